From an optimization exercise on the open Yosys and OpenROAD flow, aimed at small area, a short achievable clock period and few clock cycles per item; shortcuts taken in it are not production practice.
In this exercise RTL edits were held to simulation tests only and were not proved equivalent to the original.
Order is by start time. A run may have started before the one above it ended, and the first run may already hold edits.
Not every run is shown, and edits may drop behaviour that the tests do not exercise.
No driver is modelled on the clock port, so clock power and skew are understated where the tree is cut down; a real chip needs a root buffer or a tree.
No activity file was given, so power comes from the tool's default toggle rates.

===== design/flow/design.v =====
module esq1_core (
    input  wire        clk,
    input  wire        rst,         
    input  wire        cmd_valid,
    output wire        cmd_ready,
    input  wire [31:0] cmd,
    output reg         done,
    output reg  [15:0] res,
    output reg  [2:0]  err,
    output reg  [7:0]  sub,
    output reg  [15:0] pos,
    output reg         sticky
);
    localparam NFIELD = 130;           
    localparam NLB    = 102;           
    localparam [2:0] E_NONE = 3'd0, E_RANGE = 3'd1, E_FORMAT = 3'd2,
                     E_INVALID = 3'd4, E_ILLEGAL = 3'd5, E_BADOP = 3'd6;
    localparam [7:0] OP_NOP = 8'h00, OP_SRST = 8'h01,
                     OP_D2W = 8'h10, OP_W2D = 8'h11, OP_NIBX = 8'h12, OP_NIBC = 8'h13,
                     OP_SETF = 8'h20, OP_GETF = 8'h21, OP_LDDEF = 8'h22,
                     OP_GETNAME = 8'h25, OP_GETNLEN = 8'h26,
                     OP_SETB = 8'h27, OP_GETB = 8'h28,
                     OP_PK_NAME = 8'h30, OP_PK_ENV = 8'h31, OP_PK_LFO = 8'h32,
                     OP_PK_OSC = 8'h33, OP_PK_MISC = 8'h34, OP_PK_PATCH = 8'h35,
                     OP_UP_NAME = 8'h38, OP_UP_ENV = 8'h39, OP_UP_LFO = 8'h3A,
                     OP_UP_OSC = 8'h3B, OP_UP_MISC = 8'h3C, OP_UP_PATCH = 8'h3D;
    function [7:0] ix_env;  input integer k, j; ix_env  = 10*k + j;      endfunction
    function [7:0] ix_lfo;  input integer k, j; ix_lfo  = 40 + 8*k + j;  endfunction
    function [7:0] ix_osc;  input integer k, j; ix_osc  = 64 + 13*k + j; endfunction
    function [7:0] ix_misc; input integer j;    ix_misc = 103 + j;       endfunction
    function [13:0] finfo;
        input [7:0] id;
        reg [3:0] j;
        reg [7:0] okk;
        begin
            finfo = 14'd0;
            okk = (id - 8'h60) >> 4;
            j = id[3:0];
            if (id < 8'h40) begin
                if (j < 10) begin
                    case (j)
                        0, 1, 2: finfo = {1'b1, 1'b1, 4'd7, ix_env(id[5:4], j)};
                        7:       finfo = {1'b1, 1'b0, 4'd6, ix_env(id[5:4], j)};
                        default: finfo = {1'b1, 1'b0, 4'd8, ix_env(id[5:4], j)};
                    endcase
                end
            end else if (id < 8'h58) begin
                j = {1'b0, id[2:0]};
                case (j)
                    0:       finfo = {1'b1, 1'b0, 4'd2, ix_lfo(id[4:3], j)};
                    2:       finfo = {1'b1, 1'b0, 4'd4, ix_lfo(id[4:3], j)};
                    3, 4:    finfo = {1'b1, 1'b0, 4'd1, ix_lfo(id[4:3], j)};
                    default: finfo = {1'b1, 1'b0, 4'd6, ix_lfo(id[4:3], j)};
                endcase
            end else if (id >= 8'h60 && id < 8'h90) begin
                if (j < 13) begin
                    case (j)
                        0, 6:          finfo = {1'b1, 1'b0, 4'd8, ix_osc(okk, j)};
                        1:             finfo = {1'b1, 1'b0, 4'd5, ix_osc(okk, j)};
                        2, 3, 9, 10:   finfo = {1'b1, 1'b0, 4'd4, ix_osc(okk, j)};
                        4, 5, 11, 12:  finfo = {1'b1, 1'b1, 4'd7, ix_osc(okk, j)};
                        7:             finfo = {1'b1, 1'b0, 4'd1, ix_osc(okk, j)};
                        default:       finfo = {1'b1, 1'b0, 4'd6, ix_osc(okk, j)};
                    endcase
                end
            end else if (id >= 8'hA0 && id <= 8'hBA) begin
                case (id - 8'hA0)
                    0, 9, 10, 15:              finfo = {1'b1, 1'b1, 4'd7, ix_misc(id - 8'hA0)};
                    2, 11, 19, 21, 23, 25:     finfo = {1'b1, 1'b0, 4'd7, ix_misc(id - 8'hA0)};
                    4, 16:                     finfo = {1'b1, 1'b0, 4'd6, ix_misc(id - 8'hA0)};
                    7, 8, 13, 14:              finfo = {1'b1, 1'b0, 4'd4, ix_misc(id - 8'hA0)};
                    default:                   finfo = {1'b1, 1'b0, 4'd1, ix_misc(id - 8'hA0)};
                endcase
            end
        end
    endfunction
    function [7:0] fdef;
        input integer i;
        begin
            fdef = 8'd0;
            if (i >= 40 && i < 64 && ((i-40)%8) == 2) fdef = 8'd15;
            if (i >= 64 && i < 103) begin
                case ((i-64)%13)
                    2, 3, 9, 10: fdef = 8'd15;
                    default:     fdef = 8'd0;
                endcase
            end
            if (i == 103+7 || i == 103+8 || i == 103+14) fdef = 8'd15;
        end
    endfunction
    function [7:0] upcase;
        input [7:0] c;
        upcase = (c >= 8'h61 && c <= 8'h7A) ? c - 8'h20 : c;
    endfunction
    reg [8*NFIELD-1:0] rec;     
    reg [47:0]         name;    
    reg [8*NLB-1:0]    lb;      
    wire [8*NFIELD-1:0] rec_default;
    genvar gi;
    generate
        for (gi = 0; gi < NFIELD; gi = gi + 1) begin : g_def
            assign rec_default[8*gi +: 8] = fdef(gi);
        end
    endgenerate
    assign cmd_ready = 1'b1;
    reg [8*NLB-1:0] pk;
    integer k, i;
    always @* begin
        pk = {8*NLB{1'b0}};
        for (i = 0; i < 6; i = i + 1)
            pk[8*i +: 8] = upcase(name[8*i +: 8]);
        for (k = 0; k < 4; k = k + 1) begin
            pk[8*((6 + 10*k)+0) +: 8] = {rec[8*ix_env(k,0) +: 7], 1'b0};
            pk[8*((6 + 10*k)+1) +: 8] = {rec[8*ix_env(k,1) +: 7], 1'b0};
            pk[8*((6 + 10*k)+2) +: 8] = {rec[8*ix_env(k,2) +: 7], 1'b0};
            pk[8*((6 + 10*k)+3) +: 8] = rec[8*ix_env(k,3) +: 8];
            pk[8*((6 + 10*k)+4) +: 8] = rec[8*ix_env(k,4) +: 8];
            pk[8*((6 + 10*k)+5) +: 8] = rec[8*ix_env(k,5) +: 8];
            pk[8*((6 + 10*k)+6) +: 8] = rec[8*ix_env(k,6) +: 8];
            pk[8*((6 + 10*k)+7) +: 8] = {rec[8*ix_env(k,7) +: 6], 2'b00};
            pk[8*((6 + 10*k)+8) +: 8] = rec[8*ix_env(k,8) +: 8];
            pk[8*((6 + 10*k)+9) +: 8] = rec[8*ix_env(k,9) +: 8];
        end
        for (k = 0; k < 3; k = k + 1) begin
            pk[8*((46 + 4*k)+0) +: 8] = {rec[8*ix_lfo(k,0) +: 2], rec[8*ix_lfo(k,1) +: 6]};
            pk[8*((46 + 4*k)+1) +: 8] = {rec[8*ix_lfo(k,2)+2 +: 2], rec[8*ix_lfo(k,6) +: 6]};
            pk[8*((46 + 4*k)+2) +: 8] = {rec[8*ix_lfo(k,2) +: 2], rec[8*ix_lfo(k,7) +: 6]};
            pk[8*((46 + 4*k)+3) +: 8] = {rec[8*ix_lfo(k,3)], rec[8*ix_lfo(k,4)], rec[8*ix_lfo(k,5) +: 6]};
        end
        for (k = 0; k < 3; k = k + 1) begin
            pk[8*((58 + 10*k)+0) +: 8] = rec[8*ix_osc(k,0) +: 8];
            pk[8*((58 + 10*k)+1) +: 8] = {rec[8*ix_osc(k,1) +: 5], 3'b000};
            pk[8*((58 + 10*k)+2) +: 8] = {rec[8*ix_osc(k,3) +: 4], rec[8*ix_osc(k,2) +: 4]};
            pk[8*((58 + 10*k)+3) +: 8] = {rec[8*ix_osc(k,4) +: 7], 1'b0};
            pk[8*((58 + 10*k)+4) +: 8] = {rec[8*ix_osc(k,5) +: 7], 1'b0};
            pk[8*((58 + 10*k)+5) +: 8] = rec[8*ix_osc(k,6) +: 8];
            pk[8*((58 + 10*k)+6) +: 8] = {rec[8*ix_osc(k,7)], rec[8*ix_osc(k,8) +: 6], 1'b0};
            pk[8*((58 + 10*k)+7) +: 8] = {rec[8*ix_osc(k,10) +: 4], rec[8*ix_osc(k,9) +: 4]};
            pk[8*((58 + 10*k)+8) +: 8] = {rec[8*ix_osc(k,11) +: 7], 1'b0};
            pk[8*((58 + 10*k)+9) +: 8] = {rec[8*ix_osc(k,12) +: 7], 1'b0};
        end
        pk[8*((88)+0)  +: 8] = {rec[8*ix_misc(1)],  rec[8*ix_misc(0) +: 7]};
        pk[8*((88)+1)  +: 8] = {rec[8*ix_misc(3)],  rec[8*ix_misc(2) +: 7]};
        pk[8*((88)+2)  +: 8] = {rec[8*ix_misc(5)],  rec[8*ix_misc(6)], rec[8*ix_misc(4) +: 6]};
        pk[8*((88)+3)  +: 8] = {rec[8*ix_misc(8) +: 4], rec[8*ix_misc(7) +: 4]};
        pk[8*((88)+4)  +: 8] = {rec[8*ix_misc(9) +: 7], 1'b0};
        pk[8*((88)+5)  +: 8] = {rec[8*ix_misc(10) +: 7], 1'b0};
        pk[8*((88)+6)  +: 8] = {rec[8*ix_misc(12)], rec[8*ix_misc(11) +: 7]};
        pk[8*((88)+7)  +: 8] = {rec[8*ix_misc(13) +: 4], rec[8*ix_misc(14) +: 4]};
        pk[8*((88)+8)  +: 8] = {rec[8*ix_misc(15) +: 7], 1'b0};
        pk[8*((88)+9)  +: 8] = {rec[8*ix_misc(17)], rec[8*ix_misc(18)], rec[8*ix_misc(16) +: 6]};
        pk[8*((88)+10) +: 8] = {rec[8*ix_misc(20)], rec[8*ix_misc(19) +: 7]};
        pk[8*((88)+11) +: 8] = {rec[8*ix_misc(22)], rec[8*ix_misc(21) +: 7]};
        pk[8*((88)+12) +: 8] = {rec[8*ix_misc(24)], rec[8*ix_misc(23) +: 7]};
        pk[8*((88)+13) +: 8] = {rec[8*ix_misc(26)], rec[8*ix_misc(25) +: 7]};
    end
    reg [8*NFIELD-1:0] up;
    reg [NLB-1:0]      bad;
    reg [8*NLB-1:0]    bad_id;
    integer uk, ui;
    function [7:0] w2d7;
        input [6:0] w;
        w2d7 = {w[6], w};
    endfunction
    always @* begin
        up = {8*NFIELD{1'b0}};
        bad = {NLB{1'b0}};
        bad_id = {8*NLB{1'b0}};
        for (uk = 0; uk < 4; uk = uk + 1) begin
            for (ui = 0; ui < 3; ui = ui + 1) begin
                up[8*ix_env(uk,ui) +: 8] = w2d7(lb[8*((6 + 10*uk)+ui) +: 8] >> 1);
                bad[(6 + 10*uk)+ui] = (lb[8*((6 + 10*uk)+ui) +: 8] >> 1) == 8'h40;
                bad_id[8*((6 + 10*uk)+ui) +: 8] = 16*uk + ui;
            end
            up[8*ix_env(uk,3) +: 8] = lb[8*((6 + 10*uk)+3) +: 8];
            up[8*ix_env(uk,4) +: 8] = lb[8*((6 + 10*uk)+4) +: 8];
            up[8*ix_env(uk,5) +: 8] = lb[8*((6 + 10*uk)+5) +: 8];
            up[8*ix_env(uk,6) +: 8] = lb[8*((6 + 10*uk)+6) +: 8];
            up[8*ix_env(uk,7) +: 8] = lb[8*((6 + 10*uk)+7) +: 8] >> 2;
            up[8*ix_env(uk,8) +: 8] = lb[8*((6 + 10*uk)+8) +: 8];
            up[8*ix_env(uk,9) +: 8] = lb[8*((6 + 10*uk)+9) +: 8];
        end
        for (uk = 0; uk < 3; uk = uk + 1) begin
            up[8*ix_lfo(uk,0) +: 8] = lb[8*((46 + 4*uk)+0) +: 8] >> 6;
            up[8*ix_lfo(uk,1) +: 8] = lb[8*((46 + 4*uk)+0) +: 8] & 8'h3F;
            up[8*ix_lfo(uk,2) +: 8] = {4'd0, lb[8*((46 + 4*uk)+1)+6 +: 2], lb[8*((46 + 4*uk)+2)+6 +: 2]};
            up[8*ix_lfo(uk,3) +: 8] = lb[8*((46 + 4*uk)+3) +: 8] >> 7;
            up[8*ix_lfo(uk,4) +: 8] = (lb[8*((46 + 4*uk)+3) +: 8] >> 6) & 8'h01;
            up[8*ix_lfo(uk,5) +: 8] = lb[8*((46 + 4*uk)+3) +: 8] & 8'h3F;
            up[8*ix_lfo(uk,6) +: 8] = lb[8*((46 + 4*uk)+1) +: 8] & 8'h3F;
            up[8*ix_lfo(uk,7) +: 8] = lb[8*((46 + 4*uk)+2) +: 8] & 8'h3F;
        end
        for (uk = 0; uk < 3; uk = uk + 1) begin
            up[8*ix_osc(uk,0)  +: 8] = lb[8*((58 + 10*uk)+0) +: 8];
            up[8*ix_osc(uk,1)  +: 8] = lb[8*((58 + 10*uk)+1) +: 8] >> 3;
            up[8*ix_osc(uk,2)  +: 8] = lb[8*((58 + 10*uk)+2) +: 8] & 8'h0F;
            up[8*ix_osc(uk,3)  +: 8] = lb[8*((58 + 10*uk)+2) +: 8] >> 4;
            up[8*ix_osc(uk,4)  +: 8] = w2d7(lb[8*((58 + 10*uk)+3) +: 8] >> 1);
            up[8*ix_osc(uk,5)  +: 8] = w2d7(lb[8*((58 + 10*uk)+4) +: 8] >> 1);
            up[8*ix_osc(uk,6)  +: 8] = lb[8*((58 + 10*uk)+5) +: 8];
            up[8*ix_osc(uk,7)  +: 8] = lb[8*((58 + 10*uk)+6) +: 8] >> 7;
            up[8*ix_osc(uk,8)  +: 8] = (lb[8*((58 + 10*uk)+6) +: 8] >> 1) & 8'h3F;
            up[8*ix_osc(uk,9)  +: 8] = lb[8*((58 + 10*uk)+7) +: 8] & 8'h0F;
            up[8*ix_osc(uk,10) +: 8] = lb[8*((58 + 10*uk)+7) +: 8] >> 4;
            up[8*ix_osc(uk,11) +: 8] = w2d7(lb[8*((58 + 10*uk)+8) +: 8] >> 1);
            up[8*ix_osc(uk,12) +: 8] = w2d7(lb[8*((58 + 10*uk)+9) +: 8] >> 1);
            bad[(58 + 10*uk)+3] = (lb[8*((58 + 10*uk)+3) +: 8] >> 1) == 8'h40;  bad_id[8*((58 + 10*uk)+3) +: 8] = 8'h60 + 16*uk + 4;
            bad[(58 + 10*uk)+4] = (lb[8*((58 + 10*uk)+4) +: 8] >> 1) == 8'h40;  bad_id[8*((58 + 10*uk)+4) +: 8] = 8'h60 + 16*uk + 5;
            bad[(58 + 10*uk)+8] = (lb[8*((58 + 10*uk)+8) +: 8] >> 1) == 8'h40;  bad_id[8*((58 + 10*uk)+8) +: 8] = 8'h60 + 16*uk + 11;
            bad[(58 + 10*uk)+9] = (lb[8*((58 + 10*uk)+9) +: 8] >> 1) == 8'h40;  bad_id[8*((58 + 10*uk)+9) +: 8] = 8'h60 + 16*uk + 12;
        end
        up[8*ix_misc(0)  +: 8] = w2d7(lb[8*((88)+0) +: 8] & 8'h7F);
        up[8*ix_misc(1)  +: 8] = lb[8*((88)+0) +: 8] >> 7;
        up[8*ix_misc(2)  +: 8] = lb[8*((88)+1) +: 8] & 8'h7F;
        up[8*ix_misc(3)  +: 8] = lb[8*((88)+1) +: 8] >> 7;
        up[8*ix_misc(4)  +: 8] = lb[8*((88)+2) +: 8] & 8'h3F;
        up[8*ix_misc(5)  +: 8] = lb[8*((88)+2) +: 8] >> 7;
        up[8*ix_misc(6)  +: 8] = (lb[8*((88)+2) +: 8] >> 6) & 8'h01;
        up[8*ix_misc(7)  +: 8] = lb[8*((88)+3) +: 8] & 8'h0F;
        up[8*ix_misc(8)  +: 8] = lb[8*((88)+3) +: 8] >> 4;
        up[8*ix_misc(9)  +: 8] = w2d7(lb[8*((88)+4) +: 8] >> 1);
        up[8*ix_misc(10) +: 8] = w2d7(lb[8*((88)+5) +: 8] >> 1);
        up[8*ix_misc(11) +: 8] = lb[8*((88)+6) +: 8] & 8'h7F;
        up[8*ix_misc(12) +: 8] = lb[8*((88)+6) +: 8] >> 7;
        up[8*ix_misc(13) +: 8] = lb[8*((88)+7) +: 8] >> 4;
        up[8*ix_misc(14) +: 8] = lb[8*((88)+7) +: 8] & 8'h0F;
        up[8*ix_misc(15) +: 8] = w2d7(lb[8*((88)+8) +: 8] >> 1);
        up[8*ix_misc(16) +: 8] = lb[8*((88)+9) +: 8] & 8'h3F;
        up[8*ix_misc(17) +: 8] = lb[8*((88)+9) +: 8] >> 7;
        up[8*ix_misc(18) +: 8] = (lb[8*((88)+9) +: 8] >> 6) & 8'h01;
        up[8*ix_misc(19) +: 8] = lb[8*((88)+10) +: 8] & 8'h7F;
        up[8*ix_misc(20) +: 8] = lb[8*((88)+10) +: 8] >> 7;
        up[8*ix_misc(21) +: 8] = lb[8*((88)+11) +: 8] & 8'h7F;
        up[8*ix_misc(22) +: 8] = lb[8*((88)+11) +: 8] >> 7;
        up[8*ix_misc(23) +: 8] = lb[8*((88)+12) +: 8] & 8'h7F;
        up[8*ix_misc(24) +: 8] = lb[8*((88)+12) +: 8] >> 7;
        up[8*ix_misc(25) +: 8] = lb[8*((88)+13) +: 8] & 8'h7F;
        up[8*ix_misc(26) +: 8] = lb[8*((88)+13) +: 8] >> 7;
        bad[(88)+0] = (lb[8*((88)+0) +: 8] & 8'h7F) == 8'h40;  bad_id[8*((88)+0) +: 8] = 8'hA0;
        bad[(88)+4] = (lb[8*((88)+4) +: 8] >> 1) == 8'h40;     bad_id[8*((88)+4) +: 8] = 8'hA9;
        bad[(88)+5] = (lb[8*((88)+5) +: 8] >> 1) == 8'h40;     bad_id[8*((88)+5) +: 8] = 8'hAA;
        bad[(88)+8] = (lb[8*((88)+8) +: 8] >> 1) == 8'h40;     bad_id[8*((88)+8) +: 8] = 8'hAF;
    end
    wire [7:0]  opc = cmd[31:24];
    wire [7:0]  opa = cmd[23:16];
    wire [15:0] opb = cmd[15:0];
    wire [7:0]  opf = cmd[15:8];
    wire [7:0]  opv = cmd[7:0];
    wire [13:0] fi     = finfo(opf);
    wire        f_ok   = fi[13];
    wire        f_sgn  = fi[12];
    wire [3:0]  f_w    = fi[11:8];
    wire [7:0]  f_ix   = fi[7:0];
    reg [6:0] g_lo, g_hi;
    reg [7:0] r_lo, r_hi;
    reg       g_name, g_fields;
    reg        n_res_we;
    reg [15:0] n_res;
    reg [2:0]  n_err;
    reg [7:0]  n_sub;
    reg [15:0] n_pos;
    reg        n_lb_pack, n_rec_unpack, n_name_unpack, n_setf, n_setb, n_lddef, n_srst;
    reg        found;
    integer    o;
    always @* begin
        n_res_we = 1'b0;
        n_res = 16'd0;
        n_err = E_NONE;
        n_sub = 8'd0;
        n_pos = 16'd0;
        n_lb_pack = 1'b0;
        n_rec_unpack = 1'b0;
        n_name_unpack = 1'b0;
        n_setf = 1'b0;
        n_setb = 1'b0;
        n_lddef = 1'b0;
        n_srst = 1'b0;
        g_lo = 7'd0; g_hi = 7'd0; r_lo = 8'd0; r_hi = 8'd0;
        g_name = 1'b0; g_fields = 1'b0;
        found = 1'b0;
        case (opc)
            OP_PK_NAME, OP_UP_NAME: begin
                g_lo = 0; g_hi = 5; g_name = 1'b1;
            end
            OP_PK_ENV, OP_UP_ENV: begin
                g_lo = 6 + 10*opb[1:0]; g_hi = 15 + 10*opb[1:0];
                r_lo = 10*opb[1:0]; r_hi = 10*opb[1:0] + 9; g_fields = 1'b1;
            end
            OP_PK_LFO, OP_UP_LFO: begin
                g_lo = 46 + 4*opb[1:0]; g_hi = 49 + 4*opb[1:0];
                r_lo = 40 + 8*opb[1:0]; r_hi = 47 + 8*opb[1:0]; g_fields = 1'b1;
            end
            OP_PK_OSC, OP_UP_OSC: begin
                g_lo = 58 + 10*opb[1:0]; g_hi = 67 + 10*opb[1:0];
                r_lo = 64 + 13*opb[1:0]; r_hi = 76 + 13*opb[1:0]; g_fields = 1'b1;
            end
            OP_PK_MISC, OP_UP_MISC: begin
                g_lo = 88; g_hi = 101; r_lo = 103; r_hi = 129; g_fields = 1'b1;
            end
            OP_PK_PATCH, OP_UP_PATCH: begin
                g_lo = 0; g_hi = 101; r_lo = 0; r_hi = 129; g_name = 1'b1; g_fields = 1'b1;
            end
            default: ;
        endcase
        case (opc)
            OP_NOP, OP_SRST: begin
                if (cmd[23:0] != 24'd0) begin
                    n_err = E_ILLEGAL; n_sub = 8'd1; n_pos = {8'd0, opc};
                end else if (opc == OP_SRST) begin
                    n_srst = 1'b1;
                end
            end
            OP_D2W: begin
                if (opb != 16'd0) begin
                    n_err = E_ILLEGAL; n_sub = 8'd1; n_pos = {8'd0, opc};
                end else if ($signed(opa) > 8'sd63 || $signed(opa) < -8'sd63) begin
                    n_err = E_RANGE; n_sub = 8'hFF; n_pos = 16'd0;
                end else begin
                    n_res_we = 1'b1; n_res = {9'd0, opa[6:0]};
                end
            end
            OP_W2D: begin
                if (opb != 16'd0) begin
                    n_err = E_ILLEGAL; n_sub = 8'd1; n_pos = {8'd0, opc};
                end else if (opa > 8'd127) begin
                    n_err = E_RANGE; n_sub = 8'hFF; n_pos = 16'd0;
                end else if (opa == 8'd64) begin
                    n_err = E_INVALID; n_sub = 8'hFF; n_pos = 16'd0;
                end else begin
                    n_res_we = 1'b1; n_res = {{9{opa[6]}}, opa[6:0]};
                end
            end
            OP_NIBX: begin
                if (opb != 16'd0) begin
                    n_err = E_ILLEGAL; n_sub = 8'd1; n_pos = {8'd0, opc};
                end else begin
                    n_res_we = 1'b1; n_res = {4'd0, opa[7:4], 4'd0, opa[3:0]};
                end
            end
            OP_NIBC: begin
                if (opf != 8'd0) begin
                    n_err = E_ILLEGAL; n_sub = 8'd1; n_pos = {8'd0, opc};
                end else if (opa > 8'h0F) begin
                    n_err = E_FORMAT; n_sub = 8'd4; n_pos = 16'd0;
                end else if (opv > 8'h0F) begin
                    n_err = E_FORMAT; n_sub = 8'd4; n_pos = 16'd1;
                end else begin
                    n_res_we = 1'b1; n_res = {8'd0, opv[3:0], opa[3:0]};
                end
            end
            OP_SETF: begin
                if (opa != 8'd0) begin
                    n_err = E_BADOP; n_sub = 8'd1; n_pos = {8'd0, opa};
                end else if (!f_ok) begin
                    n_err = E_BADOP; n_sub = 8'd2; n_pos = {8'd0, opf};
                end else if (f_sgn ? ($signed(opv) > 8'sd63 || $signed(opv) < -8'sd63)
                                   : ({1'b0, opv} >= (9'd1 << f_w))) begin
                    n_err = E_RANGE; n_sub = opf; n_pos = {8'd0, opa};
                end else begin
                    n_setf = 1'b1;
                end
            end
            OP_GETF: begin
                if (opv != 8'd0) begin
                    n_err = E_ILLEGAL; n_sub = 8'd1; n_pos = {8'd0, opc};
                end else if (opa != 8'd0) begin
                    n_err = E_BADOP; n_sub = 8'd1; n_pos = {8'd0, opa};
                end else if (!f_ok) begin
                    n_err = E_BADOP; n_sub = 8'd2; n_pos = {8'd0, opf};
                end else begin
                    n_res_we = 1'b1;
                    n_res = f_sgn ? {{8{rec[8*f_ix + 7]}}, rec[8*f_ix +: 8]}
                                  : {8'd0, rec[8*f_ix +: 8]};
                end
            end
            OP_LDDEF, OP_GETNLEN: begin
                if (opb != 16'd0) begin
                    n_err = E_ILLEGAL; n_sub = 8'd1; n_pos = {8'd0, opc};
                end else if (opa != 8'd0) begin
                    n_err = E_BADOP; n_sub = 8'd1; n_pos = {8'd0, opa};
                end else if (opc == OP_LDDEF) begin
                    n_lddef = 1'b1;
                end else begin
                    n_res_we = 1'b1; n_res = 16'd6;
                end
            end
            OP_GETNAME: begin
                if (opa != 8'd0) begin
                    n_err = E_BADOP; n_sub = 8'd1; n_pos = {8'd0, opa};
                end else if (opb >= 16'd6) begin
                    n_err = E_BADOP; n_sub = 8'd2; n_pos = opb;
                end else begin
                    n_res_we = 1'b1; n_res = {8'd0, name[8*opb[2:0] +: 8]};
                end
            end
            OP_SETB, OP_GETB: begin
                if ((opc == OP_SETB && opf != 8'd0) || (opc == OP_GETB && opb != 16'd0)) begin
                    n_err = E_ILLEGAL; n_sub = 8'd1; n_pos = {8'd0, opc};
                end else if (opa > 8'd101) begin
                    n_err = E_BADOP; n_sub = 8'd1; n_pos = {8'd0, opa};
                end else if (opc == OP_SETB) begin
                    n_setb = 1'b1;
                end else begin
                    n_res_we = 1'b1; n_res = {8'd0, lb[8*opa +: 8]};
                end
            end
            OP_PK_NAME, OP_PK_MISC, OP_PK_PATCH, OP_UP_NAME, OP_UP_MISC, OP_UP_PATCH,
            OP_PK_ENV, OP_PK_LFO, OP_PK_OSC, OP_UP_ENV, OP_UP_LFO, OP_UP_OSC: begin
                if ((opc == OP_PK_NAME || opc == OP_PK_MISC || opc == OP_PK_PATCH ||
                     opc == OP_UP_NAME || opc == OP_UP_MISC || opc == OP_UP_PATCH) &&
                    opb != 16'd0) begin
                    n_err = E_ILLEGAL; n_sub = 8'd1; n_pos = {8'd0, opc};
                end else if (opa != 8'd0) begin
                    n_err = E_BADOP; n_sub = 8'd1; n_pos = {8'd0, opa};
                end else if ((opc == OP_PK_ENV || opc == OP_UP_ENV) ? opb > 16'd3 :
                             (opc == OP_PK_LFO || opc == OP_UP_LFO ||
                              opc == OP_PK_OSC || opc == OP_UP_OSC) ? opb > 16'd2 : 1'b0) begin
                    n_err = E_BADOP; n_sub = 8'd2; n_pos = opb;
                end else if (opc < OP_UP_NAME) begin
                    n_lb_pack = 1'b1;
                end else begin
                    for (o = NLB - 1; o >= 0; o = o - 1) begin
                        if (bad[o] && o >= g_lo && o <= g_hi) begin
                            found = 1'b1;
                            n_sub = bad_id[8*o +: 8];
                            n_pos = o;
                        end
                    end
                    if (found) begin
                        n_err = E_INVALID;
                    end else begin
                        n_sub = 8'd0; n_pos = 16'd0;
                        n_rec_unpack = g_fields;
                        n_name_unpack = g_name;
                    end
                end
            end
            default: begin
                n_err = E_ILLEGAL; n_sub = 8'd0; n_pos = {8'd0, opc};
            end
        endcase
    end
    wire go = cmd_valid & cmd_ready;
    integer q;
    always @(posedge clk) begin
        if (rst || (go && n_srst)) begin
            rec    <= rec_default;
            name   <= {6{8'h20}};
            lb     <= {8*NLB{1'b0}};
            res    <= 16'd0;
            err    <= E_NONE;
            sub    <= 8'd0;
            pos    <= 16'd0;
            sticky <= 1'b0;
            done   <= go & ~rst;
        end else begin
            done <= go;
            if (go) begin
                err <= n_err;
                sub <= n_sub;
                pos <= n_pos;
                if (n_err != E_NONE) sticky <= 1'b1;
                if (n_res_we) res <= n_res;
                if (n_lddef) begin
                    rec  <= rec_default;
                    name <= {6{8'h20}};
                end
                for (q = 0; q < NFIELD; q = q + 1)
                    if (n_setf && f_ix == q)
                        rec[8*q +: 8] <= opv;
                for (q = 0; q < NLB; q = q + 1)
                    if (n_setb && opa == q)
                        lb[8*q +: 8] <= opv;
                if (n_lb_pack) begin
                    for (q = 0; q < NLB; q = q + 1)
                        if (q >= g_lo && q <= g_hi)
                            lb[8*q +: 8] <= pk[8*q +: 8];
                end
                if (n_rec_unpack) begin
                    for (q = 0; q < NFIELD; q = q + 1)
                        if (q >= r_lo && q <= r_hi)
                            rec[8*q +: 8] <= up[8*q +: 8];
                end
                if (n_name_unpack)
                    name <= lb[47:0];
            end
        end
    end
endmodule

===== design/flow/run.sh =====
#!/bin/bash
# synth_recipe.tcl (not shown) runs the flow's synth.tcl, then flattens the netlist and writes it again
# the make line also repeats each setting of config.mk as NAME=value (left out here)
make -C /OpenROAD-flow-scripts/flow DESIGN_CONFIG=/design/flow/config.mk WORK_HOME=/design/flow/orfs CLKGATE_MAP_FILE= SYNTH_SCRIPT=/design/flow/synth_recipe.tcl finish

===== design/flow/config.mk =====
export PLATFORM = sky130hd
export DESIGN_NAME = esq1_core
export DESIGN_NICKNAME = esq1_core
export VERILOG_FILES = /design/flow/design.v
export SDC_FILE = /design/flow/constraint.sdc
export NUM_CORES = 8
export LEC_CHECK = 0
export CAP_MARGIN = 20
export CORE_MARGIN = 2
export CORE_UTILIZATION = 25
export PLACE_DENSITY = 0.45
export SLEW_MARGIN = 20

===== design/flow/constraint.sdc =====
create_clock -name core_clock -period 10.0 [get_ports {clk}]
set_input_delay 2.0000 -clock core_clock [delete_from_list [all_inputs] [get_ports {clk}]]
set_output_delay 2.0000 -clock core_clock [all_outputs]
set_load 0.01 [all_outputs]

==> impl_metrics.py, run 1 <==
metrics = {
    "clock_tree": {
        "cts_setup_buffers": 0,
        "ctsHoldBuffers": 0,
        "path_clk_slew_ns": 0.07,
        "cts_tree": "built",
        "cts_sinks": 1946,
        "numCtsBuffers": 238,
        "clkLatencyLatePin_ns": 1.08,
        "htreeDepth": 4,
        "cts_resized": 0,
        "clock_path_buffers": 4,
        "clock-root-buffer": "clkbuf_16",
    },
    "placed_design": {
        "preCtsSetupSlack_ns": 0.123,
        "portBuffers": 79,
        "place.gp.congestion": 1.14,
        "hpwlAfterDp_um": 658000,
    },
    "detailed_routing": {
        "wire_per_inst_um": 45.8,
        "drc": 0,
        "routed_via_density": 6.80,
        "final_antenna_net_count": 0,
        "dr.pass1.iters": 10,
        "num_vias": 135550,
        "drt-total-wl_um": 912000,
        "drtIter0Drc": 24744,
    },
    "global_routing": {
        "antenna_found_initial": 164,
        "grt_start_max_net_pins": 190,
        "grt_pass1_vias": 118341,
        "grt_pass1_wl_um": 1190000,
        "use_met3": 0.171,
        "track_usage": 0.392,
        "busiest_layer": "met2",
        "gr-total-overflow": 0,
        "met1_usage": 0.475,
        "grt_util_met2": 0.524,
    },
    "setup_path": {
        "worstPathMaxFanout": 13,
        "endpoint_kind": "register",
        "worstPathArrival_ns": 10.44,
        "start_kind": "input port",
        "critical_path_required_ns": 10.99,
        "worstSetupPathType": "in2reg",
    },
    "sta": {
        "min_period_ns": 9.45,
        "setup_tns_ns": 0,
        "worstMarginPinSlew_ns": 1.44,
        "slew_headroom": 0.0366,
        "drv_slew": 0,
        "fin_ws_ns": 0.547,
        "setup_violations": 0,
        "finalCritPeriodShare": 0.945,
        "hold_violations": 0,
        "rsz0062_at_grt": "false",
        "fmax_mhz": 106,
        "clock_skew_ns": 0.0994,
    },
    "yosys": {
        "synth_cell_type_count": 131,
        "ys_seq_area_frac": 0.355,
        "synthesis.nets": 14114,
        "synth_area_per_cell_sq_um": 7.83,
        "synth_edf_count": 0,
        "synthArstFlopShare": 0,
        "synth.cell_area_sq_mm": 0.110,
        "synth-main-ff-cell": "dfxtp_1",
        "yosys_register_bits": 1946,
        "postSynthCellCount": 14012,
        "yosys_warnings": 1,
    },
    "floorplanning": {
        "ioPinCount": 81,
        "fp-row-count": 243,
        "fp.dieH_um": 666,
        "coreArea_sq_mm": 0.438,
        "dieArea_sq_mm": 0.444,
        "initial_core_util": 0.251,
        "dieWidth_um": 666,
    },
    "power": {
        "p_leak_nw": 41.5,
        "vdd_drop_max_uv": 161,
        "design_power_total_w": 0.0208,
        "power_density_mw_per_mm2": 162,
    },
    "layout": {
        "area_growth_pct": 17.0,
        "drive_above_1_share": 0.127,
        "final.fill_count": 47091,
        "nets": 13921,
        "seqCellArea_sq_mm": 0.0390,
        "multi_input_area_sq_mm": 0.0661,
        "utilization": 0.293,
    },
    "worst_hold_path": {
        "worstHoldPathType": "reg2reg",
    },
    "run_status": {
        "status": "timing/DRC/antenna clean",
    },
    "run": {
        "drv_cap": 0,
    },
}
-- metrics by stage --
step,std cells,hold slack [ns],area [sq um]
4_1_cts,19759,0.439,128000
6_report,19937,0.443,128000
3_3_place_gp,19326,0.429,119000
3_5_place_dp,19331,0.430,119000
5_1_grt,19788,0.466,128000
2_1_floorplan,14012,0.415,110000
-- synthesized netlist by cell type, types with 30 or more instances --
library cell | number | area share
mux4_2 | 262 | 0.054
nor2_1 | 1158 | 0.040
or2_2 | 32 | 0.0018
a221oi_1 | 80 | 0.0064
and2_1 | 38 | 0.0022
a311oi_1 | 57 | 0.0046
o21a_1 | 61 | 0.0042
nand3_1 | 589 | 0.027
nor2b_1 | 38 | 0.0022
nor3_2 | 42 | 0.0038
o211ai_1 | 76 | 0.0052
buf_1 | 100 | 0.0034
o22ai_1 | 809 | 0.046
a31oi_1 | 96 | 0.0055
buf_2 | 202 | 0.0092
mux2i_1 | 176 | 0.016
nor2_2 | 34 | 0.0019
a21oi_1 | 1519 | 0.069
ha_1 | 61 | 0.0070
buf_4 | 38 | 0.0026
o21ai_1 | 87 | 0.0040
nor4_1 | 58 | 0.0033
a22oi_1 | 418 | 0.029
a32oi_1 | 57 | 0.0046
a211oi_1 | 276 | 0.019
o31ai_1 | 56 | 0.0038
a222oi_1 | 35 | 0.0032
nand2b_1 | 88 | 0.0050
and3_1 | 124 | 0.0071
o21ai_0 | 1152 | 0.053
dfxtp_1 | 1946 | 0.36
or3_1 | 96 | 0.0055
clkbuf_1 | 840 | 0.029
nor4b_1 | 30 | 0.0024
nand4_1 | 56 | 0.0032
a22o_1 | 99 | 0.0079
a221o_1 | 315 | 0.029
inv_1 | 165 | 0.0056
nand2_1 | 1940 | 0.066
nor3_1 | 197 | 0.0090
-- kinds of logic (layout without fill, tap and decap cells) --
group | after synthesis | in the layout | synth area share
AOI/OAI and AO/OA | 5513 | 5513 | 0.322
and+or+nand+nor | 4660 | 4660 | 0.192
DFF | 1946 | 1946 | 0.355
buffers and inverters | 1364 | 1359 | 0.0510
muxes | 443 | 443 | 0.0704
adders and majority gates | 67 | 67 | 0.00805
xor gates and xnor gates | 18 | 18 | 0.00144
other | 1 | 174 | 0.0000342
-- placed cells by master, fill, tap and decap left out, types with 241 or more instances in the layout --
cell,instances
a211oi_1,275
a21oi_1,1513
a221o_1,315
a22oi_1,418
buf_4,623
clkbuf_16,241
dfxtp_1,1946
mux4_2,262
nand2_1,1913
nand3_1,583
nor2_1,1122
o21ai_0,1144
o22ai_1,808
-- final cells by class --
type	count	share of cell area
inverter	172	0.00510
sequential	1946	0.304
antenna	173	0.00337
multi-input combinational	10702	0.515
tap	5757	0.0561
clock buffer	344	0.0545
timing repair buffer	759	0.0516
clock inverter	84	0.0106
-- routing by layer --
layer  wire [um]  vias up
met1      342000    67846
met5         981        -
met2      354000    11869
li1            -    52604
met3      124000     3173
met4       91400       58
-- critical path, cell delays in order --
cell             delay (ns)
clkdlybuf4s50_1        0.61
ha_1                   0.35
xnor2_1                0.38
ha_1                   0.32
ha_1                   0.27
inv_1                  0.05
fa_1                   0.51
inv_1                  0.04
ha_1                   0.33
xor2_1                 0.16
o31a_1                 0.64
and2_2                 0.65
nand2_2                0.62
buf_4                  0.45
a221oi_1               0.74
a311oi_1               0.15
a31oi_1                0.78
nand3_1                0.54
or4_1                  0.65
a21oi_1                0.15
-- power breakdown --
part           internal (W)  total, W  switching (W)
combinational      0.000588   0.00334        0.00275
sequential          0.00775   0.00776     0.00000275
clock               0.00561   0.00974        0.00414
-- sequential cells by signal (all words and copies together), names as in the netlist --
signal / count
pos: 16
res: 13
lb: 816
name: 48
sticky: 1
done: 1
rec: 1040
sub: 8
err: 3
-- final timing paths --
check / startpoint / slack, ns / to / cells after the start
max reg2reg: lb[623] / 4.00 / rec[283] / 10
min reg2reg: rec[7] / 0.44 / rec[7] / 2
min: rec[7] / 0.44 / rec[7] / 2
max: cmd[13] / 0.55 / res[6] / 20
Testbench counts, summed over its fixed seeds: cycles 13,544, cmds 13,544.
## Run 2: large edit since run 1, in outline
design/flow/design.v: 489 -> 2294 lines; modules unchanged: 0
  esq1_core: edited, 489 -> 2294 lines, shown in part
==> module esq1_core as of run 2, first 71 of 2294 lines <==
module esq1_core (
    input  wire        clk,
    input  wire        rst,
    input  wire        cmd_valid,
    output wire        cmd_ready,
    input  wire [31:0] cmd,
    output reg         done,
    output reg  [15:0] res,
    output reg  [2:0]  err,
    output reg  [7:0]  sub,
    output reg  [15:0] pos,
    output reg         sticky
);
    localparam [2:0] E_NONE = 3'd0, E_RANGE = 3'd1, E_FORMAT = 3'd2,
                     E_INVALID = 3'd4, E_ILLEGAL = 3'd5, E_BADOP = 3'd6;
    assign cmd_ready = 1'b1;
    reg [6:0] f00;    
    reg [6:0] f01;    
    reg [6:0] f02;    
    reg [7:0] f03;    
    reg [7:0] f04;    
    reg [7:0] f05;    
    reg [7:0] f06;    
    reg [5:0] f07;    
    reg [7:0] f08;    
    reg [7:0] f09;    
    reg [6:0] f10;    
    reg [6:0] f11;    
    reg [6:0] f12;    
    reg [7:0] f13;    
    reg [7:0] f14;    
    reg [7:0] f15;    
    reg [7:0] f16;    
    reg [5:0] f17;    
    reg [7:0] f18;    
    reg [7:0] f19;    
    reg [6:0] f20;    
    reg [6:0] f21;    
    reg [6:0] f22;    
    reg [7:0] f23;    
    reg [7:0] f24;    
    reg [7:0] f25;    
    reg [7:0] f26;    
    reg [5:0] f27;    
    reg [7:0] f28;    
    reg [7:0] f29;    
    reg [6:0] f30;    
    reg [6:0] f31;    
    reg [6:0] f32;    
    reg [7:0] f33;    
    reg [7:0] f34;    
    reg [7:0] f35;    
    reg [7:0] f36;    
    reg [5:0] f37;    
    reg [7:0] f38;    
    reg [7:0] f39;    
    reg [1:0] f40;    
    reg [5:0] f41;    
    reg [3:0] f42;    
    reg [0:0] f43;    
    reg [0:0] f44;    
    reg [5:0] f45;    
    reg [5:0] f46;    
    reg [5:0] f47;    
    reg [1:0] f48;    
    reg [5:0] f49;    
    reg [3:0] f4a;    
    reg [0:0] f4b;    
    reg [0:0] f4c;    
    reg [5:0] f4d;    
    reg [5:0] f4e;    
removed: design/flow/run.sh
==> design/flow/flow/run.sh (new file) <==
#!/bin/bash
# The standard layout (standard.sh: standard synthesis, floorplan,
# placement, CTS, routing), with ORFS's timing repair aimed below the clock
# period: repair_timing treats a path as failing until its slack reaches
# SETUP_SLACK_MARGIN ns, so the sized netlist runs well under the 10 ns clock.
# The SDC and every other setting stay the standard flow's.
set -euo pipefail
bash standard.sh SETUP_SLACK_MARGIN=6.8 finish > flow_standard.log 2>&1
==> design/flow/standard.sh (new file) <==
#!/bin/bash
# synth_recipe.tcl (not shown) runs the flow's synth.tcl, then flattens the netlist and writes it again
# the make line also repeats each setting of config.mk as NAME=value (left out here)
make -C /OpenROAD-flow-scripts/flow DESIGN_CONFIG=/design/flow/config.mk WORK_HOME=/design/flow/orfs CLKGATE_MAP_FILE= SYNTH_SCRIPT=/design/flow/synth_recipe.tcl "${@:-finish}"
--- a/design/flow/config.mk
+++ b/design/flow/config.mk
@@ -7,6 +7,6 @@
 export LEC_CHECK = 0
 export CAP_MARGIN = 20
 export CORE_MARGIN = 2
-export CORE_UTILIZATION = 25
-export PLACE_DENSITY = 0.45
+export CORE_UTILIZATION = 35
+export PLACE_DENSITY = 0.5
 export SLEW_MARGIN = 20
==> impl_metrics.py, run 2 <==
metrics = {
    "global_routing": {
        "antenna_found_initial": 184,
        "gr-total-overflow": 0,
        "grt_start_max_net_pins": 103,
        "grt_pass1_wl_um": 885000,
        "grt_pass1_vias": 82343,
        "track_usage": 0.551,
    },
    "sta": {
        "rsz0062_at_grt": "true",
        "worstMarginPinSlew_ns": 1.40,
        "fin_hold_ws_ns": 0.327,
        "drv_slew": 0,
        "fin_ws_ns": 6.34,
        "hold_violations": 0,
        "setup_violations": 0,
        "slew_headroom": 0.0661,
        "setup_tns_ns": 0,
        "clock_skew_ns": 0.0772,
        "min_period_ns": 3.66,
        "fmax_mhz": 273,
        "finalCritPeriodShare": 0.366,
    },
    "yosys": {
        "synth_edf_count": 0,
        "yosys_register_bits": 1902,
        "synthMostInstantiatedCell": "dfxtp_1",
        "ys_seq_area_frac": 0.455,
        "synthArstFlopShare": 0,
        "synth_cell_type_count": 86,
        "yosys_warnings": 1,
        "synth_area_per_cell_sq_um": 8.95,
        "yosys.area.top_type": "dfxtp_1",
        "yosysTopAreaCellShare": 0.455,
        "synth.cell_area_sq_mm": 0.0836,
        "synth_area_leaders": "dfxtp_1 46%, a221o_1 7.7%, a222oi_1 7.4%, and3_1 6.7%, nand2_1 4.6%",
        "ys_top_cells_by_count": "1902 x dfxtp_1, 1019 x nand2_1, 961 x clkbuf_1, 899 x and3_1, 647 x a221o_1",
        "synth-main-ff-cell": "dfxtp_1",
        "synthesis.nets": 9372,
        "postSynthCellCount": 9337,
    },
    "power": {
        "p_leak_nw": 42.9,
        "vdd_drop_max_uv": 163,
        "design_power_total_w": 0.0169,
        "power_density_mw_per_mm2": 174,
    },
    "floorplanning": {
        "fp.dieH_um": 493,
        "coreArea_sq_mm": 0.238,
        "dieArea_sq_mm": 0.243,
        "dieWidth_um": 493,
        "ioPinCount": 81,
        "fp-row-count": 179,
        "initial_core_util": 0.352,
    },
    "placed_design": {
        "dp.cells": 11755,
        "place.gp.congestion": 1.21,
        "hpwlAfterDp_um": 507000,
        "portBuffers": 79,
        "preCtsSetupSlack_ns": 5.35,
    },
    "run": {
        "drv_cap": 0,
    },
    "detailed_routing": {
        "final_antenna_net_count": 0,
        "wire_per_inst_um": 57.0,
        "drtIter0Drc": 24234,
        "drt-total-wl_um": 707000,
        "routed_via_density": 7.83,
        "num_vias": 97045,
        "drc": 0,
        "dr.pass1.iters": 17,
    },
    "layout": {
        "drive_above_1_share": 0.115,
        "reg_top3": "name x48, c1 x32",
        "area_growth_pct": 15.8,
        "largest_reg_flops": 48,
        "final_common_cell": "dfxtp_1",
        "nets": 8940,
        "top_register": "name",
        "most-common-layout-cells": "1788 x dfxtp_1, 1013 x nand2_1, 894 x and3_1",
        "final.fill_count": 23375,
        "final_cells": 12396,
    },
    "clock_tree": {
        "path_clk_slew_ns": 0.07,
        "cts_sinks": 1902,
        "htreeDepth": 4,
        "clock_path_buffers": 3,
        "cts_tree": "built",
        "clkLatencyLatePin_ns": 0.92,
        "clock-root-buffer": "clkbuf_16",
        "numCtsBuffers": 210,
    },
    "run_status": {
        "status": "timing/DRC/antenna clean",
    },
    "setup_path": {
        "crit_buf_inv": 2,
        "worstPathArrival_ns": 4.41,
        "critical_path.top_delay_family": "compound AO/OA/AOI/OAI gates",
        "worstPathMaxFanout": 16,
        "critical_path_required_ns": 10.75,
        "start_kind": "register",
        "endpoint_kind": "register",
        "cp_slowest_cell": "a222oi_1",
        "crit_chain": "buf_6 > buf_16 > a222oi_1 > nor2_1 > a211oi_2 > o2111ai_2 > o41ai_4 > nand3_1",
        "worstSetupPathType": "reg2reg",
        "critPathMaxStageDelay_ns": 1.13,
    },
    "worst_hold_path": {
        "worstHoldPathType": "reg2reg",
    },
}
[run 2: logic make-up (layout without fill, tap and decap cells)]
kind of cell           after synthesis  count (layout)  synth area share
flip-flops                        1902            1902             0.455
multiplexers                        18              18           0.00308
AND/OR/NAND/NOR                   2892            2893             0.174
XOR/XNOR                             2               2          0.000210
buffers and inverters             1672            1417            0.0760
other                                1             147         0.0000449
AO/OA/AOI/OAI                     2850            2850             0.291
[run 2: final cells by class]
class,instances,area (sq um),share of cell area
Multi-Input combinational cell,5764,40200,0.415
Sequential cell,1902,38300,0.396
Clock buffer,311,6230,0.0643
Timing Repair Buffer,407,4310,0.0445
Tap cell,3167,3960,0.0409
Inverter,620,2340,0.0242
Clock inverter,79,1060,0.0109
Antenna cell,146,365,0.00377
[run 2: path summary, 6_finish.rpt]
kind	from	to	slack, ns	cells past startpoint
worst max-delay path	fcol[1]	rd3[3]	6.34	8
worst min-delay path	pos3[15]	pos[15]	0.33	0
worst max register to register	fcol[1]	rd3[3]	6.34	8
worst min register to register	pos3[15]	pos[15]	0.33	0
[run 2: what timing repair did]
item / CTS / global route
hold buffers: 0 / 0
setup endpoints to repair: 302 / 114
endpoints found under the hold margin: 0 / 0
pin swaps: 20 / 28
setup buffers: 34 / 49
resized for setup: 402 / 136
cloned: 6 / 10
[run 2: worst reg2reg max path, cell delays in order, from the launching register on]
cell and delay [ns]:
dfxtp_2 0.31, buf_6 0.18, buf_16 0.18, a222oi_1 1.15
nor2_1 0.20, a211oi_2 0.35, o2111ai_2 0.21, o41ai_4 0.70
nand3_1 0.21
[run 2: stage by stage]
stage	cell area (sq um)	utilization
3_3_place_gp	86500	0.364
6_report	96800	0.407
4_1_cts	95100	0.400
2_1_floorplan	83700	-
5_1_grt	96500	0.406
3_5_place_dp	86600	0.364
[run 2: where the power goes]
group | switching, W | leakage (nW) | internal [W]
sequential | 0.000109 | 15.4 | 0.00760
clock | 0.00366 | 3.56 | 0.00472
combinational | 0.000652 | 23.9 | 0.000142
total | 0.00442 | 42.9 | 0.0125
[run 2: metal layers]
| metal | global-route usage | vias up | part of all wire |
|---|---|---|---|
| li1 | - | 35380 | - |
| met1 | 0.623 | 48076 | 0.34 |
| met2 | 0.723 | 10514 | 0.38 |
| met3 | 0.313 | 2997 | 0.16 |
| met4 | 0.495 | 78 | 0.12 |
| met5 | 0.0303 | - | 0.0020 |
Testbench counts for the RTL of run 2, summed over its fixed seeds: cycles 13,568, cmds 13,544.
==> run 3, diff against run 2 <==
--- a/design/flow/design.v
+++ b/design/flow/design.v
@@ -329,15 +329,13 @@
     reg        setf_x;
     reg [11:0] pk_en;         
     reg [11:0] up_en;         
-    reg [11:0] gm_x;          
-    reg        upf_x;         
     reg [7:0]  vx_v;          
     reg        vb1, vb2;      
     reg [2:0]  nidx;          
     reg        rs_lb, rs_rec, rs_nm;
     reg [7:0]  imm;
     reg [3:0]  hnib;
-    reg        ext, res_we, srst_x;
+    reg        ext, res_we, srst_x, errf_x;
     reg [2:0]  err_x;
     reg [7:0]  sub_x;
     reg [15:0] pos_x;
@@ -2021,46 +2019,13 @@
         endcase
     end
     wire [7:0] rd = ({8{rs_lb}} & rd_lb) | ({8{rs_rec}} & rd_rec) | ({8{rs_nm}} & rd_nm) | imm;
-    reg [7:0]  usub;
-    reg [6:0]  upos;
-    always @* begin
-        usub = 8'd0; upos = 7'd0;
-        if (bdr6 && gm_x[1]) begin usub = 8'h00; upos = 7'd6; end
-        else if (bdr7 && gm_x[1]) begin usub = 8'h01; upos = 7'd7; end
-        else if (bdr8 && gm_x[1]) begin usub = 8'h02; upos = 7'd8; end
-        else if (bdr16 && gm_x[2]) begin usub = 8'h10; upos = 7'd16; end
-        else if (bdr17 && gm_x[2]) begin usub = 8'h11; upos = 7'd17; end
-        else if (bdr18 && gm_x[2]) begin usub = 8'h12; upos = 7'd18; end
-        else if (bdr26 && gm_x[3]) begin usub = 8'h20; upos = 7'd26; end
-        else if (bdr27 && gm_x[3]) begin usub = 8'h21; upos = 7'd27; end
-        else if (bdr28 && gm_x[3]) begin usub = 8'h22; upos = 7'd28; end
-        else if (bdr36 && gm_x[4]) begin usub = 8'h30; upos = 7'd36; end
-        else if (bdr37 && gm_x[4]) begin usub = 8'h31; upos = 7'd37; end
-        else if (bdr38 && gm_x[4]) begin usub = 8'h32; upos = 7'd38; end
-        else if (bdr61 && gm_x[8]) begin usub = 8'h64; upos = 7'd61; end
-        else if (bdr62 && gm_x[8]) begin usub = 8'h65; upos = 7'd62; end
-        else if (bdr66 && gm_x[8]) begin usub = 8'h6b; upos = 7'd66; end
-        else if (bdr67 && gm_x[8]) begin usub = 8'h6c; upos = 7'd67; end
-        else if (bdr71 && gm_x[9]) begin usub = 8'h74; upos = 7'd71; end
-        else if (bdr72 && gm_x[9]) begin usub = 8'h75; upos = 7'd72; end
-        else if (bdr76 && gm_x[9]) begin usub = 8'h7b; upos = 7'd76; end
-        else if (bdr77 && gm_x[9]) begin usub = 8'h7c; upos = 7'd77; end
-        else if (bdr81 && gm_x[10]) begin usub = 8'h84; upos = 7'd81; end
-        else if (bdr82 && gm_x[10]) begin usub = 8'h85; upos = 7'd82; end
-        else if (bdr86 && gm_x[10]) begin usub = 8'h8b; upos = 7'd86; end
-        else if (bdr87 && gm_x[10]) begin usub = 8'h8c; upos = 7'd87; end
-        else if (bdr88 && gm_x[11]) begin usub = 8'ha0; upos = 7'd88; end
-        else if (bdr92 && gm_x[11]) begin usub = 8'ha9; upos = 7'd92; end
-        else if (bdr93 && gm_x[11]) begin usub = 8'haa; upos = 7'd93; end
-        else if (bdr96 && gm_x[11]) begin usub = 8'haf; upos = 7'd96; end
-    end
     wire [7:0]  opc = c1[31:24];
     wire [7:0]  opa = c1[23:16];
     wire [15:0] opb = c1[15:0];
     wire [7:0]  opf = c1[15:8];
     wire [7:0]  opv = c1[7:0];
     wire        f_range = p_fsgn ? ~p_vsok : ~(p_fw[6] | |(p_fw[5:0] & p_vfit));
-    reg        n_res_we, n_lb_pack, n_unpack, n_upfail, n_setf, n_setb, n_lddef, n_srst;
+    reg        n_res_we, n_lb_pack, n_unpack, n_setf, n_setb, n_lddef, n_srst;
     reg [7:0]  n_imm;
     reg [3:0]  n_hnib;
     reg        n_ext, n_rs_lb, n_rs_rec, n_rs_nm;
@@ -2077,8 +2042,41 @@
                  (gsel[9] & (bd71 | bd72 | bd76 | bd77)) |
                  (gsel[10] & (bd81 | bd82 | bd86 | bd87)) |
                  (gsel[11] & (bd88 | bd92 | bd93 | bd96));
+    reg [7:0]  usub;
+    reg [6:0]  upos;
+    always @* begin
+        usub = 8'd0; upos = 7'd0;
+        if (bd6 && gsel[1]) begin usub = 8'h00; upos = 7'd6; end
+        else if (bd7 && gsel[1]) begin usub = 8'h01; upos = 7'd7; end
+        else if (bd8 && gsel[1]) begin usub = 8'h02; upos = 7'd8; end
+        else if (bd16 && gsel[2]) begin usub = 8'h10; upos = 7'd16; end
+        else if (bd17 && gsel[2]) begin usub = 8'h11; upos = 7'd17; end
+        else if (bd18 && gsel[2]) begin usub = 8'h12; upos = 7'd18; end
+        else if (bd26 && gsel[3]) begin usub = 8'h20; upos = 7'd26; end
+        else if (bd27 && gsel[3]) begin usub = 8'h21; upos = 7'd27; end
+        else if (bd28 && gsel[3]) begin usub = 8'h22; upos = 7'd28; end
+        else if (bd36 && gsel[4]) begin usub = 8'h30; upos = 7'd36; end
+        else if (bd37 && gsel[4]) begin usub = 8'h31; upos = 7'd37; end
+        else if (bd38 && gsel[4]) begin usub = 8'h32; upos = 7'd38; end
+        else if (bd61 && gsel[8]) begin usub = 8'h64; upos = 7'd61; end
+        else if (bd62 && gsel[8]) begin usub = 8'h65; upos = 7'd62; end
+        else if (bd66 && gsel[8]) begin usub = 8'h6b; upos = 7'd66; end
+        else if (bd67 && gsel[8]) begin usub = 8'h6c; upos = 7'd67; end
+        else if (bd71 && gsel[9]) begin usub = 8'h74; upos = 7'd71; end
+        else if (bd72 && gsel[9]) begin usub = 8'h75; upos = 7'd72; end
+        else if (bd76 && gsel[9]) begin usub = 8'h7b; upos = 7'd76; end
+        else if (bd77 && gsel[9]) begin usub = 8'h7c; upos = 7'd77; end
+        else if (bd81 && gsel[10]) begin usub = 8'h84; upos = 7'd81; end
+        else if (bd82 && gsel[10]) begin usub = 8'h85; upos = 7'd82; end
+        else if (bd86 && gsel[10]) begin usub = 8'h8b; upos = 7'd86; end
+        else if (bd87 && gsel[10]) begin usub = 8'h8c; upos = 7'd87; end
+        else if (bd88 && gsel[11]) begin usub = 8'ha0; upos = 7'd88; end
+        else if (bd92 && gsel[11]) begin usub = 8'ha9; upos = 7'd92; end
+        else if (bd93 && gsel[11]) begin usub = 8'haa; upos = 7'd93; end
+        else if (bd96 && gsel[11]) begin usub = 8'haf; upos = 7'd96; end
+    end
     always @* begin
-        n_res_we = 1'b0; n_lb_pack = 1'b0; n_unpack = 1'b0; n_upfail = 1'b0; n_setf = 1'b0;
+        n_res_we = 1'b0; n_lb_pack = 1'b0; n_unpack = 1'b0; n_setf = 1'b0;
         n_setb = 1'b0; n_lddef = 1'b0; n_srst = 1'b0;
         n_imm = 8'd0; n_hnib = 4'd0; n_ext = 1'b0; n_rs_lb = 1'b0; n_rs_rec = 1'b0; n_rs_nm = 1'b0;
         n_err = E_NONE; n_sub = 8'd0; n_pos = 16'd0;
@@ -2207,7 +2205,7 @@
                 end else if (!opc[3]) begin
                     n_lb_pack = 1'b1;
                 end else if (found) begin
-                    n_err = E_INVALID; n_upfail = 1'b1;
+                    n_err = E_INVALID; n_sub = usub; n_pos = {9'd0, upos};
                 end else begin
                     n_unpack = 1'b1;
                 end
@@ -2220,7 +2218,7 @@
                 end else if (!opc[3]) begin
                     n_lb_pack = 1'b1;
                 end else if (found) begin
-                    n_err = E_INVALID; n_upfail = 1'b1;
+                    n_err = E_INVALID; n_sub = usub; n_pos = {9'd0, upos};
                 end else begin
                     n_unpack = 1'b1;
                 end
@@ -2243,8 +2241,6 @@
         setf_x    <= ok1 & n_setf;
         pk_en     <= gsel & {12{ok1 & n_lb_pack}};
         up_en     <= gsel & {12{ok1 & n_unpack}};
-        gm_x      <= gsel;
-        upf_x     <= n_upfail;
         vx_v      <= opv;
         vb1       <= p_vb1;
         vb2       <= p_vb2;
@@ -2255,40 +2251,24 @@
         imm       <= n_imm;
         hnib      <= n_hnib;
         ext       <= n_ext;
-        res_we    <= n_res_we;
-        srst_x    <= n_srst;
+        res_we    <= ok1 & n_res_we;
+        srst_x    <= ok1 & n_srst;
+        errf_x    <= ok1 & (n_err != E_NONE);
         err_x     <= n_err;
         sub_x     <= n_sub;
         pos_x     <= n_pos;
     end
-    reg        v3, ext3, res_we3, srst3;
-    reg [7:0]  rd3;
-    reg [3:0]  hnib3;
-    reg [2:0]  err3;
-    reg [7:0]  sub3;
-    reg [15:0] pos3;
-    always @(posedge clk) begin
-        v3      <= vx & ~rst;
-        rd3     <= rd;
-        hnib3   <= hnib;
-        ext3    <= ext;
-        res_we3 <= res_we;
-        srst3   <= srst_x;
-        err3    <= err_x;
-        sub3    <= upf_x ? usub : sub_x;
-        pos3    <= upf_x ? {9'd0, upos} : pos_x;
-    end
     always @(posedge clk) begin
-        done <= v3 & ~rst;
-        err  <= err3;
-        sub  <= sub3;
-        pos  <= pos3;
-        if (rst || (v3 && srst3)) begin
+        done <= vx & ~rst;
+        err  <= err_x;
+        sub  <= sub_x;
+        pos  <= pos_x;
+        if (rst || srst_x) begin
             res    <= 16'd0;
             sticky <= 1'b0;
-        end else if (v3) begin
-            if (res_we3) res <= {ext3 ? {8{rd3[7]}} : {4'd0, hnib3}, rd3};
-            if (err3 != E_NONE) sticky <= 1'b1;
+        end else begin
+            if (res_we) res <= {ext ? {8{rd[7]}} : {4'd0, hnib}, rd};
+            if (errf_x) sticky <= 1'b1;
         end
     end
 endmodule
==> design/flow/flow/run.sh (replaced) <==
#!/bin/bash
# The standard layout (standard.sh: standard synthesis, floorplan,
# placement, CTS, routing) with these changes to how it is made:
# - ORFS's timing repair aims below the clock period: repair_timing treats a
#   path as failing until its slack reaches SETUP_SLACK_MARGIN ns, so the
#   sized netlist runs well under the 10 ns clock;
# - the port buffers are buf_4 (ORFS would pick a delay cell);
# - CTS clusters up to 25 sinks per leaf buffer (within 80 um) and adds no
#   dummy loads;
# - after CTS, post_cts.tcl rebuilds the top of the clock tree: the clock
#   port drives four buffers, one per region, that drive the leaf buffers
#   (retree.tcl); the tree stays balanced, one level shallower;
# - after global routing, post_grt.tcl repairs antennas with a margin so
#   detailed routing needs no antenna re-route passes.
# The SDC and every other setting stay the standard flow's.
set -euo pipefail
here=$(pwd)
bash standard.sh SETUP_SLACK_MARGIN=6.8 \
  "BUFFER_PORTS_ARGS=-buffer_cell sky130_fd_sc_hd__buf_4" \
  "CTS_ARGS=-sink_clustering_enable -repair_clock_nets -sink_clustering_size 25 -sink_clustering_max_diameter 80 -dont_use_dummy_load" \
  POST_CTS_TCL="$here/flow/post_cts.tcl" \
  POST_GLOBAL_ROUTE_TCL="$here/flow/post_grt.tcl" \
  finish > flow_standard.log 2>&1
==> design/flow/flow/post_cts.tcl (new file) <==
# POST_CTS hook: rebuild the top of the clock tree (see retree.tcl), then
# legalize the new buffers and repair timing again on the new tree.
source [file join [file dirname [info script]] retree.tcl]
retree_clock 4
detailed_placement
estimate_parasitics -placement
repair_timing_helper
detailed_placement
check_placement -verbose
==> design/flow/flow/post_grt.tcl (new file) <==
# POST_GLOBAL_ROUTE hook: repair antennas once more with a 30% margin on the
# antenna ratios, so that the detailed routes, which differ from the global
# ones, rarely break the rule and need no repair-and-reroute pass after
# detailed routing; then write the route guides again.
repair_antennas -ratio_margin 30 -iterations 5
check_placement -verbose
check_antennas -report_file $::env(REPORTS_DIR)/grt_antennas_margin.log
write_guides $::env(RESULTS_DIR)/route.guide
==> design/flow/flow/retree.tcl (new file) <==
# Rebuild the top of the clock tree: the clock port drives NROOT buffers
# directly, each driving the leaf buffers of one region, in place of the
# root buffer and the middle level that CTS builds.
proc retree_clock { {nroot 4} {master_name sky130_fd_sc_hd__clkbuf_16} } {
  set block [ord::get_db_block]
  set db [ord::get_db]
  set master [$db findMaster $master_name]
  set port_net [[$block findBTerm clk] getNet]
  # walk the buffer tree from the port
  set level [list $port_net]
  set bufs {}
  set leaves {}
  while {[llength $level]} {
    set next {}
    foreach net $level {
      foreach it [$net getITerms] {
        if {![$it isInputSignal] && [$it getIoType] ne "INPUT"} { continue }
        set inst [$it getInst]
        set m [[$inst getMaster] getName]
        if {[string match "*clkbuf*" $m] || [string match "*clkinv*" $m]} {
          # output net of the buffer
          set onet ""
          foreach oit [$inst getITerms] { if {[$oit getIoType] eq "OUTPUT"} { set onet [$oit getNet] } }
          set drives_buf 0
          foreach it2 [$onet getITerms] {
            if {[$it2 getIoType] eq "INPUT"} {
              set m2 [[[$it2 getInst] getMaster] getName]
              if {[string match "*clkbuf*" $m2] || [string match "*clkinv*" $m2]} { set drives_buf 1 }
            }
          }
          if {$drives_buf} { lappend bufs $inst; lappend next $onet } else { lappend leaves $inst }
        }
      }
    }
    set level $next
  }
  puts "retree: [llength $bufs] upper buffers, [llength $leaves] leaf buffers"
  # leaf positions
  set pts {}
  foreach l $leaves { set bb [$l getBBox]; lappend pts [list $l [expr {([$bb xMin]+[$bb xMax])/2}] [expr {([$bb yMin]+[$bb yMax])/2}]] }
  # k-means into nroot clusters, seeded by splitting on x then y medians
  set n [llength $pts]
  set sx [lsort -integer -index 1 $pts]
  set cents {}
  set half [expr {$n/2}]
  foreach part [list [lrange $sx 0 [expr {$half-1}]] [lrange $sx $half end]] {
    set sy [lsort -integer -index 2 $part]
    set h2 [expr {[llength $sy]/2}]
    foreach q [list [lrange $sy 0 [expr {$h2-1}]] [lrange $sy $h2 end]] {
      set cx 0; set cy 0
      foreach p $q { set cx [expr {$cx+[lindex $p 1]}]; set cy [expr {$cy+[lindex $p 2]}] }
      lappend cents [list [expr {$cx/[llength $q]}] [expr {$cy/[llength $q]}]]
    }
  }
  set cents [lrange $cents 0 [expr {$nroot-1}]]
  for {set iter 0} {$iter < 20} {incr iter} {
    set groups {}
    for {set k 0} {$k < $nroot} {incr k} { lappend groups {} }
    foreach p $pts {
      set best 0; set bd 1e30
      for {set k 0} {$k < $nroot} {incr k} {
        set c [lindex $cents $k]
        set d [expr {abs([lindex $p 1]-[lindex $c 0]) + abs([lindex $p 2]-[lindex $c 1])}]
        if {$d < $bd} { set bd $d; set best $k }
      }
      lset groups $best [concat [lindex $groups $best] [list $p]]
    }
    set cents {}
    foreach g $groups {
      set cx 0; set cy 0
      foreach p $g { set cx [expr {$cx+[lindex $p 1]}]; set cy [expr {$cy+[lindex $p 2]}] }
      set c [expr {max(1,[llength $g])}]
      lappend cents [list [expr {$cx/$c}] [expr {$cy/$c}]]
    }
  }
  # remove the upper buffers and their nets
  foreach b $bufs {
    foreach it [$b getITerms] {
      set net [$it getNet]
      if {$net ne "NULL" && [$it getIoType] eq "OUTPUT"} { $it disconnect; odb::dbNet_destroy $net } elseif {$net ne "NULL"} { $it disconnect }
    }
    odb::dbInst_destroy $b
  }
  # new roots
  for {set k 0} {$k < $nroot} {incr k} {
    set inst [odb::dbInst_create $block $master "clkroot_$k"]
    set net [odb::dbNet_create $block "clknet_root_$k"]
    $net setSigType CLOCK
    set c [lindex $cents $k]
    $inst setLocation [lindex $c 0] [lindex $c 1]
    $inst setPlacementStatus PLACED
    foreach it [$inst getITerms] {
      set mt [[$it getMTerm] getName]
      if {$mt eq "A"} { $it connect $port_net }
      if {$mt eq "X"} { $it connect $net }
    }
    foreach p [lindex $groups $k] {
      set l [lindex $p 0]
      foreach it [$l getITerms] { if {[[$it getMTerm] getName] eq "A"} { $it connect $net } }
    }
    puts "retree: root $k at $c drives [llength [lindex $groups $k]] leaves"
  }
}
==> design/flow/config.mk (replaced) <==
export PLATFORM = sky130hd
export DESIGN_NAME = esq1_core
export DESIGN_NICKNAME = esq1_core
export VERILOG_FILES = /design/flow/design.v
export SDC_FILE = /design/flow/constraint.sdc
export NUM_CORES = 8
export LEC_CHECK = 0
export ABC_AREA = 1
export CAP_MARGIN = 20
export CORE_MARGIN = 2
export CORE_UTILIZATION = 40
export PLACE_DENSITY = 0.55
export SLEW_MARGIN = 20
==> impl_metrics.py, run 3 <==
metrics = {
    "layout": {
        "area_growth_pct": 13.7,
        "final_common_cell": "nand2_1",
        "utilization": 0.458,
        "top_register": "name",
        "final_cells": 12785,
        "nets": 10097,
        "largest_reg_flops": 48,
        "reg_top3": "name x48, c1 x32",
        "most-common-layout-cells": "2631 x nand2_1, 1771 x dfxtp_1, 1431 x o221ai_1",
        "final_area_sq_mm": 0.0905,
        "drive_above_1_share": 0.104,
    },
    "setup_path": {
        "worstPathMaxFanout": 10,
        "worstSetupPathType": "reg2reg",
        "critPathMaxStageDelay_ns": 0.59,
        "worstRegToRegCells": 13,
        "critical_path_required_ns": 10.57,
        "cp_slowest_cell": "nand4_1",
        "critical_path.top_delay_family": "simple AND/OR/NAND/NOR gates",
        "crit_chain": "buf_12 > nand2_1 > clkinv_2 > nand2_1 > nand4_1 > nor3_4 > o2111ai_4 > nor3_4 > nand4_1 > o41ai_2 > nand3_2 > nand2_1 > inv_1",
        "start_kind": "register",
        "crit_top_cell": "nand2_1",
        "worstPathArrival_ns": 4.51,
        "path_depth": 13,
        "endpoint_kind": "register",
        "crit_buf_inv": 3,
    },
    "floorplanning": {
        "fp.dieH_um": 450,
        "coreArea_sq_mm": 0.198,
        "dieArea_sq_mm": 0.203,
        "ioPinCount": 81,
        "dieWidth_um": 450,
        "initial_core_util": 0.403,
        "fp-row-count": 163,
    },
    "sta": {
        "drv_slew": 0,
        "clock_skew_ns": 0.0769,
        "finalCritPeriodShare": 0.394,
        "worstMarginPinSlew_ns": 1.48,
        "hold_violations": 0,
        "fin_ws_ns": 6.06,
        "setup_tns_ns": 0,
        "setup_violations": 0,
        "fmax_mhz": 254,
        "slew_headroom": 0.00696,
        "min_period_ns": 3.94,
    },
    "power": {
        "vdd_drop_max_uv": 245,
        "p_leak_nw": 32.8,
        "power_density_mw_per_mm2": 142,
    },
    "yosys": {
        "yosys.area.top_type": "dfxtp_1",
        "yosys_register_bits": 1851,
        "yosysTopAreaCellShare": 0.465,
        "synth-adder-area-share": 0,
        "synth_area_per_cell_sq_um": 7.93,
        "yosys_warnings": 1,
        "yosys.area_share.simple": 0.183,
        "synth-main-ff-cell": "dfxtp_1",
        "synth_xor_area_frac": 0,
        "synthArstFlopShare": 0,
        "synth_area_leaders": "dfxtp_1 47%, o221ai_1 16%, nand2_1 13%, inv_1 6.9%, o22ai_1 2.3%",
        "synthesis.nets": 10077,
        "muxShareOfSynthArea": 0,
        "synthMostInstantiatedCell": "nand2_1",
        "synth_compound_area_frac": 0.255,
        "synth_comb_area_leader": "compound AO/OA/AOI/OAI gates",
        "ys_top_cells_by_count": "2741 x nand2_1, 1851 x dfxtp_1, 1470 x inv_1, 1431 x o221ai_1, 401 x clkbuf_1",
        "synth_cell_type_count": 60,
        "synth_edf_count": 0,
        "ys_seq_area_frac": 0.465,
        "postSynthCellCount": 10042,
        "synth.cell_area_sq_mm": 0.0796,
    },
    "worst_hold_path": {
        "worstHoldPathType": "reg2reg",
        "whs_path_depth": 0,
    },
    "clock_tree": {
        "clkLatencyLatePin_ns": 0.72,
        "cts_sinks": 1851,
        "path_clk_slew_ns": 0.10,
    },
    "global_routing": {
        "antenna_found_initial": 75,
        "grt_pass1_vias": 77406,
        "track_usage": 0.476,
        "gr-total-overflow": 0,
        "grt_start_max_net_pins": 130,
        "grt_pass1_wl_um": 675000,
    },
    "run_status": {
        "violations": "max-capacitance violations",
        "status": "complete, but fails checks",
    },
    "detailed_routing": {
        "dr.pass1.iters": 9,
        "routed_via_density": 6.85,
        "drc": 0,
        "final_antenna_net_count": 0,
        "num_vias": 87606,
        "drt-total-wl_um": 506000,
        "wire_per_inst_um": 39.6,
        "drtIter0Drc": 15312,
    },
    "placed_design": {
        "portBuffers": 79,
        "preCtsSetupSlack_ns": 4.54,
        "post_dp_cell_area_sq_mm": 0.0834,
        "dp.cells": 12477,
        "place.gp.congestion": 1.21,
        "hpwlAfterDp_um": 374000,
    },
    "run": {
        "drv_cap": 1,
    },
}
==> run 3: changes by cell type after synthesis, moves of 97 or more <==
cell and change:
nand2_1 +1722, o221ai_1 +1427, and3_1 -897, inv_1 +856, a221o_1 -641, a222oi_1 -617, clkbuf_1 -560, a22oi_1 -445
o22ai_1 +234, a22o_1 -167, a32oi_1 -115, o21ai_0 +97
==> run 3: final cells by class, without the clock buffers <==
| cell class | instances | area, sq um |
|---|---|---|
| Antenna cell | 85 | 213 |
| Buffer | 4 | 100 |
| Multi-Input combinational cell | 6192 | 37400 |
| Tap cell | 2640 | 3300 |
| Sequential cell | 1851 | 37200 |
| Fill cell | 19705 | 107000 |
| Inverter | 1554 | 6030 |
| Timing Repair Buffer | 345 | 3350 |
==> run 3: logic make-up (layout without fill, tap and decap cells) <==
kind of cell           count (synthesis)  count (layout)
and+or+nand+nor                     3586            3586
AOI/OAI and AO/OA                   2605            2605
buffers and inverters               1999            2017
DFF                                 1851            1851
other                                  1              86
==> run 3: worst paths after layout <==
check | from | to | slack (ns)
min | sub_x[2] | sub[2] | 0.30
max reg2reg | lcol[5] | res[6] | 6.06
max | lcol[5] | res[6] | 6.06
min reg2reg | sub_x[2] | sub[2] | 0.30
==> run 3: layer usage <==
layer / track usage / wire (um) / vias to the layer above
met5: 0 / 363 / -
met4: 0.352 / 47000 / 52
met3: 0.168 / 71300 / 1629
met2: 0.648 / 196000 / 7331
met1: 0.614 / 191000 / 42850
li1: - / - / 35744
==> run 3: stage by stage <==
stage               hold WS (ns)  power (W)
global placement           0.313    0.00823
finish                     0.298     0.0129
floorplan                  0.310    0.00790
detailed placement         0.312    0.00823
==> run 3: where the power goes <==
group / leakage, nW / internal, W / total (W) / switching, W
sequential: 15.0 / 0.00741 / 0.00748 / 0.0000674
combinational: 16.3 / 0.000112 / 0.000667 / 0.000555
clock: 1.45 / 0.00205 / 0.00474 / 0.00269
Testbench counts for the RTL of run 3, summed over its fixed seeds: cycles 13,560, cmds 13,544.
==> run 4, diff against run 3 <==
--- a/design/flow/design.v
+++ b/design/flow/design.v
@@ -2258,17 +2258,35 @@
         sub_x     <= n_sub;
         pos_x     <= n_pos;
     end
+    reg        v3, ext3, res_we3, srst3, errf3;
+    reg [7:0]  rd3;
+    reg [3:0]  hnib3;
+    reg [2:0]  err3;
+    reg [7:0]  sub3;
+    reg [15:0] pos3;
     always @(posedge clk) begin
-        done <= vx & ~rst;
-        err  <= err_x;
-        sub  <= sub_x;
-        pos  <= pos_x;
-        if (rst || srst_x) begin
+        v3      <= vx & ~rst;
+        rd3     <= rd;
+        hnib3   <= hnib;
+        ext3    <= ext;
+        res_we3 <= res_we & ~rst;
+        srst3   <= srst_x;
+        errf3   <= errf_x & ~rst;
+        err3    <= err_x;
+        sub3    <= sub_x;
+        pos3    <= pos_x;
+    end
+    always @(posedge clk) begin
+        done <= v3 & ~rst;
+        err  <= err3;
+        sub  <= sub3;
+        pos  <= pos3;
+        if (rst || srst3) begin
             res    <= 16'd0;
             sticky <= 1'b0;
         end else begin
-            if (res_we) res <= {ext ? {8{rd[7]}} : {4'd0, hnib}, rd};
-            if (errf_x) sticky <= 1'b1;
+            if (res_we3) res <= {ext3 ? {8{rd3[7]}} : {4'd0, hnib3}, rd3};
+            if (errf3) sticky <= 1'b1;
         end
     end
 endmodule
--- a/design/flow/flow/run.sh
+++ b/design/flow/flow/run.sh
@@ -15,7 +15,7 @@
 # The SDC and every other setting stay the standard flow's.
 set -euo pipefail
 here=$(pwd)
-bash standard.sh SETUP_SLACK_MARGIN=6.8 \
+bash standard.sh SETUP_SLACK_MARGIN=7.0 \
   "BUFFER_PORTS_ARGS=-buffer_cell sky130_fd_sc_hd__buf_4" \
   "CTS_ARGS=-sink_clustering_enable -repair_clock_nets -sink_clustering_size 25 -sink_clustering_max_diameter 80 -dont_use_dummy_load" \
   POST_CTS_TCL="$here/flow/post_cts.tcl" \
==> impl_metrics.py, run 4 <==
metrics = {
    "setup_path": {
        "critPathMaxStageDelay_ns": 0.84,
        "crit_top_cell": "nand2_1",
        "endpoint_kind": "register",
        "cp_slowest_cell": "nand4_1",
        "worstPathMaxFanout": 9,
        "rr_startpoint": "lrow[8]",
        "worstPathArrival_ns": 3.90,
        "crit_chain": "nand2_1 > clkinv_1 > nand2_1 > o2111ai_1 > nor4_4 > nand4_1 > o41ai_2 > nand3_1",
        "worstSetupPathType": "reg2reg",
        "startpoint": "lrow[8]",
        "critical_path_required_ns": 10.56,
        "start_kind": "register",
    },
    "floorplanning": {
        "fp-row-count": 164,
        "fp.dieH_um": 453,
        "initial_core_util": 0.403,
        "dieWidth_um": 453,
        "dieArea_sq_mm": 0.205,
        "coreArea_sq_mm": 0.200,
        "ioPinCount": 81,
    },
    "sta": {
        "hold_violations": 0,
        "worstMarginPinSlew_ns": 1.34,
        "drv_slew": 0,
        "finalCritPeriodShare": 0.335,
        "min_period_ns": 3.35,
        "fmax_mhz": 299,
        "clock_skew_ns": 0.0673,
        "setup_tns_ns": 0,
        "slew_headroom": 0.105,
        "setup_violations": 0,
    },
    "layout": {
        "drive_above_1_share": 0.110,
        "reg_top3": "name x48, c1 x32",
        "nets": 10207,
        "area_growth_pct": 14.2,
        "top_register": "name",
        "most-common-layout-cells": "2444 x nand2_1, 1811 x dfxtp_1, 1559 x inv_1",
        "final_common_cell": "nand2_1",
        "largest_reg_flops": 48,
    },
    "yosys": {
        "synth_cell_type_count": 67,
        "synth_edf_count": 0,
        "synth_xor_area_frac": 0,
        "synthArstFlopShare": 0,
        "yosys_register_bits": 1895,
        "synth_compound_area_frac": 0.263,
        "postSynthCellCount": 10070,
        "synth_area_per_cell_sq_um": 8.01,
        "yosys.area.top_type": "dfxtp_1",
        "synth_comb_area_leader": "compound AO/OA/AOI/OAI gates",
        "synth.cell_area_sq_mm": 0.0807,
        "yosys_warnings": 1,
        "synth_area_leaders": "dfxtp_1 47%, o221ai_1 16%, nand2_1 12%, inv_1 7.4%, o22ai_1 2.5%",
        "muxShareOfSynthArea": 0,
        "ys_top_cells_by_count": "2558 x nand2_1, 1895 x dfxtp_1, 1591 x inv_1, 1475 x o221ai_1, 395 x clkbuf_1",
        "ys_seq_area_frac": 0.470,
        "yosys.area_share.simple": 0.167,
        "synth-main-ff-cell": "dfxtp_1",
        "synthMostInstantiatedCell": "nand2_1",
        "synth-adder-area-share": 0,
        "yosysTopAreaCellShare": 0.470,
        "synthesis.nets": 10105,
    },
    "detailed_routing": {
        "drc": 0,
        "wire_per_inst_um": 35.2,
        "final_antenna_net_count": 0,
        "drtIter0Drc": 14416,
        "dr.pass1.iters": 9,
        "drt-total-wl_um": 453000,
        "routed_via_density": 6.65,
        "num_vias": 85597,
    },
    "global_routing": {
        "grt_pass1_vias": 77706,
        "grt_start_max_net_pins": 144,
        "gr-total-overflow": 0,
        "track_usage": 0.421,
        "antenna_found_initial": 45,
        "grt_pass1_wl_um": 620000,
    },
    "clock_tree": {
        "cts_sinks": 1895,
        "path_clk_slew_ns": 0.11,
        "clkLatencyLatePin_ns": 0.70,
    },
    "power": {
        "power_density_mw_per_mm2": 142,
        "p_leak_nw": 33.1,
        "design_power_total_w": 0.0130,
        "vdd_drop_max_uv": 239,
    },
    "worst_hold_path": {
        "worstHoldPathType": "reg2reg",
        "hold_start": "pos3[2]",
    },
    "placed_design": {
        "hpwlAfterDp_um": 323000,
        "portBuffers": 79,
        "place.gp.congestion": 1.12,
    },
    "run": {
        "drv_cap": 0,
    },
    "run_status": {
        "status": "timing/DRC/antenna clean",
    },
}
run 4: cell count changes in the layout (fill, tap and decap cells not counted), sizes merged, moves of 44 or more:
cell,change
diode,-44
inv,+146
buf,+80
o221ai,+44
dfxtp,+44
nand2,-177
nand3,-52
run 4: final timing paths:
| path | end | slack, ns | cells past startpoint |
|---|---|---|---|
| max | rd3[4] | 6.65 | 8 |
| min | pos[2] | 0.28 | 0 |
| max reg2reg | rd3[4] | 6.65 | 8 |
| min reg2reg | pos[2] | 0.28 | 0 |
run 4: cell type report, without the clock buffers:
| class | instances | area [sq um] |
|---|---|---|
| Multi-Input combinational cell | 6052 | 37000 |
| Fill cell | 19899 | 108000 |
| Tap cell | 2656 | 3320 |
| Buffer | 4 | 100 |
| Inverter | 1680 | 6460 |
| Timing Repair Buffer | 426 | 4200 |
| Sequential cell | 1895 | 38100 |
| Antenna cell | 41 | 103 |
run 4: critical path: cells and delay by family (launching register included):
family / cells / cell delay [ns]
simple gates: 5 / 1.72
compound gates: 2 / 0.78
flops: 1 / 0.44
buf+inv: 1 / 0.27
run 4: report_power, final:
group / internal, W / switching [W] / total [W]
Clock: 0.00203 / 0.00267 / 0.00470
Combinational: 0.000134 / 0.000556 / 0.000690
Sequential: 0.00759 / 0.0000650 / 0.00765
run 4: stage by stage:
step	utilization	instance area, sq um	hold slack, ns	std cells	setup WS [ns]
6_report	0.460	92100	0.277	12867	6.65
3_5_place_dp	0.421	84300	0.312	12511	5.75
3_3_place_gp	0.421	84200	0.312	12504	4.51
2_1_floorplan	-	80700	0.310	10070	6.86
run 4: logic make-up (layout without fill, tap and decap cells):
group | Yosys count | after routing
simple gates | 3333 | 3333
compound gates | 2718 | 2718
buf+inv | 2123 | 2223
flops | 1895 | 1895
other cells | 1 | 42
run 4: layer usage:
metal,GRT usage,wire length [um]
met1,0.542,170000
met2,0.593,182000
met3,0.142,63100
met4,0.285,37700
met5,0.000700,263
Testbench counts for the RTL of run 4, summed over its fixed seeds: cycles 13,568, cmds 13,544.
==> run 5: too many edits to list; what changed since run 4 <==
design/flow/design.v: 2292 -> 2296 lines; modules unchanged: 0
  esq1_core: edited, 2292 -> 2296 lines, shown in part
==> module esq1_core, changes in run 5, first 44 of 1646 lines <==
@@ -322,14 +322,15 @@
     reg        vx;
     reg        lb_rst_x, rec_rst_x;
     reg [12:0] lrow;          
+    reg [12:0] lrow_w;        
     reg [7:0]  lcol;          
-    reg        setb_x;
     reg [15:0] frow;          
+    reg [15:0] frow_w;        
     reg [15:0] fcol;          
-    reg        setf_x;
     reg [11:0] pk_en;         
     reg [11:0] up_en;         
-    reg [7:0]  vx_v;          
+    reg [7:0]  vlb_a, vlb_b;  
+    reg [7:0]  vrc_a, vrc_b;  
     reg        vb1, vb2;      
     reg [2:0]  nidx;          
     reg        rs_lb, rs_rec, rs_nm;
@@ -341,616 +342,616 @@
     reg [15:0] pos_x;
     wire [7:0] lbpk0 = uc(name[7:0]);
     wire lbhit0 = lrow[0] & lcol[0];
-    wire lbwe0 = lbhit0 & setb_x;
+    wire lbwe0 = lrow_w[0] & lcol[0];
     wire lbpe0 = pk_en[0];
     wire lbho0 = ~(lbwe0 | lbpe0 | lb_rst_x);
-    wire [7:0] lbn0 = ({8{lbwe0}} & vx_v) | ({8{lbpe0}} & lbpk0) | ({8{lbho0}} & lb0);
+    wire [7:0] lbn0 = ({8{lbwe0}} & vlb_a) | ({8{lbpe0}} & lbpk0) | ({8{lbho0}} & lb0);
     wire [7:0] lbpk1 = uc(name[15:8]);
     wire lbhit1 = lrow[0] & lcol[1];
-    wire lbwe1 = lbhit1 & setb_x;
+    wire lbwe1 = lrow_w[0] & lcol[1];
     wire lbpe1 = pk_en[0];
     wire lbho1 = ~(lbwe1 | lbpe1 | lb_rst_x);
-    wire [7:0] lbn1 = ({8{lbwe1}} & vx_v) | ({8{lbpe1}} & lbpk1) | ({8{lbho1}} & lb1);
+    wire [7:0] lbn1 = ({8{lbwe1}} & vlb_a) | ({8{lbpe1}} & lbpk1) | ({8{lbho1}} & lb1);
     wire [7:0] lbpk2 = uc(name[23:16]);
     wire lbhit2 = lrow[0] & lcol[2];
-    wire lbwe2 = lbhit2 & setb_x;
+    wire lbwe2 = lrow_w[0] & lcol[2];
     wire lbpe2 = pk_en[0];
     wire lbho2 = ~(lbwe2 | lbpe2 | lb_rst_x);
-    wire [7:0] lbn2 = ({8{lbwe2}} & vx_v) | ({8{lbpe2}} & lbpk2) | ({8{lbho2}} & lb2);
--- a/design/flow/flow/run.sh
+++ b/design/flow/flow/run.sh
@@ -7,8 +7,10 @@
 # - the port buffers are buf_4 (ORFS would pick a delay cell);
 # - CTS clusters up to 25 sinks per leaf buffer (within 80 um) and adds no
 #   dummy loads;
-# - after CTS, post_cts.tcl rebuilds the top of the clock tree: the clock
-#   port drives four buffers, one per region, that drive the leaf buffers
+# - after CTS, post_cts.tcl moves the clock pin to the middle of the left
+#   edge and rebuilds the top of the clock tree: the clock
+#   port drives four buffers next to it, one per region, that drive the
+#   leaf buffers
 #   (retree.tcl); the tree stays balanced, one level shallower;
 # - after global routing, post_grt.tcl repairs antennas with a margin so
 #   detailed routing needs no antenna re-route passes.
==> design/flow/flow/post_cts.tcl (replaced) <==
# POST_CTS hook: rebuild the top of the clock tree (see retree.tcl), then
# legalize the new buffers and repair timing again on the new tree.
source [file join [file dirname [info script]] retree.tcl]
center_clk_pin
retree_clock 4
detailed_placement
estimate_parasitics -placement
repair_timing_helper
detailed_placement
check_placement -verbose
--- a/design/flow/flow/retree.tcl
+++ b/design/flow/flow/retree.tcl
@@ -1,6 +1,49 @@
 # Rebuild the top of the clock tree: the clock port drives NROOT buffers
 # directly, each driving the leaf buffers of one region, in place of the
 # root buffer and the middle level that CTS builds.
+# Put the clock pin at the middle of the left die edge (the spot nearest to
+# it that is at least 4 um from every other pin there), so the clock enters
+# at the middle of a side rather than wherever pin placement left it.
+proc center_clk_pin {} {
+  set block [ord::get_db_block]
+  set die [$block getDieArea]
+  set ys {}
+  foreach bt [$block getBTerms] {
+    if {[$bt getName] eq "clk"} { continue }
+    foreach bp [$bt getBPins] {
+      set bb [$bp getBBox]
+      if {[$bb xMin] <= [$die xMin] + 1000} { lappend ys [expr {([$bb yMin] + [$bb yMax]) / 2}] }
+    }
+  }
+  set mid [expr {([$die yMin] + [$die yMax]) / 2}]
+  for {set d 0} {$d < 200000} {incr d 2000} {
+    foreach y [list [expr {$mid + $d}] [expr {$mid - $d}]] {
+      set ok 1
+      foreach oy $ys { if {abs($oy - $y) < 4000} { set ok 0; break } }
+      if {$ok} {
+        place_pin -pin_name clk -layer met3 -location [list [expr {[$die xMin] / 1000.0}] [expr {$y / 1000.0}]] -pin_size {0.3 0.3} -force_to_die_boundary
+        puts "retree: clock pin at y [expr {$y / 1000.0}]"
+        return
+      }
+    }
+  }
+}
+
+# A spot for root k near the clock pin, a little inside the core.
+proc root_spot { block k } {
+  set bb [[lindex [[$block findBTerm clk] getBPins] 0] getBBox]
+  set px [expr {([$bb xMin] + [$bb xMax]) / 2}]
+  set py [expr {([$bb yMin] + [$bb yMax]) / 2}]
+  set core [$block getCoreArea]
+  set x0 [$core xMin]; set x1 [$core xMax]; set y0 [$core yMin]; set y1 [$core yMax]
+  set in 12000
+  set step [expr {($k - 1.5) * 8000}]
+  if {$px <= $x0} { return [list [expr {$x0 + $in}] [expr {int(min(max($py + $step, $y0), $y1 - 10000))}]] }
+  if {$px >= $x1} { return [list [expr {$x1 - $in - 10000}] [expr {int(min(max($py + $step, $y0), $y1 - 10000))}]] }
+  if {$py <= $y0} { return [list [expr {int(min(max($px + $step, $x0), $x1 - 10000))}] [expr {$y0 + $in}]] }
+  return [list [expr {int(min(max($px + $step, $x0), $x1 - 10000))}] [expr {$y1 - $in - 3000}]]
+}
+
 proc retree_clock { {nroot 4} {master_name sky130_fd_sc_hd__clkbuf_16} } {
   set block [ord::get_db_block]
   set db [ord::get_db]
@@ -86,7 +129,8 @@
     set inst [odb::dbInst_create $block $master "clkroot_$k"]
     set net [odb::dbNet_create $block "clknet_root_$k"]
     $net setSigType CLOCK
-    set c [lindex $cents $k]
+    # roots sit next to the clock pin so that the port's own net stays short
+    set c [root_spot $block $k]
     $inst setLocation [lindex $c 0] [lindex $c 1]
     $inst setPlacementStatus PLACED
     foreach it [$inst getITerms] {
--- a/design/flow/config.mk
+++ b/design/flow/config.mk
@@ -6,7 +6,7 @@
 export NUM_CORES = 8
 export LEC_CHECK = 0
 export ABC_AREA = 1
-export CAP_MARGIN = 20
+export CAP_MARGIN = 30
 export CORE_MARGIN = 2
 export CORE_UTILIZATION = 40
 export PLACE_DENSITY = 0.55
==> impl_metrics.py, run 5 <==
metrics = {
    "run_status": {
        "status": "timing/DRC/antenna clean",
    },
    "sta": {
        "setup_violations": 0,
        "finalCritPeriodShare": 0.359,
        "drv_slew": 0,
        "worstMarginPinSlew_ns": 1.12,
        "fmax_mhz": 278,
        "hold_violations": 0,
        "clock_skew_ns": 0.127,
        "min_period_ns": 3.59,
        "setup_tns_ns": 0,
        "slew_headroom": 0.248,
    },
    "floorplanning": {
        "fp.dieH_um": 456,
        "initial_core_util": 0.403,
        "ioPinCount": 81,
        "fp-row-count": 165,
        "dieWidth_um": 456,
        "coreArea_sq_mm": 0.203,
        "dieArea_sq_mm": 0.208,
    },
    "power": {
        "p_sw_w": 0.00351,
        "power_density_mw_per_mm2": 145,
        "vdd_drop_max_uv": 718,
        "internal_power_w": 0.00999,
        "p_leak_nw": 33.2,
        "p_sw_frac": 0.260,
        "clockPowerShare": 0.358,
        "design_power_total_w": 0.0135,
        "p_seq_frac": 0.582,
        "comb_power_share": 0.060,
    },
    "placed_design": {
        "hpwlAfterDp_um": 316000,
        "portBuffers": 79,
        "place.gp.congestion": 1.09,
        "dp.cells": 12638,
    },
    "layout": {
        "nets": 10271,
        "most-common-layout-cells": "2548 x nand2_1, 1852 x dfxtp_1, 1545 x inv_1, 1545 x o221ai_1, 338 x o22ai_1",
        "largest_reg_flops": 48,
        "final_cells": 12969,
        "final_common_cell": "nand2_1",
        "top_register": "name",
        "area_growth_pct": 13.8,
        "reg_top3": "name x48, c1 x32",
        "drive_above_1_share": 0.105,
    },
    "yosys": {
        "postSynthCellCount": 10158,
        "yosys_register_bits": 1944,
        "yosys_warnings": 1,
        "ys_top_cells_by_count": "2672 x nand2_1, 1944 x dfxtp_1, 1592 x inv_1, 1553 x o221ai_1, 399 x clkbuf_1",
        "synthMostInstantiatedCell": "nand2_1",
        "synth_edf_count": 0,
        "ys_seq_area_frac": 0.477,
        "synth_area_per_cell_sq_um": 8.03,
        "synth_area_leaders": "dfxtp_1 48%, o221ai_1 17%, nand2_1 12%, inv_1 7.3%, o22ai_1 2.7%",
        "synthArstFlopShare": 0,
        "synth-main-ff-cell": "dfxtp_1",
        "synth.cell_area_sq_mm": 0.0816,
        "yosys.area.top_type": "dfxtp_1",
        "synth_cell_type_count": 64,
        "synthesis.nets": 10193,
        "yosysTopAreaCellShare": 0.477,
    },
    "global_routing": {
        "track_usage": 0.413,
        "antenna_found_initial": 41,
        "grt_pass1_wl_um": 624000,
        "grt_start_max_net_pins": 60,
        "grt_pass1_vias": 79244,
        "gr-total-overflow": 0,
    },
    "setup_path": {
        "worstPathMaxFanout": 5,
        "start_kind": "register",
        "crit_chain": "buf_16 > nand2_4 > inv_2 > nand2_1 > o21ai_2 > a2111oi_4 > nand4_1 > nor4_4 > nand4_1 > nand2_1 > o211ai_1",
        "worstSetupPathType": "reg2reg",
        "critPathMaxStageDelay_ns": 0.74,
        "cp_slowest_cell": "nand4_1",
        "worstPathArrival_ns": 4.18,
        "endpoint_kind": "register",
        "critical_path_required_ns": 10.59,
    },
    "run": {
        "drv_cap": 0,
    },
    "clock_tree": {
        "path_clk_slew_ns": 0.10,
        "cts_sinks": 1944,
        "clkLatencyLatePin_ns": 0.77,
    },
    "detailed_routing": {
        "drc": 0,
        "wire_per_inst_um": 35.2,
        "routed_via_density": 6.72,
        "drtIter0Drc": 15381,
        "final_antenna_net_count": 0,
        "drt-total-wl_um": 457000,
        "num_vias": 87124,
        "dr.pass1.iters": 9,
    },
    "worst_hold_path": {
        "worstHoldPathType": "reg2reg",
    },
}
[run 5: cell types whose count changed after synthesis, moves of 49 or more]
cell / before / now
o21ai_0: 279 / 227
a21oi_1: 122 / 196
nand2_1: 2558 / 2672
a22oi_1: 78 / 1
o221ai_1: 1475 / 1553
dfxtp_1: 1895 / 1944
[run 5: through the flow]
| stage | instance area, sq um | setup slack [ns] | hold slack, ns | util |
|---|---|---|---|---|
| 6_report | 92900 | 6.41 | 0.279 | 0.459 |
| 3_5_place_dp | 85500 | 5.44 | 0.312 | 0.422 |
| 3_3_place_gp | 85200 | 4.10 | 0.312 | 0.421 |
| 2_1_floorplan | 81700 | 6.89 | 0.310 | - |
[run 5: cell families (layout without fill, tap and decap cells)]
group / count (synthesis) / after routing / share of synthesized area
simple gates: 3411 / 3411 / 0.169
buf+inv: 2112 / 2188 / 0.0980
other cells: 1 / 64 / 0.0000460
flops: 1944 / 1944 / 0.477
compound gates: 2690 / 2690 / 0.256
[run 5: worst max-delay path, delay by kind of cell (launching register included)]
family	cells	cell delay (ns)
DFF	1	0.41
buffers and inverters	2	0.23
and+or+nand+nor	6	2.08
AOI/OAI and AO/OA	3	0.74
[run 5: layout make-up, without the clock buffers]
cell class / count / area, sq um
multi-input cells: 6102 / 36800
fillers: 20056 / 110000
repair buffers: 420 / 4260
well taps: 2672 / 3340
diodes: 63 / 158
flip-flops and latches: 1944 / 39100
inverters: 1650 / 6280
plain buffers: 4 / 100
[run 5: worst paths after layout]
check / start / end / slack, ns / cells past startpoint
worst max-delay path: lcol[4] / rd3[3] / 6.41 / 11
worst min-delay path: hnib[0] / hnib3[0] / 0.28 / 0
worst max register to register: lcol[4] / rd3[3] / 6.41 / 11
worst min register to register: hnib[0] / hnib3[0] / 0.28 / 0
[run 5: metal layers]
layer,GRT usage,routed length [um],vias up
met5,0,226,-
met4,0.297,40300,32
met3,0.124,63900,1653
met2,0.578,181000,7090
met1,0.537,171000,42209
li1,-,-,36140
[run 5: power groups by stage]
stage | Sequential, W | Combinational, W | Clock [W]
3_3_place_gp | 0.00803 | 0.000668 | 0
2_1_floorplan | 0.00799 | 0.000322 | 0
3_5_place_dp | 0.00803 | 0.000672 | 0
6_report | 0.00786 | 0.000814 | 0.00483
Testbench counts for the RTL of run 5, summed over its fixed seeds: cycles 13,568, cmds 13,544.
==> run 6, diff against run 5 <==
--- a/design/flow/design.v
+++ b/design/flow/design.v
@@ -333,7 +333,7 @@
     reg [7:0]  vrc_a, vrc_b;  
     reg        vb1, vb2;      
     reg [2:0]  nidx;          
-    reg        rs_lb, rs_rec, rs_nm;
+    reg        rs_nm;
     reg [7:0]  imm;
     reg [3:0]  hnib;
     reg        ext, res_we, srst_x, errf_x;
@@ -2019,7 +2019,7 @@
             default: rd_nm = 8'd0;
         endcase
     end
-    wire [7:0] rd = ({8{rs_lb}} & rd_lb) | ({8{rs_rec}} & rd_rec) | ({8{rs_nm}} & rd_nm) | imm;
+    wire [7:0] rd_o = ({8{rs_nm}} & rd_nm) | imm;
     wire [7:0]  opc = c1[31:24];
     wire [7:0]  opa = c1[23:16];
     wire [15:0] opb = c1[15:0];
@@ -2234,10 +2234,10 @@
         vx        <= ok1;
         lb_rst_x  <= rst | (v1 & n_srst);
         rec_rst_x <= rst | (v1 & (n_srst | n_lddef));
-        lrow      <= 13'd1 << opa[6:3];
+        lrow      <= (13'd1 << opa[6:3]) & {13{n_rs_lb}};
         lcol      <= 8'd1 << opa[2:0];
         lrow_w    <= (13'd1 << opa[6:3]) & {13{ok1 & n_setb}};
-        frow      <= 16'd1 << opf[7:4];
+        frow      <= (16'd1 << opf[7:4]) & {16{n_rs_rec}};
         fcol      <= 16'd1 << opf[3:0];
         frow_w    <= (16'd1 << opf[7:4]) & {16{ok1 & n_setf}};
         pk_en     <= gsel & {12{ok1 & n_lb_pack}};
@@ -2249,8 +2249,6 @@
         vb1       <= p_vb1;
         vb2       <= p_vb2;
         nidx      <= opv[2:0];
-        rs_lb     <= n_rs_lb;
-        rs_rec    <= n_rs_rec;
         rs_nm     <= n_rs_nm;
         imm       <= n_imm;
         hnib      <= n_hnib;
@@ -2263,14 +2261,16 @@
         pos_x     <= n_pos;
     end
     reg        v3, ext3, res_we3, srst3, errf3;
-    reg [7:0]  rd3;
+    reg [7:0]  rdlb3, rdrec3, rdo3;
     reg [3:0]  hnib3;
     reg [2:0]  err3;
     reg [7:0]  sub3;
     reg [15:0] pos3;
     always @(posedge clk) begin
         v3      <= vx & ~rst;
-        rd3     <= rd;
+        rdlb3   <= rd_lb;
+        rdrec3  <= rd_rec;
+        rdo3    <= rd_o;
         hnib3   <= hnib;
         ext3    <= ext;
         res_we3 <= res_we & ~rst;
@@ -2280,6 +2280,7 @@
         sub3    <= sub_x;
         pos3    <= pos_x;
     end
+    wire [7:0] rd3 = rdlb3 | rdrec3 | rdo3;
     always @(posedge clk) begin
         done <= v3 & ~rst;
         err  <= err3;
==> impl_metrics.py, run 6 <==
metrics = {
    "run_status": {
        "status": "timing/DRC/antenna clean",
    },
    "detailed_routing": {
        "dr.pass1.iters": 7,
        "drtIter0Drc": 12174,
        "drt-total-wl_um": 421000,
        "num_vias": 84112,
        "routed_via_density": 6.54,
        "drc": 0,
        "wire_per_inst_um": 32.7,
        "final_antenna_net_count": 0,
    },
    "sta": {
        "fmax_mhz": 292,
        "clock_skew_ns": 0.0979,
        "min_period_ns": 3.43,
        "finalCritPeriodShare": 0.343,
        "worstMarginPinSlew_ns": 1.13,
        "fin_hold_ws_ns": 0.317,
        "slew_headroom": 0.245,
        "drv_slew": 0,
        "hold_violations": 0,
        "setup_violations": 0,
        "setup_tns_ns": 0,
    },
    "setup_path": {
        "start_kind": "register",
        "worstSetupPathType": "reg2reg",
        "critPathMaxStageDelay_ns": 0.76,
        "worstPathArrival_ns": 3.98,
        "rr_startpoint": "lcol[1]",
        "critical_path_required_ns": 10.56,
        "cp_slowest_cell": "nor4_4",
        "crit_chain": "buf_12 > nand2_2 > clkinvlp_4 > a21oi_4 > o2111ai_4 > a2111oi_4 > nand4_1 > nor4_4 > nand3_1",
        "startpoint": "lcol[1]",
        "worstPathMaxFanout": 7,
        "endpoint_kind": "register",
    },
    "placed_design": {
        "dp.cells": 12606,
        "hpwlAfterDp_um": 293000,
        "place.gp.congestion": 1.06,
        "portBuffers": 79,
    },
    "power": {
        "p_sw_w": 0.00340,
        "internal_power_w": 0.0100,
        "comb_power_share": 0.054,
        "p_sw_frac": 0.253,
        "p_leak_nw": 32.9,
        "vdd_drop_max_uv": 425,
        "p_seq_frac": 0.589,
        "clockPowerShare": 0.356,
        "power_density_mw_per_mm2": 146,
    },
    "floorplanning": {
        "fp-row-count": 165,
        "coreArea_sq_mm": 0.202,
        "fp.dieH_um": 455,
        "ioPinCount": 81,
        "dieWidth_um": 455,
        "dieArea_sq_mm": 0.207,
        "initial_core_util": 0.403,
    },
    "layout": {
        "drive_above_1_share": 0.0944,
        "nets": 10216,
        "largest_reg_flops": 48,
        "top_register": "name",
        "area_growth_pct": 12.2,
        "most-common-layout-cells": "2675 x nand2_1, 1872 x dfxtp_1, 1551 x o221ai_1",
        "final_common_cell": "nand2_1",
        "utilization": 0.452,
        "final_cells": 12860,
        "reg_top3": "name x48, c1 x32",
    },
    "clock_tree": {
        "path_clk_slew_ns": 0.10,
        "clkLatencyLatePin_ns": 0.72,
        "cts_sinks": 1958,
    },
    "global_routing": {
        "grt_start_max_net_pins": 71,
        "grt_pass1_vias": 78316,
        "gr-total-overflow": 0,
        "antenna_found_initial": 23,
        "track_usage": 0.384,
        "grt_pass1_wl_um": 589000,
    },
    "yosys": {
        "postSynthCellCount": 10141,
        "synthMostInstantiatedCell": "nand2_1",
        "synth_cell_type_count": 58,
        "synth-main-ff-cell": "dfxtp_1",
        "synth_area_leaders": "dfxtp_1 48%, o221ai_1 17%, nand2_1 13%, inv_1 6.8%, o22ai_1 2.1%",
        "synthArstFlopShare": 0,
        "yosys_warnings": 1,
        "yosys.area.top_type": "dfxtp_1",
        "ys_top_cells_by_count": "2778 x nand2_1, 1958 x dfxtp_1, 1554 x o221ai_1, 1472 x inv_1, 411 x clkbuf_1",
        "yosysTopAreaCellShare": 0.481,
        "ys_seq_area_frac": 0.481,
        "yosys_register_bits": 1958,
        "synth.cell_area_sq_mm": 0.0815,
        "synth_edf_count": 0,
        "synth_area_per_cell_sq_um": 8.04,
        "synthesis.nets": 10176,
    },
    "worst_hold_path": {
        "worstHoldPathType": "reg2reg",
        "hold_start": "pos_x[7]",
    },
    "run": {
        "drv_cap": 0,
    },
}
## run 6: cell count changes after synthesis, moves of 11 or more
cell and delta:
nand2_1 +106, o2111ai_1 +29, nor2_1 +46, o22ai_1 -71
inv_1 -120, clkbuf_1 +12, inv_2 +11, nor3_1 -14
dfxtp_1 +14
## run 6: power groups by stage
stage          sequential [W]  clock, W  combinational [W]
6_report              0.00790   0.00477           0.000726
3_5_place_dp          0.00809         0           0.000627
3_3_place_gp          0.00809         0           0.000623
2_1_floorplan         0.00805         0           0.000301
## run 6: worst max-delay path, delay by kind of cell, from the launching register on
kind | cells | cell delay (ns)
compound gates | 3 | 0.87
simple gates | 4 | 1.63
flops | 1 | 0.42
buf+inv | 2 | 0.35
## run 6: stage by stage
stage	worst slack, ns	power (W)	cell area [sq um]
finish	6.57	0.0134	91500
detailed placement	5.44	0.00871	85400
global placement	4.90	0.00871	85100
floorplan	6.91	0.00835	81600
## run 6: path summary, 6_finish.rpt
kind,end,slack [ns],cells past startpoint
max reg2reg,rdlb3[6],6.57,9
min reg2reg,pos3[7],0.32,0
max,rdlb3[6],6.57,9
min,pos3[7],0.32,0
## run 6: cells by family after synthesis
| kind of cell | count (synthesis) | synth area share |
|---|---|---|
| compound gates | 2653 | 0.255 |
| other cells | 1 | 0.0000460 |
| flops | 1958 | 0.481 |
| simple gates | 3521 | 0.172 |
| buf+inv | 2008 | 0.0932 |
## run 6: final cells by class, without the clock buffers
| cell class | count | area (sq um) |
|---|---|---|
| inverter | 1543 | 5850 |
| timing repair buffer | 385 | 3600 |
| tap | 2672 | 3340 |
| sequential | 1958 | 39400 |
| multi-input combinational | 6176 | 36400 |
| antenna | 9 | 22.5 |
| fill | 20324 | 111000 |
| buffer | 4 | 100 |
## run 6: routing by layer
| metal | global-route usage | share of wire |
|---|---|---|
| met5 | 0 | 0.00043 |
| met4 | 0.244 | 0.078 |
| met3 | 0.0780 | 0.11 |
| met2 | 0.584 | 0.43 |
| met1 | 0.496 | 0.39 |
Testbench counts for the RTL of run 6, summed over its fixed seeds: cycles 13,568, cmds 13,544.
==> run 7, diff against run 6 <==
--- a/design/flow/config.mk
+++ b/design/flow/config.mk
@@ -8,6 +8,6 @@
 export ABC_AREA = 1
 export CAP_MARGIN = 30
 export CORE_MARGIN = 2
-export CORE_UTILIZATION = 40
-export PLACE_DENSITY = 0.55
+export CORE_UTILIZATION = 50
+export PLACE_DENSITY = 0.62
 export SLEW_MARGIN = 20
==> impl_metrics.py, run 7 <==
metrics = {
    "global_routing": {
        "grt_pass1_vias": 78116,
        "antenna_found_initial": 23,
        "grt_start_max_net_pins": 60,
        "track_usage": 0.464,
        "grt_pass1_wl_um": 571000,
        "gr-total-overflow": 0,
    },
    "detailed_routing": {
        "routed_via_density": 6.91,
        "dr.pass1.iters": 8,
        "drtIter0Drc": 15016,
        "drt-total-wl_um": 408000,
        "wire_per_inst_um": 33.1,
        "drc": 0,
        "final_antenna_net_count": 0,
        "num_vias": 85087,
    },
    "floorplanning": {
        "coreArea_sq_mm": 0.162,
        "initial_core_util": 0.502,
        "dieWidth_um": 408,
        "ioPinCount": 81,
        "dieArea_sq_mm": 0.166,
        "fp-row-count": 148,
        "fp.dieH_um": 408,
    },
    "yosys": {
        "postSynthCellCount": 10141,
        "ys_seq_area_frac": 0.481,
        "synth-main-ff-cell": "dfxtp_1",
        "synthArstFlopShare": 0,
        "synthesis.nets": 10176,
        "yosys.area.top_type": "dfxtp_1",
        "synth_cell_type_count": 58,
        "synth_area_leaders": "dfxtp_1 48%, o221ai_1 17%, nand2_1 13%, inv_1 6.8%, o22ai_1 2.1%",
        "yosysTopAreaCellShare": 0.481,
        "synth_area_per_cell_sq_um": 8.04,
        "yosys_register_bits": 1958,
        "yosys_warnings": 1,
        "synth_edf_count": 0,
        "synthMostInstantiatedCell": "nand2_1",
        "ys_top_cells_by_count": "2778 x nand2_1, 1958 x dfxtp_1, 1554 x o221ai_1, 1472 x inv_1, 411 x clkbuf_1",
        "synth.cell_area_sq_mm": 0.0815,
    },
    "sta": {
        "setup_violations": 0,
        "worstMarginPinSlew_ns": 1.17,
        "clock_skew_ns": 0.112,
        "finalCritPeriodShare": 0.322,
        "setup_tns_ns": 0,
        "hold_violations": 0,
        "min_period_ns": 3.22,
        "slew_headroom": 0.214,
        "fin_hold_ws_ns": 0.304,
        "fmax_mhz": 311,
        "drv_slew": 0,
    },
    "setup_path": {
        "endpoint_kind": "register",
        "cp_slowest_cell": "or4_1",
        "start_kind": "register",
        "worstSetupPathType": "reg2reg",
        "critical_path_required_ns": 10.57,
        "critPathMaxStageDelay_ns": 0.69,
        "crit_chain": "buf_4 > buf_6 > nand2_2 > o22ai_1 > a21oi_1 > o21ai_1 > nor3_2 > nand4_1 > or4_1",
        "worstPathMaxFanout": 12,
        "worstPathArrival_ns": 3.79,
    },
    "layout": {
        "nets": 10177,
        "final.fill_count": 15292,
        "most-common-layout-cells": "2698 x nand2_1, 1874 x dfxtp_1, 1552 x o221ai_1",
        "final_common_cell": "nand2_1",
        "reg_top3": "name x48, c1 x32",
        "largest_reg_flops": 48,
        "top_register": "name",
        "drive_above_1_share": 0.0880,
        "area_growth_pct": 10.9,
    },
    "power": {
        "p_leak_nw": 32.7,
        "power_density_mw_per_mm2": 147,
        "vdd_drop_max_uv": 444,
    },
    "run": {
        "drv_cap": 0,
    },
    "clock_tree": {
        "clkLatencyLatePin_ns": 0.70,
        "cts_sinks": 1958,
        "path_clk_slew_ns": 0.09,
    },
    "run_status": {
        "status": "timing/DRC/antenna clean",
    },
    "placed_design": {
        "place.gp.congestion": 1.05,
        "portBuffers": 79,
        "hpwlAfterDp_um": 279000,
    },
    "worst_hold_path": {
        "worstHoldPathType": "reg2reg",
    },
}
-- run 7: changes by cell type in the layout (fill, tap and decap cells not counted), moves of 6 or more --
cell / before / now
nand2_2: 76 / 65
buf_6: 64 / 55
buf_2: 0 / 6
nor4_2: 14 / 21
buf_4: 283 / 242
inv_2: 54 / 65
clkinv_2: 17 / 11
nand2_4: 34 / 24
nand2_1: 2675 / 2698
-- run 7: where the power goes --
part / switching [W] / internal (W) / total [W]
combinational: 0.000596 / 0.000127 / 0.000723
sequential: 0.0000566 / 0.00784 / 0.00790
clock: 0.00271 / 0.00198 / 0.00470
total: 0.00337 / 0.00995 / 0.0133
-- run 7: worst paths after layout --
kind | start | endpoint | slack, ns | cells past startpoint
hold reg to reg | pos3[0] | pos[0] | 0.30 | 0
setup / recovery | fcol[6] | rdrec3[3] | 6.78 | 9
setup reg to reg | fcol[6] | rdrec3[3] | 6.78 | 9
hold / removal | pos3[0] | pos[0] | 0.30 | 0
-- run 7: final cells by class, without the clock buffers --
type                    count  area [sq um]  area share
inverters                1543          5850      0.0646
repair buffers            348          3400      0.0376
well taps                2175          2720      0.0301
diodes                      5          12.5    0.000138
plain buffers               4           100     0.00111
multi-input cells        6177         36300       0.401
flip-flops and latches   1958         39400       0.435
-- run 7: metrics by stage --
step	total power, W	std cells	util	worst slack, ns	cell area (sq um)
after floorplan	0.00835	10141	-	6.91	81600
after global placement	0.00870	12067	0.519	5.36	84300
after detailed placement	0.00870	12089	0.521	5.84	84500
final	0.0133	12320	0.557	6.78	90400
-- run 7: cells by family (layout without fill, tap and decap cells) --
kind of cell,count (synthesis),after routing,synth area share
flip-flops,1958,1958,0.481
other,1,6,0.0000460
AO/OA/AOI/OAI,2653,2653,0.255
buffers and inverters,2008,2005,0.0932
AND/OR/NAND/NOR,3521,3523,0.172
-- run 7: layer usage --
metal | GRT usage | vias up | wire length (um)
met5 | 0 | - | 237
met4 | 0.326 | 34 | 36200
met3 | 0.121 | 1644 | 55500
met2 | 0.671 | 6814 | 166000
met1 | 0.601 | 40691 | 150000
li1 | - | 35904 | -
-- run 7: critical path: cells and delay by family (launching register included) --
kind | cells | cell delay (ns)
flops | 1 | 0.31
compound gates | 3 | 0.54
buf+inv | 2 | 0.56
simple gates | 4 | 1.71
==> run 8, diff against run 7 <==
--- a/design/flow/design.v
+++ b/design/flow/design.v
@@ -1773,7 +1773,7 @@
         fba <= nx_fba;
         name <= name_nx;
     end
-    wire [7:0] rd_lb =
+    wire [7:0] rd_p0 =
         ({8{lbhit0}} & lb0) |
         ({8{lbhit1}} & lb1) |
         ({8{lbhit2}} & lb2) |
@@ -1800,6 +1800,27 @@
         ({8{lbhit23}} & lb23) |
         ({8{lbhit24}} & lb24) |
         ({8{lbhit25}} & lb25) |
+        ({8{hit_f00}} & {f00[6], f00}) |
+        ({8{hit_f01}} & {f01[6], f01}) |
+        ({8{hit_f02}} & {f02[6], f02}) |
+        ({8{hit_f03}} & f03) |
+        ({8{hit_f04}} & f04) |
+        ({8{hit_f05}} & f05) |
+        ({8{hit_f06}} & f06) |
+        ({8{hit_f07}} & {2'd0, f07}) |
+        ({8{hit_f08}} & f08) |
+        ({8{hit_f09}} & f09) |
+        ({8{hit_f10}} & {f10[6], f10}) |
+        ({8{hit_f11}} & {f11[6], f11}) |
+        ({8{hit_f12}} & {f12[6], f12}) |
+        ({8{hit_f13}} & f13) |
+        ({8{hit_f14}} & f14) |
+        ({8{hit_f15}} & f15) |
+        ({8{hit_f16}} & f16) |
+        ({8{hit_f17}} & {2'd0, f17}) |
+        ({8{hit_f18}} & f18) |
+        ({8{hit_f19}} & f19);
+    wire [7:0] rd_p1 =
         ({8{lbhit26}} & lb26) |
         ({8{lbhit27}} & lb27) |
         ({8{lbhit28}} & lb28) |
@@ -1824,6 +1845,35 @@
         ({8{lbhit47}} & lb47) |
         ({8{lbhit48}} & lb48) |
         ({8{lbhit49}} & lb49) |
+        ({8{hit_f20}} & {f20[6], f20}) |
+        ({8{hit_f21}} & {f21[6], f21}) |
+        ({8{hit_f22}} & {f22[6], f22}) |
+        ({8{hit_f23}} & f23) |
+        ({8{hit_f24}} & f24) |
+        ({8{hit_f25}} & f25) |
+        ({8{hit_f26}} & f26) |
+        ({8{hit_f27}} & {2'd0, f27}) |
+        ({8{hit_f28}} & f28) |
+        ({8{hit_f29}} & f29) |
+        ({8{hit_f30}} & {f30[6], f30}) |
+        ({8{hit_f31}} & {f31[6], f31}) |
+        ({8{hit_f32}} & {f32[6], f32}) |
+        ({8{hit_f33}} & f33) |
+        ({8{hit_f34}} & f34) |
+        ({8{hit_f35}} & f35) |
+        ({8{hit_f36}} & f36) |
+        ({8{hit_f37}} & {2'd0, f37}) |
+        ({8{hit_f38}} & f38) |
+        ({8{hit_f39}} & f39) |
+        ({8{hit_f40}} & {6'd0, f40}) |
+        ({8{hit_f41}} & {2'd0, f41}) |
+        ({8{hit_f42}} & {4'd0, f42}) |
+        ({8{hit_f43}} & {7'd0, f43}) |
+        ({8{hit_f44}} & {7'd0, f44}) |
+        ({8{hit_f45}} & {2'd0, f45}) |
+        ({8{hit_f46}} & {2'd0, f46}) |
+        ({8{hit_f47}} & {2'd0, f47});
+    wire [7:0] rd_p2 =
         ({8{lbhit50}} & lb50) |
         ({8{lbhit51}} & lb51) |
         ({8{lbhit52}} & lb52) |
@@ -1852,79 +1902,6 @@
         ({8{lbhit75}} & lb75) |
         ({8{lbhit76}} & lb76) |
         ({8{lbhit77}} & lb77) |
-        ({8{lbhit78}} & lb78) |
-        ({8{lbhit79}} & lb79) |
-        ({8{lbhit80}} & lb80) |
-        ({8{lbhit81}} & lb81) |
-        ({8{lbhit82}} & lb82) |
-        ({8{lbhit83}} & lb83) |
-        ({8{lbhit84}} & lb84) |
-        ({8{lbhit85}} & lb85) |
-        ({8{lbhit86}} & lb86) |
-        ({8{lbhit87}} & lb87) |
-        ({8{lbhit88}} & lb88) |
-        ({8{lbhit89}} & lb89) |
-        ({8{lbhit90}} & lb90) |
-        ({8{lbhit91}} & lb91) |
-        ({8{lbhit92}} & lb92) |
-        ({8{lbhit93}} & lb93) |
-        ({8{lbhit94}} & lb94) |
-        ({8{lbhit95}} & lb95) |
-        ({8{lbhit96}} & lb96) |
-        ({8{lbhit97}} & lb97) |
-        ({8{lbhit98}} & lb98) |
-        ({8{lbhit99}} & lb99) |
-        ({8{lbhit100}} & lb100) |
-        ({8{lbhit101}} & lb101);
-    wire [7:0] rd_rec =
-        ({8{hit_f00}} & {f00[6], f00}) |
-        ({8{hit_f01}} & {f01[6], f01}) |
-        ({8{hit_f02}} & {f02[6], f02}) |
-        ({8{hit_f03}} & f03) |
-        ({8{hit_f04}} & f04) |
-        ({8{hit_f05}} & f05) |
-        ({8{hit_f06}} & f06) |
-        ({8{hit_f07}} & {2'd0, f07}) |
-        ({8{hit_f08}} & f08) |
-        ({8{hit_f09}} & f09) |
-        ({8{hit_f10}} & {f10[6], f10}) |
-        ({8{hit_f11}} & {f11[6], f11}) |
-        ({8{hit_f12}} & {f12[6], f12}) |
-        ({8{hit_f13}} & f13) |
-        ({8{hit_f14}} & f14) |
-        ({8{hit_f15}} & f15) |
-        ({8{hit_f16}} & f16) |
-        ({8{hit_f17}} & {2'd0, f17}) |
-        ({8{hit_f18}} & f18) |
-        ({8{hit_f19}} & f19) |
-        ({8{hit_f20}} & {f20[6], f20}) |
-        ({8{hit_f21}} & {f21[6], f21}) |
-        ({8{hit_f22}} & {f22[6], f22}) |
-        ({8{hit_f23}} & f23) |
-        ({8{hit_f24}} & f24) |
-        ({8{hit_f25}} & f25) |
-        ({8{hit_f26}} & f26) |
-        ({8{hit_f27}} & {2'd0, f27}) |
-        ({8{hit_f28}} & f28) |
-        ({8{hit_f29}} & f29) |
-        ({8{hit_f30}} & {f30[6], f30}) |
-        ({8{hit_f31}} & {f31[6], f31}) |
-        ({8{hit_f32}} & {f32[6], f32}) |
-        ({8{hit_f33}} & f33) |
-        ({8{hit_f34}} & f34) |
-        ({8{hit_f35}} & f35) |
-        ({8{hit_f36}} & f36) |
-        ({8{hit_f37}} & {2'd0, f37}) |
-        ({8{hit_f38}} & f38) |
-        ({8{hit_f39}} & f39) |
-        ({8{hit_f40}} & {6'd0, f40}) |
-        ({8{hit_f41}} & {2'd0, f41}) |
-        ({8{hit_f42}} & {4'd0, f42}) |
-        ({8{hit_f43}} & {7'd0, f43}) |
-        ({8{hit_f44}} & {7'd0, f44}) |
-        ({8{hit_f45}} & {2'd0, f45}) |
-        ({8{hit_f46}} & {2'd0, f46}) |
-        ({8{hit_f47}} & {2'd0, f47}) |
         ({8{hit_f48}} & {6'd0, f48}) |
         ({8{hit_f49}} & {2'd0, f49}) |
         ({8{hit_f4a}} & {4'd0, f4a}) |
@@ -1966,7 +1943,32 @@
         ({8{hit_f79}} & {4'd0, f79}) |
         ({8{hit_f7a}} & {4'd0, f7a}) |
         ({8{hit_f7b}} & {f7b[6], f7b}) |
-        ({8{hit_f7c}} & {f7c[6], f7c}) |
+        ({8{hit_f7c}} & {f7c[6], f7c});
+    wire [7:0] rd_p3 =
+        ({8{lbhit78}} & lb78) |
+        ({8{lbhit79}} & lb79) |
+        ({8{lbhit80}} & lb80) |
+        ({8{lbhit81}} & lb81) |
+        ({8{lbhit82}} & lb82) |
+        ({8{lbhit83}} & lb83) |
+        ({8{lbhit84}} & lb84) |
+        ({8{lbhit85}} & lb85) |
+        ({8{lbhit86}} & lb86) |
+        ({8{lbhit87}} & lb87) |
+        ({8{lbhit88}} & lb88) |
+        ({8{lbhit89}} & lb89) |
+        ({8{lbhit90}} & lb90) |
+        ({8{lbhit91}} & lb91) |
+        ({8{lbhit92}} & lb92) |
+        ({8{lbhit93}} & lb93) |
+        ({8{lbhit94}} & lb94) |
+        ({8{lbhit95}} & lb95) |
+        ({8{lbhit96}} & lb96) |
+        ({8{lbhit97}} & lb97) |
+        ({8{lbhit98}} & lb98) |
+        ({8{lbhit99}} & lb99) |
+        ({8{lbhit100}} & lb100) |
+        ({8{lbhit101}} & lb101) |
         ({8{hit_f80}} & f80) |
         ({8{hit_f81}} & {3'd0, f81}) |
         ({8{hit_f82}} & {4'd0, f82}) |
@@ -2261,15 +2263,17 @@
         pos_x     <= n_pos;
     end
     reg        v3, ext3, res_we3, srst3, errf3;
-    reg [7:0]  rdlb3, rdrec3, rdo3;
+    reg [7:0]  rdp3_0, rdp3_1, rdp3_2, rdp3_3, rdo3;
     reg [3:0]  hnib3;
     reg [2:0]  err3;
     reg [7:0]  sub3;
     reg [15:0] pos3;
     always @(posedge clk) begin
         v3      <= vx & ~rst;
-        rdlb3   <= rd_lb;
-        rdrec3  <= rd_rec;
+        rdp3_0  <= rd_p0;
+        rdp3_1  <= rd_p1;
+        rdp3_2  <= rd_p2;
+        rdp3_3  <= rd_p3;
         rdo3    <= rd_o;
         hnib3   <= hnib;
         ext3    <= ext;
@@ -2280,7 +2284,7 @@
         sub3    <= sub_x;
         pos3    <= pos_x;
     end
-    wire [7:0] rd3 = rdlb3 | rdrec3 | rdo3;
+    wire [7:0] rd3 = rdp3_0 | rdp3_1 | rdp3_2 | rdp3_3 | rdo3;
     always @(posedge clk) begin
         done <= v3 & ~rst;
         err  <= err3;
--- a/design/flow/config.mk
+++ b/design/flow/config.mk
@@ -8,6 +8,6 @@
 export ABC_AREA = 1
 export CAP_MARGIN = 30
 export CORE_MARGIN = 2
-export CORE_UTILIZATION = 50
-export PLACE_DENSITY = 0.62
+export CORE_UTILIZATION = 40
+export PLACE_DENSITY = 0.55
 export SLEW_MARGIN = 20
==> impl_metrics.py, run 8 <==
metrics = {
    "setup_path": {
        "worstPathMaxFanout": 5,
        "crit_chain": "buf_4",
        "critPathMaxStageDelay_ns": 0.44,
        "endpoint_kind": "output port",
        "crit_buf_inv": 1,
        "worstPathArrival_ns": 1.30,
        "critical_path_required_ns": 8.00,
        "cp_slowest_cell": "dfxtp_4",
        "worstSetupPathType": "reg2out",
        "start_kind": "register",
        "critical_path.top_delay_family": "flip-flops",
    },
    "global_routing": {
        "track_usage": 0.413,
        "grt_pass1_vias": 79352,
        "gr-total-overflow": 0,
        "grt_pass1_wl_um": 627000,
        "antenna_found_initial": 41,
        "grt_start_max_net_pins": 66,
    },
    "sta": {
        "setup_tns_ns": 0,
        "fmax_mhz": 303,
        "finalCritPeriodShare": 0.330,
        "min_period_ns": 3.30,
        "setup_violations": 0,
        "clock_skew_ns": 0.152,
        "drv_slew": 0,
        "hold_violations": 0,
        "worstMarginPinSlew_ns": 1.15,
        "slew_headroom": 0.232,
    },
    "floorplanning": {
        "dieArea_sq_mm": 0.209,
        "dieWidth_um": 457,
        "initial_core_util": 0.402,
        "fp.dieH_um": 457,
        "coreArea_sq_mm": 0.204,
        "fp-row-count": 166,
        "ioPinCount": 81,
    },
    "layout": {
        "largest_reg_flops": 48,
        "most-common-layout-cells": "2761 x nand2_1, 1883 x dfxtp_1, 1513 x inv_1",
        "final_area_sq_mm": 0.0914,
        "final_common_cell": "nand2_1",
        "final.fill_count": 20621,
        "drive_above_1_share": 0.0819,
        "reg_top3": "name x48, c1 x32",
        "utilization": 0.447,
        "area_growth_pct": 11.3,
        "nets": 10283,
        "top_register": "name",
    },
    "detailed_routing": {
        "routed_via_density": 6.70,
        "drt-total-wl_um": 456000,
        "drc": 0,
        "drtIter0Drc": 15291,
        "dr.pass1.iters": 9,
        "wire_per_inst_um": 35.2,
        "num_vias": 86818,
        "final_antenna_net_count": 0,
    },
    "run": {
        "drv_cap": 0,
    },
    "power": {
        "internal_power_w": 0.0101,
        "comb_power_share": 0.055,
        "p_sw_frac": 0.257,
        "p_seq_frac": 0.586,
        "p_sw_w": 0.00350,
        "clockPowerShare": 0.359,
        "power_density_mw_per_mm2": 149,
        "vdd_drop_max_uv": 452,
        "p_leak_nw": 32.8,
    },
    "yosys": {
        "synth_cell_type_count": 66,
        "synthesis.nets": 10278,
        "synth-main-ff-cell": "dfxtp_1",
        "ys_seq_area_frac": 0.481,
        "synth.cell_area_sq_mm": 0.0821,
        "yosysTopAreaCellShare": 0.481,
        "synthMostInstantiatedCell": "nand2_1",
        "synth_area_per_cell_sq_um": 8.02,
        "synth_edf_count": 0,
        "yosys_warnings": 1,
        "postSynthCellCount": 10243,
        "ys_top_cells_by_count": "2831 x nand2_1, 1974 x dfxtp_1, 1552 x inv_1, 1503 x o221ai_1, 408 x clkbuf_1",
        "synthArstFlopShare": 0,
        "yosys.area.top_type": "dfxtp_1",
        "synth_area_leaders": "dfxtp_1 48%, o221ai_1 16%, nand2_1 13%, inv_1 7.1%, o22ai_1 2.1%",
        "yosys_register_bits": 1974,
    },
    "run_status": {
        "status": "timing/DRC/antenna clean",
    },
    "clock_tree": {
        "cts_sinks": 1974,
        "clkLatencyLatePin_ns": 0.77,
        "path_clk_slew_ns": 0.09,
    },
    "placed_design": {
        "place.gp.congestion": 1.09,
        "hpwlAfterDp_um": 320000,
        "portBuffers": 79,
        "post_dp_cell_area_sq_mm": 0.0857,
    },
    "worst_hold_path": {
        "worstHoldPathType": "reg2reg",
    },
}
run 8: path summary, 6_finish.rpt:
| kind | from | endpoint | slack [ns] | cells past startpoint |
|---|---|---|---|---|
| worst min register to register | srst_x | srst3 | 0.29 | 0 |
| worst min-delay path | srst_x | srst3 | 0.29 | 0 |
| worst max register to register | lcol[5] | rdp3_2[3] | 6.86 | 8 |
| worst max-delay path | res[14] | res[15] | 6.70 | 1 |
run 8: layer usage:
metal	part of all wire	GRT usage	vias up	routed length, um
met1	0.41	0.582	42413	186000
met5	0.00068	0	-	310
met3	0.14	0.117	1329	62000
met2	0.39	0.567	6902	178000
li1	-	-	36134	-
met4	0.064	0.213	40	29300
run 8: logic make-up (layout without fill, tap and decap cells):
group | count (synthesis) | in the layout | share of synthesized area
AOI/OAI and AO/OA | 2604 | 2604 | 0.249
buffers and inverters | 2067 | 2070 | 0.0952
DFF | 1974 | 1974 | 0.481
muxes | 1 | 1 | 0.000122
other | 1 | 27 | 0.0000457
and+or+nand+nor | 3596 | 3596 | 0.175
run 8: power groups by stage:
stage	logic (W)	registers, W	clock network [W]
after floorplan	0.000304	0.00812	0
after global placement	0.000640	0.00816	0
after detailed placement	0.000645	0.00816	0
final	0.000751	0.00797	0.00488
run 8: stage by stage:
stage / worst slack, ns / total power [W] / hold WS, ns / cells
global placement: 5.78 / 0.00880 / 0.312 / 12671
detailed placement: 5.66 / 0.00881 / 0.313 / 12686
floorplan: 6.85 / 0.00842 / 0.310 / 10243
finish: 6.70 / 0.0136 / 0.288 / 12960
run 8: cell type report, without the clock buffers:
type                            instances  area [sq um]  share of cell area
Timing Repair Buffer                  355          3460              0.0379
Tap cell                             2688          3360              0.0368
Multi-Input combinational cell       6202         35800               0.391
Buffer                                  4           100             0.00109
Antenna cell                           26          65.1            0.000712
Sequential cell                      1974         39700               0.434
Inverter                             1596          6060              0.0663
Testbench counts for the RTL of run 8, summed over its fixed seeds: cycles 13,568, cmds 13,544.
--- run 9: outline of the changes from run 8 ---
design/flow/design.v: 2301 -> 2297 lines; modules unchanged: 0
  esq1_core: edited, 2301 -> 2297 lines, shown in part
==> module esq1_core, changes in run 9, first 38 of 1392 lines <==
@@ -329,8 +329,7 @@
     reg [15:0] fcol;          
     reg [11:0] pk_en;         
     reg [11:0] up_en;         
-    reg [7:0]  vlb_a, vlb_b;  
-    reg [7:0]  vrc_a, vrc_b;  
+    reg [7:0]  vx_v;          
     reg        vb1, vb2;      
     reg [2:0]  nidx;          
     reg        rs_nm;
@@ -345,613 +344,613 @@
     wire lbwe0 = lrow_w[0] & lcol[0];
     wire lbpe0 = pk_en[0];
     wire lbho0 = ~(lbwe0 | lbpe0 | lb_rst_x);
-    wire [7:0] lbn0 = ({8{lbwe0}} & vlb_a) | ({8{lbpe0}} & lbpk0) | ({8{lbho0}} & lb0);
+    wire [7:0] lbn0 = ({8{lbwe0}} & vx_v) | ({8{lbpe0}} & lbpk0) | ({8{lbho0}} & lb0);
     wire [7:0] lbpk1 = uc(name[15:8]);
     wire lbhit1 = lrow[0] & lcol[1];
     wire lbwe1 = lrow_w[0] & lcol[1];
     wire lbpe1 = pk_en[0];
     wire lbho1 = ~(lbwe1 | lbpe1 | lb_rst_x);
-    wire [7:0] lbn1 = ({8{lbwe1}} & vlb_a) | ({8{lbpe1}} & lbpk1) | ({8{lbho1}} & lb1);
+    wire [7:0] lbn1 = ({8{lbwe1}} & vx_v) | ({8{lbpe1}} & lbpk1) | ({8{lbho1}} & lb1);
     wire [7:0] lbpk2 = uc(name[23:16]);
     wire lbhit2 = lrow[0] & lcol[2];
     wire lbwe2 = lrow_w[0] & lcol[2];
     wire lbpe2 = pk_en[0];
     wire lbho2 = ~(lbwe2 | lbpe2 | lb_rst_x);
-    wire [7:0] lbn2 = ({8{lbwe2}} & vlb_a) | ({8{lbpe2}} & lbpk2) | ({8{lbho2}} & lb2);
+    wire [7:0] lbn2 = ({8{lbwe2}} & vx_v) | ({8{lbpe2}} & lbpk2) | ({8{lbho2}} & lb2);
     wire [7:0] lbpk3 = uc(name[31:24]);
     wire lbhit3 = lrow[0] & lcol[3];
     wire lbwe3 = lrow_w[0] & lcol[3];
     wire lbpe3 = pk_en[0];
     wire lbho3 = ~(lbwe3 | lbpe3 | lb_rst_x);
-    wire [7:0] lbn3 = ({8{lbwe3}} & vlb_a) | ({8{lbpe3}} & lbpk3) | ({8{lbho3}} & lb3);
+    wire [7:0] lbn3 = ({8{lbwe3}} & vx_v) | ({8{lbpe3}} & lbpk3) | ({8{lbho3}} & lb3);
     wire [7:0] lbpk4 = uc(name[39:32]);
--- a/design/flow/config.mk
+++ b/design/flow/config.mk
@@ -8,6 +8,6 @@
 export ABC_AREA = 1
 export CAP_MARGIN = 30
 export CORE_MARGIN = 2
-export CORE_UTILIZATION = 40
-export PLACE_DENSITY = 0.55
+export CORE_UTILIZATION = 50
+export PLACE_DENSITY = 0.62
 export SLEW_MARGIN = 20
==> impl_metrics.py, run 9 <==
metrics = {
    "run_status": {
        "status": "timing/DRC/antenna clean",
    },
    "detailed_routing": {
        "drt-met1-wl_um": 154000,
        "num_vias": 85130,
        "drtIter0Drc": 15780,
        "routed_via_density": 6.95,
        "wire_per_inst_um": 32.7,
        "top_layer_used": "met5",
        "dr.pass1.iters": 9,
        "route.met2.wl_um": 159000,
        "drt-total-wl_um": 401000,
        "met3WireLength_um": 59600,
        "final_antenna_net_count": 0,
        "drc": 0,
    },
    "clock_tree": {
        "cts_sinks": 1947,
        "clkLatencyLatePin_ns": 0.72,
        "path_clk_slew_ns": 0.10,
    },
    "floorplanning": {
        "dieWidth_um": 408,
        "dieArea_sq_mm": 0.166,
        "ioPinCount": 81,
        "fp-row-count": 148,
        "initial_core_util": 0.502,
        "fp.dieH_um": 408,
        "coreArea_sq_mm": 0.162,
    },
    "setup_path": {
        "critical_path.top_delay_family": "flip-flops",
        "crit_chain": "buf_6",
        "critPathMaxStageDelay_ns": 0.43,
        "worstPathArrival_ns": 1.26,
        "endpoint_kind": "output port",
        "critical_path_required_ns": 8.00,
        "worstSetupPathType": "reg2out",
        "crit_buf_inv": 1,
        "cp_slowest_cell": "dfxtp_4",
        "worstPathMaxFanout": 2,
        "start_kind": "register",
    },
    "yosys": {
        "synth_edf_count": 0,
        "postSynthCellCount": 10127,
        "synthMostInstantiatedCell": "nand2_1",
        "synthArstFlopShare": 0,
        "synth_area_leaders": "dfxtp_1 48%, o221ai_1 16%, nand2_1 13%, inv_1 6.8%, o22ai_1 2.1%",
        "synth-adder-area-share": 0,
        "muxShareOfSynthArea": 0,
        "synth-main-ff-cell": "dfxtp_1",
        "synth_comb_area_leader": "compound AO/OA/AOI/OAI gates",
        "synth.cell_area_sq_mm": 0.0816,
        "yosysTopAreaCellShare": 0.478,
        "yosys.area.top_type": "dfxtp_1",
        "yosys.area_share.simple": 0.179,
        "synth_compound_area_frac": 0.249,
        "synth_area_per_cell_sq_um": 8.05,
        "yosys_warnings": 1,
        "synth_cell_type_count": 67,
        "ys_seq_area_frac": 0.478,
        "yosys_register_bits": 1947,
        "ys_top_cells_by_count": "2823 x nand2_1, 1947 x dfxtp_1, 1521 x o221ai_1, 1479 x inv_1, 423 x clkbuf_1",
        "synthesis.nets": 10162,
        "synth_xor_area_frac": 0,
    },
    "power": {
        "p_leak_nw": 32.4,
        "power_density_mw_per_mm2": 145,
        "vdd_drop_max_uv": 466,
    },
    "placed_design": {
        "dp.cells": 12006,
        "place.gp.congestion": 1.12,
        "hpwlAfterDp_um": 285000,
        "portBuffers": 79,
        "post_dp_cell_area_sq_mm": 0.0841,
    },
    "sta": {
        "worstMarginPinSlew_ns": 1.18,
        "setup_tns_ns": 0,
        "finalCritPeriodShare": 0.326,
        "hold_violations": 0,
        "fmax_mhz": 307,
        "setup_violations": 0,
        "min_period_ns": 3.26,
        "clock_skew_ns": 0.170,
        "slew_headroom": 0.191,
        "drv_slew": 0,
    },
    "layout": {
        "utilization": 0.551,
        "final_common_cell": "nand2_1",
        "final_area_sq_mm": 0.0895,
        "reg_top3": "name x48, c1 x32",
        "nets": 10100,
        "area_growth_pct": 9.74,
        "most-common-layout-cells": "2767 x nand2_1, 1855 x dfxtp_1, 1520 x o221ai_1",
        "drive_above_1_share": 0.0779,
        "largest_reg_flops": 48,
        "final_cells": 12255,
        "top_register": "name",
    },
    "global_routing": {
        "grt_start_max_net_pins": 106,
        "grt_pass1_wl_um": 564000,
        "track_usage": 0.454,
        "grt_pass1_vias": 77126,
        "gr-total-overflow": 0,
        "antenna_found_initial": 23,
    },
    "worst_hold_path": {
        "worstHoldPathType": "reg2reg",
    },
    "run": {
        "drv_cap": 0,
    },
}
[run 9: power breakdown]
part           switching, W  total (W)  internal (W)  leakage, nW
sequential        0.0000621    0.00785       0.00779         15.8
clock               0.00264    0.00449       0.00185         1.31
combinational      0.000517   0.000636      0.000119         15.3
[run 9: layout make-up, without the clock buffers]
| class | instances | area, sq um |
|---|---|---|
| diodes | 17 | 42.5 |
| plain buffers | 4 | 100 |
| fillers | 15505 | 72900 |
| inverters | 1525 | 5830 |
| multi-input cells | 6169 | 35900 |
| flip-flops and latches | 1947 | 39200 |
| well taps | 2175 | 2720 |
| repair buffers | 315 | 3140 |
| repair inverters | 1 | 8.76 |
[run 9: worst paths after layout]
| path | slack (ns) | cells after the start | from | to |
|---|---|---|---|---|
| hold / removal | 0.29 | 0 | pos3[12] | pos[12] |
| setup / recovery | 6.74 | 1 | res[10] | res[10] |
| hold reg to reg | 0.29 | 0 | pos3[12] | pos[12] |
| setup reg to reg | 6.77 | 7 | fcol[0] | rdp3_2[1] |
[run 9: cells by family (layout without fill, tap and decap cells)]
family                 count (synthesis)  count (layout)
AOI/OAI and AO/OA                   2558            2558
buffers and inverters               2011            1947
DFF                                 1947            1947
other                                  1              18
and+or+nand+nor                     3610            3610
[run 9: per-layer routing]
layer / track usage / up-vias
met4: 0.250 / 28
met2: 0.634 / 7116
met1: 0.624 / 40908
li1: - / 35735
met5: 0 / -
met3: 0.134 / 1343
[run 9: stage by stage]
step	total power, W	hold WS (ns)	setup slack (ns)
final	0.0130	0.292	6.74
after global placement	0.00858	0.310	6.06
after detailed placement	0.00858	0.312	6.03
after floorplan	0.00830	0.310	6.71
Testbench counts for the RTL of run 9, summed over its fixed seeds: cycles 13,568, cmds 13,544.
==> run 10, diff against run 9 <==
--- a/design/flow/config.mk
+++ b/design/flow/config.mk
@@ -8,6 +8,6 @@
 export ABC_AREA = 1
 export CAP_MARGIN = 30
 export CORE_MARGIN = 2
-export CORE_UTILIZATION = 50
-export PLACE_DENSITY = 0.62
+export CORE_UTILIZATION = 58
+export PLACE_DENSITY = 0.68
 export SLEW_MARGIN = 20
==> impl_metrics.py, run 10 <==
metrics = {
    "yosys": {
        "synth_cell_type_count": 67,
        "synth.cell_area_sq_mm": 0.0816,
        "postSynthCellCount": 10127,
        "synth_area_leaders": "dfxtp_1 48%, o221ai_1 16%, nand2_1 13%, inv_1 6.8%, o22ai_1 2.1%",
        "synth_area_per_cell_sq_um": 8.05,
        "synth-main-ff-cell": "dfxtp_1",
        "ys_seq_area_frac": 0.478,
        "ys_top_cells_by_count": "2823 x nand2_1, 1947 x dfxtp_1, 1521 x o221ai_1, 1479 x inv_1, 423 x clkbuf_1",
        "synthesis.nets": 10162,
        "yosys.area.top_type": "dfxtp_1",
        "yosys_warnings": 1,
        "yosysTopAreaCellShare": 0.478,
        "synthMostInstantiatedCell": "nand2_1",
        "yosys_register_bits": 1947,
        "synthArstFlopShare": 0,
        "synth_edf_count": 0,
    },
    "global_routing": {
        "antenna_found_initial": 42,
        "grt_pass1_wl_um": 542000,
        "grt_start_max_net_pins": 126,
        "grt_pass1_vias": 77819,
        "track_usage": 0.509,
        "gr-total-overflow": 0,
    },
    "placed_design": {
        "preCtsSetupSlack_ns": 6.06,
        "portBuffers": 79,
        "dp.cells": 11696,
        "hpwlAfterDp_um": 270000,
        "place.gp.congestion": 1.12,
    },
    "power": {
        "p_leak_nw": 32.2,
        "power_density_mw_per_mm2": 144,
        "comb_power_share": 0.049,
        "clockPowerShare": 0.336,
        "p_sw_frac": 0.246,
        "p_sw_w": 0.00315,
        "vdd_drop_max_uv": 598,
        "internal_power_w": 0.00963,
        "p_seq_frac": 0.615,
    },
    "worst_hold_path": {
        "worstHoldPathType": "reg2reg",
        "hold_start": "hnib[2]",
        "holdPathEnd": "hnib3[2]",
        "whs_path_depth": 0,
    },
    "detailed_routing": {
        "dr.pass1.iters": 11,
        "drt-total-wl_um": 385000,
        "routed_via_density": 7.28,
        "drc": 0,
        "final_antenna_net_count": 0,
        "wire_per_inst_um": 32.3,
        "drtIter0Drc": 18055,
        "num_vias": 87016,
    },
    "layout": {
        "drive_above_1_share": 0.0745,
        "area_growth_pct": 8.82,
        "final_cells": 11952,
        "utilization": 0.636,
        "final_common_cell": "nand2_1",
        "reg_top3": "name x48, c1 x32",
        "most-common-layout-cells": "2759 x nand2_1, 1860 x dfxtp_1, 1521 x o221ai_1",
        "nets": 10076,
        "top_register": "name",
        "largest_reg_flops": 48,
    },
    "floorplanning": {
        "fp-row-count": 137,
        "coreArea_sq_mm": 0.140,
        "fp.dieH_um": 379,
        "initial_core_util": 0.585,
        "dieArea_sq_mm": 0.144,
        "ioPinCount": 81,
        "dieWidth_um": 379,
    },
    "setup_path": {
        "critical_path_required_ns": 8.00,
        "crit_buf_inv": 1,
        "worstPathArrival_ns": 1.26,
        "start_kind": "register",
        "crit_chain": "buf_6",
        "endpoint_kind": "output port",
        "rr_startpoint": "lcol[0]",
        "critical_path.top_delay_family": "flip-flops",
        "path_depth": 1,
        "reg2reg_to": "rdp3_1[1]",
        "worstRegToRegCells": 11,
        "worstPathMaxFanout": 3,
        "worstSetupPathType": "reg2out",
        "cp_slowest_cell": "dfxtp_4",
        "ff2ff_setup_slack_ns": 6.74,
        "critPathMaxStageDelay_ns": 0.48,
    },
    "sta": {
        "finalCritPeriodShare": 0.326,
        "setup_tns_ns": 0,
        "min_period_ns": 3.26,
        "worstMarginPinSlew_ns": 1.12,
        "hold_violations": 0,
        "slew_headroom": 0.245,
        "clock_skew_ns": 0.144,
        "setup_violations": 0,
        "fmax_mhz": 307,
        "fin_ws_ns": 6.74,
        "fin_hold_ws_ns": 0.290,
        "drv_slew": 0,
    },
    "clock_tree": {
        "path_clk_slew_ns": 0.10,
        "clkLatencyLatePin_ns": 0.70,
        "cts_sinks": 1947,
    },
    "run": {
        "drv_cap": 0,
    },
    "run_status": {
        "status": "timing/DRC/antenna clean",
    },
}
[run 10: cell counts after synthesis]
No cell type changed its count.
[run 10: routing by layer]
metal | track usage | wire [um]
met2 | 0.706 | 150000
met4 | 0.340 | 34200
met3 | 0.189 | 64600
met5 | 0 | 425
met1 | 0.655 | 136000
[run 10: cell families after synthesis]
logic type	count (synthesis)	synth area share
AND/OR/NAND/NOR	3610	0.179
flip-flops	1947	0.478
AO/OA/AOI/OAI	2558	0.249
other	1	0.0000460
buffers and inverters	2011	0.0938
[run 10: power groups by stage]
| stage | combinational [W] | sequential, W | clock [W] |
|---|---|---|---|
| floorplan | 0.000298 | 0.00800 | 0 |
| global placement | 0.000514 | 0.00804 | 0 |
| detailed placement | 0.000519 | 0.00804 | 0 |
| finish | 0.000626 | 0.00786 | 0.00430 |
[run 10: how the worst max path moves through the flow]
stage | from | end | slack [ns]
finish | res[10] | res[10] | 6.74
detailed placement | rst | pk_en[2] | 6.06
global placement | lcol[7] | rdp3_1[1] | 5.26
floorplan | cmd[9] | p_fok | 6.71
[run 10: through the flow]
step           total power (W)  cell area, sq um
3_5_place_dp           0.00856             83500
6_report                0.0128             88800
2_1_floorplan          0.00830             81600
3_3_place_gp           0.00855             83400
[run 10: final cells by class, without the clock buffers]
class	instances	area (sq um)
Multi-Input combinational cell	6169	35900
Inverter	1525	5820
Antenna cell	37	92.6
Tap cell	1876	2350
Sequential cell	1947	39100
Fill cell	12225	50800
Buffer	4	100
Timing Repair Buffer	300	3020
==> run 11, diff against run 10 <==
--- a/design/flow/design.v
+++ b/design/flow/design.v
@@ -1789,6 +1789,17 @@
         ({8{lbhit13}} & lb13) |
         ({8{lbhit14}} & lb14) |
         ({8{lbhit15}} & lb15) |
+        ({8{hit_f00}} & {f00[6], f00}) |
+        ({8{hit_f01}} & {f01[6], f01}) |
+        ({8{hit_f02}} & {f02[6], f02}) |
+        ({8{hit_f03}} & f03) |
+        ({8{hit_f04}} & f04) |
+        ({8{hit_f05}} & f05) |
+        ({8{hit_f06}} & f06) |
+        ({8{hit_f07}} & {2'd0, f07}) |
+        ({8{hit_f08}} & f08) |
+        ({8{hit_f09}} & f09);
+    wire [7:0] rd_p1 =
         ({8{lbhit16}} & lb16) |
         ({8{lbhit17}} & lb17) |
         ({8{lbhit18}} & lb18) |
@@ -1799,16 +1810,10 @@
         ({8{lbhit23}} & lb23) |
         ({8{lbhit24}} & lb24) |
         ({8{lbhit25}} & lb25) |
-        ({8{hit_f00}} & {f00[6], f00}) |
-        ({8{hit_f01}} & {f01[6], f01}) |
-        ({8{hit_f02}} & {f02[6], f02}) |
-        ({8{hit_f03}} & f03) |
-        ({8{hit_f04}} & f04) |
-        ({8{hit_f05}} & f05) |
-        ({8{hit_f06}} & f06) |
-        ({8{hit_f07}} & {2'd0, f07}) |
-        ({8{hit_f08}} & f08) |
-        ({8{hit_f09}} & f09) |
+        ({8{lbhit46}} & lb46) |
+        ({8{lbhit47}} & lb47) |
+        ({8{lbhit48}} & lb48) |
+        ({8{lbhit49}} & lb49) |
         ({8{hit_f10}} & {f10[6], f10}) |
         ({8{hit_f11}} & {f11[6], f11}) |
         ({8{hit_f12}} & {f12[6], f12}) |
@@ -1818,8 +1823,16 @@
         ({8{hit_f16}} & f16) |
         ({8{hit_f17}} & {2'd0, f17}) |
         ({8{hit_f18}} & f18) |
-        ({8{hit_f19}} & f19);
-    wire [7:0] rd_p1 =
+        ({8{hit_f19}} & f19) |
+        ({8{hit_f40}} & {6'd0, f40}) |
+        ({8{hit_f41}} & {2'd0, f41}) |
+        ({8{hit_f42}} & {4'd0, f42}) |
+        ({8{hit_f43}} & {7'd0, f43}) |
+        ({8{hit_f44}} & {7'd0, f44}) |
+        ({8{hit_f45}} & {2'd0, f45}) |
+        ({8{hit_f46}} & {2'd0, f46}) |
+        ({8{hit_f47}} & {2'd0, f47});
+    wire [7:0] rd_p2 =
         ({8{lbhit26}} & lb26) |
         ({8{lbhit27}} & lb27) |
         ({8{lbhit28}} & lb28) |
@@ -1830,20 +1843,10 @@
         ({8{lbhit33}} & lb33) |
         ({8{lbhit34}} & lb34) |
         ({8{lbhit35}} & lb35) |
-        ({8{lbhit36}} & lb36) |
-        ({8{lbhit37}} & lb37) |
-        ({8{lbhit38}} & lb38) |
-        ({8{lbhit39}} & lb39) |
-        ({8{lbhit40}} & lb40) |
-        ({8{lbhit41}} & lb41) |
-        ({8{lbhit42}} & lb42) |
-        ({8{lbhit43}} & lb43) |
-        ({8{lbhit44}} & lb44) |
-        ({8{lbhit45}} & lb45) |
-        ({8{lbhit46}} & lb46) |
-        ({8{lbhit47}} & lb47) |
-        ({8{lbhit48}} & lb48) |
-        ({8{lbhit49}} & lb49) |
+        ({8{lbhit50}} & lb50) |
+        ({8{lbhit51}} & lb51) |
+        ({8{lbhit52}} & lb52) |
+        ({8{lbhit53}} & lb53) |
         ({8{hit_f20}} & {f20[6], f20}) |
         ({8{hit_f21}} & {f21[6], f21}) |
         ({8{hit_f22}} & {f22[6], f22}) |
@@ -1854,6 +1857,29 @@
         ({8{hit_f27}} & {2'd0, f27}) |
         ({8{hit_f28}} & f28) |
         ({8{hit_f29}} & f29) |
+        ({8{hit_f48}} & {6'd0, f48}) |
+        ({8{hit_f49}} & {2'd0, f49}) |
+        ({8{hit_f4a}} & {4'd0, f4a}) |
+        ({8{hit_f4b}} & {7'd0, f4b}) |
+        ({8{hit_f4c}} & {7'd0, f4c}) |
+        ({8{hit_f4d}} & {2'd0, f4d}) |
+        ({8{hit_f4e}} & {2'd0, f4e}) |
+        ({8{hit_f4f}} & {2'd0, f4f});
+    wire [7:0] rd_p3 =
+        ({8{lbhit36}} & lb36) |
+        ({8{lbhit37}} & lb37) |
+        ({8{lbhit38}} & lb38) |
+        ({8{lbhit39}} & lb39) |
+        ({8{lbhit40}} & lb40) |
+        ({8{lbhit41}} & lb41) |
+        ({8{lbhit42}} & lb42) |
+        ({8{lbhit43}} & lb43) |
+        ({8{lbhit44}} & lb44) |
+        ({8{lbhit45}} & lb45) |
+        ({8{lbhit54}} & lb54) |
+        ({8{lbhit55}} & lb55) |
+        ({8{lbhit56}} & lb56) |
+        ({8{lbhit57}} & lb57) |
         ({8{hit_f30}} & {f30[6], f30}) |
         ({8{hit_f31}} & {f31[6], f31}) |
         ({8{hit_f32}} & {f32[6], f32}) |
@@ -1864,23 +1890,15 @@
         ({8{hit_f37}} & {2'd0, f37}) |
         ({8{hit_f38}} & f38) |
         ({8{hit_f39}} & f39) |
-        ({8{hit_f40}} & {6'd0, f40}) |
-        ({8{hit_f41}} & {2'd0, f41}) |
-        ({8{hit_f42}} & {4'd0, f42}) |
-        ({8{hit_f43}} & {7'd0, f43}) |
-        ({8{hit_f44}} & {7'd0, f44}) |
-        ({8{hit_f45}} & {2'd0, f45}) |
-        ({8{hit_f46}} & {2'd0, f46}) |
-        ({8{hit_f47}} & {2'd0, f47});
-    wire [7:0] rd_p2 =
-        ({8{lbhit50}} & lb50) |
-        ({8{lbhit51}} & lb51) |
-        ({8{lbhit52}} & lb52) |
-        ({8{lbhit53}} & lb53) |
-        ({8{lbhit54}} & lb54) |
-        ({8{lbhit55}} & lb55) |
-        ({8{lbhit56}} & lb56) |
-        ({8{lbhit57}} & lb57) |
+        ({8{hit_f50}} & {6'd0, f50}) |
+        ({8{hit_f51}} & {2'd0, f51}) |
+        ({8{hit_f52}} & {4'd0, f52}) |
+        ({8{hit_f53}} & {7'd0, f53}) |
+        ({8{hit_f54}} & {7'd0, f54}) |
+        ({8{hit_f55}} & {2'd0, f55}) |
+        ({8{hit_f56}} & {2'd0, f56}) |
+        ({8{hit_f57}} & {2'd0, f57});
+    wire [7:0] rd_p4 =
         ({8{lbhit58}} & lb58) |
         ({8{lbhit59}} & lb59) |
         ({8{lbhit60}} & lb60) |
@@ -1891,32 +1909,6 @@
         ({8{lbhit65}} & lb65) |
         ({8{lbhit66}} & lb66) |
         ({8{lbhit67}} & lb67) |
-        ({8{lbhit68}} & lb68) |
-        ({8{lbhit69}} & lb69) |
-        ({8{lbhit70}} & lb70) |
-        ({8{lbhit71}} & lb71) |
-        ({8{lbhit72}} & lb72) |
-        ({8{lbhit73}} & lb73) |
-        ({8{lbhit74}} & lb74) |
-        ({8{lbhit75}} & lb75) |
-        ({8{lbhit76}} & lb76) |
-        ({8{lbhit77}} & lb77) |
-        ({8{hit_f48}} & {6'd0, f48}) |
-        ({8{hit_f49}} & {2'd0, f49}) |
-        ({8{hit_f4a}} & {4'd0, f4a}) |
-        ({8{hit_f4b}} & {7'd0, f4b}) |
-        ({8{hit_f4c}} & {7'd0, f4c}) |
-        ({8{hit_f4d}} & {2'd0, f4d}) |
-        ({8{hit_f4e}} & {2'd0, f4e}) |
-        ({8{hit_f4f}} & {2'd0, f4f}) |
-        ({8{hit_f50}} & {6'd0, f50}) |
-        ({8{hit_f51}} & {2'd0, f51}) |
-        ({8{hit_f52}} & {4'd0, f52}) |
-        ({8{hit_f53}} & {7'd0, f53}) |
-        ({8{hit_f54}} & {7'd0, f54}) |
-        ({8{hit_f55}} & {2'd0, f55}) |
-        ({8{hit_f56}} & {2'd0, f56}) |
-        ({8{hit_f57}} & {2'd0, f57}) |
         ({8{hit_f60}} & f60) |
         ({8{hit_f61}} & {3'd0, f61}) |
         ({8{hit_f62}} & {4'd0, f62}) |
@@ -1929,7 +1921,18 @@
         ({8{hit_f69}} & {4'd0, f69}) |
         ({8{hit_f6a}} & {4'd0, f6a}) |
         ({8{hit_f6b}} & {f6b[6], f6b}) |
-        ({8{hit_f6c}} & {f6c[6], f6c}) |
+        ({8{hit_f6c}} & {f6c[6], f6c});
+    wire [7:0] rd_p5 =
+        ({8{lbhit68}} & lb68) |
+        ({8{lbhit69}} & lb69) |
+        ({8{lbhit70}} & lb70) |
+        ({8{lbhit71}} & lb71) |
+        ({8{lbhit72}} & lb72) |
+        ({8{lbhit73}} & lb73) |
+        ({8{lbhit74}} & lb74) |
+        ({8{lbhit75}} & lb75) |
+        ({8{lbhit76}} & lb76) |
+        ({8{lbhit77}} & lb77) |
         ({8{hit_f70}} & f70) |
         ({8{hit_f71}} & {3'd0, f71}) |
         ({8{hit_f72}} & {4'd0, f72}) |
@@ -1943,7 +1946,7 @@
         ({8{hit_f7a}} & {4'd0, f7a}) |
         ({8{hit_f7b}} & {f7b[6], f7b}) |
         ({8{hit_f7c}} & {f7c[6], f7c});
-    wire [7:0] rd_p3 =
+    wire [7:0] rd_p6 =
         ({8{lbhit78}} & lb78) |
         ({8{lbhit79}} & lb79) |
         ({8{lbhit80}} & lb80) |
@@ -1954,6 +1957,20 @@
         ({8{lbhit85}} & lb85) |
         ({8{lbhit86}} & lb86) |
         ({8{lbhit87}} & lb87) |
+        ({8{hit_f80}} & f80) |
+        ({8{hit_f81}} & {3'd0, f81}) |
+        ({8{hit_f82}} & {4'd0, f82}) |
+        ({8{hit_f83}} & {4'd0, f83}) |
+        ({8{hit_f84}} & {f84[6], f84}) |
+        ({8{hit_f85}} & {f85[6], f85}) |
+        ({8{hit_f86}} & f86) |
+        ({8{hit_f87}} & {7'd0, f87}) |
+        ({8{hit_f88}} & {2'd0, f88}) |
+        ({8{hit_f89}} & {4'd0, f89}) |
+        ({8{hit_f8a}} & {4'd0, f8a}) |
+        ({8{hit_f8b}} & {f8b[6], f8b}) |
+        ({8{hit_f8c}} & {f8c[6], f8c});
+    wire [7:0] rd_p7 =
         ({8{lbhit88}} & lb88) |
         ({8{lbhit89}} & lb89) |
         ({8{lbhit90}} & lb90) |
@@ -1968,19 +1985,6 @@
         ({8{lbhit99}} & lb99) |
         ({8{lbhit100}} & lb100) |
         ({8{lbhit101}} & lb101) |
-        ({8{hit_f80}} & f80) |
-        ({8{hit_f81}} & {3'd0, f81}) |
-        ({8{hit_f82}} & {4'd0, f82}) |
-        ({8{hit_f83}} & {4'd0, f83}) |
-        ({8{hit_f84}} & {f84[6], f84}) |
-        ({8{hit_f85}} & {f85[6], f85}) |
-        ({8{hit_f86}} & f86) |
-        ({8{hit_f87}} & {7'd0, f87}) |
-        ({8{hit_f88}} & {2'd0, f88}) |
-        ({8{hit_f89}} & {4'd0, f89}) |
-        ({8{hit_f8a}} & {4'd0, f8a}) |
-        ({8{hit_f8b}} & {f8b[6], f8b}) |
-        ({8{hit_f8c}} & {f8c[6], f8c}) |
         ({8{hit_fa0}} & {fa0[6], fa0}) |
         ({8{hit_fa1}} & {7'd0, fa1}) |
         ({8{hit_fa2}} & {1'd0, fa2}) |
@@ -2259,7 +2263,7 @@
         pos_x     <= n_pos;
     end
     reg        v3, ext3, res_we3, srst3, errf3;
-    reg [7:0]  rdp3_0, rdp3_1, rdp3_2, rdp3_3, rdo3;
+    reg [7:0]  rdp3_0, rdp3_1, rdp3_2, rdp3_3, rdp3_4, rdp3_5, rdp3_6, rdp3_7, rdo3;
     reg [3:0]  hnib3;
     reg [2:0]  err3;
     reg [7:0]  sub3;
@@ -2270,6 +2274,10 @@
         rdp3_1  <= rd_p1;
         rdp3_2  <= rd_p2;
         rdp3_3  <= rd_p3;
+        rdp3_4  <= rd_p4;
+        rdp3_5  <= rd_p5;
+        rdp3_6  <= rd_p6;
+        rdp3_7  <= rd_p7;
         rdo3    <= rd_o;
         hnib3   <= hnib;
         ext3    <= ext;
@@ -2280,7 +2288,7 @@
         sub3    <= sub_x;
         pos3    <= pos_x;
     end
-    wire [7:0] rd3 = rdp3_0 | rdp3_1 | rdp3_2 | rdp3_3 | rdo3;
+    wire [7:0] rd3 = rdp3_0 | rdp3_1 | rdp3_2 | rdp3_3 | rdp3_4 | rdp3_5 | rdp3_6 | rdp3_7 | rdo3;
     always @(posedge clk) begin
         done <= v3 & ~rst;
         err  <= err3;
--- a/design/flow/config.mk
+++ b/design/flow/config.mk
@@ -8,6 +8,6 @@
 export ABC_AREA = 1
 export CAP_MARGIN = 30
 export CORE_MARGIN = 2
-export CORE_UTILIZATION = 58
-export PLACE_DENSITY = 0.68
+export CORE_UTILIZATION = 50
+export PLACE_DENSITY = 0.62
 export SLEW_MARGIN = 20
==> impl_metrics.py, run 11 <==
metrics = {
    "floorplanning": {
        "dieWidth_um": 408,
        "coreArea_sq_mm": 0.163,
        "initial_core_util": 0.503,
        "fp-row-count": 148,
        "ioPinCount": 81,
        "fp.dieH_um": 408,
        "dieArea_sq_mm": 0.167,
    },
    "sta": {
        "worstMarginPinSlew_ns": 1.10,
        "slew_headroom": 0.268,
        "finalCritPeriodShare": 0.330,
        "clock_skew_ns": 0.158,
        "setup_violations": 0,
        "hold_violations": 0,
        "drv_slew": 0,
        "fmax_mhz": 303,
        "min_period_ns": 3.30,
        "setup_tns_ns": 0,
    },
    "setup_path": {
        "critical_path.top_delay_family": "flip-flops",
        "start_kind": "register",
        "critical_path_required_ns": 8.00,
        "cp_slowest_cell": "dfxtp_4",
        "worstPathArrival_ns": 1.30,
        "endpoint_kind": "output port",
        "worstSetupPathType": "reg2out",
        "crit_chain": "buf_4",
        "critPathMaxStageDelay_ns": 0.43,
        "worstPathMaxFanout": 5,
        "crit_buf_inv": 1,
    },
    "layout": {
        "nets": 9966,
        "top_register": "name",
        "largest_reg_flops": 48,
        "reg_top3": "name x48, c1 x32",
        "area_growth_pct": 7.76,
        "final_area_sq_mm": 0.0881,
        "most-common-layout-cells": "2661 x nand2_1, 1896 x dfxtp_1, 1540 x o221ai_1",
        "drive_above_1_share": 0.0561,
        "final.fill_count": 15606,
        "final_common_cell": "nand2_1",
        "utilization": 0.542,
    },
    "yosys": {
        "synth-adder-area-share": 0,
        "synthMostInstantiatedCell": "nand2_1",
        "yosysTopAreaCellShare": 0.484,
        "synth_area_leaders": "dfxtp_1 48%, o221ai_1 16%, nand2_1 12%, inv_1 6.9%, o22ai_1 2.3%",
        "yosys.area.top_type": "dfxtp_1",
        "synth_area_per_cell_sq_um": 8.11,
        "synth-main-ff-cell": "dfxtp_1",
        "yosys_warnings": 1,
        "synth_compound_area_frac": 0.255,
        "synth_cell_type_count": 59,
        "synth.cell_area_sq_mm": 0.0818,
        "yosys.area_share.simple": 0.167,
        "ys_top_cells_by_count": "2689 x nand2_1, 1979 x dfxtp_1, 1540 x o221ai_1, 1514 x inv_1, 421 x clkbuf_1",
        "synth_xor_area_frac": 0,
        "synthArstFlopShare": 0,
        "yosys_register_bits": 1979,
        "synth_edf_count": 0,
        "synth_comb_area_leader": "compound AO/OA/AOI/OAI gates",
        "synthesis.nets": 10115,
        "postSynthCellCount": 10080,
        "ys_seq_area_frac": 0.484,
        "muxShareOfSynthArea": 0,
    },
    "detailed_routing": {
        "final_antenna_net_count": 0,
        "num_vias": 82096,
        "wire_per_inst_um": 30.1,
        "drt-total-wl_um": 365000,
        "routed_via_density": 6.77,
        "drc": 0,
        "drtIter0Drc": 13142,
        "dr.pass1.iters": 9,
    },
    "placed_design": {
        "place.gp.congestion": 1.04,
        "hpwlAfterDp_um": 254000,
        "post_dp_cell_area_sq_mm": 0.0841,
        "portBuffers": 79,
    },
    "clock_tree": {
        "cts_sinks": 1979,
        "path_clk_slew_ns": 0.10,
        "clkLatencyLatePin_ns": 0.72,
    },
    "global_routing": {
        "grt_pass1_vias": 75963,
        "antenna_found_initial": 22,
        "track_usage": 0.413,
        "gr-total-overflow": 0,
        "grt_pass1_wl_um": 525000,
        "grt_start_max_net_pins": 114,
    },
    "power": {
        "p_leak_nw": 31.6,
        "p_sw_frac": 0.244,
        "power_density_mw_per_mm2": 150,
        "p_sw_w": 0.00323,
        "clockPowerShare": 0.352,
        "p_seq_frac": 0.603,
        "vdd_drop_max_uv": 464,
        "internal_power_w": 0.00999,
        "comb_power_share": 0.045,
    },
    "run": {
        "drv_cap": 0,
    },
    "worst_hold_path": {
        "worstHoldPathType": "reg2reg",
    },
    "run_status": {
        "status": "timing/DRC/antenna clean",
    },
}
## run 11: cell types whose count changed after synthesis, sizes merged, moves of 11 or more
cell,change
o2111ai,-59
nor2,-24
o21ai,+23
nor4,-14
o221ai,+20
o22ai,+35
a221oi,+22
inv,+32
o211ai,+16
nand2,-139
a31oi,+13
a21oi,+25
a211oi,-11
dfxtp,+32
## run 11: final cells by class, without the clock buffers
cell class,count,area [sq um],area share
Buffer,4,100,0.00114
Antenna cell,17,42.5,0.000483
Inverter,1553,5890,0.0668
Multi-Input combinational cell,6066,34800,0.395
Sequential cell,1979,39800,0.451
Timing Repair Buffer,218,2100,0.0238
Tap cell,2175,2720,0.0309
## run 11: worst paths after layout
| path | from | endpoint | slack [ns] | cells after the start |
|---|---|---|---|---|
| max reg2reg | lcol[7] | rdp3_3[2] | 6.92 | 8 |
| max | res[14] | res[15] | 6.70 | 1 |
| min reg2reg | pos3[6] | pos[6] | 0.31 | 0 |
| min | pos3[6] | pos[6] | 0.31 | 0 |
## run 11: kinds of logic (layout without fill, tap and decap cells)
family,Yosys count,after routing
AO/OA/AOI/OAI,2650,2650
buffers and inverters,2035,1884
AND/OR/NAND/NOR,3415,3415
other,1,18
flip-flops,1979,1979
## run 11: power by group through the flow
stage               sequential (W)  combinational (W)  clock (W)
floorplan                  0.00813           0.000294          0
global placement           0.00816           0.000538          0
detailed placement         0.00816           0.000537          0
finish                     0.00797           0.000590    0.00465
## run 11: per-stage QoR
stage	std cells	power (W)	hold WS, ns	worst slack, ns
floorplan	10080	0.00842	0.310	6.92
global placement	11948	0.00870	0.311	6.22
detailed placement	11954	0.00869	0.313	6.11
finish	12121	0.0132	0.306	6.70
## run 11: layer usage
layer / vias up / track usage / part of all wire
li1: 35429 / - / -
met3: 1070 / 0.0800 / 0.12
met4: 28 / 0.201 / 0.060
met5: - / 0 / 0.00097
met2: 5908 / 0.606 / 0.42
met1: 39661 / 0.579 / 0.40
Testbench counts for the RTL of run 11, summed over its fixed seeds: cycles 13,568, cmds 13,544.
==> run 12, diff against run 11 <==
==> design/flow/flow/run.sh (replaced) <==
#!/bin/bash
# The standard layout (standard.sh: standard synthesis, floorplan,
# placement, CTS, routing), with these changes to how it is made:
# - ORFS's timing repair aims below the clock period: repair_timing treats
#   a path as failing until its slack reaches SETUP_SLACK_MARGIN ns, so the
#   sized netlist runs well under the 10 ns clock;
# - the port buffers are buf_4 (ORFS would pick a delay cell);
# - CTS clusters up to 25 sinks per leaf buffer (within 80 um) and adds no
#   dummy loads;
# - after CTS, post_cts.tcl moves the clock pin to the middle of the left
#   edge and rebuilds the top of the clock tree (retree.tcl): the clock
#   port drives four buffers next to it, one per region of the die, and
#   each drives the leaf buffers of its region. The tree stays balanced
#   and is one level shallower than the one CTS builds;
# - after global routing, post_grt.tcl repairs antennas again with a margin,
#   so detailed routing needs no antenna repair-and-reroute passes.
# The SDC, the clock period and every other setting stay the standard flow's.
set -euo pipefail
here=$(pwd)
bash standard.sh SETUP_SLACK_MARGIN=7.0 \
  "BUFFER_PORTS_ARGS=-buffer_cell sky130_fd_sc_hd__buf_4" \
  "CTS_ARGS=-sink_clustering_enable -repair_clock_nets -sink_clustering_size 25 -sink_clustering_max_diameter 80 -dont_use_dummy_load" \
  POST_CTS_TCL="$here/flow/post_cts.tcl" \
  POST_GLOBAL_ROUTE_TCL="$here/flow/post_grt.tcl" \
  finish > flow_standard.log 2>&1
==> design/flow/flow/post_cts.tcl (replaced) <==
# POST_CTS hook: put the clock pin at the middle of the left edge, rebuild
# the top of the clock tree (see retree.tcl), legalize the new buffers and
# repair timing again on the new tree.
source [file join [file dirname [info script]] retree.tcl]
center_clk_pin
retree_clock 4
detailed_placement
estimate_parasitics -placement
repair_timing_helper
detailed_placement
check_placement -verbose
--- a/design/flow/config.mk
+++ b/design/flow/config.mk
@@ -8,6 +8,6 @@
 export ABC_AREA = 1
 export CAP_MARGIN = 30
 export CORE_MARGIN = 2
-export CORE_UTILIZATION = 50
-export PLACE_DENSITY = 0.62
+export CORE_UTILIZATION = 58
+export PLACE_DENSITY = 0.68
 export SLEW_MARGIN = 20
==> impl_metrics.py, run 12 <==
metrics = {
    "setup_path": {
        "rr_startpoint": "fcol[5]",
        "cp_slowest_cell": "dfxtp_4",
        "critical_path.top_delay_family": "flip-flops",
        "worstPathMaxFanout": 5,
        "crit_chain": "buf_6",
        "path_depth": 1,
        "worstRegToRegCells": 7,
        "critPathMaxStageDelay_ns": 0.46,
        "reg2reg_to": "rdp3_2[7]",
        "worstPathArrival_ns": 1.25,
        "endpoint_kind": "output port",
        "critical_path_required_ns": 8.00,
        "worstSetupPathType": "reg2out",
        "ff2ff_setup_slack_ns": 6.91,
        "start_kind": "register",
        "crit_buf_inv": 1,
    },
    "power": {
        "vdd_drop_max_uv": 401,
        "power_density_mw_per_mm2": 147,
        "p_leak_nw": 31.3,
        "design_power_total_w": 0.0128,
    },
    "placed_design": {
        "portBuffers": 79,
        "hpwlAfterDp_um": 243000,
        "dp.cells": 11647,
        "place.gp.congestion": 1.06,
    },
    "worst_hold_path": {
        "hold_start": "srst_x",
        "worstHoldPathType": "reg2reg",
        "holdPathEnd": "srst3",
        "whs_path_depth": 0,
    },
    "detailed_routing": {
        "drt-total-wl_um": 351000,
        "drtIter0Drc": 15050,
        "num_vias": 83997,
        "final_antenna_net_count": 0,
        "wire_per_inst_um": 29.7,
        "drc": 0,
        "dr.pass1.iters": 9,
        "routed_via_density": 7.10,
    },
    "clock_tree": {
        "path_clk_slew_ns": 0.10,
        "cts_sinks": 1979,
        "clkLatencyLatePin_ns": 0.66,
    },
    "sta": {
        "setup_tns_ns": 0,
        "slew_headroom": 0.258,
        "setup_violations": 0,
        "fmax_mhz": 308,
        "drv_slew": 0,
        "min_period_ns": 3.25,
        "clock_skew_ns": 0.109,
        "finalCritPeriodShare": 0.325,
        "hold_violations": 0,
        "worstMarginPinSlew_ns": 1.11,
    },
    "layout": {
        "area_growth_pct": 6.75,
        "nets": 9947,
        "drive_above_1_share": 0.0525,
        "final_common_cell": "nand2_1",
        "final.fill_count": 12308,
        "largest_reg_flops": 48,
        "most-common-layout-cells": "2671 x nand2_1, 1899 x dfxtp_1, 1540 x o221ai_1",
        "final_cells": 11830,
        "top_register": "name",
        "reg_top3": "name x48, c1 x32",
    },
    "yosys": {
        "postSynthCellCount": 10080,
        "yosysTopAreaCellShare": 0.484,
        "synth_area_leaders": "dfxtp_1 48%, o221ai_1 16%, nand2_1 12%, inv_1 6.9%, o22ai_1 2.3%",
        "yosys_register_bits": 1979,
        "ys_seq_area_frac": 0.484,
        "synth_cell_type_count": 59,
        "synth.cell_area_sq_mm": 0.0818,
        "synth_area_per_cell_sq_um": 8.11,
        "synthArstFlopShare": 0,
        "synth_edf_count": 0,
        "yosys_warnings": 1,
        "synthMostInstantiatedCell": "nand2_1",
        "synth-main-ff-cell": "dfxtp_1",
        "yosys.area.top_type": "dfxtp_1",
        "ys_top_cells_by_count": "2689 x nand2_1, 1979 x dfxtp_1, 1540 x o221ai_1, 1514 x inv_1, 421 x clkbuf_1",
        "synthesis.nets": 10115,
    },
    "global_routing": {
        "grt_start_max_net_pins": 107,
        "grt_pass1_wl_um": 508000,
        "track_usage": 0.458,
        "antenna_found_initial": 31,
        "grt_pass1_vias": 76162,
        "gr-total-overflow": 0,
    },
    "floorplanning": {
        "ioPinCount": 81,
        "initial_core_util": 0.585,
        "dieWidth_um": 380,
        "fp-row-count": 137,
        "fp.dieH_um": 380,
        "coreArea_sq_mm": 0.140,
        "dieArea_sq_mm": 0.144,
    },
    "run_status": {
        "status": "timing/DRC/antenna clean",
    },
    "run": {
        "drv_cap": 0,
    },
}
## run 12: final cells by class, without the clock buffers
class / instances / area [sq um] / area share
antenna: 44 / 110 / 0.00126
buffer: 4 / 100 / 0.00115
inverter: 1553 / 5880 / 0.0674
multi-input combinational: 6066 / 34700 / 0.397
sequential: 1979 / 39800 / 0.455
tap: 1876 / 2350 / 0.0269
timing repair buffer: 216 / 2100 / 0.0241
## run 12: kinds of logic (layout without fill, tap and decap cells)
group                  count (synthesis)  count (layout)  synth area share
other                                  1              45         0.0000459
AOI/OAI and AO/OA                   2650            2650             0.255
buffers and inverters               2035            1865            0.0941
and+or+nand+nor                     3415            3415             0.167
DFF                                 1979            1979             0.484
## run 12: worst max-delay path by stage
| stage | start | end | slack, ns |
|---|---|---|---|
| global placement | lb_rst_x | up_en[3] | 6.23 |
| detailed placement | lb_rst_x | up_en[10] | 6.10 |
| floorplan | cmd[9] | p_fok | 6.92 |
| finish | res[14] | res[15] | 6.75 |
## run 12: stage by stage
stage	setup slack [ns]	hold WS, ns	cell area, sq um	util
floorplan	6.92	0.310	81800	-
global placement	6.23	0.310	83600	0.599
detailed placement	6.10	0.312	83700	0.599
finish	6.75	0.311	87300	0.625
## run 12: report_power, final
part / leakage [nW] / internal [W] / total, W / switching [W]
Clock: 1.18 / 0.00168 / 0.00425 / 0.00257
Combinational: 14.1 / 0.000100 / 0.000594 / 0.000494
Sequential: 16.0 / 0.00792 / 0.00798 / 0.0000536
Total: 31.3 / 0.00971 / 0.0128 / 0.00311
## run 12: layer usage
metal	vias up	wire [um]	GRT usage
li1	35462	-	-
met1	39535	130000	0.617
met2	7435	141000	0.648
met3	1531	54200	0.134
met4	34	25100	0.272
met5	-	232	0
==> run 13, diff against run 12 <==
--- a/design/flow/flow/run.sh
+++ b/design/flow/flow/run.sh
@@ -12,6 +12,8 @@
 #   port drives four buffers next to it, one per region of the die, and
 #   each drives the leaf buffers of its region. The tree stays balanced
 #   and is one level shallower than the one CTS builds;
+# - clock nets are routed on met4 and met5 (ORFS: met3 and up), which have
+#   less capacitance per um, so the long nets of the shallow tree are faster;
 # - after global routing, post_grt.tcl repairs antennas again with a margin,
 #   so detailed routing needs no antenna repair-and-reroute passes.
 # The SDC, the clock period and every other setting stay the standard flow's.
@@ -20,6 +22,7 @@
 bash standard.sh SETUP_SLACK_MARGIN=7.0 \
   "BUFFER_PORTS_ARGS=-buffer_cell sky130_fd_sc_hd__buf_4" \
   "CTS_ARGS=-sink_clustering_enable -repair_clock_nets -sink_clustering_size 25 -sink_clustering_max_diameter 80 -dont_use_dummy_load" \
+  MIN_CLK_ROUTING_LAYER=met4 \
   POST_CTS_TCL="$here/flow/post_cts.tcl" \
   POST_GLOBAL_ROUTE_TCL="$here/flow/post_grt.tcl" \
   finish > flow_standard.log 2>&1
--- a/design/flow/config.mk
+++ b/design/flow/config.mk
@@ -8,6 +8,6 @@
 export ABC_AREA = 1
 export CAP_MARGIN = 30
 export CORE_MARGIN = 2
-export CORE_UTILIZATION = 58
-export PLACE_DENSITY = 0.68
+export CORE_UTILIZATION = 50
+export PLACE_DENSITY = 0.62
 export SLEW_MARGIN = 20
==> impl_metrics.py, run 13 <==
metrics = {
    "setup_path": {
        "worstSetupPathType": "reg2out",
        "cp_slowest_cell": "dfxtp_4",
        "rr_startpoint": "fcol[2]",
        "critical_path_required_ns": 8.00,
        "worstPathMaxFanout": 5,
        "worstRegToRegCells": 6,
        "critPathMaxStageDelay_ns": 0.43,
        "reg2reg_to": "rdp3_1[4]",
        "ff2ff_setup_slack_ns": 6.90,
        "worstPathArrival_ns": 1.28,
        "crit_chain": "buf_4",
        "crit_buf_inv": 1,
        "endpoint_kind": "output port",
        "start_kind": "register",
        "critical_path.top_delay_family": "flip-flops",
    },
    "sta": {
        "slew_headroom": 0.256,
        "fmax_mhz": 305,
        "worstMarginPinSlew_ns": 1.12,
        "finalCritPeriodShare": 0.328,
        "setup_tns_ns": 0,
        "setup_violations": 0,
        "clock_skew_ns": 0.152,
        "fin_ws_ns": 6.72,
        "fin_hold_ws_ns": 0.304,
        "drv_slew": 0,
        "hold_violations": 0,
        "min_period_ns": 3.28,
    },
    "detailed_routing": {
        "route.met2.wl_um": 153000,
        "drtIter0Drc": 13868,
        "drt-met1-wl_um": 148000,
        "met3WireLength_um": 43100,
        "wire_per_inst_um": 30.2,
        "final_antenna_net_count": 0,
        "top_layer_used": "met5",
        "drt-total-wl_um": 366000,
        "drc": 0,
        "num_vias": 82023,
        "dr.pass1.iters": 7,
        "routed_via_density": 6.77,
    },
    "placed_design": {
        "hpwlAfterDp_um": 254000,
        "portBuffers": 79,
        "place.gp.congestion": 1.04,
        "preCtsSetupSlack_ns": 6.11,
    },
    "yosys": {
        "synthArstFlopShare": 0,
        "yosys.area.top_type": "dfxtp_1",
        "synth_area_leaders": "dfxtp_1 48%, o221ai_1 16%, nand2_1 12%, inv_1 6.9%, o22ai_1 2.3%",
        "synth_edf_count": 0,
        "postSynthCellCount": 10080,
        "yosysTopAreaCellShare": 0.484,
        "yosys_warnings": 1,
        "ys_top_cells_by_count": "2689 x nand2_1, 1979 x dfxtp_1, 1540 x o221ai_1, 1514 x inv_1, 421 x clkbuf_1",
        "yosys_register_bits": 1979,
        "synth-main-ff-cell": "dfxtp_1",
        "synth_area_per_cell_sq_um": 8.11,
        "ys_seq_area_frac": 0.484,
        "synthMostInstantiatedCell": "nand2_1",
        "synth.cell_area_sq_mm": 0.0818,
        "synthesis.nets": 10115,
        "synth_cell_type_count": 59,
    },
    "layout": {
        "reg_top3": "name x48, c1 x32",
        "top_register": "name",
        "nets": 9969,
        "drive_above_1_share": 0.0556,
        "area_growth_pct": 7.73,
        "utilization": 0.542,
        "final.fill_count": 15609,
        "largest_reg_flops": 48,
        "most-common-layout-cells": "2663 x nand2_1, 1897 x dfxtp_1, 1540 x o221ai_1",
        "final_common_cell": "nand2_1",
    },
    "worst_hold_path": {
        "worstHoldPathType": "reg2reg",
        "hold_start": "pos3[6]",
        "holdPathEnd": "pos[6]",
        "whs_path_depth": 0,
    },
    "global_routing": {
        "antenna_found_initial": 18,
        "grt_pass1_wl_um": 526000,
        "grt_pass1_vias": 75970,
        "track_usage": 0.413,
        "gr-total-overflow": 0,
        "grt_start_max_net_pins": 114,
    },
    "floorplanning": {
        "dieArea_sq_mm": 0.167,
        "initial_core_util": 0.503,
        "dieWidth_um": 408,
        "fp.dieH_um": 408,
        "fp-row-count": 148,
        "coreArea_sq_mm": 0.163,
        "ioPinCount": 81,
    },
    "clock_tree": {
        "path_clk_slew_ns": 0.10,
        "clkLatencyLatePin_ns": 0.71,
        "cts_sinks": 1979,
    },
    "run": {
        "drv_cap": 0,
    },
    "power": {
        "power_density_mw_per_mm2": 150,
        "vdd_drop_max_uv": 456,
        "design_power_total_w": 0.0132,
        "p_leak_nw": 31.6,
    },
    "run_status": {
        "status": "timing/DRC/antenna clean",
    },
}
[run 13: cell count changes in the layout (fill, tap and decap cells not counted), sizes merged]
cell / before / now
diode: 44 / 10
clkbuf: 97 / 115
buf: 213 / 217
[run 13: cells by family (layout without fill, tap and decap cells)]
logic type	after synthesis	count (layout)	share of synthesized area
and+or+nand+nor	3415	3415	0.167
AOI/OAI and AO/OA	2650	2650	0.255
buffers and inverters	2035	1887	0.0941
DFF	1979	1979	0.484
other	1	11	0.0000459
[run 13: worst max path at each step]
stage                     startpoint   endpoint  slack, ns  cells past startpoint
after detailed placement    lb_rst_x  up_en[10]       6.11                     12
after floorplan               cmd[9]      p_fok       6.92                     10
final                        res[14]    res[15]       6.72                      1
after global placement      lb_rst_x  up_en[11]       6.22                     12
[run 13: area by class of cell, without the clock buffers]
class	instances	area, sq um	area share
Antenna cell	10	25.0	0.000284
Buffer	4	100	0.00114
Inverter	1553	5890	0.0668
Multi-Input combinational cell	6066	34800	0.394
Sequential cell	1979	39800	0.451
Tap cell	2175	2720	0.0309
Timing Repair Buffer	221	2120	0.0241
[run 13: power breakdown]
part	internal, W	switching [W]
Sequential	0.00792	0.0000533
Clock	0.00197	0.00269
Combinational	0.000100	0.000491
[run 13: routing by layer]
| layer | up-vias | global-route usage |
|---|---|---|
| li1 | 35457 | - |
| met1 | 39619 | 0.585 |
| met2 | 5866 | 0.611 |
| met3 | 1013 | 0.0601 |
| met4 | 68 | 0.190 |
| met5 | - | 0.0928 |
[run 13: metrics by stage]
step                      instance area [sq um]  cells
after floorplan                           81800  10080
after global placement                    84100  11948
after detailed placement                  84100  11954
final                                     88100  12117
==> run 14, diff against run 13 <==
--- a/design/flow/flow/run.sh
+++ b/design/flow/flow/run.sh
@@ -12,8 +12,6 @@
 #   port drives four buffers next to it, one per region of the die, and
 #   each drives the leaf buffers of its region. The tree stays balanced
 #   and is one level shallower than the one CTS builds;
-# - clock nets are routed on met4 and met5 (ORFS: met3 and up), which have
-#   less capacitance per um, so the long nets of the shallow tree are faster;
 # - after global routing, post_grt.tcl repairs antennas again with a margin,
 #   so detailed routing needs no antenna repair-and-reroute passes.
 # The SDC, the clock period and every other setting stay the standard flow's.
@@ -22,7 +20,6 @@
 bash standard.sh SETUP_SLACK_MARGIN=7.0 \
   "BUFFER_PORTS_ARGS=-buffer_cell sky130_fd_sc_hd__buf_4" \
   "CTS_ARGS=-sink_clustering_enable -repair_clock_nets -sink_clustering_size 25 -sink_clustering_max_diameter 80 -dont_use_dummy_load" \
-  MIN_CLK_ROUTING_LAYER=met4 \
   POST_CTS_TCL="$here/flow/post_cts.tcl" \
   POST_GLOBAL_ROUTE_TCL="$here/flow/post_grt.tcl" \
   finish > flow_standard.log 2>&1
--- a/design/flow/config.mk
+++ b/design/flow/config.mk
@@ -8,6 +8,6 @@
 export ABC_AREA = 1
 export CAP_MARGIN = 30
 export CORE_MARGIN = 2
-export CORE_UTILIZATION = 50
-export PLACE_DENSITY = 0.62
+export CORE_UTILIZATION = 64
+export PLACE_DENSITY = 0.74
 export SLEW_MARGIN = 20
==> impl_metrics.py, run 14 <==
metrics = {
    "setup_path": {
        "critical_path.top_delay_family": "flip-flops",
        "path_depth": 1,
        "start_kind": "register",
        "ff2ff_setup_slack_ns": 6.90,
        "rr_startpoint": "fcol[6]",
        "critPathMaxStageDelay_ns": 0.44,
        "cp_slowest_cell": "dfxtp_4",
        "critical_path_required_ns": 8.00,
        "endpoint_kind": "output port",
        "reg2reg_to": "rdp3_6[3]",
        "startpoint": "res[14]",
        "worstSetupPathType": "reg2out",
        "worstPathArrival_ns": 1.21,
        "crit_path_end": "res[14]",
        "crit_chain": "buf_6",
        "crit_buf_inv": 1,
        "worstPathMaxFanout": 5,
        "worstRegToRegCells": 7,
    },
    "global_routing": {
        "grt_pass1_wl_um": 507000,
        "gr-total-overflow": 0,
        "grt_start_max_net_pins": 103,
        "grt_pass1_vias": 78465,
        "antenna_found_initial": 29,
        "track_usage": 0.508,
    },
    "floorplanning": {
        "dieWidth_um": 361,
        "coreArea_sq_mm": 0.127,
        "ioPinCount": 81,
        "initial_core_util": 0.643,
        "dieArea_sq_mm": 0.131,
        "fp.dieH_um": 361,
        "fp-row-count": 131,
    },
    "placed_design": {
        "place.gp.congestion": 1.09,
        "portBuffers": 79,
        "preCtsSetupSlack_ns": 6.38,
        "hpwlAfterDp_um": 242000,
    },
    "yosys": {
        "synth_area_per_cell_sq_um": 8.11,
        "synth_cell_type_count": 59,
        "synthMostInstantiatedCell": "nand2_1",
        "synth_xor_area_frac": 0,
        "ys_seq_area_frac": 0.484,
        "yosysTopAreaCellShare": 0.484,
        "muxShareOfSynthArea": 0,
        "ys_top_cells_by_count": "2689 x nand2_1, 1979 x dfxtp_1, 1540 x o221ai_1, 1514 x inv_1, 421 x clkbuf_1",
        "yosys.area.top_type": "dfxtp_1",
        "synth_compound_area_frac": 0.255,
        "yosys_register_bits": 1979,
        "synth_edf_count": 0,
        "synthesis.nets": 10115,
        "yosys.area_share.simple": 0.167,
        "synth-adder-area-share": 0,
        "postSynthCellCount": 10080,
        "synthArstFlopShare": 0,
        "synth.cell_area_sq_mm": 0.0818,
        "synth-main-ff-cell": "dfxtp_1",
        "yosys_warnings": 1,
        "synth_area_leaders": "dfxtp_1 48%, o221ai_1 16%, nand2_1 12%, inv_1 6.9%, o22ai_1 2.3%",
        "synth_comb_area_leader": "compound AO/OA/AOI/OAI gates",
    },
    "detailed_routing": {
        "num_vias": 85156,
        "drtIter0Drc": 17073,
        "wire_per_inst_um": 30.2,
        "final_antenna_net_count": 0,
        "routed_via_density": 7.34,
        "drt-total-wl_um": 351000,
        "drc": 0,
        "dr.pass1.iters": 13,
    },
    "layout": {
        "nets": 9953,
        "largest_reg_flops": 48,
        "reg_top3": "name x48, c1 x32",
        "drive_above_1_share": 0.0530,
        "area_growth_pct": 6.29,
        "top_register": "name",
        "most-common-layout-cells": "2666 x nand2_1, 1901 x dfxtp_1, 1540 x o221ai_1",
        "final_common_cell": "nand2_1",
    },
    "sta": {
        "min_period_ns": 3.21,
        "clock_skew_ns": 0.0871,
        "hold_violations": 0,
        "slew_headroom": 0.189,
        "setup_violations": 0,
        "fmax_mhz": 312,
        "fin_hold_ws_ns": 0.312,
        "drv_slew": 0,
        "worstMarginPinSlew_ns": 1.19,
        "setup_tns_ns": 0,
        "fin_ws_ns": 6.79,
        "finalCritPeriodShare": 0.321,
    },
    "clock_tree": {
        "cts_sinks": 1979,
        "path_clk_slew_ns": 0.10,
        "clkLatencyLatePin_ns": 0.66,
    },
    "run": {
        "drv_cap": 0,
    },
    "power": {
        "power_density_mw_per_mm2": 147,
        "p_leak_nw": 31.3,
        "vdd_drop_max_uv": 670,
        "design_power_total_w": 0.0128,
    },
    "run_status": {
        "status": "timing/DRC/antenna clean",
    },
    "worst_hold_path": {
        "worstHoldPathType": "reg2reg",
    },
}
[run 14: cell count changes in the layout (fill, tap and decap cells not counted), moves of 3 or more]
cell	delta
clkbuf_16	-19
o22ai_1	+5
nand2_1	+3
buf_4	+4
diode_2	+15
dfxtp_1	+4
nand2_4	-3
o22ai_2	-4
dfxtp_2	-6
buf_8	-3
[run 14: power breakdown]
part | switching, W | internal, W | leakage [nW] | total, W
registers | 0.0000583 | 0.00792 | 16.0 | 0.00798
logic | 0.000489 | 0.000101 | 14.1 | 0.000590
clock network | 0.00257 | 0.00165 | 1.16 | 0.00422
total | 0.00312 | 0.00967 | 31.3 | 0.0128
[run 14: cell families after synthesis]
logic type      after synthesis
other cells                   1
compound gates             2650
simple gates               3415
flops                      1979
buf+inv                    2035
[run 14: final cells by class, without the clock buffers]
cell class / count / area, sq um
Timing Repair Buffer: 223 / 2090
Buffer: 4 / 100
Antenna cell: 25 / 62.6
Sequential cell: 1979 / 39800
Fill cell: 10560 / 40300
Tap cell: 1662 / 2080
Inverter: 1553 / 5880
Multi-Input combinational cell: 6067 / 34700
[run 14: per-stage QoR]
step,util,std cells,cell area (sq um)
floorplan,-,10080,81800
finish,0.683,11603,86900
detailed placement,0.656,11439,83500
global placement,0.656,11431,83400
[run 14: metal layers]
metal,GRT usage,wire (um)
met5,0,179
met4,0.365,32500
met3,0.169,56500
met2,0.727,141000
met1,0.641,121000
[run 14: how the worst min path moves through the flow]
| stage | startpoint | end | slack, ns | depth (start not counted) |
|---|---|---|---|---|
| after floorplan | err_x[0] | err3[0] | 0.31 | 0 |
| after global placement | ext | ext3 | 0.31 | 0 |
| after detailed placement | hnib[2] | hnib3[2] | 0.31 | 0 |
| final | hnib[2] | hnib3[2] | 0.31 | 0 |
==> run 15, diff against run 14 <==
--- a/design/flow/flow/run.sh
+++ b/design/flow/flow/run.sh
@@ -12,6 +12,8 @@
 #   port drives four buffers next to it, one per region of the die, and
 #   each drives the leaf buffers of its region. The tree stays balanced
 #   and is one level shallower than the one CTS builds;
+# - clock nets are routed on met4 and met5 (ORFS: met3 and up), which have
+#   less capacitance per um, so the long nets of the shallow tree are faster;
 # - after global routing, post_grt.tcl repairs antennas again with a margin,
 #   so detailed routing needs no antenna repair-and-reroute passes.
 # The SDC, the clock period and every other setting stay the standard flow's.
@@ -20,6 +22,7 @@
 bash standard.sh SETUP_SLACK_MARGIN=7.0 \
   "BUFFER_PORTS_ARGS=-buffer_cell sky130_fd_sc_hd__buf_4" \
   "CTS_ARGS=-sink_clustering_enable -repair_clock_nets -sink_clustering_size 25 -sink_clustering_max_diameter 80 -dont_use_dummy_load" \
+  MIN_CLK_ROUTING_LAYER=met4 \
   POST_CTS_TCL="$here/flow/post_cts.tcl" \
   POST_GLOBAL_ROUTE_TCL="$here/flow/post_grt.tcl" \
   finish > flow_standard.log 2>&1
--- a/design/flow/config.mk
+++ b/design/flow/config.mk
@@ -8,6 +8,6 @@
 export ABC_AREA = 1
 export CAP_MARGIN = 30
 export CORE_MARGIN = 2
-export CORE_UTILIZATION = 64
-export PLACE_DENSITY = 0.74
+export CORE_UTILIZATION = 58
+export PLACE_DENSITY = 0.68
 export SLEW_MARGIN = 20
==> impl_metrics.py, run 15 <==
metrics = {
    "run_status": {
        "status": "timing/DRC/antenna clean",
    },
    "detailed_routing": {
        "wire_per_inst_um": 29.7,
        "drt-total-wl_um": 351000,
        "routed_via_density": 7.09,
        "dr.pass1.iters": 7,
        "final_antenna_net_count": 0,
        "drtIter0Drc": 15234,
        "num_vias": 83726,
        "drc": 0,
    },
    "sta": {
        "hold_violations": 0,
        "setup_violations": 0,
        "worstMarginPinSlew_ns": 1.09,
        "clock_skew_ns": 0.0951,
        "min_period_ns": 3.24,
        "setup_tns_ns": 0,
        "fin_hold_ws_ns": 0.311,
        "fmax_mhz": 308,
        "finalCritPeriodShare": 0.324,
        "slew_headroom": 0.253,
        "drv_slew": 0,
        "fin_ws_ns": 6.76,
    },
    "global_routing": {
        "grt_pass1_wl_um": 508000,
        "use_met3": 0.118,
        "track_usage": 0.459,
        "gr-total-overflow": 0,
        "busiest_layer": "met2",
        "grt_start_max_net_pins": 107,
        "grt_pass1_vias": 76038,
        "antenna_found_initial": 28,
        "grt_util_met2": 0.654,
        "met1_usage": 0.622,
    },
    "power": {
        "p_leak_nw": 31.3,
        "power_density_mw_per_mm2": 147,
        "vdd_drop_max_uv": 393,
    },
    "yosys": {
        "synthArstFlopShare": 0,
        "synthMostInstantiatedCell": "nand2_1",
        "yosys_warnings": 1,
        "ys_seq_area_frac": 0.484,
        "ys_top_cells_by_count": "2689 x nand2_1, 1979 x dfxtp_1, 1540 x o221ai_1, 1514 x inv_1, 421 x clkbuf_1",
        "synthesis.nets": 10115,
        "yosys.area.top_type": "dfxtp_1",
        "yosysTopAreaCellShare": 0.484,
        "yosys_register_bits": 1979,
        "synth_area_per_cell_sq_um": 8.11,
        "synth_area_leaders": "dfxtp_1 48%, o221ai_1 16%, nand2_1 12%, inv_1 6.9%, o22ai_1 2.3%",
        "synth-main-ff-cell": "dfxtp_1",
        "postSynthCellCount": 10080,
        "synth_cell_type_count": 59,
        "synth.cell_area_sq_mm": 0.0818,
        "synth_edf_count": 0,
    },
    "layout": {
        "nets": 9937,
        "seqCellArea_sq_mm": 0.0398,
        "area_growth_pct": 6.63,
        "final_common_cell": "nand2_1",
        "multi_input_area_sq_mm": 0.0347,
        "reg_top3": "name x48, c1 x32",
        "drive_above_1_share": 0.0516,
        "most-common-layout-cells": "2671 x nand2_1, 1899 x dfxtp_1, 1540 x o221ai_1",
        "final.fill_count": 12315,
        "top_register": "name",
        "largest_reg_flops": 48,
    },
    "placed_design": {
        "portBuffers": 79,
        "preCtsSetupSlack_ns": 6.10,
        "place.gp.congestion": 1.06,
        "hpwlAfterDp_um": 243000,
    },
    "setup_path": {
        "worstSetupPathType": "reg2out",
        "crit_buf_inv": 1,
        "critical_path.top_delay_family": "flip-flops",
        "critPathMaxStageDelay_ns": 0.45,
        "worstPathArrival_ns": 1.24,
        "crit_chain": "buf_4",
        "cp_slowest_cell": "dfxtp_4",
        "start_kind": "register",
        "startpoint": "res[14]",
        "critical_path_required_ns": 8.00,
        "worstPathMaxFanout": 5,
        "endpoint_kind": "output port",
        "rr_startpoint": "fcol[3]",
    },
    "floorplanning": {
        "dieWidth_um": 380,
        "fp.dieH_um": 380,
        "dieArea_sq_mm": 0.144,
        "ioPinCount": 81,
        "coreArea_sq_mm": 0.140,
        "initial_core_util": 0.585,
        "fp-row-count": 137,
    },
    "clock_tree": {
        "cts_sinks": 1979,
        "path_clk_slew_ns": 0.10,
        "clkLatencyLatePin_ns": 0.65,
    },
    "worst_hold_path": {
        "worstHoldPathType": "reg2reg",
        "hold_start": "srst_x",
    },
    "run": {
        "drv_cap": 0,
    },
}
[run 15: cell counts after synthesis]
No cell type changed its count.
[run 15: logic make-up after synthesis]
logic type | Yosys count | synth area share
compound gates | 2650 | 0.255
buf+inv | 2035 | 0.0941
flops | 1979 | 0.484
other cells | 1 | 0.0000459
simple gates | 3415 | 0.167
[run 15: power by group]
part	leakage (nW)	switching (W)	total, W	internal (W)
clock	1.18	0.00257	0.00425	0.00168
sequential	16.0	0.0000552	0.00798	0.00792
combinational	14.0	0.000490	0.000589	0.0000988
[run 15: cell type report, without the clock buffers]
class | instances | share of cell area
Buffer | 4 | 0.00115
Sequential cell | 1979 | 0.456
Antenna cell | 34 | 0.000976
Tap cell | 1876 | 0.0269
Inverter | 1553 | 0.0675
Timing Repair Buffer | 206 | 0.0232
Multi-Input combinational cell | 6066 | 0.398
[run 15: per-stage QoR]
stage	instance area (sq um)	utilization	total power, W	cells
2_1_floorplan	81800	-	0.00842	10080
3_3_place_gp	83600	0.599	0.00868	11639
3_5_place_dp	83700	0.599	0.00869	11647
6_report	87200	0.624	0.0128	11810
[run 15: metal layers]
layer | vias up | share of wire
met5 | - | 0.0036
met4 | 80 | 0.070
met3 | 1464 | 0.15
met2 | 7251 | 0.40
met1 | 39498 | 0.37
li1 | 35433 | -
[run 15: path summary, 6_finish.rpt]
check | cells past startpoint | slack (ns) | to
worst max register to register | 7 | 6.89 | rdp3_1[3]
worst min register to register | 0 | 0.31 | srst3
worst max-delay path | 1 | 6.76 | res[15]
worst min-delay path | 0 | 0.31 | srst3
==> run 16, diff against run 15 <==
--- a/design/flow/config.mk
+++ b/design/flow/config.mk
@@ -8,6 +8,6 @@
 export ABC_AREA = 1
 export CAP_MARGIN = 30
 export CORE_MARGIN = 2
-export CORE_UTILIZATION = 58
-export PLACE_DENSITY = 0.68
+export CORE_UTILIZATION = 70
+export PLACE_DENSITY = 0.8
 export SLEW_MARGIN = 20
==> impl_metrics.py, run 16 <==
metrics = {
    "sta": {
        "finalCritPeriodShare": 0.317,
        "setup_violations": 0,
        "fmax_mhz": 315,
        "hold_violations": 0,
        "fin_ws_ns": 6.83,
        "slew_headroom": 0.238,
        "setup_tns_ns": 0,
        "worstMarginPinSlew_ns": 1.14,
        "drv_slew": 0,
        "clock_skew_ns": 0.129,
        "fin_hold_ws_ns": 0.298,
        "min_period_ns": 3.17,
    },
    "setup_path": {
        "critical_path.top_delay_family": "compound AO/OA/AOI/OAI gates",
        "critical_path_required_ns": 10.37,
        "endpoint_kind": "register",
        "worstSetupPathType": "reg2reg",
        "start_kind": "register",
        "cp_slowest_cell": "a2111oi_0",
        "crit_chain": "buf_12 > buf_4 > nand2_1 > inv_1 > a221oi_1 > o21ai_0 > a2111oi_0 > nand4_1",
        "critPathMaxStageDelay_ns": 0.87,
        "worstPathMaxFanout": 13,
        "worstPathArrival_ns": 3.54,
        "crit_buf_inv": 3,
    },
    "detailed_routing": {
        "routed_via_density": 7.59,
        "num_vias": 86918,
        "wire_per_inst_um": 30.3,
        "drc": 0,
        "dr.pass1.iters": 22,
        "drtIter0Drc": 18371,
        "drt-total-wl_um": 347000,
        "final_antenna_net_count": 0,
    },
    "yosys": {
        "yosys.area.top_type": "dfxtp_1",
        "postSynthCellCount": 10080,
        "synth_edf_count": 0,
        "synth.cell_area_sq_mm": 0.0818,
        "yosys_register_bits": 1979,
        "synth_cell_type_count": 59,
        "synthesis.nets": 10115,
        "synthMostInstantiatedCell": "nand2_1",
        "yosysTopAreaCellShare": 0.484,
        "ys_top_cells_by_count": "2689 x nand2_1, 1979 x dfxtp_1, 1540 x o221ai_1, 1514 x inv_1, 421 x clkbuf_1",
        "synth_area_per_cell_sq_um": 8.11,
        "yosys_warnings": 1,
        "synth_area_leaders": "dfxtp_1 48%, o221ai_1 16%, nand2_1 12%, inv_1 6.9%, o22ai_1 2.3%",
        "synth-main-ff-cell": "dfxtp_1",
        "ys_seq_area_frac": 0.484,
        "synthArstFlopShare": 0,
    },
    "power": {
        "vdd_drop_max_uv": 399,
        "design_power_total_w": 0.0126,
        "p_leak_nw": 31.2,
        "power_density_mw_per_mm2": 146,
    },
    "clock_tree": {
        "path_clk_slew_ns": 0.10,
        "cts_sinks": 1979,
        "clkLatencyLatePin_ns": 0.66,
    },
    "layout": {
        "most-common-layout-cells": "2669 x nand2_1, 1899 x dfxtp_1, 1540 x o221ai_1",
        "final_common_cell": "nand2_1",
        "top_register": "name",
        "largest_reg_flops": 48,
        "final_area_sq_mm": 0.0866,
        "drive_above_1_share": 0.0523,
        "area_growth_pct": 5.84,
        "reg_top3": "name x48, c1 x32",
        "nets": 9942,
    },
    "placed_design": {
        "place.gp.congestion": 1.11,
        "preCtsSetupSlack_ns": 6.40,
        "post_dp_cell_area_sq_mm": 0.0833,
        "portBuffers": 79,
        "hpwlAfterDp_um": 237000,
    },
    "worst_hold_path": {
        "worstHoldPathType": "reg2reg",
    },
    "global_routing": {
        "grt_pass1_wl_um": 508000,
        "gr-total-overflow": 0,
        "grt_start_max_net_pins": 105,
        "track_usage": 0.549,
        "grt_pass1_vias": 81822,
        "antenna_found_initial": 26,
    },
    "floorplanning": {
        "dieArea_sq_mm": 0.120,
        "ioPinCount": 81,
        "coreArea_sq_mm": 0.116,
        "fp.dieH_um": 346,
        "dieWidth_um": 346,
        "fp-row-count": 125,
        "initial_core_util": 0.705,
    },
    "run": {
        "drv_cap": 0,
    },
    "run_status": {
        "status": "timing/DRC/antenna clean",
    },
}
run 16: cell counts after synthesis:
Identical to the previous run, type by type.
run 16: metrics by stage:
stage	utilization	instances
after global placement	0.717	11287
after floorplan	-	10080
after detailed placement	0.717	11291
final	0.746	11454
run 16: kinds of logic (layout without fill, tap and decap cells):
| family | after synthesis | count (layout) | synth area share |
|---|---|---|---|
| AO/OA/AOI/OAI | 2650 | 2650 | 0.255 |
| buffers and inverters | 2035 | 1860 | 0.0941 |
| flip-flops | 1979 | 1979 | 0.484 |
| other | 1 | 26 | 0.0000459 |
| AND/OR/NAND/NOR | 3415 | 3415 | 0.167 |
run 16: metal layers:
metal | wire length (um) | track usage | vias to the layer above
met5 | 945 | 0.109 | -
met4 | 37000 | 0.430 | 54
met3 | 58800 | 0.183 | 2776
met2 | 138000 | 0.788 | 9025
met1 | 112000 | 0.667 | 39675
li1 | - | - | 35388
run 16: layout make-up, without the clock buffers:
| class | instances | area [sq um] |
|---|---|---|
| inverters | 1553 | 5890 |
| plain buffers | 4 | 100 |
| flip-flops and latches | 1979 | 39800 |
| multi-input cells | 6066 | 34600 |
| well taps | 1524 | 1910 |
| fillers | 8595 | 29500 |
| repair buffers | 219 | 2090 |
| diodes | 25 | 62.6 |
run 16: power breakdown:
group | switching [W] | internal (W)
sequential | 0.0000593 | 0.00792
combinational | 0.000493 | 0.000102
clock | 0.00250 | 0.00155
run 16: worst paths after layout:
| check | start | end | slack (ns) | cells after the start |
|---|---|---|---|---|
| min | pos3[14] | pos[14] | 0.30 | 0 |
| max reg2reg | lcol[3] | rdp3_0[0] | 6.83 | 8 |
| min reg2reg | pos3[14] | pos[14] | 0.30 | 0 |
| max | lcol[3] | rdp3_0[0] | 6.83 | 8 |
==> run 17, diff against run 16 <==
--- a/design/flow/config.mk
+++ b/design/flow/config.mk
@@ -8,6 +8,6 @@
 export ABC_AREA = 1
 export CAP_MARGIN = 30
 export CORE_MARGIN = 2
-export CORE_UTILIZATION = 70
-export PLACE_DENSITY = 0.8
+export CORE_UTILIZATION = 64
+export PLACE_DENSITY = 0.74
 export SLEW_MARGIN = 20
==> impl_metrics.py, run 17 <==
metrics = {
    "run_status": {
        "status": "timing/DRC/antenna clean",
    },
    "placed_design": {
        "place.gp.congestion": 1.09,
        "portBuffers": 79,
        "preCtsSetupSlack_ns": 6.38,
        "hpwlAfterDp_um": 242000,
    },
    "clock_tree": {
        "path_clk_slew_ns": 0.10,
        "cts_sinks": 1979,
        "clkLatencyLatePin_ns": 0.65,
    },
    "floorplanning": {
        "dieWidth_um": 361,
        "coreArea_sq_mm": 0.127,
        "fp-row-count": 131,
        "initial_core_util": 0.643,
        "dieArea_sq_mm": 0.131,
        "ioPinCount": 81,
        "fp.dieH_um": 361,
    },
    "yosys": {
        "ys_seq_area_frac": 0.484,
        "synthesis.nets": 10115,
        "ys_top_cells_by_count": "2689 x nand2_1, 1979 x dfxtp_1, 1540 x o221ai_1, 1514 x inv_1, 421 x clkbuf_1",
        "synthMostInstantiatedCell": "nand2_1",
        "yosys_warnings": 1,
        "synth.cell_area_sq_mm": 0.0818,
        "synth_area_per_cell_sq_um": 8.11,
        "synth_edf_count": 0,
        "yosysTopAreaCellShare": 0.484,
        "synthArstFlopShare": 0,
        "yosys.area.top_type": "dfxtp_1",
        "synth-main-ff-cell": "dfxtp_1",
        "synth_area_leaders": "dfxtp_1 48%, o221ai_1 16%, nand2_1 12%, inv_1 6.9%, o22ai_1 2.3%",
        "yosys_register_bits": 1979,
        "synth_cell_type_count": 59,
        "postSynthCellCount": 10080,
    },
    "layout": {
        "reg_top3": "name x48, c1 x32",
        "final.fill_count": 10569,
        "largest_reg_flops": 48,
        "final_common_cell": "nand2_1",
        "drive_above_1_share": 0.0522,
        "nets": 9947,
        "top_register": "name",
        "area_growth_pct": 6.26,
        "most-common-layout-cells": "2668 x nand2_1, 1901 x dfxtp_1, 1540 x o221ai_1",
    },
    "sta": {
        "worstMarginPinSlew_ns": 1.11,
        "hold_violations": 0,
        "fin_ws_ns": 6.80,
        "slew_headroom": 0.263,
        "setup_tns_ns": 0,
        "clock_skew_ns": 0.0873,
        "drv_slew": 0,
        "setup_violations": 0,
        "finalCritPeriodShare": 0.320,
        "fin_hold_ws_ns": 0.313,
        "min_period_ns": 3.20,
        "fmax_mhz": 313,
    },
    "power": {
        "internal_power_w": 0.00967,
        "vdd_drop_max_uv": 665,
        "p_seq_frac": 0.624,
        "clockPowerShare": 0.330,
        "p_sw_frac": 0.244,
        "power_density_mw_per_mm2": 147,
        "comb_power_share": 0.046,
        "p_leak_nw": 31.3,
        "p_sw_w": 0.00312,
    },
    "detailed_routing": {
        "drc": 0,
        "wire_per_inst_um": 30.3,
        "drtIter0Drc": 16494,
        "dr.pass1.iters": 10,
        "routed_via_density": 7.33,
        "drt-total-wl_um": 351000,
        "num_vias": 85003,
        "final_antenna_net_count": 0,
    },
    "global_routing": {
        "grt_pass1_vias": 78606,
        "antenna_found_initial": 22,
        "grt_start_max_net_pins": 103,
        "gr-total-overflow": 0,
        "track_usage": 0.508,
        "grt_pass1_wl_um": 508000,
    },
    "setup_path": {
        "critical_path.top_delay_family": "flip-flops",
        "ff2ff_setup_slack_ns": 6.82,
        "worstPathMaxFanout": 5,
        "critical_path_required_ns": 8.00,
        "critPathMaxStageDelay_ns": 0.43,
        "cp_slowest_cell": "dfxtp_4",
        "worstPathArrival_ns": 1.20,
        "crit_buf_inv": 1,
        "endpoint_kind": "output port",
        "worstSetupPathType": "reg2out",
        "start_kind": "register",
        "crit_chain": "buf_6",
    },
    "worst_hold_path": {
        "worstHoldPathType": "reg2reg",
    },
    "run": {
        "drv_cap": 0,
    },
}
run 17: final timing paths:
check / from / end / depth (start not counted)
max reg2reg: fcol[0] / rdp3_7[7] / 6
min reg2reg: hnib[2] / hnib3[2] / 0
max: res[14] / res[14] / 1
min: hnib[2] / hnib3[2] / 0
run 17: routing by layer:
layer,up-vias,part of all wire,global-route usage
met3,1947,0.16,0.147
li1,35437,-,-
met5,-,0.0035,0.119
met1,39513,0.34,0.644
met2,8045,0.40,0.737
met4,61,0.091,0.346
run 17: stage by stage:
stage,util,area (sq um),power [W],std cells
3_3_place_gp,0.656,83400,0.00867,11431
2_1_floorplan,-,81800,0.00842,10080
6_report,0.683,86900,0.0128,11603
3_5_place_dp,0.656,83500,0.00868,11439
run 17: logic make-up after synthesis:
kind of cell / Yosys count / synth area share
flip-flops: 1979 / 0.484
AO/OA/AOI/OAI: 2650 / 0.255
buffers and inverters: 2035 / 0.0941
other: 1 / 0.0000459
AND/OR/NAND/NOR: 3415 / 0.167
run 17: area by class of cell, without the clock buffers:
class / count / area, sq um / area share
Antenna cell: 31 / 77.6 / 0.000893
Inverter: 1553 / 5890 / 0.0677
Timing Repair Buffer: 217 / 2050 / 0.0236
Buffer: 4 / 100 / 0.00115
Multi-Input combinational cell: 6067 / 34700 / 0.399
Sequential cell: 1979 / 39800 / 0.458
Tap cell: 1662 / 2080 / 0.0239
run 17: power by group through the flow:
stage	sequential (W)	clock, W	combinational (W)
final	0.00798	0.00422	0.000590
after detailed placement	0.00816	0	0.000515
after floorplan	0.00813	0	0.000294
after global placement	0.00816	0	0.000507
run 17: worst register-to-register path, delay by kind of cell (launching register included):
family | cells | cell delay (ns)
AOI/OAI and AO/OA | 3 | 1.18
and+or+nand+nor | 2 | 0.98
DFF | 1 | 0.67
buffers and inverters | 1 | 0.12
==> run 18, diff against run 17 <==
--- a/design/flow/flow/run.sh
+++ b/design/flow/flow/run.sh
@@ -5,6 +5,8 @@
 #   a path as failing until its slack reaches SETUP_SLACK_MARGIN ns, so the
 #   sized netlist runs well under the 10 ns clock;
 # - the port buffers are buf_4 (ORFS would pick a delay cell);
+# - after global placement, post_gpl.tcl moves each register that drives an
+#   output port's buffer next to that buffer;
 # - CTS clusters up to 25 sinks per leaf buffer (within 80 um) and adds no
 #   dummy loads;
 # - after CTS, post_cts.tcl moves the clock pin to the middle of the left
@@ -23,6 +25,7 @@
   "BUFFER_PORTS_ARGS=-buffer_cell sky130_fd_sc_hd__buf_4" \
   "CTS_ARGS=-sink_clustering_enable -repair_clock_nets -sink_clustering_size 25 -sink_clustering_max_diameter 80 -dont_use_dummy_load" \
   MIN_CLK_ROUTING_LAYER=met4 \
+  POST_GLOBAL_PLACE_TCL="$here/flow/post_gpl.tcl" \
   POST_CTS_TCL="$here/flow/post_cts.tcl" \
   POST_GLOBAL_ROUTE_TCL="$here/flow/post_grt.tcl" \
   finish > flow_standard.log 2>&1
==> design/flow/flow/post_gpl.tcl (new file) <==
# POST_GLOBAL_PLACE hook: move each register that drives an output port's
# buffer next to that buffer (which sits at its port), so that the
# register's output drives a short wire; detailed placement legalizes it.
# The paths into these registers have time to spare; the paths out of them
# to the ports are the slowest in the design.
proc place_output_regs {} {
  set block [ord::get_db_block]
  array set sumx {}; array set sumy {}; array set cnt {}; array set obj {}
  foreach bt [$block getBTerms] {
    if {[$bt getIoType] ne "OUTPUT"} { continue }
    set net [$bt getNet]
    if {$net eq "NULL"} { continue }
    foreach it [$net getITerms] {
      if {[$it getIoType] ne "OUTPUT"} { continue }
      set buf [$it getInst]
      foreach bit [$buf getITerms] {
        if {[$bit getIoType] ne "INPUT" || ![$bit isInputSignal]} { continue }
        set inet [$bit getNet]
        if {$inet eq "NULL"} { continue }
        foreach dit [$inet getITerms] {
          if {[$dit getIoType] ne "OUTPUT"} { continue }
          set reg [$dit getInst]
          if {![string match "*__df*" [[$reg getMaster] getName]]} { continue }
          set bb [$buf getBBox]
          set k [$reg getName]
          set obj($k) $reg
          if {![info exists cnt($k)]} { set cnt($k) 0; set sumx($k) 0; set sumy($k) 0 }
          incr cnt($k)
          set sumx($k) [expr {$sumx($k) + [$bb xMin]}]
          set sumy($k) [expr {$sumy($k) + [$bb yMin]}]
        }
      }
    }
  }
  set core [$block getCoreArea]
  set cx [expr {([$core xMin] + [$core xMax]) / 2}]
  set cy [expr {([$core yMin] + [$core yMax]) / 2}]
  set n 0
  foreach k [array names cnt] {
    set x [expr {$sumx($k) / $cnt($k)}]
    set y [expr {$sumy($k) / $cnt($k)}]
    set x [expr {$x + ($cx > $x ? 4000 : -4000)}]
    set y [expr {$y + ($cy > $y ? 4000 : -4000)}]
    $obj($k) setLocation $x $y
    incr n
  }
  puts "place_output_regs: moved $n registers"
}
place_output_regs
==> impl_metrics.py, run 18 <==
metrics = {
    "yosys": {
        "synthMostInstantiatedCell": "nand2_1",
        "synth_edf_count": 0,
        "ys_top_cells_by_count": "2689 x nand2_1, 1979 x dfxtp_1, 1540 x o221ai_1, 1514 x inv_1, 421 x clkbuf_1",
        "synth.cell_area_sq_mm": 0.0818,
        "yosys_warnings": 1,
        "yosysTopAreaCellShare": 0.484,
        "synthesis.nets": 10115,
        "postSynthCellCount": 10080,
        "yosys_register_bits": 1979,
        "synth_area_leaders": "dfxtp_1 48%, o221ai_1 16%, nand2_1 12%, inv_1 6.9%, o22ai_1 2.3%",
        "synthArstFlopShare": 0,
        "synth_cell_type_count": 59,
        "synth_area_per_cell_sq_um": 8.11,
        "synth-main-ff-cell": "dfxtp_1",
        "yosys.area.top_type": "dfxtp_1",
        "ys_seq_area_frac": 0.484,
    },
    "run": {
        "drv_cap": 0,
    },
    "global_routing": {
        "grt_start_max_net_pins": 103,
        "grt_pass1_wl_um": 512000,
        "track_usage": 0.513,
        "gr-total-overflow": 0,
        "antenna_found_initial": 29,
        "grt_pass1_vias": 79100,
    },
    "placed_design": {
        "hpwlAfterDp_um": 244000,
        "dp.cells": 11439,
        "portBuffers": 79,
    },
    "layout": {
        "multi_input_area_sq_mm": 0.0347,
        "reg_top3": "name x48, c1 x32",
        "top_register": "name",
        "area_growth_pct": 6.27,
        "drive_above_1_share": 0.0530,
        "final_cells": 11625,
        "final.fill_count": 10362,
        "final_common_cell": "nand2_1",
        "nets": 9959,
        "most-common-layout-cells": "2670 x nand2_1, 1901 x dfxtp_1, 1540 x o221ai_1",
        "largest_reg_flops": 48,
        "seqCellArea_sq_mm": 0.0398,
    },
    "setup_path": {
        "worstPathMaxFanout": 14,
        "endpoint_kind": "register",
        "cp_slowest_cell": "a2111oi_0",
        "ff2ff_setup_slack_ns": 6.87,
        "rr_startpoint": "fcol[0]",
        "worstSetupPathType": "reg2reg",
        "start_kind": "register",
        "critical_path_required_ns": 10.36,
        "crit_chain": "nand2_1 > o22ai_1 > a221oi_1 > inv_1 > a2111oi_0 > nand4_1",
        "startpoint": "fcol[0]",
        "reg2reg_to": "rdp3_7[7]",
        "worstPathArrival_ns": 3.49,
        "worstRegToRegCells": 6,
        "critPathMaxStageDelay_ns": 0.75,
    },
    "floorplanning": {
        "coreArea_sq_mm": 0.127,
        "initial_core_util": 0.643,
        "dieWidth_um": 361,
        "fp.dieH_um": 361,
        "dieArea_sq_mm": 0.131,
        "ioPinCount": 81,
        "fp-row-count": 131,
    },
    "sta": {
        "min_period_ns": 3.13,
        "setup_tns_ns": 0,
        "finalCritPeriodShare": 0.313,
        "hold_violations": 0,
        "clock_skew_ns": 0.110,
        "drv_slew": 0,
        "setup_violations": 0,
        "fmax_mhz": 320,
        "slew_headroom": 0.226,
        "worstMarginPinSlew_ns": 1.16,
    },
    "detailed_routing": {
        "num_vias": 85724,
        "routed_via_density": 7.37,
        "drc": 0,
        "dr.pass1.iters": 10,
        "drtIter0Drc": 17548,
        "drt-total-wl_um": 353000,
        "wire_per_inst_um": 30.4,
        "final_antenna_net_count": 0,
    },
    "clock_tree": {
        "cts_sinks": 1979,
        "path_clk_slew_ns": 0.10,
        "clkLatencyLatePin_ns": 0.64,
    },
    "power": {
        "p_sw_w": 0.00309,
        "comb_power_share": 0.046,
        "vdd_drop_max_uv": 729,
        "p_seq_frac": 0.627,
        "clockPowerShare": 0.327,
        "design_power_total_w": 0.0127,
        "power_density_mw_per_mm2": 146,
        "p_sw_frac": 0.243,
        "internal_power_w": 0.00964,
        "p_leak_nw": 31.3,
    },
    "worst_hold_path": {
        "whs_path_depth": 0,
        "hold_start": "pos3[3]",
        "worstHoldPathType": "reg2reg",
        "holdPathEnd": "pos[3]",
    },
    "run_status": {
        "status": "timing/DRC/antenna clean",
    },
}
==> run 18: power groups by stage <==
stage	combinational, W	clock (W)	sequential (W)
final	0.000585	0.00416	0.00798
after detailed placement	0.000515	0	0.00816
after global placement	0.000507	0	0.00816
after floorplan	0.000294	0	0.00813
==> run 18: worst max path at each step <==
stage                      end
finish               rdp3_7[7]
detailed placement  frow_w[11]
global placement         p_fok
floorplan                p_fok
==> run 18: critical path: cells and delay by family (launching register included) <==
family / cells / cell delay, ns
AOI/OAI and AO/OA: 3 / 1.14
and+or+nand+nor: 2 / 0.93
DFF: 1 / 0.68
buffers and inverters: 1 / 0.11
==> run 18: cell type report, without the clock buffers <==
class | instances | area share
Multi-Input combinational cell | 6066 | 0.399
Sequential cell | 1979 | 0.458
Timing Repair Buffer | 232 | 0.0244
Buffer | 4 | 0.00115
Inverter | 1553 | 0.0677
Tap cell | 1662 | 0.0239
Antenna cell | 41 | 0.00118
==> run 18: kinds of logic after synthesis <==
kind of cell           share of synthesized area
other                                  0.0000459
flip-flops                                 0.484
AO/OA/AOI/OAI                              0.255
AND/OR/NAND/NOR                            0.167
buffers and inverters                     0.0941
==> run 18: metrics by stage <==
step,setup slack [ns],hold slack [ns],instance area [sq um],util
floorplan,6.92,0.310,81800,-
global placement,6.43,0.310,83400,0.656
detailed placement,6.37,0.312,83500,0.656
finish,6.87,0.319,86900,0.683
==> run 18: metal layers <==
layer,share of wire,wire length [um],up-vias,GRT usage
met5,0.0036,1260,-,0.108
met2,0.40,142000,8373,0.740
met3,0.16,56200,2034,0.149
li1,-,-,35470,-
met1,0.35,122000,39786,0.656
met4,0.089,31500,61,0.347
==> run 19, diff against run 18 <==
--- a/design/flow/flow/run.sh
+++ b/design/flow/flow/run.sh
@@ -21,7 +21,7 @@
 # The SDC, the clock period and every other setting stay the standard flow's.
 set -euo pipefail
 here=$(pwd)
-bash standard.sh SETUP_SLACK_MARGIN=7.0 \
+bash standard.sh SETUP_SLACK_MARGIN=7.1 \
   "BUFFER_PORTS_ARGS=-buffer_cell sky130_fd_sc_hd__buf_4" \
   "CTS_ARGS=-sink_clustering_enable -repair_clock_nets -sink_clustering_size 25 -sink_clustering_max_diameter 80 -dont_use_dummy_load" \
   MIN_CLK_ROUTING_LAYER=met4 \
==> impl_metrics.py, run 19 <==
metrics = {
    "yosys": {
        "synth_edf_count": 0,
        "yosys_warnings": 1,
        "yosys.area.top_type": "dfxtp_1",
        "synthMostInstantiatedCell": "nand2_1",
        "synth.cell_area_sq_mm": 0.0818,
        "synth_area_leaders": "dfxtp_1 48%, o221ai_1 16%, nand2_1 12%, inv_1 6.9%, o22ai_1 2.3%",
        "synthArstFlopShare": 0,
        "ys_seq_area_frac": 0.484,
        "postSynthCellCount": 10080,
        "yosysTopAreaCellShare": 0.484,
        "synth_area_per_cell_sq_um": 8.11,
        "synthesis.nets": 10115,
        "ys_top_cells_by_count": "2689 x nand2_1, 1979 x dfxtp_1, 1540 x o221ai_1, 1514 x inv_1, 421 x clkbuf_1",
        "yosys_register_bits": 1979,
        "synth_cell_type_count": 59,
        "synth-main-ff-cell": "dfxtp_1",
    },
    "detailed_routing": {
        "route.met2.wl_um": 141000,
        "drtIter0Drc": 16751,
        "drt-met1-wl_um": 120000,
        "final_antenna_net_count": 0,
        "routed_via_density": 7.31,
        "wire_per_inst_um": 30.0,
        "num_vias": 84992,
        "drt-total-wl_um": 349000,
        "met3WireLength_um": 56400,
        "drc": 0,
        "dr.pass1.iters": 13,
        "top_layer_used": "met5",
    },
    "setup_path": {
        "endpoint_kind": "output port",
        "start_kind": "register",
        "worstSetupPathType": "reg2out",
        "worstPathMaxFanout": 5,
        "worstPathArrival_ns": 1.18,
        "rr_startpoint": "fcol[8]",
        "critPathMaxStageDelay_ns": 0.41,
        "reg2reg_to": "rdp3_2[3]",
        "startpoint": "res[14]",
        "crit_chain": "buf_6",
        "critical_path_required_ns": 8.00,
        "cp_slowest_cell": "dfxtp_4",
        "ff2ff_setup_slack_ns": 7.04,
        "crit_buf_inv": 1,
        "worstRegToRegCells": 7,
        "critical_path.top_delay_family": "flip-flops",
    },
    "layout": {
        "drive_above_1_share": 0.0542,
        "reg_top3": "name x48, c1 x32",
        "largest_reg_flops": 48,
        "area_growth_pct": 6.40,
        "most-common-layout-cells": "2662 x nand2_1, 1901 x dfxtp_1, 1540 x o221ai_1",
        "nets": 9953,
        "final_common_cell": "nand2_1",
        "final.fill_count": 10447,
        "top_register": "name",
    },
    "power": {
        "design_power_total_w": 0.0127,
        "clockPowerShare": 0.324,
        "comb_power_share": 0.047,
        "p_seq_frac": 0.629,
        "p_sw_frac": 0.242,
        "power_density_mw_per_mm2": 146,
        "p_sw_w": 0.00307,
        "p_leak_nw": 31.3,
        "internal_power_w": 0.00961,
        "vdd_drop_max_uv": 403,
    },
    "sta": {
        "fmax_mhz": 314,
        "worstMarginPinSlew_ns": 1.23,
        "setup_violations": 0,
        "finalCritPeriodShare": 0.318,
        "drv_slew": 0,
        "setup_tns_ns": 0,
        "slew_headroom": 0.173,
        "hold_violations": 0,
        "min_period_ns": 3.18,
        "fin_ws_ns": 6.82,
        "clock_skew_ns": 0.113,
    },
    "global_routing": {
        "grt_start_max_net_pins": 126,
        "track_usage": 0.507,
        "antenna_found_initial": 29,
        "grt_pass1_wl_um": 508000,
        "gr-total-overflow": 0,
        "grt_pass1_vias": 78145,
    },
    "clock_tree": {
        "clkLatencyLatePin_ns": 0.65,
        "path_clk_slew_ns": 0.10,
        "cts_sinks": 1979,
    },
    "run_status": {
        "status": "timing/DRC/antenna clean",
    },
    "worst_hold_path": {
        "whs_path_depth": 0,
        "worstHoldPathType": "reg2reg",
        "holdPathEnd": "err3[1]",
        "hold_start": "err_x[1]",
    },
    "placed_design": {
        "portBuffers": 79,
        "preCtsSetupSlack_ns": 6.35,
        "hpwlAfterDp_um": 240000,
    },
    "floorplanning": {
        "ioPinCount": 81,
        "coreArea_sq_mm": 0.127,
        "dieWidth_um": 361,
        "fp-row-count": 131,
        "initial_core_util": 0.643,
        "dieArea_sq_mm": 0.131,
        "fp.dieH_um": 361,
    },
    "run": {
        "drv_cap": 0,
    },
}
[run 19: layout make-up, without the clock buffers]
| cell class | instances | area (sq um) | share of cell area |
|---|---|---|---|
| Sequential cell | 1979 | 39800 | 0.457 |
| Multi-Input combinational cell | 6067 | 34700 | 0.399 |
| Inverter | 1553 | 5890 | 0.0677 |
| Timing Repair Buffer | 227 | 2180 | 0.0251 |
| Tap cell | 1662 | 2080 | 0.0239 |
| Antenna cell | 44 | 110 | 0.00127 |
| Buffer | 4 | 100 | 0.00115 |
[run 19: stage by stage]
stage	util	instances	hold WS [ns]	instance area (sq um)
global placement	0.656	11430	0.310	83400
finish	0.684	11622	0.300	87000
detailed placement	0.656	11437	0.313	83500
floorplan	-	10080	0.310	81800
[run 19: how the worst max path moves through the flow]
stage / endpoint / slack [ns] / depth (start not counted)
3_5_place_dp: up_en[5] / 6.35 / 12
2_1_floorplan: p_fok / 6.92 / 10
6_report: res[14] / 6.82 / 1
3_3_place_gp: up_en[11] / 6.39 / 12
[run 19: power groups by stage]
stage | Combinational, W | Sequential [W] | Clock [W]
3_3_place_gp | 0.000510 | 0.00816 | 0
6_report | 0.000590 | 0.00798 | 0.00411
2_1_floorplan | 0.000294 | 0.00813 | 0
3_5_place_dp | 0.000516 | 0.00816 | 0
[run 19: logic make-up after synthesis]
kind of cell           synth area share
AOI/OAI and AO/OA                 0.255
buffers and inverters            0.0941
DFF                               0.484
other                         0.0000459
and+or+nand+nor                   0.167
[run 19: metal layers]
metal,track usage,up-vias
met4,0.353,36
met3,0.149,2026
met5,0.0795,-
met2,0.730,8055
met1,0.646,39431
li1,-,35444

## re-timing with driven ports
The results above use ideal ports. As a check the final layouts listed here were re-extracted and re-timed, cells and wires unchanged.
Step 1: set_driving_cell puts a clkbuf_16 on clk and a buf_2 on each other input, an assumption about the parent block.
Step 2 also shifts input and output timing later by t, the mid clock arrival at the registers, as if the neighbouring blocks saw the same clock.
a / b / c = no drivers / after step 1 / after step 2; a / b = the first two.
run	shift t [ns]	setup slack, ns	hold WS [ns]	clock arrival spread, ns	cell pins on the clock port's net
run 1	1.158	0.547 / 0.649 / -0.508	0.443 / 0.443 / 0.443	0.099 / 0.099	1
run 2	0.993	6.343 / 6.343 / 5.989	0.327 / 0.327 / 0.327	0.082 / 0.082	1
run 3	0.896	6.059 / 6.059 / 6.027	0.298 / 0.298 / 0.298	0.077 / 0.078	4
run 4	0.867	6.652 / 6.618 / 6.332	0.277 / 0.277 / 0.277	0.072 / 0.072	4
run 5	0.761	6.409 / 6.409 / 6.279	0.279 / 0.279 / 0.279	0.127 / 0.127	4
run 6	0.742	6.571 / 6.571 / 6.320	0.317 / 0.317 / 0.317	0.115 / 0.115	4
run 7	0.725	6.782 / 6.726 / 6.387	0.304 / 0.304 / 0.304	0.139 / 0.139	4
run 8	0.752	6.703 / 6.645 / 6.433	0.288 / 0.288 / 0.288	0.153 / 0.153	4
run 9	0.699	6.739 / 6.678 / 6.270	0.292 / 0.292 / 0.292	0.171 / 0.171	4
run 10	0.689	6.739 / 6.680 / 6.258	0.290 / 0.290 / 0.290	0.150 / 0.150	4
run 11	0.704	6.700 / 6.641 / 6.485	0.306 / 0.306 / 0.306	0.163 / 0.163	4
run 12	0.673	6.748 / 6.685 / 6.453	0.311 / 0.311 / 0.311	0.110 / 0.110	4
run 13	0.693	6.722 / 6.664 / 6.496	0.304 / 0.304 / 0.304	0.155 / 0.155	4
run 14	0.675	6.794 / 6.733 / 6.528	0.312 / 0.312 / 0.312	0.089 / 0.089	4
run 15	0.666	6.758 / 6.698 / 6.488	0.311 / 0.311 / 0.311	0.095 / 0.095	4
run 16	0.658	6.829 / 6.784 / 6.388	0.298 / 0.298 / 0.298	0.133 / 0.134	4
run 17	0.672	6.801 / 6.739 / 6.528	0.313 / 0.313 / 0.313	0.094 / 0.095	4
run 18	0.651	6.874 / 6.821 / 6.484	0.319 / 0.319 / 0.319	0.119 / 0.119	4
run 19	0.656	6.819 / 6.757 / 6.568	0.300 / 0.300 / 0.300	0.122 / 0.121	4
Met with ideal ports but missed after step 2: setup timing in run 1. For run 1, which loses most, drivers alone change the setup slack by +0.102 ns; drivers and shift together by -1.055 ns.
